Context: an optimization exercise on an open-source flow, tuned for small area. The choices shown serve that exercise and are no tape-out recipe.
Where RTL was checked, it was by simulation tests only, not by an equivalence proof against the original.
Order is by start time. A run may have started before the one above it ended, and the first run may already hold edits.
Not every run is shown, and edits may drop behaviour that the tests do not exercise.
Only the layout flow was run in run 2; the RTL was not checked for function there.
Power and IR drop assume default switching activity.

`flow/run.sh`:
```
#!/bin/bash
# synth_recipe.tcl (not shown) runs the flow's synth.tcl, then flattens the netlist and writes it again
# the make line also repeats each setting of config.mk as NAME=value (left out here)
make -C /OpenROAD-flow-scripts/flow DESIGN_CONFIG=/design/flow/config.mk WORK_HOME=/design/flow/orfs CLKGATE_MAP_FILE= SYNTH_SCRIPT=/design/flow/synth_recipe.tcl finish
```
`flow/config.mk`:
```
export PLATFORM = sky130hd
export DESIGN_NAME = nec16_core
export DESIGN_NICKNAME = nec16_core
export VERILOG_FILES = /design/flow/design.v
export SDC_FILE = /design/flow/constraint.sdc
export NUM_CORES = 4
export LEC_CHECK = 0
export ABC_AREA = 1
export CAP_MARGIN = 20
export CORE_MARGIN = 2
export CORE_UTILIZATION = 40
export SLEW_MARGIN = 20
```
`flow/constraint.sdc`:
```
create_clock -name core_clock -period 10.0 [get_ports {clk}]
set_input_delay 2.0000 -clock core_clock [delete_from_list [all_inputs] [get_ports {clk}]]
set_output_delay 2.0000 -clock core_clock [all_outputs]
set_load 0.01 [all_outputs]
```
`flow/design.v`:
```
module nec16_core (
    input  wire        clk,
    input  wire        rst,           
    input  wire        step,          
    output wire        ready,         
    output wire        done,          
    output wire        err,           
    output wire [1:0]  err_code,      
    input  wire [3:0]  dbg_sel,
    output wire [15:0] dbg_val,
    input  wire        host_we,
    input  wire [15:0] host_wdata,
    output reg         bus_req,
    output reg         bus_we,
    output wire [15:0] bus_addr,
    output wire [7:0]  bus_wdata,
    input  wire        bus_ack,
    input  wire [7:0]  bus_rdata,
    input  wire        bus_err,
    input  wire [1:0]  bus_err_code
);
    localparam [6:0]
        S_IDLE = 7'd0,
        S_LDPC = 7'd1,    
        S_F0   = 7'd2,    
        S_F1   = 7'd3,    
        S_ADV  = 7'd4,    
        S_RD0  = 7'd5,    
        S_RD1  = 7'd6,    
        S_WR0  = 7'd7,    
        S_WR1  = 7'd8,    
        S_INC0 = 7'd9,    
        S_INC1 = 7'd10,   
        S_CMP1 = 7'd11,
        S_CMP2 = 7'd12,
        S_CMP3 = 7'd13,
        S_LI   = 7'd14,   
        S_JI1  = 7'd15,   
        S_JI2  = 7'd16,   
        S_SW1  = 7'd17,
        S_SW2  = 7'd18,
        S_SW3  = 7'd19,
        S_UJ   = 7'd20,   
        S_SPT  = 7'd21,   
        S_SPW  = 7'd22,   
        S_PR1  = 7'd23,   
        S_PR2  = 7'd24,   
        S_CR   = 7'd25,   
        S_CA1  = 7'd26,   
        S_CA2  = 7'd27,   
        S_CA3  = 7'd28,   
        S_CA4  = 7'd29,   
        S_CA5  = 7'd30,   
        S_SPI0 = 7'd31,   
        S_SPI1 = 7'd32,   
        S_PO1  = 7'd33,   
        S_PO2  = 7'd34,   
        S_PO3  = 7'd35,   
        S_PO4  = 7'd36,   
        S_PO5  = 7'd37,   
        S_SA1  = 7'd38,   
        S_SA2  = 7'd39,   
        S_LA   = 7'd40,   
        S_GM1  = 7'd41,   
        S_GM2  = 7'd42,   
        S_GM3  = 7'd43,   
        S_SM   = 7'd44,   
        S_JM1  = 7'd45,   
        S_JM2  = 7'd46,   
        S_OI1  = 7'd47,   
        S_OI2  = 7'd48,   
        S_AL1  = 7'd49,   
        S_AL2  = 7'd50,   
        S_SH1  = 7'd51,   
        S_SH2  = 7'd52,
        S_SHA  = 7'd53,   
        S_SHL  = 7'd54,   
        S_WT   = 7'd55,   
        S_MU1  = 7'd56,   
        S_MUA  = 7'd57,   
        S_MUL  = 7'd58,   
        S_DV0  = 7'd59,   
        S_DV1  = 7'd60,   
        S_DV2  = 7'd61,   
        S_DVA  = 7'd62,   
        S_DVB  = 7'd63,
        S_DVW  = 7'd64;   
    localparam [2:0] X_R = 3'd0, X_T = 3'd1, X_TS = 3'd2, X_U = 3'd3, X_H = 3'd4, X_Z = 3'd5;
    localparam [1:0] M_ADD = 2'd0, M_XOR = 2'd1, M_OR = 2'd2, M_AND = 2'd3;
    localparam [1:0] U_H = 2'd0, U_S = 2'd1, U_B = 2'd2, U_Q = 2'd3;
    reg [15:0] x [0:15];
    reg [15:0] T, U;
    reg [7:0]  ir0, ir1;
    reg [6:0]  st;
    reg [3:0]  cnt;
    reg        F;
    reg        done_r, err_r;
    reg [1:0]  code_r;
    wire [3:0] opcode = ir0[7:4];
    wire [3:0] regA   = ir0[3:0];
    wire [3:0] regB   = ir1[7:4];
    wire [3:0] rrB    = ir1[3:0];
    reg  [3:0] rsel;
    reg  [2:0] xs;
    reg        yr, yi, ci, sinen, zb;
    reg  [1:0] am;
    reg        tl;
    reg  [1:0] um;
    reg        rwe;
    reg  [3:0] wsel;
    reg  [6:0] nst;
    reg        fin, ferr;
    reg  [1:0] fcode;
    reg        fl;        
    reg        cl, ci_en;   
    wire [15:0] R = x[rsel];
    wire        sin = U[15] & sinen;
    reg  [15:0] X;
    always @(*) begin
        case (xs)
            X_R:  X = R;
            X_T:  X = T;
            X_TS: X = {T[14:0], sin};
            X_U:  X = U;
            X_H:  X = host_wdata;
            default: X = 16'h0000;
        endcase
    end
    wire [15:0] Y = ({16{yr}} & R) ^ {16{yi}};
    wire [16:0] sum = {1'b0, X} + {1'b0, Y} + {16'h0000, ci};
    reg  [15:0] S;
    always @(*) begin
        case (am)
            M_ADD: S = sum[15:0];
            M_XOR: S = X ^ Y;
            M_OR:  S = X | Y;
            default: S = X & Y;
        endcase
    end
    wire c16 = sum[16];
    wire Z   = (S == 16'h0000);
    assign ready    = (st == S_IDLE);
    assign done     = done_r;
    assign err      = err_r;
    assign err_code = code_r;
    assign dbg_val  = R;
    assign bus_addr = T;
    assign bus_wdata = U[7:0];
    wire [7:0] bytein = bus_rdata & {8{~zb}};
    wire ack_ok = bus_ack & ~bus_err;
    always @(*) begin
        rsel = dbg_sel; xs = X_R; yr = 1'b0; yi = 1'b0; ci = 1'b0; am = M_ADD;
        sinen = 1'b0; zb = 1'b0;
        tl = 1'b0; um = U_H; rwe = 1'b0; wsel = 4'd15; nst = st;
        fin = 1'b0; ferr = 1'b0; fcode = 2'd0; fl = 1'b0;
        cl = 1'b0; ci_en = 1'b0;
        bus_req = 1'b0; bus_we = 1'b0;
        case (st)
            S_IDLE: begin
                xs = X_H; wsel = dbg_sel;
                if (step) nst = S_LDPC;
                else rwe = host_we;
            end
            S_LDPC: begin rsel = 4'd15; tl = 1'b1; nst = S_F0; end
            S_F0: begin
                xs = X_T; ci = 1'b1;        
                if (Z) begin fin = 1'b1; ferr = 1'b1; fcode = 2'd1; end
                else begin
                    bus_req = 1'b1;
                    if (bus_ack) begin
                        if (bus_err) begin fin = 1'b1; ferr = 1'b1; fcode = bus_err_code; end
                        else begin tl = 1'b1; um = U_B; nst = S_F1; end
                    end
                end
            end
            S_F1: begin
                xs = X_T; ci = 1'b1; bus_req = 1'b1;
                if (bus_ack) begin
                    if (bus_err) begin fin = 1'b1; ferr = 1'b1; fcode = bus_err_code; end
                    else begin tl = 1'b1; um = U_B; nst = S_ADV; end
                end
            end
            S_ADV: begin
                xs = X_T; rwe = 1'b1; wsel = 4'd15;    
                fl = 1'b1;                             
                case (opcode)
                    4'h0: case (regA)
                        4'h1, 4'h2, 4'h3: nst = S_CMP1;
                        4'h4, 4'h5, 4'h8: nst = S_RD0;
                        4'h6: nst = S_CMP1;            
                        4'h7: nst = S_SW1;
                        4'h9: case (regB)
                            4'h0, 4'h3, 4'h6, 4'h7: nst = (regB == 4'h3) ? S_CA1 : S_RD0;
                            4'h1, 4'h4: nst = S_PR1;
                            4'h2, 4'h5: nst = S_PO1;
                            default: fin = 1'b1;
                        endcase
                        default: fin = 1'b1;
                    endcase
                    4'h1: nst = S_JM1;
                    4'h2, 4'h3: nst = S_GM1;
                    4'h4: nst = S_OI1;
                    4'h5, 4'h6, 4'h7, 4'hb, 4'hc: nst = S_AL1;
                    4'h8: nst = S_AL2;
                    4'h9, 4'ha: nst = S_SH1;
                    4'hd: nst = S_MU1;
                    default: nst = S_DV0;
                endcase
            end
            S_RD0, S_RD1: begin
                xs = X_T; ci = 1'b1; bus_req = 1'b1;
                if (bus_ack) begin
                    if (bus_err) begin fin = 1'b1; ferr = 1'b1; fcode = bus_err_code; end
                    else begin
                        tl = 1'b1; um = U_B;
                        if (st == S_RD0) nst = (opcode == 4'h2) ? S_GM2 : S_RD1;
                        else if (opcode != 4'h0) nst = S_GM2;    
                        else case (regA)
                            4'h4: nst = S_LI;
                            4'h5: nst = S_JI1;
                            4'h8: nst = S_UJ;
                            default: case (regB)
                                4'h0: nst = S_SPT;
                                4'h3: nst = S_CA5;
                                4'h2, 4'h5: nst = S_PO3;
                                4'h6: nst = S_SA1;
                                default: nst = F ? S_LA : S_SA1;    
                            endcase
                        endcase
                    end
                end
            end
            S_WR0, S_WR1: begin
                xs = X_T; ci = 1'b1; bus_req = 1'b1; bus_we = 1'b1;
                if (bus_ack) begin
                    if (bus_err) begin fin = 1'b1; ferr = 1'b1; fcode = bus_err_code; end
                    else begin
                        tl = 1'b1; um = U_B;
                        if (st == S_WR0 && opcode == 4'h0) nst = S_WR1;
                        else if (opcode != 4'h0) fin = 1'b1;       
                        else case (regB)
                            4'h0, 4'h1: nst = S_SPW;
                            4'h4: nst = S_CR;
                            4'h3: nst = S_CA4;
                            default: nst = S_INC0;                 
                        endcase
                    end
                end
            end
            S_INC0: begin rsel = 4'd15; ci = 1'b1; rwe = 1'b1; wsel = 4'd15; nst = S_INC1; end
            S_INC1: begin rsel = 4'd15; ci = 1'b1; rwe = 1'b1; wsel = 4'd15; fin = 1'b1; end
            S_CMP1: begin
                if (regA == 4'h6) begin                
                    rsel = rrB; rwe = 1'b1; wsel = regB; fin = 1'b1;
                end else begin
                    rsel = (regA == 4'h2) ? rrB : regB; tl = 1'b1; nst = S_CMP2;
                end
            end
            S_CMP2: begin
                rsel = (regA == 4'h2) ? regB : rrB;
                xs = X_T; yr = 1'b1; yi = 1'b1; ci = 1'b1;
                fl = 1'b1; nst = S_CMP3;
            end
            S_CMP3: begin xs = X_Z; ci = F; rwe = 1'b1; wsel = 4'd2; fin = 1'b1; end
            S_LI:  begin xs = X_U; rwe = 1'b1; wsel = regB; nst = S_INC0; end
            S_JI1: begin rsel = 4'd2; fl = 1'b1; nst = S_JI2; end
            S_JI2: begin xs = F ? X_U : X_T; rwe = 1'b1; wsel = 4'd15; fin = 1'b1; end
            S_UJ:  begin xs = X_U; rwe = 1'b1; wsel = 4'd15; fin = 1'b1; end
            S_SW1: begin rsel = regB; tl = 1'b1; nst = S_SW2; end
            S_SW2: begin rsel = rrB; rwe = 1'b1; wsel = regB; nst = S_SW3; end
            S_SW3: begin xs = X_T; rwe = 1'b1; wsel = rrB; fin = 1'b1; end
            S_SPT: begin rsel = 4'd13; tl = 1'b1; nst = S_WR0; end
            S_SPW: begin xs = X_T; rwe = 1'b1; wsel = 4'd13;
                         if (regB == 4'h0) nst = S_INC0; else fin = 1'b1; end
            S_PR1: begin rsel = (regB == 4'h4) ? 4'd15 : rrB; um = U_S; nst = S_PR2; end
            S_PR2: begin rsel = 4'd13; tl = 1'b1; nst = S_WR0; end
            S_CR:  begin rsel = rrB; rwe = 1'b1; wsel = 4'd15; nst = S_SPW; end
            S_CA1: begin rsel = 4'd15; ci = 1'b1; um = U_S; nst = S_CA2; end
            S_CA2: begin xs = X_U; ci = 1'b1; um = U_S; nst = S_CA3; end
            S_CA3: begin rsel = 4'd13; tl = 1'b1; nst = S_WR0; end
            S_CA4: begin rsel = 4'd15; tl = 1'b1; nst = S_RD0; end
            S_CA5: begin xs = X_U; rwe = 1'b1; wsel = 4'd15; nst = S_SPI0; end
            S_SPI0: begin rsel = 4'd13; ci = 1'b1; rwe = 1'b1; wsel = 4'd13; nst = S_SPI1; end
            S_SPI1: begin rsel = 4'd13; ci = 1'b1; rwe = 1'b1; wsel = 4'd13; fin = 1'b1; end
            S_PO1: begin rsel = 4'd13; yi = 1'b1; tl = 1'b1; nst = S_PO2; end
            S_PO2: begin xs = X_T; yi = 1'b1; tl = 1'b1; nst = S_RD0; end
            S_PO3: begin rsel = 4'd13; yi = 1'b1; rwe = 1'b1; wsel = 4'd13; nst = S_PO4; end
            S_PO4: begin rsel = 4'd13; yi = 1'b1; rwe = 1'b1; wsel = 4'd13; nst = S_PO5; end
            S_PO5: begin xs = X_U; rwe = 1'b1; wsel = (regB == 4'h5) ? 4'd15 : rrB; fin = 1'b1; end
            S_SA1: begin xs = X_U; tl = 1'b1; fl = 1'b1;
                         nst = (regB == 4'h6) ? S_SA2 : S_RD0; end
            S_SA2: begin rsel = rrB; um = U_S; nst = S_WR0; end
            S_LA:  begin xs = X_U; rwe = 1'b1; wsel = rrB; nst = S_INC0; end
            S_GM1: begin rsel = 4'd1; tl = 1'b1; nst = (opcode == 4'h2) ? S_RD0 : S_SM; end
            S_GM2: begin zb = 1'b1; um = U_B; nst = S_GM3; end
            S_GM3: begin xs = X_U; rwe = 1'b1; wsel = regA; fin = 1'b1; end
            S_SM:  begin rsel = regA; um = U_S; nst = S_WR0; end
            S_JM1: begin rsel = 4'd2; fl = 1'b1; nst = S_JM2; end
            S_JM2: begin rsel = regA; rwe = F; wsel = 4'd15; fin = 1'b1; end
            S_OI1: begin zb = 1'b1; um = U_B; nst = S_OI2; end
            S_OI2: begin rsel = regA; xs = X_U; yr = 1'b1; am = M_OR; rwe = 1'b1; wsel = regA; fin = 1'b1; end
            S_AL1: begin rsel = regA; tl = 1'b1; nst = S_AL2; end
            S_AL2: begin
                rwe = 1'b1; wsel = regA; fin = 1'b1;
                case (opcode)
                    4'h5: begin rsel = regB; xs = X_T; yr = 1'b1; am = M_OR; end
                    4'h6: begin rsel = regB; xs = X_T; yr = 1'b1; am = M_AND; end
                    4'h7: begin rsel = regB; xs = X_T; yr = 1'b1; am = M_XOR; end
                    4'h8: begin rsel = regA; xs = X_Z; yr = 1'b1; yi = 1'b1; end
                    4'hb: begin rsel = regB; xs = X_T; yr = 1'b1; end
                    default: begin rsel = regB; xs = X_T; yr = 1'b1; yi = 1'b1; ci = 1'b1; end
                endcase
            end
            S_SH1: begin rsel = regB; cl = 1'b1; nst = S_SH2; end
            S_SH2: begin
                rsel = regA;
                if (opcode == 4'h9) begin tl = 1'b1; nst = S_SHL; end
                else begin um = U_S; nst = S_SHA; end
            end
            S_SHA: begin xs = X_Z; ci = U[15]; tl = 1'b1; um = U_Q; nst = S_SHL; end   
            S_SHL: begin
                if (cnt == 4'hf) nst = S_WT;
                else begin xs = X_TS; sinen = (opcode == 4'ha); tl = 1'b1; um = U_Q; ci_en = 1'b1; end
            end
            S_WT:  begin xs = X_T; rwe = 1'b1; wsel = regA; fin = 1'b1; end
            S_MU1: begin rsel = regB; um = U_S; cl = 1'b1; nst = S_MUA; end
            S_MUA: begin rsel = regA; xs = X_Z; yr = U[15]; tl = 1'b1; um = U_Q; nst = S_MUL; end
            S_MUL: begin
                if (cnt == 4'hf) nst = S_WT;
                else begin rsel = regA; xs = X_TS; yr = U[15]; tl = 1'b1; um = U_Q; ci_en = 1'b1; end
            end
            S_DV0: begin
                rsel = regB; cl = 1'b1;
                if (Z) begin fin = 1'b1; ferr = 1'b1; fcode = 2'd3; end
                else nst = S_DV1;
            end
            S_DV1: begin rsel = regA; um = U_S; nst = S_DV2; end
            S_DV2: begin xs = X_Z; tl = 1'b1; nst = S_DVA; end
            S_DVA: begin
                rsel = regB; xs = X_TS; sinen = 1'b1; yr = 1'b1; yi = 1'b1; ci = 1'b1;
                fl = 1'b1; nst = S_DVB;
            end
            S_DVB: begin
                rsel = regB; xs = X_TS; sinen = 1'b1; yr = F; yi = F; ci = F;
                tl = 1'b1; um = U_Q; ci_en = 1'b1; nst = (cnt == 4'hf) ? S_DVW : S_DVA;
            end
            S_DVW: begin xs = (opcode == 4'he) ? X_U : X_T; rwe = 1'b1; wsel = regA; fin = 1'b1; end
            default: nst = S_IDLE;
        endcase
        if (fin) nst = S_IDLE;
    end
    reg fv;
    always @(*) begin
        fv = Z;
        case (st)
            S_CMP2: fv = (regA == 4'h1) ? ~Z : c16;
            S_DVA:  fv = c16 | T[15];
            S_SA1:  fv = 1'b1;           
            S_ADV:  fv = 1'b0;
            default: fv = Z;
        endcase
    end
    wire qbit = (st == S_DVB) ? F : 1'b0;
    always @(posedge clk) begin
        if (rst) begin
            st     <= S_IDLE;
            done_r <= 1'b0;
        end else begin
            st     <= nst;
            done_r <= fin;
        end
        if (fin) begin
            err_r  <= ferr;
            code_r <= fcode;
        end
        if (rwe) x[wsel] <= S;
        if (tl) T <= S;
        case (um)
            U_S: U <= S;
            U_B: U <= {bytein, U[15:8]};
            U_Q: U <= {U[14:0], qbit};
            default: ;
        endcase
        if (st == S_F0 && bus_ack) ir0 <= bus_rdata;
        if (st == S_F1 && bus_ack) ir1 <= bus_rdata;
        if (fl) F <= fv;
        if (cl) cnt <= (st == S_SH1) ? (R[3:0] ^ {4{opcode == 4'h9}}) : 4'h0;
        else if (ci_en) cnt <= cnt + 4'd1;
    end
endmodule
```
==> results by group, run 1 <==
Outcome
  • Status: complete, no violations

Clock network
  • Clk latency of the worst-skew pair: between 500 and 600 ps
  • H-Tree Depth: 2
  • TritonCTS buffer count: 36
  • CTS tree: built
  • CTS root buf: clkbuf_16
  • Clk slew on worst S/H paths: 60 ps
  • Max Buffers Root-to-Sink: 3
  • CTS Sinks: 320

Floorplanning
  • Initial Util: 40.8%
  • Die W: 220 um
  • Area of the die: 0.0482 mm^2
  • # IOs: 83
  • Row Count: 78
  • Die Y: 220 um
  • Core area: roughly 0.046 mm^2

Synth
  • Net Count, Synth: 2355
  • Top cell type by total area after synthesis: edfxtp_1
  • Mapped Cells: 2284
  • Most numerous cell in the Yosys netlist: nand2_1
  • Commonest cells in the netlist: 679 x nand2_1, 412 x nand3_1, 312 x edfxtp_1
  • Average instance area after synthesis: 8.13 um^2
  • Sequential area share after synthesis: around half
  • Synth top area share: between 50% and 60%
  • EDFF count, synth: ~310
  • FF+latch count, synth: 320
  • Post-synth cell types: 52
  • Most used DFF post-synth: edfxtp_1
  • Syn Std Cell Area: approximately 0.019 mm^2
  • Synth area leaders: edfxtp_1 50%, nand2_1 14%, nand3_1 11%
  • Yosys warnings: 1
  • Asr flop ratio synth: 0%

Setup path
  • Delay-heaviest family, CP: simple AND/OR/NAND/NOR gates
  • Worst r2r src: st[0]
  • Cell mode on critical path: nand3_1
  • Crit path launch: dbg_sel[0]
  • Reg-to-reg endpoint: U[5]
  • Critical path's slowest cell: clkdlybuf4s50_1
  • Worst Setup End Kind: output port
  • Crit-path max cell delay: 480 ps
  • Crit path buf inv count: 6
  • Crit Path Max Fanout: 43
  • Worst Setup Start Kind: primary input
  • FF-to-FF setup slack: roughly 2300 ps
  • Critical path class: in2out
  • Data required, critical path: 8000 ps
  • WP data arrival: between 7000 and 8000 ps
  • Worst r2r path cells: 37

STA
  • Tmin final: roughly 9500 ps
  • Unrepaired setup endpoints after global routing: false
  • Hold slack final: 616 ps
  • Max-slew violations: 0
  • Setup TNS: 0 ps
  • Final setup fails: 0
  • Clock Skews: 26.4 ps
  • Fin crit share: 95.1%
  • Slack of the critical path: 487 ps
  • Fmax: between 0.1 and 0.15 GHz
  • Rel. slew slack: 27.7%
  • Worst Tran Pin Value: between 1000 and 1500 ps
  • Final Hold Viols: 0

Min path
  • Min-delay src: U[12]
  • Min-Delay Path Depth: 2
  • Hold Path Class: reg2reg
  • Min-Delay Endpoint: U[13]

Routing
  • First-pass iteration count of the detailed router: 6
  • Drt drc: 0
  • Routed len/inst: around 24 um
  • WL final: 71.3 mm
  • Mean number of vias per cell: 5.66
  • Final ANT Viol Nets: 0
  • Routed vias: around 17000
  • Drt initial violations: 1708

Global route
  • Largest net degree at the start of global routing: 50
  • Gr usage total: about 30%
  • Initial antenna violation count: 1
  • Vias in the first global route: 16030
  • First-pass GRT wire length: 105 mm
  • Gr ovfl total: 0

Placement
  • Final Wtd Congestion: 1.00
  • Pre-CTS setup slack: roughly 460 ps
  • HPWL after DPL: 53.1 mm
  • PortBufs: 82
  • # placed instances: around 2900

Layout
  • Area Overhead vs Synth: 15.7%
  • Layout cell share with drive strength beyond 1: under 10%
  • Cell Count, Final, Fillers Out: 3006
  • Fillers: 4403
  • Nets: 2451

Run
  • Maxcap violations: 0
==> worst max-delay path by stage <==
stage                     endpoint  slack (ps)  cells after the start
after floorplan            bus_req        1870                     35
after global placement     bus_req         480                     35
after detailed placement   bus_req         460                     35
after CTS                  bus_req         330                     39
after global routing       bus_req          10                     34
final                      bus_req         490                     34
==> per-stage QoR <==
step	utilization, %	instance area (um^2)
CTS	47.0	21400
detailed placement	44.5	20300
global placement	44.5	20300
global route	47.2	21500
floorplan	-	18600
finish	47.2	21500
==> area by class of cell <==
cell class / count / area, um^2 / area share (%)
diodes: 1 / 2.50 / 0.0116
clock buffers: 41 / 941 / 4.38
clock inverters: 22 / 215 / 1.00
inverters: 217 / 815 / 3.79
multi-input cells: 1658 / 7900 / 36.8
flip-flops and latches: 320 / 9530 / 44.3
well taps: 600 / 751 / 3.49
repair buffers: 147 / 1340 / 6.24
==> state kept, by name (all words and copies together), names as in the netlist <==
name and cells:
U 16, ir1 8, T 16, cnt 4, done_r 1, x 256
F 1, st 7, err_r 1, ir0 8, code_r 2
==> tightest hold or removal path, cell delays in order (launching register included) <==
cell and delay (ps):
edfxtp_1 380, nand2_1 70, nand3_1 70
==> cells by family (layout without fill, tap and decap cells) <==
kind of cell,after synthesis,after routing,synth area share (%)
simple gates,1450,1450,34.0
compound gates,171,171,5.44
flops,320,320,51.3
fa+ha+maj,35,35,2.44
xor+xnor,2,2,0.0943
other cells,0,1,0
buf+inv,306,427,6.74
==> what timing repair did <==
action / 4_1_cts / 5_1_grt
endpoints found under the setup margin: 0 / 1
setup buffers: 0 / 0
hold buffers: 0 / 0
resized for setup: 0 / 8
==> routing by layer <==
layer / routed length [um] / vias to the layer above / track usage, %
li1: - / 7979 / -
met1: 30100 / 8167 / 40.9
met2: 33300 / 740 / 48.3
met3: 5240 / 122 / 3.91
met4: 2700 / 0 / 11.1
met5: 0 / - / 0
==> cells in the final DEF (no fill, tap or decap), types with 3 or more instances in the layout <==
cell and instances:
edfxtp_1 312, o2111ai_1 8, nand2_2 6, o21ai_1 3, nor2_1 219, nor2_2 15, or2_2 6, inv_1 185
clkbuf_16 37, nor4_1 15, o22ai_1 18, bufinv_16 3, nor3_1 29, clkdlybuf4s50_1 82, clkinv_1 12, o21bai_1 3
clkinv_2 5, nand3_1 412, dfxtp_1 8, nand2_1 676, o21ai_0 62, nand2_4 3, inv_2 30, o211ai_1 12
a21oi_1 43, buf_4 61, nand3b_1 12, ha_1 33, a31oi_1 6, nor2_4 4, clkbuf_1 4, nand4_1 40
Power of run 1 is not shown: the default activity estimate is doubtful for this run.
==> run 2, diff against run 1 <==
--- a/flow/design.v
+++ b/flow/design.v
@@ -30,7 +30,6 @@
         S_WR0  = 7'd7,    
         S_WR1  = 7'd8,    
         S_INC0 = 7'd9,    
-        S_INC1 = 7'd10,   
         S_CMP1 = 7'd11,
         S_CMP2 = 7'd12,
         S_CMP3 = 7'd13,
@@ -47,16 +46,12 @@
         S_PR2  = 7'd24,   
         S_CR   = 7'd25,   
         S_CA1  = 7'd26,   
-        S_CA2  = 7'd27,   
         S_CA3  = 7'd28,   
         S_CA4  = 7'd29,   
         S_CA5  = 7'd30,   
         S_SPI0 = 7'd31,   
-        S_SPI1 = 7'd32,   
         S_PO1  = 7'd33,   
-        S_PO2  = 7'd34,   
         S_PO3  = 7'd35,   
-        S_PO4  = 7'd36,   
         S_PO5  = 7'd37,   
         S_SA1  = 7'd38,   
         S_SA2  = 7'd39,   
@@ -84,7 +79,8 @@
         S_DV2  = 7'd61,   
         S_DVA  = 7'd62,   
         S_DVB  = 7'd63,
-        S_DVW  = 7'd64;   
+        S_DVW  = 7'd64,   
+        S_CHK  = 7'd65;   
     localparam [2:0] X_R = 3'd0, X_T = 3'd1, X_TS = 3'd2, X_U = 3'd3, X_H = 3'd4, X_Z = 3'd5;
     localparam [1:0] M_ADD = 2'd0, M_XOR = 2'd1, M_OR = 2'd2, M_AND = 2'd3;
     localparam [1:0] U_H = 2'd0, U_S = 2'd1, U_B = 2'd2, U_Q = 2'd3;
@@ -102,7 +98,7 @@
     wire [3:0] rrB    = ir1[3:0];
     reg  [3:0] rsel;
     reg  [2:0] xs;
-    reg        yr, yi, ci, sinen, zb;
+    reg        yr, yi, ci, sinen, zb, two;
     reg  [1:0] am;
     reg        tl;
     reg  [1:0] um;
@@ -126,7 +122,8 @@
             default: X = 16'h0000;
         endcase
     end
-    wire [15:0] Y = ({16{yr}} & R) ^ {16{yi}};
+    wire [15:0] Yb = ({16{yr}} & R) ^ {16{yi}};
+    wire [15:0] Y = {Yb[15:2], Yb[1] | two, Yb[0] & ~two};
     wire [16:0] sum = {1'b0, X} + {1'b0, Y} + {16'h0000, ci};
     reg  [15:0] S;
     always @(*) begin
@@ -149,7 +146,7 @@
     wire [7:0] bytein = bus_rdata & {8{~zb}};
     wire ack_ok = bus_ack & ~bus_err;
     always @(*) begin
-        rsel = dbg_sel; xs = X_R; yr = 1'b0; yi = 1'b0; ci = 1'b0; am = M_ADD;
+        rsel = dbg_sel; xs = X_R; yr = 1'b0; yi = 1'b0; ci = 1'b0; am = M_ADD; two = 1'b0;
         sinen = 1'b0; zb = 1'b0;
         tl = 1'b0; um = U_H; rwe = 1'b0; wsel = 4'd15; nst = st;
         fin = 1'b0; ferr = 1'b0; fcode = 2'd0; fl = 1'b0;
@@ -158,19 +155,20 @@
         case (st)
             S_IDLE: begin
                 xs = X_H; wsel = dbg_sel;
-                if (step) nst = S_LDPC;
+                if (step) nst = S_CHK;
                 else rwe = host_we;
             end
+            S_CHK: begin
+                rsel = 4'd15; ci = 1'b1;    
+                if (c16) begin fin = 1'b1; ferr = 1'b1; fcode = 2'd1; end
+                else nst = S_LDPC;
+            end
             S_LDPC: begin rsel = 4'd15; tl = 1'b1; nst = S_F0; end
             S_F0: begin
-                xs = X_T; ci = 1'b1;        
-                if (Z) begin fin = 1'b1; ferr = 1'b1; fcode = 2'd1; end
-                else begin
-                    bus_req = 1'b1;
-                    if (bus_ack) begin
-                        if (bus_err) begin fin = 1'b1; ferr = 1'b1; fcode = bus_err_code; end
-                        else begin tl = 1'b1; um = U_B; nst = S_F1; end
-                    end
+                xs = X_T; ci = 1'b1; bus_req = 1'b1;    
+                if (bus_ack) begin
+                    if (bus_err) begin fin = 1'b1; ferr = 1'b1; fcode = bus_err_code; end
+                    else begin tl = 1'b1; um = U_B; nst = S_F1; end
                 end
             end
             S_F1: begin
@@ -247,8 +245,7 @@
                     end
                 end
             end
-            S_INC0: begin rsel = 4'd15; ci = 1'b1; rwe = 1'b1; wsel = 4'd15; nst = S_INC1; end
-            S_INC1: begin rsel = 4'd15; ci = 1'b1; rwe = 1'b1; wsel = 4'd15; fin = 1'b1; end
+            S_INC0: begin rsel = 4'd15; two = 1'b1; rwe = 1'b1; wsel = 4'd15; fin = 1'b1; end
             S_CMP1: begin
                 if (regA == 4'h6) begin                
                     rsel = rrB; rwe = 1'b1; wsel = regB; fin = 1'b1;
@@ -275,17 +272,13 @@
             S_PR1: begin rsel = (regB == 4'h4) ? 4'd15 : rrB; um = U_S; nst = S_PR2; end
             S_PR2: begin rsel = 4'd13; tl = 1'b1; nst = S_WR0; end
             S_CR:  begin rsel = rrB; rwe = 1'b1; wsel = 4'd15; nst = S_SPW; end
-            S_CA1: begin rsel = 4'd15; ci = 1'b1; um = U_S; nst = S_CA2; end
-            S_CA2: begin xs = X_U; ci = 1'b1; um = U_S; nst = S_CA3; end
+            S_CA1: begin rsel = 4'd15; two = 1'b1; um = U_S; nst = S_CA3; end
             S_CA3: begin rsel = 4'd13; tl = 1'b1; nst = S_WR0; end
             S_CA4: begin rsel = 4'd15; tl = 1'b1; nst = S_RD0; end
             S_CA5: begin xs = X_U; rwe = 1'b1; wsel = 4'd15; nst = S_SPI0; end
-            S_SPI0: begin rsel = 4'd13; ci = 1'b1; rwe = 1'b1; wsel = 4'd13; nst = S_SPI1; end
-            S_SPI1: begin rsel = 4'd13; ci = 1'b1; rwe = 1'b1; wsel = 4'd13; fin = 1'b1; end
-            S_PO1: begin rsel = 4'd13; yi = 1'b1; tl = 1'b1; nst = S_PO2; end
-            S_PO2: begin xs = X_T; yi = 1'b1; tl = 1'b1; nst = S_RD0; end
-            S_PO3: begin rsel = 4'd13; yi = 1'b1; rwe = 1'b1; wsel = 4'd13; nst = S_PO4; end
-            S_PO4: begin rsel = 4'd13; yi = 1'b1; rwe = 1'b1; wsel = 4'd13; nst = S_PO5; end
+            S_SPI0: begin rsel = 4'd13; two = 1'b1; rwe = 1'b1; wsel = 4'd13; fin = 1'b1; end
+            S_PO1: begin rsel = 4'd13; yi = 1'b1; two = 1'b1; tl = 1'b1; nst = S_RD0; end
+            S_PO3: begin rsel = 4'd13; yi = 1'b1; two = 1'b1; rwe = 1'b1; wsel = 4'd13; nst = S_PO5; end
             S_PO5: begin xs = X_U; rwe = 1'b1; wsel = (regB == 4'h5) ? 4'd15 : rrB; fin = 1'b1; end
             S_SA1: begin xs = X_U; tl = 1'b1; fl = 1'b1;
                          nst = (regB == 4'h6) ? S_SA2 : S_RD0; end
==> flow/flow/run.sh (new file) <==
#!/bin/bash
# The standard layout (standard.sh) with three changes:
#  - synthesis maps with flow/abc.script (an area-oriented ABC script);
#  - ports are buffered with sky130_fd_sc_hd__buf_1;
#  - the clock tree is built from clkbuf_8 without dummy loads.
# Each ORFS step writes its full log under orfs/logs; make's output is in flow_make.log.
set -euo pipefail
HERE=$(pwd)
export AREA_ABC_SCRIPT=$HERE/flow/abc.script
export CTS_ARGS="-sink_clustering_enable -repair_clock_nets -buf_list sky130_fd_sc_hd__clkbuf_8 -dont_use_dummy_load"
bash standard.sh SYNTH_SCRIPT=$HERE/flow/synth.tcl "BUFFER_PORTS_ARGS=-buffer_cell sky130_fd_sc_hd__buf_1" finish > $HERE/flow_make.log 2>&1
==> flow/flow/abc.script (new file) <==
strash
&get -n
&deepsyn -T 60
&put
balance
rewrite
refactor
balance
rewrite
rewrite -z
balance
refactor -z
rewrite -z
balance
dch
amap
topo
==> flow/flow/synth.tcl (new file) <==
# synth_recipe.tcl with one change: the final technology mapping uses flow/abc.script
proc synth {args} { yosys synth -nofsm -noshare {*}$args }
proc abc {args} {
  set i [lsearch -exact $args -script]
  if { $i >= 0 } { lset args [expr { $i + 1 }] $::env(AREA_ABC_SCRIPT) }
  yosys abc {*}$args
}
source $::env(SCRIPTS_DIR)/synth.tcl
# left out here: clear keep_hierarchy, flatten, clean up, hide names made inside functions, write 1_2_yosys.v
==> flow/standard.sh (new file) <==
#!/bin/bash
# synth_recipe.tcl (not shown) runs the flow's synth.tcl, then flattens the netlist and writes it again
# the make line also repeats each setting of config.mk as NAME=value (left out here)
make -C /OpenROAD-flow-scripts/flow DESIGN_CONFIG=/design/flow/config.mk WORK_HOME=/design/flow/orfs CLKGATE_MAP_FILE= SYNTH_SCRIPT=/design/flow/synth_recipe.tcl "${@:-finish}"
--- a/flow/config.mk
+++ b/flow/config.mk
@@ -5,8 +5,7 @@
 export SDC_FILE = /design/flow/constraint.sdc
 export NUM_CORES = 4
 export LEC_CHECK = 0
-export ABC_AREA = 1
 export CAP_MARGIN = 20
 export CORE_MARGIN = 2
-export CORE_UTILIZATION = 40
+export CORE_UTILIZATION = 50
 export SLEW_MARGIN = 20
removed: flow/run.sh
==> results by group, run 2 <==
Floorplanning
  • Die W: 181 um (-18%)
  • Die Y: 181 um (-18%)
  • Core area: 0.0307 mm^2 (-33%)
  • Row Count: 64 (-18%)
  • Area of the die: 0.0326 mm^2 (-32%)
  • # IOs: 83 (unchanged)
  • Initial Util: 50.9% (+10 points)

Synth
  • Post-synth cell types: 42 (-19%)
  • FF+latch count, synth: 320 (unchanged)
  • Commonest cells in the netlist: 312 x edfxtp_1, 302 x nor2_1, 195 x clkinv_1
  • Sequential area share after synthesis: 61.1% (+9.8 points)
  • Yosys warnings: 1 (unchanged)
  • Net Count, Synth: 1540 (-35%)
  • Most numerous cell in the Yosys netlist: edfxtp_1
  • Most used DFF post-synth: edfxtp_1
  • Syn Std Cell Area: 0.0156 mm^2 (-16%)
  • Synth top area share: 60.0% (+9.6 points)
  • Asr flop ratio synth: 0% (unchanged)
  • EDFF count, synth: 312 (unchanged)
  • Mapped Cells: 1469 (-36%)
  • Top cell type by total area after synthesis: edfxtp_1
  • Average instance area after synthesis: 10.6 um^2 (+31%)
  • Synth area leaders: edfxtp_1 60%, nor2_1 7.3%, clkinv_1 4.7%

Setup path
  • Reg-to-reg endpoint: st[0]
  • Worst r2r path cells: 58 (+57%)
  • Worst Setup Start Kind: flop
  • Delay-heaviest family, CP: simple AND/OR/NAND/NOR gates
  • Crit-path max cell delay: 540 ps (+60 ps)
  • WP data arrival: 9810 ps (+2300 ps)
  • Worst r2r src: st[1]
  • Critical path's slowest cell: dfxtp_1
  • Crit path buf inv count: 10 (+4)
  • Data required, critical path: 10480 ps (+2480 ps)
  • FF-to-FF setup slack: 680 ps (-1660 ps)
  • Cell mode on critical path: nor2_1
  • Worst Setup End Kind: flop
  • Critical path class: reg2reg
  • Crit Path Max Fanout: 18 (-58%)

STA
  • Max-slew violations: 0 (unchanged)
  • Setup TNS: 0 ps (unchanged)
  • Clock Skews: 37.0 ps (+10.6 ps)
  • Fmax: 0.107 GHz (+2.0%)
  • Final Hold Viols: 0 (unchanged)
  • Rel. slew slack: 22.9% (-4.8 points)
  • Worst Tran Pin Value: 1150 ps (+72.3 ps)
  • Final setup fails: 0 (unchanged)
  • Slack of the critical path: 677 ps (+190 ps)
  • Tmin final: 9320 ps (-190 ps)
  • Fin crit share: 93.2% (-1.9 points)

Routing
  • Routed vias: 13532 (-20%)
  • Mean number of vias per cell: 6.40 (+13%)
  • First-pass iteration count of the detailed router: 8 (+2)
  • Final ANT Viol Nets: 0 (unchanged)
  • Drt drc: 0 (unchanged)
  • Drt initial violations: 1710 (+0.12%)
  • Routed len/inst: 26.9 um (+13%)
  • WL final: 56.9 mm (-20%)

Layout
  • Nets: 1790 (-27%)
  • Commonest cells after routing, fill and taps aside: 312 x edfxtp_1, 281 x nor2_1, 189 x clkinv_1
  • Area Overhead vs Synth: 16.6%
  • Core Util, Final: 59.3% (+12 points)
  • Largest register FFs: 256 (unchanged)
  • Multi-input gate area: 0.00548 mm^2 (-31%)
  • Commonest non-fill, non-tap cell in the layout: edfxtp_1
  • Layout cell share with drive strength beyond 1: 13.0% (+5.1 points)
  • Largest register by flop count: x
  • Final Cell Area: 0.0182 mm^2 (-15%)
  • Cell Count, Final, Fillers Out: 2114 (-30%)
  • Biggest regs: x x256, T x16, U x16
  • FF/Latch Area: 0.00953 mm^2 (unchanged)
  • Fillers: 2608 (-41%)

Clock network
  • CTS root buf: clkbuf_8
  • CTS tree: built
  • TritonCTS buffer count: 53 (+47%)
  • Clk slew on worst S/H paths: 50 ps (about the same)
  • CTS hold repair buffers: 0 (unchanged)
  • Max Buffers Root-to-Sink: 3 (unchanged)
  • CTS Sinks: 320 (unchanged)
  • Clk latency of the worst-skew pair: 600 ps (+50 ps)
  • H-Tree Depth: 2 (unchanged)

Placement
  • PortBufs: 82 (unchanged)
  • Pre-CTS setup slack: 398 ps (-62.7 ps)
  • HPWL after DPL: 39.7 mm (-25%)
  • Area post-placement: 0.0173 mm^2 (-15%)
  • # placed instances: 2056 (-30%)
  • Final Wtd Congestion: 1.06 (+5.8%)

Min path
  • Min-delay src: st[2]
  • Hold Path Class: reg2reg
  • Min-Delay Path Depth: 2 (unchanged)
  • Min-Delay Endpoint: st[2]

Outcome
  • Status: complete, no violations

Power and ir drop
  • Peak VDD IR: 238 uV
  • LEAKAGE: 0.00604 uW
  • PwrDens: slightly above 300 mW/mm^2

Global route
  • Vias in the first global route: 12909 (-19%)
  • Initial antenna violation count: 1 (unchanged)
  • First-pass GRT wire length: 83.4 mm (-21%)
  • Gr ovfl total: 0 (unchanged)
  • Largest net degree at the start of global routing: 44 (-12%)
  • Gr usage total: 34.6% (+4.7 points)

Run
  • Maxcap violations: 0 (unchanged)
==> run 2: cell count changes in the layout (fill, tap and decap cells not counted), sizes merged, moves of 25 or more <==
cell           delta
clkdlybuf4s50    -82
nand2           -624
a221oi           +25
o221ai           +34
nand4            -36
nor3             +42
nor2             +64
o22ai            +59
inv             -212
o21ai            +47
nand3           -392
buf             +138
clkinv          +170
==> run 2: stage by stage <==
| step | hold WS [ps] | total power, uW |
|---|---|---|
| after floorplan | 543 | 3480 |
| after detailed placement | 528 | 4680 |
| final | 538 | 5650 |
| after global placement | 512 | 4650 |
| after global routing | 559 | 5920 |
| after CTS | 537 | 5600 |
==> run 2: layout make-up <==
cell class | instances | share of cell area, %
Tap cell | 396 | 2.72
Antenna cell | 1 | 0.0138
Timing Repair Buffer | 203 | 6.68
Inverter | 195 | 4.06
Sequential cell | 320 | 52.4
Multi-Input combinational cell | 946 | 30.1
Clock buffer | 53 | 4.01
==> run 2: how the worst max path moves through the flow <==
| stage | end | startpoint | depth (start not counted) | slack [ps] |
|---|---|---|---|---|
| global route | st[2] | st[3] | 62 | -10 |
| floorplan | st[1] | st[4] | 49 | 130 |
| global placement | st[0] | st[2] | 60 | 530 |
| CTS | st[0] | st[5] | 58 | 330 |
| detailed placement | st[0] | st[5] | 58 | 400 |
| finish | st[0] | st[1] | 58 | 680 |
==> run 2: logic make-up after synthesis <==
family                     share of synthesized area (%)
AOI/OAI and AO/OA                                   15.5
buffers and inverters                               5.07
adders and majority gates                           2.90
DFF                                                 61.1
and+or+nand+nor                                     15.5
==> run 2: worst reg2reg max path, delay by kind of cell, from the launching register on <==
| kind | cells | cell delay (ps) |
|---|---|---|
| AO/OA/AOI/OAI | 13 | 2100 |
| adder cells (fa/ha/maj) | 1 | 200 |
| buffers and inverters | 10 | 1730 |
| flip-flops | 1 | 540 |
| AND/OR/NAND/NOR | 34 | 4660 |
==> run 2: power breakdown <==
part	switching (uW)	internal (uW)	leakage, uW
combinational	1800	785	0.00278
clock	460	464	0.000381
sequential	61.8	2080	0.00289
==> run 2: metal layers <==
layer	global-route usage, %	vias to the layer above	routed length, um
met1	49.1	6594	23700
met2	52.6	792	25500
met3	6.16	155	5300
li1	-	5991	-
met4	14.4	0	2430
met5	0	-	0
==> run 2: what timing repair did <==
| action | in CTS | in global routing |
|---|---|---|
| setup buffers | 0 | 4 |
| setup endpoints to repair | 0 | 11 |
| resized for setup | 0 | 28 |
==> run 3, diff against run 2 <==
--- a/flow/design.v
+++ b/flow/design.v
@@ -30,6 +30,7 @@
         S_WR0  = 7'd7,    
         S_WR1  = 7'd8,    
         S_INC0 = 7'd9,    
+        S_INC1 = 7'd10,   
         S_CMP1 = 7'd11,
         S_CMP2 = 7'd12,
         S_CMP3 = 7'd13,
@@ -46,12 +47,16 @@
         S_PR2  = 7'd24,   
         S_CR   = 7'd25,   
         S_CA1  = 7'd26,   
+        S_CA2  = 7'd27,   
         S_CA3  = 7'd28,   
         S_CA4  = 7'd29,   
         S_CA5  = 7'd30,   
         S_SPI0 = 7'd31,   
+        S_SPI1 = 7'd32,   
         S_PO1  = 7'd33,   
+        S_PO2  = 7'd34,   
         S_PO3  = 7'd35,   
+        S_PO4  = 7'd36,   
         S_PO5  = 7'd37,   
         S_SA1  = 7'd38,   
         S_SA2  = 7'd39,   
@@ -98,7 +103,7 @@
     wire [3:0] rrB    = ir1[3:0];
     reg  [3:0] rsel;
     reg  [2:0] xs;
-    reg        yr, yi, ci, sinen, zb, two;
+    reg        yr, yi, ci, sinen, zb;
     reg  [1:0] am;
     reg        tl;
     reg  [1:0] um;
@@ -122,8 +127,7 @@
             default: X = 16'h0000;
         endcase
     end
-    wire [15:0] Yb = ({16{yr}} & R) ^ {16{yi}};
-    wire [15:0] Y = {Yb[15:2], Yb[1] | two, Yb[0] & ~two};
+    wire [15:0] Y = ({16{yr}} & R) ^ {16{yi}};
     wire [16:0] sum = {1'b0, X} + {1'b0, Y} + {16'h0000, ci};
     reg  [15:0] S;
     always @(*) begin
@@ -146,7 +150,7 @@
     wire [7:0] bytein = bus_rdata & {8{~zb}};
     wire ack_ok = bus_ack & ~bus_err;
     always @(*) begin
-        rsel = dbg_sel; xs = X_R; yr = 1'b0; yi = 1'b0; ci = 1'b0; am = M_ADD; two = 1'b0;
+        rsel = dbg_sel; xs = X_R; yr = 1'b0; yi = 1'b0; ci = 1'b0; am = M_ADD;
         sinen = 1'b0; zb = 1'b0;
         tl = 1'b0; um = U_H; rwe = 1'b0; wsel = 4'd15; nst = st;
         fin = 1'b0; ferr = 1'b0; fcode = 2'd0; fl = 1'b0;
@@ -245,7 +249,8 @@
                     end
                 end
             end
-            S_INC0: begin rsel = 4'd15; two = 1'b1; rwe = 1'b1; wsel = 4'd15; fin = 1'b1; end
+            S_INC0: begin rsel = 4'd15; ci = 1'b1; rwe = 1'b1; wsel = 4'd15; nst = S_INC1; end
+            S_INC1: begin rsel = 4'd15; ci = 1'b1; rwe = 1'b1; wsel = 4'd15; fin = 1'b1; end
             S_CMP1: begin
                 if (regA == 4'h6) begin                
                     rsel = rrB; rwe = 1'b1; wsel = regB; fin = 1'b1;
@@ -272,13 +277,17 @@
             S_PR1: begin rsel = (regB == 4'h4) ? 4'd15 : rrB; um = U_S; nst = S_PR2; end
             S_PR2: begin rsel = 4'd13; tl = 1'b1; nst = S_WR0; end
             S_CR:  begin rsel = rrB; rwe = 1'b1; wsel = 4'd15; nst = S_SPW; end
-            S_CA1: begin rsel = 4'd15; two = 1'b1; um = U_S; nst = S_CA3; end
+            S_CA1: begin rsel = 4'd15; ci = 1'b1; um = U_S; nst = S_CA2; end
+            S_CA2: begin xs = X_U; ci = 1'b1; um = U_S; nst = S_CA3; end
             S_CA3: begin rsel = 4'd13; tl = 1'b1; nst = S_WR0; end
             S_CA4: begin rsel = 4'd15; tl = 1'b1; nst = S_RD0; end
             S_CA5: begin xs = X_U; rwe = 1'b1; wsel = 4'd15; nst = S_SPI0; end
-            S_SPI0: begin rsel = 4'd13; two = 1'b1; rwe = 1'b1; wsel = 4'd13; fin = 1'b1; end
-            S_PO1: begin rsel = 4'd13; yi = 1'b1; two = 1'b1; tl = 1'b1; nst = S_RD0; end
-            S_PO3: begin rsel = 4'd13; yi = 1'b1; two = 1'b1; rwe = 1'b1; wsel = 4'd13; nst = S_PO5; end
+            S_SPI0: begin rsel = 4'd13; ci = 1'b1; rwe = 1'b1; wsel = 4'd13; nst = S_SPI1; end
+            S_SPI1: begin rsel = 4'd13; ci = 1'b1; rwe = 1'b1; wsel = 4'd13; fin = 1'b1; end
+            S_PO1: begin rsel = 4'd13; yi = 1'b1; tl = 1'b1; nst = S_PO2; end
+            S_PO2: begin xs = X_T; yi = 1'b1; tl = 1'b1; nst = S_RD0; end
+            S_PO3: begin rsel = 4'd13; yi = 1'b1; rwe = 1'b1; wsel = 4'd13; nst = S_PO4; end
+            S_PO4: begin rsel = 4'd13; yi = 1'b1; rwe = 1'b1; wsel = 4'd13; nst = S_PO5; end
             S_PO5: begin xs = X_U; rwe = 1'b1; wsel = (regB == 4'h5) ? 4'd15 : rrB; fin = 1'b1; end
             S_SA1: begin xs = X_U; tl = 1'b1; fl = 1'b1;
                          nst = (regB == 4'h6) ? S_SA2 : S_RD0; end
==> flow/flow/run.sh (replaced) <==
#!/bin/bash
# The standard layout (standard.sh), with synthesis mapped by flow/abc.script
# (an area-oriented ABC script) and the settings below.
set -euo pipefail
HERE=$(pwd)
export AREA_ABC_SCRIPT=$HERE/flow/abc.script
bash standard.sh SYNTH_SCRIPT=$HERE/flow/synth.tcl finish > $HERE/flow_make.log 2>&1
--- a/flow/config.mk
+++ b/flow/config.mk
@@ -7,5 +7,5 @@
 export LEC_CHECK = 0
 export CAP_MARGIN = 20
 export CORE_MARGIN = 2
-export CORE_UTILIZATION = 50
+export CORE_UTILIZATION = 60
 export SLEW_MARGIN = 20
==> results by group, run 3 <==
Layout
  • Commonest cells after routing, fill and taps aside: 312 x edfxtp_1, 212 x nor2_1, 179 x clkinv_1
  • Area Overhead vs Synth: 24.3%
  • Cell Count, Final, Fillers Out: 2042 (-3.4%)
  • Biggest regs: x x256, T x16, U x16
  • Final Cell Area: 0.0193 mm^2 (+6.3%)
  • Largest register FFs: 256 (unchanged)
  • Core Util, Final: 76.3% (+17 points)
  • Nets: 1757 (-1.8%)
  • Layout cell share with drive strength beyond 1: 16.7% (+3.7 points)
  • Largest register by flop count: x
  • Commonest non-fill, non-tap cell in the layout: edfxtp_1

STA
  • Final Hold Viols: 0 (unchanged)
  • Rel. slew slack: 33.5% (+11 points)
  • Worst Tran Pin Value: 998 ps (-154 ps)
  • Final setup fails: 0 (unchanged)
  • Tmin final: 9700 ps (+375 ps)
  • Fmax: 0.103 GHz (-3.9%)
  • Fin crit share: 97.0% (+3.7 points)
  • Max-slew violations: 0 (unchanged)
  • Clock Skews: 20.0 ps (-17.1 ps)
  • Slack of the critical path: 302 ps (-375 ps)

Synth
  • Average instance area after synthesis: 10.9 um^2 (+2.5%)
  • Mapped Cells: 1428 (-2.8%)
  • FF+latch count, synth: 320 (unchanged)
  • Syn Std Cell Area: 0.0156 mm^2 (-0.34%)
  • Post-synthesis mux area share: 0% (unchanged)
  • Simple-Gate Fraction of Synth Area: 14.4% (-1.1 points)
  • Top cell type by total area after synthesis: edfxtp_1
  • Compound-cell area share of the yosys netlist: 16.6% (+1.1 points)
  • Most numerous cell in the Yosys netlist: edfxtp_1
  • EDFF count, synth: 312 (unchanged)
  • Net Count, Synth: 1499 (-2.7%)
  • Post-synthesis adder-cell area fraction: 2.91% (+0.010 points)
  • Synth area leaders: edfxtp_1 60%, nor2_1 5.8%, clkinv_1 4.5%
  • Commonest cells in the netlist: 312 x edfxtp_1, 242 x nor2_1, 186 x clkinv_1
  • Asr flop ratio synth: 0% (unchanged)
  • Synth top area share: 60.2% (+0.21 points)
  • Sequential area share after synthesis: 61.3% (+0.21 points)
  • Yosys warnings: 1 (unchanged)
  • Post-synthesis xor/xnor area fraction: 0% (unchanged)
  • Post-synth cell types: 49 (+17%)
  • Most used DFF post-synth: edfxtp_1
  • Main combinational cell family by area after synthesis: compound AO/OA/AOI/OAI gates

Floorplanning
  • Die Y: 165 um (-8.7%)
  • Initial Util: 61.4% (+11 points)
  • Row Count: 58 (-9.4%)
  • Area of the die: 0.0272 mm^2 (-17%)
  • # IOs: 83 (unchanged)
  • Core area: 0.0253 mm^2 (-17%)
  • Die W: 165 um (-8.7%)

Placement
  • Area post-placement: 0.0180 mm^2 (+3.9%)
  • Final Wtd Congestion: 1.03 (-3.1%)
  • PortBufs: 82 (unchanged)
  • HPWL after DPL: 42.3 mm (+6.4%)
  • Pre-CTS setup slack: -16.6 ps (-415 ps)
  • # placed instances: 1979 (-3.7%)

Setup path
  • Crit Path Max Fanout: 6 (-12)
  • Crit path buf inv count: 13 (+3)
  • Critical path's slowest cell: or4_4
  • WP data arrival: 10140 ps (+330 ps)
  • Data required, critical path: 10440 ps (-40 ps)
  • Critical path class: reg2reg
  • Crit-path max cell delay: 590 ps (+50 ps)
  • Worst Setup Start Kind: flop
  • Delay-heaviest family, CP: simple AND/OR/NAND/NOR gates
  • Worst Setup End Kind: flop
  • Cell mode on critical path: nor2_1

Routing
  • Drt drc: 0 (unchanged)
  • Mean number of vias per cell: 7.41 (+16%)
  • WL final: 64.8 mm (+14%)
  • Drt initial violations: 3376 (+97%)
  • Routed len/inst: 31.7 um (+18%)
  • First-pass iteration count of the detailed router: 9 (+1)
  • Final ANT Viol Nets: 0 (unchanged)
  • Routed vias: 15140 (+12%)

Min path
  • Hold Path Class: reg2reg

Global route
  • Vias in the first global route: 14959 (+16%)
  • Largest net degree at the start of global routing: 28 (-36%)
  • Gr usage total: 47.6% (+13 points)
  • First-pass GRT wire length: 92.8 mm (+11%)
  • Initial antenna violation count: 5 (+4)
  • Gr ovfl total: 0 (unchanged)

Power and ir drop
  • Peak VDD IR: 365 uV (+54%)
  • LEAKAGE: 0.00651 uW (+7.6%)
  • Tot Pwr: 7440 uW (+32%)
  • PwrDens: 385 mW/mm^2 (+24%)

Clock network
  • CTS tree: built
  • TritonCTS buffer count: 31 (-42%)
  • CTS root buf: clkbuf_16
  • Clk slew on worst S/H paths: 60 ps (about the same)
  • H-Tree Depth: 1 (-1)
  • CTS Sinks: 320 (unchanged)
  • Clk latency of the worst-skew pair: 610 ps (about the same)
  • Max Buffers Root-to-Sink: 3 (unchanged)
  • CTS hold repair buffers: 0 (unchanged)

Outcome
  • Status: complete, no violations

Run
  • Maxcap violations: 0 (unchanged)
run 3: cell types whose count changed after synthesis, moves of 8 or more:
cell	delta
clkinv_1	-9
nand3_1	-8
a22oi_1	+11
o21ai_0	-9
a222oi_1	+19
o221ai_1	-14
nand2_1	+10
a221oi_1	-21
o22ai_1	+14
nor2_1	-60
run 3: final cells by class:
cell class,instances,area [um^2]
well taps,330,413
repair buffers,233,1960
fillers,1527,5990
inverters,186,726
multi-input cells,914,5640
diodes,1,2.50
clock buffers,32,779
flip-flops and latches,320,9530
clock inverters,26,288
run 3: kinds of logic after synthesis:
| logic type | after synthesis |
|---|---|
| adder cells (fa/ha/maj) | 35 |
| flip-flops | 320 |
| AND/OR/NAND/NOR | 498 |
| AO/OA/AOI/OAI | 381 |
| buffers and inverters | 194 |
run 3: worst paths after layout:
check	start	to	slack (ps)	depth (start not counted)
worst max-delay path	st[6]	st[5]	300	55
worst min-delay path	st[5]	st[4]	540	2
worst max register to register	st[6]	st[5]	300	55
worst min register to register	st[5]	st[4]	540	2
run 3: metal layers:
| metal | GRT usage, % | part of all wire (%) | up-vias |
|---|---|---|---|
| met4 | 31.3 | 8.1 | 8 |
| met1 | 57.7 | 32 | 6987 |
| met3 | 19.4 | 16 | 465 |
| li1 | - | - | 5995 |
| met2 | 70.2 | 43 | 1685 |
| met5 | 0.189 | 0.097 | - |
run 3: timing repair:
item                                    4_1_cts  5_1_grt
setup buffers                                 0        4
pin swaps                                     0        7
gates resized for setup                       7       60
endpoints found under the setup margin       11       15
run 3: stage by stage:
stage                     setup TNS (ps)  hold WS, ps
final                                  0          536
after global routing                -115          547
after CTS                              0          530
after detailed placement           -21.9          518
after global placement                 0          529
after floorplan                        0          497
run 3: tightest hold or removal path, delay by kind of cell (launching register included):
family / cells / cell delay (ps)
DFF: 1 / 340
and+or+nand+nor: 2 / 160
run 3: report_power, final:
part	leakage (uW)	internal (uW)	switching [uW]
logic	0.00310	1230	2630
clock network	0.000522	703	564
registers	0.00288	2190	113
==> run 4, diff against run 3 <==
--- a/flow/design.v
+++ b/flow/design.v
@@ -30,7 +30,6 @@
         S_WR0  = 7'd7,    
         S_WR1  = 7'd8,    
         S_INC0 = 7'd9,    
-        S_INC1 = 7'd10,   
         S_CMP1 = 7'd11,
         S_CMP2 = 7'd12,
         S_CMP3 = 7'd13,
@@ -47,16 +46,12 @@
         S_PR2  = 7'd24,   
         S_CR   = 7'd25,   
         S_CA1  = 7'd26,   
-        S_CA2  = 7'd27,   
         S_CA3  = 7'd28,   
         S_CA4  = 7'd29,   
         S_CA5  = 7'd30,   
         S_SPI0 = 7'd31,   
-        S_SPI1 = 7'd32,   
         S_PO1  = 7'd33,   
-        S_PO2  = 7'd34,   
         S_PO3  = 7'd35,   
-        S_PO4  = 7'd36,   
         S_PO5  = 7'd37,   
         S_SA1  = 7'd38,   
         S_SA2  = 7'd39,   
@@ -85,8 +80,9 @@
         S_DVA  = 7'd62,   
         S_DVB  = 7'd63,
         S_DVW  = 7'd64,   
-        S_CHK  = 7'd65;   
-    localparam [2:0] X_R = 3'd0, X_T = 3'd1, X_TS = 3'd2, X_U = 3'd3, X_H = 3'd4, X_Z = 3'd5;
+        S_CHK  = 7'd65,   
+        S_CMPE = 7'd66;   
+    localparam [2:0] X_K = 3'd0, X_T = 3'd1, X_TS = 3'd2, X_U = 3'd3, X_H = 3'd4;
     localparam [1:0] M_ADD = 2'd0, M_XOR = 2'd1, M_OR = 2'd2, M_AND = 2'd3;
     localparam [1:0] U_H = 2'd0, U_S = 2'd1, U_B = 2'd2, U_Q = 2'd3;
     reg [15:0] x [0:15];
@@ -103,7 +99,7 @@
     wire [3:0] rrB    = ir1[3:0];
     reg  [3:0] rsel;
     reg  [2:0] xs;
-    reg        yr, yi, ci, sinen, zb;
+    reg        yr, yi, ci, sinen, zb, two, kneg;
     reg  [1:0] am;
     reg        tl;
     reg  [1:0] um;
@@ -119,7 +115,7 @@
     reg  [15:0] X;
     always @(*) begin
         case (xs)
-            X_R:  X = R;
+            X_K:  X = {{14{kneg}}, kneg | two, kneg & ~two};    
             X_T:  X = T;
             X_TS: X = {T[14:0], sin};
             X_U:  X = U;
@@ -139,7 +135,6 @@
         endcase
     end
     wire c16 = sum[16];
-    wire Z   = (S == 16'h0000);
     assign ready    = (st == S_IDLE);
     assign done     = done_r;
     assign err      = err_r;
@@ -150,7 +145,7 @@
     wire [7:0] bytein = bus_rdata & {8{~zb}};
     wire ack_ok = bus_ack & ~bus_err;
     always @(*) begin
-        rsel = dbg_sel; xs = X_R; yr = 1'b0; yi = 1'b0; ci = 1'b0; am = M_ADD;
+        rsel = dbg_sel; xs = X_K; yr = 1'b0; yi = 1'b0; ci = 1'b0; am = M_ADD; two = 1'b0; kneg = 1'b0;
         sinen = 1'b0; zb = 1'b0;
         tl = 1'b0; um = U_H; rwe = 1'b0; wsel = 4'd15; nst = st;
         fin = 1'b0; ferr = 1'b0; fcode = 2'd0; fl = 1'b0;
@@ -163,11 +158,11 @@
                 else rwe = host_we;
             end
             S_CHK: begin
-                rsel = 4'd15; ci = 1'b1;    
+                rsel = 4'd15; yr = 1'b1; ci = 1'b1;    
                 if (c16) begin fin = 1'b1; ferr = 1'b1; fcode = 2'd1; end
                 else nst = S_LDPC;
             end
-            S_LDPC: begin rsel = 4'd15; tl = 1'b1; nst = S_F0; end
+            S_LDPC: begin rsel = 4'd15; yr = 1'b1; tl = 1'b1; nst = S_F0; end
             S_F0: begin
                 xs = X_T; ci = 1'b1; bus_req = 1'b1;    
                 if (bus_ack) begin
@@ -249,95 +244,92 @@
                     end
                 end
             end
-            S_INC0: begin rsel = 4'd15; ci = 1'b1; rwe = 1'b1; wsel = 4'd15; nst = S_INC1; end
-            S_INC1: begin rsel = 4'd15; ci = 1'b1; rwe = 1'b1; wsel = 4'd15; fin = 1'b1; end
+            S_INC0: begin rsel = 4'd15; yr = 1'b1; two = 1'b1; rwe = 1'b1; wsel = 4'd15; fin = 1'b1; end
             S_CMP1: begin
                 if (regA == 4'h6) begin                
-                    rsel = rrB; rwe = 1'b1; wsel = regB; fin = 1'b1;
+                    rsel = rrB; yr = 1'b1; rwe = 1'b1; wsel = regB; fin = 1'b1;
                 end else begin
-                    rsel = (regA == 4'h2) ? rrB : regB; tl = 1'b1; nst = S_CMP2;
+                    rsel = (regA == 4'h2) ? rrB : regB; yr = 1'b1; tl = 1'b1; nst = S_CMP2;
                 end
             end
             S_CMP2: begin
                 rsel = (regA == 4'h2) ? regB : rrB;
-                xs = X_T; yr = 1'b1; yi = 1'b1; ci = 1'b1;
-                fl = 1'b1; nst = S_CMP3;
+                xs = X_T; yr = 1'b1;
+                if (regA == 4'h1) begin am = M_XOR; tl = 1'b1; nst = S_CMPE; end    
+                else begin yi = 1'b1; ci = 1'b1; fl = 1'b1; nst = S_CMP3; end        
             end
-            S_CMP3: begin xs = X_Z; ci = F; rwe = 1'b1; wsel = 4'd2; fin = 1'b1; end
+            S_CMPE: begin xs = X_T; yi = 1'b1; fl = 1'b1; nst = S_CMP3; end         
+            S_CMP3: begin xs = X_K; ci = F; rwe = 1'b1; wsel = 4'd2; fin = 1'b1; end
             S_LI:  begin xs = X_U; rwe = 1'b1; wsel = regB; nst = S_INC0; end
-            S_JI1: begin rsel = 4'd2; fl = 1'b1; nst = S_JI2; end
+            S_JI1: begin rsel = 4'd2; yr = 1'b1; kneg = 1'b1; fl = 1'b1; nst = S_JI2; end
             S_JI2: begin xs = F ? X_U : X_T; rwe = 1'b1; wsel = 4'd15; fin = 1'b1; end
             S_UJ:  begin xs = X_U; rwe = 1'b1; wsel = 4'd15; fin = 1'b1; end
-            S_SW1: begin rsel = regB; tl = 1'b1; nst = S_SW2; end
-            S_SW2: begin rsel = rrB; rwe = 1'b1; wsel = regB; nst = S_SW3; end
+            S_SW1: begin rsel = regB; yr = 1'b1; tl = 1'b1; nst = S_SW2; end
+            S_SW2: begin rsel = rrB; yr = 1'b1; rwe = 1'b1; wsel = regB; nst = S_SW3; end
             S_SW3: begin xs = X_T; rwe = 1'b1; wsel = rrB; fin = 1'b1; end
-            S_SPT: begin rsel = 4'd13; tl = 1'b1; nst = S_WR0; end
+            S_SPT: begin rsel = 4'd13; yr = 1'b1; tl = 1'b1; nst = S_WR0; end
             S_SPW: begin xs = X_T; rwe = 1'b1; wsel = 4'd13;
                          if (regB == 4'h0) nst = S_INC0; else fin = 1'b1; end
-            S_PR1: begin rsel = (regB == 4'h4) ? 4'd15 : rrB; um = U_S; nst = S_PR2; end
-            S_PR2: begin rsel = 4'd13; tl = 1'b1; nst = S_WR0; end
-            S_CR:  begin rsel = rrB; rwe = 1'b1; wsel = 4'd15; nst = S_SPW; end
-            S_CA1: begin rsel = 4'd15; ci = 1'b1; um = U_S; nst = S_CA2; end
-            S_CA2: begin xs = X_U; ci = 1'b1; um = U_S; nst = S_CA3; end
-            S_CA3: begin rsel = 4'd13; tl = 1'b1; nst = S_WR0; end
-            S_CA4: begin rsel = 4'd15; tl = 1'b1; nst = S_RD0; end
+            S_PR1: begin rsel = (regB == 4'h4) ? 4'd15 : rrB; yr = 1'b1; um = U_S; nst = S_PR2; end
+            S_PR2: begin rsel = 4'd13; yr = 1'b1; tl = 1'b1; nst = S_WR0; end
+            S_CR:  begin rsel = rrB; yr = 1'b1; rwe = 1'b1; wsel = 4'd15; nst = S_SPW; end
+            S_CA1: begin rsel = 4'd15; yr = 1'b1; two = 1'b1; um = U_S; nst = S_CA3; end
+            S_CA3: begin rsel = 4'd13; yr = 1'b1; tl = 1'b1; nst = S_WR0; end
+            S_CA4: begin rsel = 4'd15; yr = 1'b1; tl = 1'b1; nst = S_RD0; end
             S_CA5: begin xs = X_U; rwe = 1'b1; wsel = 4'd15; nst = S_SPI0; end
-            S_SPI0: begin rsel = 4'd13; ci = 1'b1; rwe = 1'b1; wsel = 4'd13; nst = S_SPI1; end
-            S_SPI1: begin rsel = 4'd13; ci = 1'b1; rwe = 1'b1; wsel = 4'd13; fin = 1'b1; end
-            S_PO1: begin rsel = 4'd13; yi = 1'b1; tl = 1'b1; nst = S_PO2; end
-            S_PO2: begin xs = X_T; yi = 1'b1; tl = 1'b1; nst = S_RD0; end
-            S_PO3: begin rsel = 4'd13; yi = 1'b1; rwe = 1'b1; wsel = 4'd13; nst = S_PO4; end
-            S_PO4: begin rsel = 4'd13; yi = 1'b1; rwe = 1'b1; wsel = 4'd13; nst = S_PO5; end
+            S_SPI0: begin rsel = 4'd13; yr = 1'b1; two = 1'b1; rwe = 1'b1; wsel = 4'd13; fin = 1'b1; end
+            S_PO1: begin rsel = 4'd13; yr = 1'b1; kneg = 1'b1; two = 1'b1; tl = 1'b1; nst = S_RD0; end
+            S_PO3: begin rsel = 4'd13; yr = 1'b1; kneg = 1'b1; two = 1'b1; rwe = 1'b1; wsel = 4'd13; nst = S_PO5; end
             S_PO5: begin xs = X_U; rwe = 1'b1; wsel = (regB == 4'h5) ? 4'd15 : rrB; fin = 1'b1; end
             S_SA1: begin xs = X_U; tl = 1'b1; fl = 1'b1;
                          nst = (regB == 4'h6) ? S_SA2 : S_RD0; end
-            S_SA2: begin rsel = rrB; um = U_S; nst = S_WR0; end
+            S_SA2: begin rsel = rrB; yr = 1'b1; um = U_S; nst = S_WR0; end
             S_LA:  begin xs = X_U; rwe = 1'b1; wsel = rrB; nst = S_INC0; end
-            S_GM1: begin rsel = 4'd1; tl = 1'b1; nst = (opcode == 4'h2) ? S_RD0 : S_SM; end
+            S_GM1: begin rsel = 4'd1; yr = 1'b1; tl = 1'b1; nst = (opcode == 4'h2) ? S_RD0 : S_SM; end
             S_GM2: begin zb = 1'b1; um = U_B; nst = S_GM3; end
             S_GM3: begin xs = X_U; rwe = 1'b1; wsel = regA; fin = 1'b1; end
-            S_SM:  begin rsel = regA; um = U_S; nst = S_WR0; end
-            S_JM1: begin rsel = 4'd2; fl = 1'b1; nst = S_JM2; end
-            S_JM2: begin rsel = regA; rwe = F; wsel = 4'd15; fin = 1'b1; end
+            S_SM:  begin rsel = regA; yr = 1'b1; um = U_S; nst = S_WR0; end
+            S_JM1: begin rsel = 4'd2; yr = 1'b1; kneg = 1'b1; fl = 1'b1; nst = S_JM2; end
+            S_JM2: begin rsel = regA; yr = 1'b1; rwe = F; wsel = 4'd15; fin = 1'b1; end
             S_OI1: begin zb = 1'b1; um = U_B; nst = S_OI2; end
             S_OI2: begin rsel = regA; xs = X_U; yr = 1'b1; am = M_OR; rwe = 1'b1; wsel = regA; fin = 1'b1; end
-            S_AL1: begin rsel = regA; tl = 1'b1; nst = S_AL2; end
+            S_AL1: begin rsel = regA; yr = 1'b1; tl = 1'b1; nst = S_AL2; end
             S_AL2: begin
                 rwe = 1'b1; wsel = regA; fin = 1'b1;
                 case (opcode)
                     4'h5: begin rsel = regB; xs = X_T; yr = 1'b1; am = M_OR; end
                     4'h6: begin rsel = regB; xs = X_T; yr = 1'b1; am = M_AND; end
                     4'h7: begin rsel = regB; xs = X_T; yr = 1'b1; am = M_XOR; end
-                    4'h8: begin rsel = regA; xs = X_Z; yr = 1'b1; yi = 1'b1; end
+                    4'h8: begin rsel = regA; xs = X_K; yr = 1'b1; yi = 1'b1; end
                     4'hb: begin rsel = regB; xs = X_T; yr = 1'b1; end
                     default: begin rsel = regB; xs = X_T; yr = 1'b1; yi = 1'b1; ci = 1'b1; end
                 endcase
             end
             S_SH1: begin rsel = regB; cl = 1'b1; nst = S_SH2; end
             S_SH2: begin
-                rsel = regA;
+                rsel = regA; yr = 1'b1;
                 if (opcode == 4'h9) begin tl = 1'b1; nst = S_SHL; end
                 else begin um = U_S; nst = S_SHA; end
             end
-            S_SHA: begin xs = X_Z; ci = U[15]; tl = 1'b1; um = U_Q; nst = S_SHL; end   
+            S_SHA: begin xs = X_K; ci = U[15]; tl = 1'b1; um = U_Q; nst = S_SHL; end   
             S_SHL: begin
                 if (cnt == 4'hf) nst = S_WT;
                 else begin xs = X_TS; sinen = (opcode == 4'ha); tl = 1'b1; um = U_Q; ci_en = 1'b1; end
             end
             S_WT:  begin xs = X_T; rwe = 1'b1; wsel = regA; fin = 1'b1; end
-            S_MU1: begin rsel = regB; um = U_S; cl = 1'b1; nst = S_MUA; end
-            S_MUA: begin rsel = regA; xs = X_Z; yr = U[15]; tl = 1'b1; um = U_Q; nst = S_MUL; end
+            S_MU1: begin rsel = regB; yr = 1'b1; um = U_S; cl = 1'b1; nst = S_MUA; end
+            S_MUA: begin rsel = regA; xs = X_K; yr = U[15]; tl = 1'b1; um = U_Q; nst = S_MUL; end
             S_MUL: begin
                 if (cnt == 4'hf) nst = S_WT;
                 else begin rsel = regA; xs = X_TS; yr = U[15]; tl = 1'b1; um = U_Q; ci_en = 1'b1; end
             end
             S_DV0: begin
-                rsel = regB; cl = 1'b1;
-                if (Z) begin fin = 1'b1; ferr = 1'b1; fcode = 2'd3; end
+                rsel = regB; yr = 1'b1; kneg = 1'b1; cl = 1'b1;      
+                if (!c16) begin fin = 1'b1; ferr = 1'b1; fcode = 2'd3; end
                 else nst = S_DV1;
             end
-            S_DV1: begin rsel = regA; um = U_S; nst = S_DV2; end
-            S_DV2: begin xs = X_Z; tl = 1'b1; nst = S_DVA; end
+            S_DV1: begin rsel = regA; yr = 1'b1; um = U_S; nst = S_DV2; end
+            S_DV2: begin xs = X_K; tl = 1'b1; nst = S_DVA; end
             S_DVA: begin
                 rsel = regB; xs = X_TS; sinen = 1'b1; yr = 1'b1; yi = 1'b1; ci = 1'b1;
                 fl = 1'b1; nst = S_DVB;
@@ -353,13 +345,12 @@
     end
     reg fv;
     always @(*) begin
-        fv = Z;
         case (st)
-            S_CMP2: fv = (regA == 4'h1) ? ~Z : c16;
+            S_JM1, S_JI1: fv = ~c16;     
             S_DVA:  fv = c16 | T[15];
             S_SA1:  fv = 1'b1;           
             S_ADV:  fv = 1'b0;
-            default: fv = Z;
+            default: fv = c16;
         endcase
     end
     wire qbit = (st == S_DVB) ? F : 1'b0;
==> flow/flow/run.sh (replaced) <==
#!/bin/bash
# The standard layout (standard.sh) with three changes:
#  - synthesis maps with flow/abc.script (an area-oriented ABC script);
#  - ports are buffered with sky130_fd_sc_hd__buf_1;
#  - the clock tree is built from clkbuf_8 (clusters of at most 14 sinks) without dummy loads.
# Each ORFS step writes its full log under orfs/logs; make's output is in flow_make.log.
set -euo pipefail
HERE=$(pwd)
export AREA_ABC_SCRIPT=$HERE/flow/abc.script
export CTS_ARGS="-sink_clustering_enable -repair_clock_nets -buf_list sky130_fd_sc_hd__clkbuf_8 -sink_clustering_size 14 -sink_clustering_max_diameter 50 -dont_use_dummy_load"
bash standard.sh SYNTH_SCRIPT=$HERE/flow/synth.tcl "BUFFER_PORTS_ARGS=-buffer_cell sky130_fd_sc_hd__buf_1" finish > $HERE/flow_make.log 2>&1
==> flow/config.mk (replaced) <==
export PLATFORM = sky130hd
export DESIGN_NAME = nec16_core
export DESIGN_NICKNAME = nec16_core
export VERILOG_FILES = /design/flow/design.v
export SDC_FILE = /design/flow/constraint.sdc
export NUM_CORES = 4
export LEC_CHECK = 0
export CAP_MARGIN = 0
export CORE_MARGIN = 2
export CORE_UTILIZATION = 50
export GPL_TIMING_DRIVEN = 0
export SLEW_MARGIN = 0
==> results by group, run 4 <==
STA
  • Setup TNS: 0 ps (unchanged)
  • Worst Tran Pin Value: 1270 ps (+268 ps)
  • Rel. slew slack: 13.4% (-20 points)
  • Tmin final: 9410 ps (-292 ps)
  • Max-slew violations: 0 (unchanged)
  • Final Hold Viols: 0 (unchanged)
  • Fin crit share: 94.1% (-2.9 points)
  • Final setup fails: 0 (unchanged)
  • Clock Skews: 84.1 ps (+64.1 ps)
  • Fmax: 0.106 GHz (+3.1%)

Placement
  • HPWL after DPL: 37.0 mm (-12%)
  • PortBufs: 82 (unchanged)
  • Final Wtd Congestion: 0.958 (-6.8%)
  • # placed instances: 1891 (-4.4%)

Setup path
  • Cell mode on critical path: nor2_1
  • WP data arrival: 9860 ps (-280 ps)
  • Worst Setup End Kind: flop
  • Worst Setup Start Kind: flop
  • Critical path's slowest cell: or3_4
  • Crit Path Max Fanout: 15 (+9)
  • Data required, critical path: 10450 ps (about the same)
  • FF-to-FF setup slack: 590 ps (+290 ps)
  • Critical path class: reg2reg
  • Crit-path max cell delay: 440 ps (-150 ps)

Routing
  • Drt initial violations: 1448 (-57%)
  • First-pass iteration count of the detailed router: 5 (-4)
  • Final ANT Viol Nets: 0 (unchanged)
  • Wl on met1: 21.4 mm (+3.0%)
  • DR WL met2: 24.7 mm (-12%)
  • Drt drc: 0 (unchanged)
  • Routed len/inst: 27.2 um (-14%)
  • Top sig layer: met4
  • WL final: 53.2 mm (-18%)
  • Mean number of vias per cell: 6.49 (-12%)
  • Met3 Wirelength: 4.49 mm (-58%)
  • Routed vias: 12690 (-16%)

Layout
  • Biggest regs: x x256, T x16, U x16
  • Cell Count, Final, Fillers Out: 1955 (-4.3%)
  • Layout cell share with drive strength beyond 1: 14.1% (-2.6 points)
  • Largest register by flop count: x
  • Largest register FFs: 256 (unchanged)
  • Commonest cells after routing, fill and taps aside: 312 x edfxtp_1, 230 x nor2_1, 141 x clkinv_1
  • Commonest non-fill, non-tap cell in the layout: edfxtp_1
  • Nets: 1632 (-7.1%)
  • Fillers: 2573 (+69%)
  • Ant diodes: 0 (-1)
  • Area Overhead vs Synth: 17.6%

Clock network
  • Max Buffers Root-to-Sink: 3 (unchanged)
  • TritonCTS buffer count: 35 (+13%)
  • CTS Sinks: 320 (unchanged)
  • CTS root buf: clkbuf_8
  • Clk latency of the worst-skew pair: 570 ps (-40 ps)
  • CTS hold repair buffers: 0 (unchanged)
  • H-Tree Depth: 2 (+1)
  • CTS tree: built
  • Clk slew on worst S/H paths: 60 ps (about the same)

Global route
  • Vias in the first global route: 12318 (-18%)
  • Largest net degree at the start of global routing: 44 (+57%)
  • Initial antenna violation count: 0 (-5)
  • First-pass GRT wire length: 78.5 mm (-15%)
  • Gr ovfl total: 0 (unchanged)
  • Gr usage total: 32.6% (-15 points)

Min path
  • Hold Path Class: reg2reg

Outcome
  • Status: complete, no violations

Synth
  • FF+latch count, synth: 320 (unchanged)
  • Synth top area share: 60.9% (+0.63 points)
  • Synth area leaders: edfxtp_1 61%, nor2_1 6.2%, clkinv_1 3.9%
  • Top cell type by total area after synthesis: edfxtp_1
  • Mapped Cells: 1375 (-3.7%)
  • Most used DFF post-synth: edfxtp_1
  • Syn Std Cell Area: 0.0154 mm^2 (-1.0%)
  • Asr flop ratio synth: 0% (unchanged)
  • Commonest cells in the netlist: 312 x edfxtp_1, 255 x nor2_1, 160 x clkinv_1
  • Most numerous cell in the Yosys netlist: edfxtp_1
  • Yosys warnings: 1 (unchanged)
  • Average instance area after synthesis: 11.2 um^2 (+2.8%)
  • Post-synth cell types: 51 (+4.1%)
  • EDFF count, synth: 312 (unchanged)
  • Net Count, Synth: 1446 (-3.5%)
  • Sequential area share after synthesis: 61.9% (+0.64 points)

Floorplanning
  • Die Y: 179 um (+8.8%)
  • Area of the die: 0.0322 mm^2 (+18%)
  • Row Count: 64 (+10%)
  • # IOs: 83 (unchanged)
  • Die W: 179 um (+8.8%)
  • Initial Util: 50.6% (-11 points)
  • Core area: 0.0304 mm^2 (+20%)

Run
  • Maxcap violations: 0 (unchanged)
[run 4: changes by cell type in the layout (fill, tap and decap cells not counted), moves of 14 or more]
cell / previous run / this run
buf_1: 0 / 82
buf_4: 150 / 37
clkbuf_16: 31 / 0
clkbuf_8: 0 / 35
clkdlybuf4s50_1: 82 / 0
clkinv_1: 179 / 141
nor2_1: 212 / 230
nor4_1: 31 / 17
o22ai_1: 91 / 65
o41ai_1: 0 / 14
[run 4: cells by family (layout without fill, tap and decap cells)]
group / count (synthesis) / in the layout / synth area share [%]
AND/OR/NAND/NOR: 472 / 476 / 13.4
flip-flops: 320 / 320 / 61.9
adder cells (fa/ha/maj): 35 / 35 / 2.94
buffers and inverters: 168 / 348 / 4.29
AO/OA/AOI/OAI: 380 / 380 / 17.5
[run 4: cell type report]
type	instances	area, um^2	share of cell area, %
plain buffers	8	60.1	0.332
clock buffers	35	482	2.66
inverters	160	649	3.59
multi-input cells	891	5820	32.1
flip-flops and latches	320	9550	52.7
well taps	396	495	2.74
repair buffers	145	1060	5.86
[run 4: final timing paths]
| kind | end | cells after the start | from |
|---|---|---|---|
| setup reg to reg | st[3] | 51 | st[0] |
| setup / recovery | st[3] | 51 | st[0] |
| hold reg to reg | st[2] | 2 | st[2] |
| hold / removal | st[2] | 2 | st[2] |
[run 4: stage by stage]
| stage | instance area (um^2) | setup WS [ps] | utilization (%) | hold slack (ps) |
|---|---|---|---|---|
| after detailed placement | 16900 | -4270 | 55.7 | 588 |
| final | 18100 | 594 | 59.5 | 583 |
| after global placement | 16200 | -7090 | 53.2 | 587 |
| after CTS | 17800 | 22.8 | 58.6 | 590 |
| after floorplan | 15400 | 19.2 | - | 536 |
| after global routing | 18100 | -4.66 | 59.5 | 614 |
[run 4: worst max-delay path: cells and delay by family (launching register included)]
family	cells	cell delay (ps)
AOI/OAI and AO/OA	18	3200
DFF	1	410
and+or+nand+nor	21	3840
adders and majority gates	2	640
buffers and inverters	10	1220
[run 4: routing by layer]
metal	vias to the layer above	GRT usage [%]
met2	706	52.2
met5	-	0
met4	0	14.1
li1	5662	-
met1	6190	44.1
met3	132	5.53
[run 4: timing repair]
action                                 in CTS  in global routing
cloned                                      3                  1
pin swaps                                   7                 11
endpoints found under the hold margin       0                  0
setup buffers                              11                 13
setup endpoints to repair                 240                 30
resized for setup                          71                 44
Power of run 4 is left out: the tool's default activity adds up to more than one toggle a clock period on the data nets, which glitch-free logic cannot reach.
==> run 5, diff against run 4 <==
==> flow/design.v (replaced) <==
module nec16_core (
    input  wire        clk,
    input  wire        rst,           
    input  wire        step,          
    output wire        ready,         
    output wire        done,          
    output wire        err,           
    output wire [1:0]  err_code,      
    input  wire [3:0]  dbg_sel,
    output wire [15:0] dbg_val,
    input  wire        host_we,
    input  wire [15:0] host_wdata,
    output wire        bus_req,
    output wire        bus_we,
    output wire [15:0] bus_addr,
    output wire [7:0]  bus_wdata,
    input  wire        bus_ack,
    input  wire [7:0]  bus_rdata,
    input  wire        bus_err,
    input  wire [1:0]  bus_err_code
);
    localparam [6:0]
        S_IDLE = 7'd0,
        S_ADV  = 7'd1,    
        S_LI   = 7'd2,    
        S_JI1  = 7'd3,    
        S_UJ   = 7'd4,    
        S_SPT  = 7'd5,    
        S_CA5  = 7'd6,    
        S_PO3  = 7'd7,    
        S_SA1S = 7'd8,    
        S_SA1L = 7'd9,    
        S_LA   = 7'd10,   
        S_GM2  = 7'd11,   
        S_SPW  = 7'd12,   
        S_CR   = 7'd13,   
        S_CA4  = 7'd14,   
        S_INC  = 7'd15,   
        S_CHK  = 7'd16,   
        S_LDPC = 7'd17,   
        S_CMP1 = 7'd18,
        S_CMP2 = 7'd19,
        S_CMPE = 7'd20,   
        S_CMP3 = 7'd21,   
        S_COPY = 7'd22,
        S_SW1  = 7'd23,
        S_SW2  = 7'd24,
        S_SW3  = 7'd25,
        S_JI2  = 7'd26,   
        S_PR1  = 7'd27,   
        S_PR2  = 7'd28,   
        S_CA1  = 7'd29,   
        S_CA3  = 7'd30,   
        S_SPI  = 7'd31,   
        S_PO1  = 7'd32,   
        S_PO5  = 7'd33,   
        S_SA2  = 7'd34,   
        S_GM1  = 7'd35,   
        S_GM3  = 7'd36,   
        S_SM   = 7'd37,   
        S_JM1  = 7'd38,   
        S_JM2  = 7'd39,   
        S_OI1  = 7'd40,   
        S_OI2  = 7'd41,   
        S_AL1  = 7'd42,   
        S_AL2  = 7'd43,   
        S_SH1  = 7'd44,   
        S_SH2  = 7'd45,   
        S_SHA  = 7'd46,   
        S_SHL  = 7'd47,   
        S_WT   = 7'd48,   
        S_MU1  = 7'd49,   
        S_MUA  = 7'd50,   
        S_MUL  = 7'd51,   
        S_DV0  = 7'd52,   
        S_DV1  = 7'd53,   
        S_DV2  = 7'd54,   
        S_DVA  = 7'd55,   
        S_DVB  = 7'd56,   
        S_DVW  = 7'd57;   
    localparam [6:0] B_RD = 7'b1000000, B_WR = 7'b1100000, B_LAST = 7'b0010000;
    localparam [6:0] S_F0 = B_RD | S_ADV;
    localparam [2:0] X_K = 3'd0, X_T = 3'd1, X_TS = 3'd2, X_U = 3'd3, X_H = 3'd4;
    localparam [1:0] M_ADD = 2'd0, M_XOR = 2'd1, M_OR = 2'd2, M_AND = 2'd3;
    localparam [1:0] U_H = 2'd0, U_S = 2'd1, U_B = 2'd2, U_Q = 2'd3;
    reg [15:0] x [0:15];
    reg [15:0] T, U;
    reg [7:0]  ir0, ir1;
    reg [6:0]  st;
    reg        F;
    reg        done_r;
    wire [3:0] opcode = ir0[7:4];
    wire [3:0] regA   = ir0[3:0];
    wire [3:0] regB   = ir1[7:4];
    wire [3:0] rrB    = ir1[3:0];
    wire [3:0] cnt    = ir1[3:0];    
    reg  [3:0] rsel;
    reg  [2:0] xs;
    reg        yr, yi, ci, sinen, zb, two, kneg;
    reg  [1:0] am;
    reg        tl;
    reg  [1:0] um;
    reg        rwe;
    reg  [3:0] wsel;
    reg  [6:0] nst;
    reg        fin, ferr;
    reg  [1:0] fcode;
    reg        fl;
    reg  [1:0] fsrc;      
    reg        cl, cinc;
    wire [15:0] R = x[rsel];
    wire        sin = U[15] & sinen;
    reg  [15:0] X;
    always @(*) begin
        case (xs)
            X_K:  X = {{14{kneg}}, kneg | two, kneg & ~two};    
            X_T:  X = T;
            X_TS: X = {T[14:0], sin};
            X_U:  X = U;
            default: X = host_wdata;
        endcase
    end
    wire [15:0] Y = ({16{yr}} & R) ^ {16{yi}};
    wire [16:0] sum = {1'b0, X} + {1'b0, Y} + {16'h0000, ci};
    reg  [15:0] S;
    always @(*) begin
        case (am)
            M_ADD: S = sum[15:0];
            M_XOR: S = X ^ Y;
            M_OR:  S = X | Y;
            default: S = X & Y;
        endcase
    end
    wire c16 = sum[16];
    assign ready     = (st == S_IDLE);
    assign done      = done_r;
    assign err       = F;
    assign err_code  = ir1[1:0];
    assign dbg_val   = R;
    assign bus_addr  = T;
    assign bus_wdata = U[7:0];
    assign bus_req   = st[6];
    assign bus_we    = st[5];
    wire [7:0] bytein = bus_rdata & {8{~zb}};
    always @(*) begin
        rsel = dbg_sel; xs = X_K; yr = 1'b0; yi = 1'b0; ci = 1'b0; am = M_ADD;
        two = 1'b0; kneg = 1'b0; sinen = 1'b0; zb = 1'b0;
        tl = 1'b0; um = U_H; rwe = 1'b0; wsel = 4'd15; nst = st;
        fin = 1'b0; ferr = 1'b0; fcode = 2'd0; fl = 1'b0; fsrc = 2'd0;
        cl = 1'b0; cinc = 1'b0;
        if (st[6]) begin
            xs = X_T; ci = 1'b1;
            if (bus_ack) begin
                if (bus_err) begin fin = 1'b1; ferr = 1'b1; fcode = bus_err_code; end
                else begin
                    tl = 1'b1; um = U_B;
                    if (st[4]) begin
                        nst = {3'b000, st[3:0]};
                        if (st[3:0] == 4'd0) fin = 1'b1;
                    end else nst = st | B_LAST;
                end
            end
        end else case (st)
            S_IDLE: begin
                xs = X_H; wsel = dbg_sel;
                if (step) nst = S_CHK;
                else rwe = host_we;
            end
            S_CHK: begin
                rsel = 4'd15; yr = 1'b1; ci = 1'b1;    
                if (c16) begin fin = 1'b1; ferr = 1'b1; fcode = 2'd1; end
                else nst = S_LDPC;
            end
            S_LDPC: begin rsel = 4'd15; yr = 1'b1; tl = 1'b1; nst = S_F0; end
            S_ADV: begin
                xs = X_T; rwe = 1'b1; wsel = 4'd15;    
                case (opcode)
                    4'h0: case (regA)
                        4'h1, 4'h2, 4'h3: nst = S_CMP1;
                        4'h4: nst = B_RD | S_LI;
                        4'h5: nst = B_RD | S_JI1;
                        4'h6: nst = S_COPY;
                        4'h7: nst = S_SW1;
                        4'h8: nst = B_RD | S_UJ;
                        4'h9: case (regB)
                            4'h0: nst = B_RD | S_SPT;
                            4'h1, 4'h4: nst = S_PR1;
                            4'h2, 4'h5: nst = S_PO1;
                            4'h3: nst = S_CA1;
                            4'h6: nst = B_RD | S_SA1S;
                            4'h7: nst = B_RD | S_SA1L;
                            default: fin = 1'b1;
                        endcase
                        default: fin = 1'b1;
                    endcase
                    4'h1: nst = S_JM1;
                    4'h2, 4'h3: nst = S_GM1;
                    4'h4: nst = S_OI1;
                    4'h5, 4'h6, 4'h7, 4'hb, 4'hc: nst = S_AL1;
                    4'h8: nst = S_AL2;
                    4'h9, 4'ha: nst = S_SH1;
                    4'hd: nst = S_MU1;
                    default: nst = S_DV0;
                endcase
                if (fin) nst = S_IDLE;
            end
            S_INC: begin rsel = 4'd15; yr = 1'b1; two = 1'b1; rwe = 1'b1; wsel = 4'd15; fin = 1'b1; end
            S_CMP1: begin rsel = (regA == 4'h2) ? rrB : regB; yr = 1'b1; tl = 1'b1; nst = S_CMP2; end
            S_CMP2: begin
                rsel = (regA == 4'h2) ? regB : rrB;
                xs = X_T; yr = 1'b1;
                if (regA == 4'h1) begin am = M_XOR; tl = 1'b1; nst = S_CMPE; end    
                else begin yi = 1'b1; ci = 1'b1; fl = 1'b1; nst = S_CMP3; end        
            end
            S_CMPE: begin xs = X_T; yi = 1'b1; fl = 1'b1; nst = S_CMP3; end         
            S_CMP3: begin ci = F; rwe = 1'b1; wsel = 4'd2; fin = 1'b1; end
            S_COPY: begin rsel = rrB; yr = 1'b1; rwe = 1'b1; wsel = regB; fin = 1'b1; end
            S_SW1: begin rsel = regB; yr = 1'b1; tl = 1'b1; nst = S_SW2; end
            S_SW2: begin rsel = rrB; yr = 1'b1; rwe = 1'b1; wsel = regB; nst = S_SW3; end
            S_SW3: begin xs = X_T; rwe = 1'b1; wsel = rrB; fin = 1'b1; end
            S_LI:  begin xs = X_U; rwe = 1'b1; wsel = regB; nst = S_INC; end
            S_JI1: begin rsel = 4'd2; yr = 1'b1; kneg = 1'b1; fl = 1'b1; fsrc = 2'd1; nst = S_JI2; end
            S_JI2: begin xs = F ? X_U : X_T; rwe = 1'b1; wsel = 4'd15; fin = 1'b1; end
            S_UJ:  begin xs = X_U; rwe = 1'b1; wsel = 4'd15; fin = 1'b1; end
            S_SPT: begin rsel = 4'd13; yr = 1'b1; tl = 1'b1; nst = B_WR | S_SPW; end
            S_SPW: begin xs = X_T; rwe = 1'b1; wsel = 4'd13;
                         if (regB == 4'h0) nst = S_INC; else fin = 1'b1; end
            S_PR1: begin rsel = (regB == 4'h4) ? 4'd15 : rrB; yr = 1'b1; um = U_S; nst = S_PR2; end
            S_PR2: begin rsel = 4'd13; yr = 1'b1; tl = 1'b1;
                         nst = (regB == 4'h4) ? (B_WR | S_CR) : (B_WR | S_SPW); end
            S_CR:  begin rsel = rrB; yr = 1'b1; rwe = 1'b1; wsel = 4'd15; nst = S_SPW; end
            S_CA1: begin rsel = 4'd15; yr = 1'b1; two = 1'b1; um = U_S; nst = S_CA3; end
            S_CA3: begin rsel = 4'd13; yr = 1'b1; tl = 1'b1; nst = B_WR | S_CA4; end
            S_CA4: begin rsel = 4'd15; yr = 1'b1; tl = 1'b1; nst = B_RD | S_CA5; end
            S_CA5: begin xs = X_U; rwe = 1'b1; wsel = 4'd15; nst = S_SPI; end
            S_SPI: begin rsel = 4'd13; yr = 1'b1; two = 1'b1; rwe = 1'b1; wsel = 4'd13; fin = 1'b1; end
            S_PO1: begin rsel = 4'd13; yr = 1'b1; kneg = 1'b1; two = 1'b1; tl = 1'b1; nst = B_RD | S_PO3; end
            S_PO3: begin rsel = 4'd13; yr = 1'b1; kneg = 1'b1; two = 1'b1; rwe = 1'b1; wsel = 4'd13; nst = S_PO5; end
            S_PO5: begin xs = X_U; rwe = 1'b1; wsel = (regB == 4'h5) ? 4'd15 : rrB; fin = 1'b1; end
            S_SA1S: begin xs = X_U; tl = 1'b1; nst = S_SA2; end
            S_SA1L: begin xs = X_U; tl = 1'b1; nst = B_RD | S_LA; end
            S_SA2: begin rsel = rrB; yr = 1'b1; um = U_S; nst = B_WR | S_INC; end
            S_LA:  begin xs = X_U; rwe = 1'b1; wsel = rrB; nst = S_INC; end
            S_GM1: begin rsel = 4'd1; yr = 1'b1; tl = 1'b1;
                         nst = (opcode == 4'h2) ? (B_RD | B_LAST | S_GM2) : S_SM; end
            S_GM2: begin zb = 1'b1; um = U_B; nst = S_GM3; end
            S_GM3: begin xs = X_U; rwe = 1'b1; wsel = regA; fin = 1'b1; end
            S_SM:  begin rsel = regA; yr = 1'b1; um = U_S; nst = B_WR | B_LAST | S_IDLE; end
            S_JM1: begin rsel = 4'd2; yr = 1'b1; kneg = 1'b1; fl = 1'b1; fsrc = 2'd1; nst = S_JM2; end
            S_JM2: begin rsel = regA; yr = 1'b1; rwe = F; wsel = 4'd15; fin = 1'b1; end
            S_OI1: begin zb = 1'b1; um = U_B; nst = S_OI2; end
            S_OI2: begin rsel = regA; xs = X_U; yr = 1'b1; am = M_OR; rwe = 1'b1; wsel = regA; fin = 1'b1; end
            S_AL1: begin rsel = regA; yr = 1'b1; tl = 1'b1; nst = S_AL2; end
            S_AL2: begin
                rwe = 1'b1; wsel = regA; fin = 1'b1;
                rsel = regB; xs = X_T; yr = 1'b1;
                case (opcode)
                    4'h5: am = M_OR;
                    4'h6: am = M_AND;
                    4'h7: am = M_XOR;
                    4'h8: begin rsel = regA; xs = X_K; yi = 1'b1; end
                    4'hb: ;
                    default: begin yi = 1'b1; ci = 1'b1; end
                endcase
            end
            S_SH1: begin rsel = regB; cl = 1'b1; nst = S_SH2; end
            S_SH2: begin
                rsel = regA; yr = 1'b1;
                if (opcode == 4'h9) begin tl = 1'b1; nst = S_SHL; end
                else begin um = U_S; nst = S_SHA; end
            end
            S_SHA: begin ci = U[15]; tl = 1'b1; um = U_Q; nst = S_SHL; end
            S_SHL: begin
                if (cnt == 4'hf) nst = S_WT;
                else begin xs = X_TS; sinen = (opcode == 4'ha); tl = 1'b1; um = U_Q; cinc = 1'b1; end
            end
            S_WT:  begin xs = X_T; rwe = 1'b1; wsel = regA; fin = 1'b1; end
            S_MU1: begin rsel = regB; yr = 1'b1; um = U_S; cl = 1'b1; nst = S_MUA; end
            S_MUA: begin rsel = regA; yr = U[15]; tl = 1'b1; um = U_Q; nst = S_MUL; end
            S_MUL: begin
                if (cnt == 4'hf) nst = S_WT;
                else begin rsel = regA; xs = X_TS; yr = U[15]; tl = 1'b1; um = U_Q; cinc = 1'b1; end
            end
            S_DV0: begin
                rsel = regB; yr = 1'b1; kneg = 1'b1; cl = 1'b1;    
                if (!c16) begin fin = 1'b1; ferr = 1'b1; fcode = 2'd3; end
                else nst = S_DV1;
            end
            S_DV1: begin rsel = regA; yr = 1'b1; um = U_S; nst = S_DV2; end
            S_DV2: begin tl = 1'b1; nst = S_DVA; end
            S_DVA: begin
                rsel = regB; xs = X_TS; sinen = 1'b1; yr = 1'b1; yi = 1'b1; ci = 1'b1;
                fl = 1'b1; fsrc = 2'd2; nst = S_DVB;
            end
            S_DVB: begin
                rsel = regB; xs = X_TS; sinen = 1'b1; yr = F; yi = F; ci = F;
                tl = 1'b1; um = U_Q; cinc = 1'b1; nst = (cnt == 4'hf) ? S_DVW : S_DVA;
            end
            S_DVW: begin xs = opcode[0] ? X_T : X_U; rwe = 1'b1; wsel = regA; fin = 1'b1; end
            default: nst = S_IDLE;
        endcase
        if (fin) nst = S_IDLE;
    end
    reg fv;
    always @(*) begin
        case (fsrc)
            2'd1: fv = ~c16;
            2'd2: fv = c16 | T[15];
            default: fv = c16;
        endcase
    end
    wire qbit = (st == S_DVB) ? F : 1'b0;
    always @(posedge clk) begin
        if (rst) begin
            st     <= S_IDLE;
            done_r <= 1'b0;
        end else begin
            st     <= nst;
            done_r <= fin;
        end
        if (rwe) x[wsel] <= S;
        if (tl) T <= S;
        case (um)
            U_S: U <= S;
            U_B: U <= {bytein, U[15:8]};
            U_Q: U <= {U[14:0], qbit};
            default: ;
        endcase
        if (fin) F <= ferr;
        else if (fl) F <= fv;
        if (st == S_F0 && bus_ack) ir0 <= bus_rdata;
        if (fin) ir1[1:0] <= fcode;
        else if (st == (S_F0 | B_LAST) && bus_ack) ir1 <= bus_rdata;
        else if (cl) ir1[3:0] <= (st == S_SH1) ? (R[3:0] ^ {4{opcode == 4'h9}}) : 4'h0;
        else if (cinc) ir1[3:0] <= cnt + 4'd1;
    end
endmodule
==> flow/flow/run.sh (replaced) <==
#!/bin/bash
# The standard layout (standard.sh) with three changes:
#  - synthesis maps with flow/abc.script (an area-oriented ABC script);
#  - ports are buffered with sky130_fd_sc_hd__buf_1;
#  - the clock tree is built from clkbuf_8 without dummy loads.
# Each ORFS step writes its full log under orfs/logs; make's output is in flow_make.log.
set -euo pipefail
HERE=$(pwd)
export AREA_ABC_SCRIPT=$HERE/flow/abc.script
export CTS_ARGS="-sink_clustering_enable -repair_clock_nets -buf_list sky130_fd_sc_hd__clkbuf_8 -dont_use_dummy_load"
bash standard.sh SYNTH_SCRIPT=$HERE/flow/synth.tcl "BUFFER_PORTS_ARGS=-buffer_cell sky130_fd_sc_hd__buf_1" finish > $HERE/flow_make.log 2>&1
==> results by group, run 5 <==
Layout
  • Commonest cells after routing, fill and taps aside: 305 x edfxtp_1, 238 x nor2_1, 158 x clkinv_1
  • Layout cell share with drive strength beyond 1: 15.5% (+1.4 points)
  • Cell Count, Final, Fillers Out: 2007 (+2.7%)
  • Core Util, Final: 61.0% (+1.5 points)
  • Commonest non-fill, non-tap cell in the layout: edfxtp_1
  • Nets: 1691 (+3.6%)
  • Final Cell Area: 0.0181 mm^2 (+0.16%)
  • Multi-input gate area: 0.00564 mm^2 (-3.0%)
  • FF/Latch Area: 0.00933 mm^2 (-2.2%)
  • Largest register by flop count: x
  • Biggest regs: x x256, T x16, U x16
  • Fillers: 2461 (-4.4%)
  • Largest register FFs: 256 (unchanged)
  • Area Overhead vs Synth: 19.6%

Clock network
  • TritonCTS buffer count: 50 (+43%)
  • CTS Sinks: 313 (-2.2%)
  • CTS tree: built
  • CTS hold repair buffers: 0 (unchanged)
  • Clk slew on worst S/H paths: 60 ps (about the same)
  • Max Buffers Root-to-Sink: 3 (unchanged)
  • CTS root buf: clkbuf_8
  • Clk latency of the worst-skew pair: 610 ps (+40 ps)
  • H-Tree Depth: 2 (unchanged)

Outcome
  • Status: complete, no violations

Setup path
  • Crit path buf inv count: 7 (-3)
  • Crit-path max cell delay: 590 ps (+150 ps)
  • Data required, critical path: 10300 ps (-150 ps)
  • Critical path's slowest cell: dfxtp_2
  • Delay-heaviest family, CP: simple AND/OR/NAND/NOR gates
  • Worst Setup End Kind: flop
  • Worst Setup Start Kind: flop
  • WP data arrival: 9930 ps (+70 ps)
  • Critical path class: reg2reg
  • Crit Path Max Fanout: 14 (-1)

Routing
  • WL final: 54.9 mm (+3.2%)
  • Drt initial violations: 1749 (+21%)
  • Drt drc: 0 (unchanged)
  • Routed vias: 12998 (+2.4%)
  • Routed len/inst: 27.3 um (+0.54%)
  • Final ANT Viol Nets: 0 (unchanged)
  • First-pass iteration count of the detailed router: 8 (+3)
  • Mean number of vias per cell: 6.48 (-0.23%)

STA
  • Final setup fails: 0 (unchanged)
  • Fmax: 0.104 GHz (-2.3%)
  • Max-slew violations: 0 (unchanged)
  • Clock Skews: 73.7 ps (-10.4 ps)
  • Fin crit share: 96.3% (+2.3 points)
  • Slack of the critical path: 369 ps (-225 ps)
  • Final Hold Viols: 0 (unchanged)
  • Rel. slew slack: 4.85% (-8.6 points)
  • Worst Tran Pin Value: 1420 ps (+156 ps)
  • Tmin final: 9630 ps (+225 ps)

Floorplanning
  • Die W: 178 um (-0.72%)
  • Die Y: 178 um (-0.72%)
  • # IOs: 83 (unchanged)
  • Row Count: 63 (-1.6%)
  • Core area: 0.0297 mm^2 (-2.3%)
  • Initial Util: 51.0% (+0.45 points)
  • Area of the die: 0.0317 mm^2 (-1.4%)

Synth
  • Asr flop ratio synth: 0% (unchanged)
  • Mapped Cells: 1409 (+2.5%)
  • Syn Std Cell Area: 0.0152 mm^2 (-1.5%)
  • FF+latch count, synth: 313 (-2.2%)
  • Yosys warnings: 1 (unchanged)
  • Synth area leaders: edfxtp_1 60%, nor2_1 6.8%, clkinv_1 4.4%
  • Net Count, Synth: 1482 (+2.5%)
  • Sequential area share after synthesis: 61.4% (-0.46 points)
  • Most used DFF post-synth: edfxtp_1
  • Post-synth cell types: 47 (-7.8%)
  • Commonest cells in the netlist: 305 x edfxtp_1, 274 x nor2_1, 179 x clkinv_1
  • Most numerous cell in the Yosys netlist: edfxtp_1
  • EDFF count, synth: 305 (-2.2%)
  • Synth top area share: 60.4% (-0.48 points)
  • Average instance area after synthesis: 10.8 um^2 (-3.8%)
  • Top cell type by total area after synthesis: edfxtp_1

Run
  • Maxcap violations: 0 (unchanged)

Global route
  • Initial antenna violation count: 1 (+1)
  • Vias in the first global route: 12398 (+0.65%)
  • Gr usage total: 34.5% (+1.9 points)
  • First-pass GRT wire length: 79.1 mm (+0.72%)
  • Largest net degree at the start of global routing: 31 (-30%)
  • Gr ovfl total: 0 (unchanged)

Min path
  • Hold Path Class: reg2reg

Placement
  • # placed instances: 1921 (+1.6%)
  • Final Wtd Congestion: 0.970 (+1.2%)
  • Area post-placement: 0.0167 mm^2 (-1.3%)
  • PortBufs: 82 (unchanged)
  • HPWL after DPL: 37.9 mm (+2.4%)
  • Pre-CTS setup slack: -4390 ps (-127 ps)
## run 5: cell count changes after synthesis, moves of 13 or more
cell / before / now
o221ai_1: 21 / 6
nor2b_1: 7 / 20
o41ai_1: 15 / 0
clkinv_1: 160 / 179
o21ai_0: 93 / 124
nor4_1: 19 / 32
a221oi_1: 26 / 11
nor2_1: 255 / 274
## run 5: final timing paths
kind / from / endpoint / slack, ps / cells past startpoint
hold / removal: st[3] / st[3] / 580 / 2
setup reg to reg: st[6] / F / 370 / 48
setup / recovery: st[6] / F / 370 / 48
hold reg to reg: st[3] / st[3] / 580 / 2
## run 5: area by class of cell
type                            instances  area share, %
Sequential cell                       313           51.5
Multi-Input combinational cell        907           31.1
Timing Repair Buffer                  152           6.08
Inverter                              179           4.23
Clock buffer                           50           3.79
Tap cell                              390           2.69
Buffer                                 10          0.414
Timing Repair inverter                  5          0.241
Antenna cell                            1         0.0138
## run 5: timing repair
item	CTS	global route
setup endpoints to repair	306	40
setup buffers	23	7
endpoints found under the hold margin	0	0
pin swaps	13	9
gates cloned	3	2
gates resized for setup	67	51
## run 5: stage by stage
step           hold WS, ps   TNS, ps
6_report               585         0
5_1_grt                611     -28.1
4_1_cts                583         0
3_5_place_dp           574   -649320
3_3_place_gp           563  -1722260
2_1_floorplan          541         0
## run 5: cells by family (layout without fill, tap and decap cells)
| logic type | after synthesis | after routing | share of synthesized area, % |
|---|---|---|---|
| adder cells (fa/ha/maj) | 37 | 37 | 3.15 |
| AO/OA/AOI/OAI | 359 | 359 | 15.5 |
| AND/OR/NAND/NOR | 511 | 511 | 15.0 |
| other | 0 | 1 | 0 |
| buffers and inverters | 189 | 396 | 4.92 |
| flip-flops | 313 | 313 | 61.4 |
## run 5: layer usage
metal	track usage [%]	routed length (um)
met1	46.8	21700
met2	56.2	26200
met3	5.41	4970
met4	13.1	1960
met5	0	0
## run 5: worst min-delay path, stage by stage, from the launching register on
cell and delay, ps:
dfxtp_4 390, nor2_1 110, a311oi_1 50
Power of run 5 is left out for the same reason.
==> run 6, diff against run 5 <==
--- a/flow/design.v
+++ b/flow/design.v
@@ -168,10 +168,13 @@
             end
             S_CHK: begin
                 rsel = 4'd15; yr = 1'b1; ci = 1'b1;    
-                if (c16) begin fin = 1'b1; ferr = 1'b1; fcode = 2'd1; end
-                else nst = S_LDPC;
+                fl = 1'b1; nst = S_LDPC;
+            end
+            S_LDPC: begin
+                rsel = 4'd15; yr = 1'b1; tl = 1'b1;
+                if (F) begin fin = 1'b1; ferr = 1'b1; fcode = 2'd1; end
+                else nst = S_F0;
             end
-            S_LDPC: begin rsel = 4'd15; yr = 1'b1; tl = 1'b1; nst = S_F0; end
             S_ADV: begin
                 xs = X_T; rwe = 1'b1; wsel = 4'd15;    
                 case (opcode)
@@ -283,10 +286,13 @@
             end
             S_DV0: begin
                 rsel = regB; yr = 1'b1; kneg = 1'b1; cl = 1'b1;    
-                if (!c16) begin fin = 1'b1; ferr = 1'b1; fcode = 2'd3; end
-                else nst = S_DV1;
+                fl = 1'b1; nst = S_DV1;
+            end
+            S_DV1: begin
+                rsel = regA; yr = 1'b1; um = U_S;
+                if (!F) begin fin = 1'b1; ferr = 1'b1; fcode = 2'd3; end
+                else nst = S_DV2;
             end
-            S_DV1: begin rsel = regA; yr = 1'b1; um = U_S; nst = S_DV2; end
             S_DV2: begin tl = 1'b1; nst = S_DVA; end
             S_DVA: begin
                 rsel = regB; xs = X_TS; sinen = 1'b1; yr = 1'b1; yi = 1'b1; ci = 1'b1;
==> flow/flow/run.sh (replaced) <==
#!/bin/bash
# The standard layout (standard.sh) with three changes:
#  - synthesis maps with flow/abc.script (an area-oriented ABC script);
#  - ports are buffered with sky130_fd_sc_hd__buf_1;
#  - the clock tree is built from clkbuf_8 (clusters of at most 14 sinks) without dummy loads.
# Each ORFS step writes its full log under orfs/logs; make's output is in flow_make.log.
set -euo pipefail
HERE=$(pwd)
export AREA_ABC_SCRIPT=$HERE/flow/abc.script
export CTS_ARGS="-sink_clustering_enable -repair_clock_nets -buf_list sky130_fd_sc_hd__clkbuf_8 -sink_clustering_size 14 -sink_clustering_max_diameter 50 -dont_use_dummy_load"
bash standard.sh SYNTH_SCRIPT=$HERE/flow/synth.tcl "BUFFER_PORTS_ARGS=-buffer_cell sky130_fd_sc_hd__buf_1" finish > $HERE/flow_make.log 2>&1
==> results by group, run 6 <==
Outcome
  • Status: complete, no violations

Layout
  • Largest register FFs: 256 (unchanged)
  • Nets: 1635 (-3.3%)
  • Area Overhead vs Synth: 15.9%
  • Commonest cells after routing, fill and taps aside: 305 x edfxtp_1, 261 x nor2_1, 162 x clkinv_1
  • Fillers: 2502 (+1.7%)
  • Biggest regs: x x256, T x16, U x16
  • Layout cell share with drive strength beyond 1: 12.0% (-3.5 points)
  • Largest register by flop count: x
  • Cell Count, Final, Fillers Out: 1950 (-2.8%)
  • Ant diodes: 0 (-1)
  • Final Cell Area: 0.0176 mm^2 (-2.9%)
  • Commonest non-fill, non-tap cell in the layout: edfxtp_1

STA
  • Slack of the critical path: 739 ps (+370 ps)
  • Tmin final: 9260 ps (-370 ps)
  • Final Hold Viols: 0 (unchanged)
  • Worst Tran Pin Value: 1200 ps (-218 ps)
  • Fin crit share: 92.6% (-3.7 points)
  • Clock Skews: 88.0 ps (+14.3 ps)
  • Setup TNS: 0 ps (unchanged)
  • Max-slew violations: 0 (unchanged)
  • Final setup fails: 0 (unchanged)
  • Rel. slew slack: 19.0% (+14 points)
  • Fmax: 0.108 GHz (+4.0%)
  • Unrepaired setup endpoints after global routing: false

Setup path
  • Crit path buf inv count: 9 (+2)
  • Delay-heaviest family, CP: compound AO/OA/AOI/OAI gates
  • Worst Setup Start Kind: flop
  • Worst Setup End Kind: flop
  • Cell mode on critical path: nor2_1
  • Crit Path Max Fanout: 24 (+10)
  • Crit-path max cell delay: 730 ps (+140 ps)
  • Critical path's slowest cell: o32ai_2
  • Crit path launch: st[6]
  • Data required, critical path: 10380 ps (+80 ps)
  • Critical path class: reg2reg
  • WP data arrival: 9640 ps (-290 ps)
  • Worst r2r src: st[6]

Routing
  • Drt initial violations: 1476 (-16%)
  • First-pass iteration count of the detailed router: 6 (-2)
  • Mean number of vias per cell: 6.53 (+0.88%)
  • Routed vias: 12740 (-2.0%)
  • WL final: 52.0 mm (-5.2%)
  • Final ANT Viol Nets: 0 (unchanged)
  • Drt drc: 0 (unchanged)
  • Routed len/inst: 26.7 um (-2.5%)

Run
  • Maxcap violations: 0 (unchanged)

Clock network
  • TritonCTS buffer count: 34 (-32%)
  • H-Tree Depth: 2 (unchanged)
  • CTS tree: built
  • CTS hold repair buffers: 0 (unchanged)
  • CTS root buf: clkbuf_8
  • CTS Sinks: 313 (unchanged)
  • Clk slew on worst S/H paths: 80 ps (+20 ps)
  • Clk latency of the worst-skew pair: 570 ps (-40 ps)
  • Max Buffers Root-to-Sink: 3 (unchanged)

Synth
  • Commonest cells in the netlist: 305 x edfxtp_1, 288 x nor2_1, 173 x clkinv_1
  • Most numerous cell in the Yosys netlist: edfxtp_1
  • Top cell type by total area after synthesis: edfxtp_1
  • FF+latch count, synth: 313 (unchanged)
  • Average instance area after synthesis: 11.0 um^2 (+2.0%)
  • Synth top area share: 60.3% (-0.13 points)
  • Post-synth cell types: 45 (-4.3%)
  • Net Count, Synth: 1458 (-1.6%)
  • Synth area leaders: edfxtp_1 60%, nor2_1 7.1%, clkinv_1 4.3%
  • Most used DFF post-synth: edfxtp_1
  • Sequential area share after synthesis: 61.3% (-0.14 points)
  • Mapped Cells: 1385 (-1.7%)
  • Asr flop ratio synth: 0% (unchanged)
  • Yosys warnings: 1 (unchanged)
  • Syn Std Cell Area: 0.0152 mm^2 (+0.22%)
  • EDFF count, synth: 305 (unchanged)

Global route
  • Vias in the first global route: 12069 (-2.7%)
  • First-pass GRT wire length: 76.3 mm (-3.6%)
  • Gr usage total: 32.9% (-1.6 points)
  • Largest net degree at the start of global routing: 33 (+6.5%)
  • Gr ovfl total: 0 (unchanged)
  • Initial antenna violation count: 0 (-1)

Floorplanning
  • Die W: 178 um (+0.11%)
  • Initial Util: 51.0% (about the same)
  • Die Y: 178 um (+0.11%)
  • Core area: 0.0298 mm^2 (+0.27%)
  • # IOs: 83 (unchanged)
  • Row Count: 63 (unchanged)
  • Area of the die: 0.0318 mm^2 (+0.22%)

Min path
  • Min-delay src: U[5]
  • Hold Path Class: reg2reg

Placement
  • PortBufs: 82 (unchanged)
  • # placed instances: 1903 (-0.94%)
  • Final Wtd Congestion: 1.01 (+3.9%)
  • Pre-CTS setup slack: -1220 ps (+3170 ps)
  • Area post-placement: 0.0168 mm^2 (+0.52%)
  • HPWL after DPL: 35.7 mm (-5.8%)
-- run 6: metal layers --
layer	GRT usage [%]	part of all wire (%)	vias up	wire length (um)
met5	0	0	-	0
met4	12.0	3.6	0	1860
met3	6.31	9.8	119	5080
met2	51.3	45	757	23700
met1	45.9	41	6219	21400
li1	-	-	5645	-
-- run 6: final timing paths --
kind | slack, ps | depth (start not counted) | to
setup / recovery | 740 | 46 | x[3][15]
hold reg to reg | 590 | 2 | U[6]
setup reg to reg | 740 | 46 | x[3][15]
hold / removal | 590 | 2 | U[6]
-- run 6: stage by stage --
stage          hold WS [ps]  util [%]
3_5_place_dp            586      56.4
2_1_floorplan           516         -
4_1_cts                 590      58.6
3_3_place_gp            591      53.7
6_report                592      59.1
5_1_grt                 648      59.1
-- run 6: layout make-up --
| class | count | area (um^2) | share of cell area [%] |
|---|---|---|---|
| well taps | 390 | 488 | 2.77 |
| repair buffers | 136 | 968 | 5.50 |
| multi-input cells | 894 | 5610 | 31.9 |
| flip-flops and latches | 313 | 9330 | 52.9 |
| plain buffers | 10 | 75.1 | 0.426 |
| inverters | 173 | 677 | 3.84 |
| clock buffers | 34 | 468 | 2.66 |
-- run 6: logic make-up after synthesis --
kind of cell    share of synthesized area (%)
simple gates                             13.4
compound gates                           17.3
flops                                    61.3
buf+inv                                  4.77
fa+ha+maj                                3.14
-- run 6: tightest hold or removal path, cell delays in order (launching register included) --
cell and delay (ps):
edfxtp_1 360, a222oi_1 80, clkinv_1 50
-- run 6: what timing repair did --
item | in CTS | in global routing
resized for setup | 24 | 33
pin swaps | 4 | 1
cloned | 4 | 1
setup buffers | 2 | 6
endpoints found under the setup margin | 145 | 110
Power of run 6 is left out for the same reason.
==> run 7, diff against run 6 <==
--- a/flow/design.v
+++ b/flow/design.v
@@ -13,7 +13,7 @@
     output wire        bus_req,
     output wire        bus_we,
     output wire [15:0] bus_addr,
-    output wire [7:0]  bus_wdata,
+    output reg  [7:0]  bus_wdata,     
     input  wire        bus_ack,
     input  wire [7:0]  bus_rdata,
     input  wire        bus_err,
@@ -84,7 +84,9 @@
     localparam [1:0] M_ADD = 2'd0, M_XOR = 2'd1, M_OR = 2'd2, M_AND = 2'd3;
     localparam [1:0] U_H = 2'd0, U_S = 2'd1, U_B = 2'd2, U_Q = 2'd3;
     reg [15:0] x [0:15];
-    reg [15:0] T, U;
+    reg [15:0] T;
+    reg [7:0]  Uh;                    
+    wire [15:0] U = {Uh, bus_wdata};
     reg [7:0]  ir0, ir1;
     reg [6:0]  st;
     reg        F;
@@ -108,7 +110,24 @@
     reg        fl;
     reg  [1:0] fsrc;      
     reg        cl, cinc;
+    reg  [3:0] rs_q;
+    always @(*) rsel = ready ? dbg_sel : rs_q;
     wire [15:0] R = x[rsel];
+    function [3:0] rsel_of(input [6:0] s, input [7:0] i0, input [7:0] i1);
+        case (s)
+            S_CHK, S_LDPC, S_INC, S_CA1, S_CA4: rsel_of = 4'd15;
+            S_SPT, S_PR2, S_CA3, S_SPI, S_PO1, S_PO3: rsel_of = 4'd13;
+            S_JI1, S_JM1: rsel_of = 4'd2;
+            S_GM1: rsel_of = 4'd1;
+            S_CMP1: rsel_of = (i0[3:0] == 4'h2) ? i1[3:0] : i1[7:4];
+            S_CMP2: rsel_of = (i0[3:0] == 4'h2) ? i1[7:4] : i1[3:0];
+            S_COPY, S_SW2, S_CR, S_SA2: rsel_of = i1[3:0];
+            S_PR1: rsel_of = (i1[7:4] == 4'h4) ? 4'd15 : i1[3:0];
+            S_AL2: rsel_of = (i0[7:4] == 4'h8) ? i0[3:0] : i1[7:4];
+            S_SM, S_JM2, S_OI2, S_AL1, S_SH2, S_MUA, S_MUL, S_DV1: rsel_of = i0[3:0];
+            default: rsel_of = i1[7:4];    
+        endcase
+    endfunction
     wire        sin = U[15] & sinen;
     reg  [15:0] X;
     always @(*) begin
@@ -138,12 +157,11 @@
     assign err_code  = ir1[1:0];
     assign dbg_val   = R;
     assign bus_addr  = T;
-    assign bus_wdata = U[7:0];
     assign bus_req   = st[6];
     assign bus_we    = st[5];
     wire [7:0] bytein = bus_rdata & {8{~zb}};
     always @(*) begin
-        rsel = dbg_sel; xs = X_K; yr = 1'b0; yi = 1'b0; ci = 1'b0; am = M_ADD;
+        xs = X_K; yr = 1'b0; yi = 1'b0; ci = 1'b0; am = M_ADD;
         two = 1'b0; kneg = 1'b0; sinen = 1'b0; zb = 1'b0;
         tl = 1'b0; um = U_H; rwe = 1'b0; wsel = 4'd15; nst = st;
         fin = 1'b0; ferr = 1'b0; fcode = 2'd0; fl = 1'b0; fsrc = 2'd0;
@@ -167,11 +185,11 @@
                 else rwe = host_we;
             end
             S_CHK: begin
-                rsel = 4'd15; yr = 1'b1; ci = 1'b1;    
+                yr = 1'b1; ci = 1'b1;    
                 fl = 1'b1; nst = S_LDPC;
             end
             S_LDPC: begin
-                rsel = 4'd15; yr = 1'b1; tl = 1'b1;
+                yr = 1'b1; tl = 1'b1;
                 if (F) begin fin = 1'b1; ferr = 1'b1; fcode = 2'd1; end
                 else nst = S_F0;
             end
@@ -207,68 +225,67 @@
                 endcase
                 if (fin) nst = S_IDLE;
             end
-            S_INC: begin rsel = 4'd15; yr = 1'b1; two = 1'b1; rwe = 1'b1; wsel = 4'd15; fin = 1'b1; end
-            S_CMP1: begin rsel = (regA == 4'h2) ? rrB : regB; yr = 1'b1; tl = 1'b1; nst = S_CMP2; end
+            S_INC: begin yr = 1'b1; two = 1'b1; rwe = 1'b1; wsel = 4'd15; fin = 1'b1; end
+            S_CMP1: begin yr = 1'b1; tl = 1'b1; nst = S_CMP2; end
             S_CMP2: begin
-                rsel = (regA == 4'h2) ? regB : rrB;
                 xs = X_T; yr = 1'b1;
                 if (regA == 4'h1) begin am = M_XOR; tl = 1'b1; nst = S_CMPE; end    
                 else begin yi = 1'b1; ci = 1'b1; fl = 1'b1; nst = S_CMP3; end        
             end
             S_CMPE: begin xs = X_T; yi = 1'b1; fl = 1'b1; nst = S_CMP3; end         
             S_CMP3: begin ci = F; rwe = 1'b1; wsel = 4'd2; fin = 1'b1; end
-            S_COPY: begin rsel = rrB; yr = 1'b1; rwe = 1'b1; wsel = regB; fin = 1'b1; end
-            S_SW1: begin rsel = regB; yr = 1'b1; tl = 1'b1; nst = S_SW2; end
-            S_SW2: begin rsel = rrB; yr = 1'b1; rwe = 1'b1; wsel = regB; nst = S_SW3; end
+            S_COPY: begin yr = 1'b1; rwe = 1'b1; wsel = regB; fin = 1'b1; end
+            S_SW1: begin yr = 1'b1; tl = 1'b1; nst = S_SW2; end
+            S_SW2: begin yr = 1'b1; rwe = 1'b1; wsel = regB; nst = S_SW3; end
             S_SW3: begin xs = X_T; rwe = 1'b1; wsel = rrB; fin = 1'b1; end
             S_LI:  begin xs = X_U; rwe = 1'b1; wsel = regB; nst = S_INC; end
-            S_JI1: begin rsel = 4'd2; yr = 1'b1; kneg = 1'b1; fl = 1'b1; fsrc = 2'd1; nst = S_JI2; end
+            S_JI1: begin yr = 1'b1; kneg = 1'b1; fl = 1'b1; fsrc = 2'd1; nst = S_JI2; end
             S_JI2: begin xs = F ? X_U : X_T; rwe = 1'b1; wsel = 4'd15; fin = 1'b1; end
             S_UJ:  begin xs = X_U; rwe = 1'b1; wsel = 4'd15; fin = 1'b1; end
-            S_SPT: begin rsel = 4'd13; yr = 1'b1; tl = 1'b1; nst = B_WR | S_SPW; end
+            S_SPT: begin yr = 1'b1; tl = 1'b1; nst = B_WR | S_SPW; end
             S_SPW: begin xs = X_T; rwe = 1'b1; wsel = 4'd13;
                          if (regB == 4'h0) nst = S_INC; else fin = 1'b1; end
-            S_PR1: begin rsel = (regB == 4'h4) ? 4'd15 : rrB; yr = 1'b1; um = U_S; nst = S_PR2; end
-            S_PR2: begin rsel = 4'd13; yr = 1'b1; tl = 1'b1;
+            S_PR1: begin yr = 1'b1; um = U_S; nst = S_PR2; end
+            S_PR2: begin yr = 1'b1; tl = 1'b1;
                          nst = (regB == 4'h4) ? (B_WR | S_CR) : (B_WR | S_SPW); end
-            S_CR:  begin rsel = rrB; yr = 1'b1; rwe = 1'b1; wsel = 4'd15; nst = S_SPW; end
-            S_CA1: begin rsel = 4'd15; yr = 1'b1; two = 1'b1; um = U_S; nst = S_CA3; end
-            S_CA3: begin rsel = 4'd13; yr = 1'b1; tl = 1'b1; nst = B_WR | S_CA4; end
-            S_CA4: begin rsel = 4'd15; yr = 1'b1; tl = 1'b1; nst = B_RD | S_CA5; end
+            S_CR:  begin yr = 1'b1; rwe = 1'b1; wsel = 4'd15; nst = S_SPW; end
+            S_CA1: begin yr = 1'b1; two = 1'b1; um = U_S; nst = S_CA3; end
+            S_CA3: begin yr = 1'b1; tl = 1'b1; nst = B_WR | S_CA4; end
+            S_CA4: begin yr = 1'b1; tl = 1'b1; nst = B_RD | S_CA5; end
             S_CA5: begin xs = X_U; rwe = 1'b1; wsel = 4'd15; nst = S_SPI; end
-            S_SPI: begin rsel = 4'd13; yr = 1'b1; two = 1'b1; rwe = 1'b1; wsel = 4'd13; fin = 1'b1; end
-            S_PO1: begin rsel = 4'd13; yr = 1'b1; kneg = 1'b1; two = 1'b1; tl = 1'b1; nst = B_RD | S_PO3; end
-            S_PO3: begin rsel = 4'd13; yr = 1'b1; kneg = 1'b1; two = 1'b1; rwe = 1'b1; wsel = 4'd13; nst = S_PO5; end
+            S_SPI: begin yr = 1'b1; two = 1'b1; rwe = 1'b1; wsel = 4'd13; fin = 1'b1; end
+            S_PO1: begin yr = 1'b1; kneg = 1'b1; two = 1'b1; tl = 1'b1; nst = B_RD | S_PO3; end
+            S_PO3: begin yr = 1'b1; kneg = 1'b1; two = 1'b1; rwe = 1'b1; wsel = 4'd13; nst = S_PO5; end
             S_PO5: begin xs = X_U; rwe = 1'b1; wsel = (regB == 4'h5) ? 4'd15 : rrB; fin = 1'b1; end
             S_SA1S: begin xs = X_U; tl = 1'b1; nst = S_SA2; end
             S_SA1L: begin xs = X_U; tl = 1'b1; nst = B_RD | S_LA; end
-            S_SA2: begin rsel = rrB; yr = 1'b1; um = U_S; nst = B_WR | S_INC; end
+            S_SA2: begin yr = 1'b1; um = U_S; nst = B_WR | S_INC; end
             S_LA:  begin xs = X_U; rwe = 1'b1; wsel = rrB; nst = S_INC; end
-            S_GM1: begin rsel = 4'd1; yr = 1'b1; tl = 1'b1;
+            S_GM1: begin yr = 1'b1; tl = 1'b1;
                          nst = (opcode == 4'h2) ? (B_RD | B_LAST | S_GM2) : S_SM; end
             S_GM2: begin zb = 1'b1; um = U_B; nst = S_GM3; end
             S_GM3: begin xs = X_U; rwe = 1'b1; wsel = regA; fin = 1'b1; end
-            S_SM:  begin rsel = regA; yr = 1'b1; um = U_S; nst = B_WR | B_LAST | S_IDLE; end
-            S_JM1: begin rsel = 4'd2; yr = 1'b1; kneg = 1'b1; fl = 1'b1; fsrc = 2'd1; nst = S_JM2; end
-            S_JM2: begin rsel = regA; yr = 1'b1; rwe = F; wsel = 4'd15; fin = 1'b1; end
+            S_SM:  begin yr = 1'b1; um = U_S; nst = B_WR | B_LAST | S_IDLE; end
+            S_JM1: begin yr = 1'b1; kneg = 1'b1; fl = 1'b1; fsrc = 2'd1; nst = S_JM2; end
+            S_JM2: begin yr = 1'b1; rwe = F; wsel = 4'd15; fin = 1'b1; end
             S_OI1: begin zb = 1'b1; um = U_B; nst = S_OI2; end
-            S_OI2: begin rsel = regA; xs = X_U; yr = 1'b1; am = M_OR; rwe = 1'b1; wsel = regA; fin = 1'b1; end
-            S_AL1: begin rsel = regA; yr = 1'b1; tl = 1'b1; nst = S_AL2; end
+            S_OI2: begin xs = X_U; yr = 1'b1; am = M_OR; rwe = 1'b1; wsel = regA; fin = 1'b1; end
+            S_AL1: begin yr = 1'b1; tl = 1'b1; nst = S_AL2; end
             S_AL2: begin
                 rwe = 1'b1; wsel = regA; fin = 1'b1;
-                rsel = regB; xs = X_T; yr = 1'b1;
+                xs = X_T; yr = 1'b1;
                 case (opcode)
                     4'h5: am = M_OR;
                     4'h6: am = M_AND;
                     4'h7: am = M_XOR;
-                    4'h8: begin rsel = regA; xs = X_K; yi = 1'b1; end
+                    4'h8: begin xs = X_K; yi = 1'b1; end
                     4'hb: ;
                     default: begin yi = 1'b1; ci = 1'b1; end
                 endcase
             end
-            S_SH1: begin rsel = regB; cl = 1'b1; nst = S_SH2; end
+            S_SH1: begin cl = 1'b1; nst = S_SH2; end
             S_SH2: begin
-                rsel = regA; yr = 1'b1;
+                yr = 1'b1;
                 if (opcode == 4'h9) begin tl = 1'b1; nst = S_SHL; end
                 else begin um = U_S; nst = S_SHA; end
             end
@@ -278,28 +295,28 @@
                 else begin xs = X_TS; sinen = (opcode == 4'ha); tl = 1'b1; um = U_Q; cinc = 1'b1; end
             end
             S_WT:  begin xs = X_T; rwe = 1'b1; wsel = regA; fin = 1'b1; end
-            S_MU1: begin rsel = regB; yr = 1'b1; um = U_S; cl = 1'b1; nst = S_MUA; end
-            S_MUA: begin rsel = regA; yr = U[15]; tl = 1'b1; um = U_Q; nst = S_MUL; end
+            S_MU1: begin yr = 1'b1; um = U_S; cl = 1'b1; nst = S_MUA; end
+            S_MUA: begin yr = U[15]; tl = 1'b1; um = U_Q; nst = S_MUL; end
             S_MUL: begin
                 if (cnt == 4'hf) nst = S_WT;
-                else begin rsel = regA; xs = X_TS; yr = U[15]; tl = 1'b1; um = U_Q; cinc = 1'b1; end
+                else begin xs = X_TS; yr = U[15]; tl = 1'b1; um = U_Q; cinc = 1'b1; end
             end
             S_DV0: begin
-                rsel = regB; yr = 1'b1; kneg = 1'b1; cl = 1'b1;    
+                yr = 1'b1; kneg = 1'b1; cl = 1'b1;    
                 fl = 1'b1; nst = S_DV1;
             end
             S_DV1: begin
-                rsel = regA; yr = 1'b1; um = U_S;
+                yr = 1'b1; um = U_S;
                 if (!F) begin fin = 1'b1; ferr = 1'b1; fcode = 2'd3; end
                 else nst = S_DV2;
             end
             S_DV2: begin tl = 1'b1; nst = S_DVA; end
             S_DVA: begin
-                rsel = regB; xs = X_TS; sinen = 1'b1; yr = 1'b1; yi = 1'b1; ci = 1'b1;
+                xs = X_TS; sinen = 1'b1; yr = 1'b1; yi = 1'b1; ci = 1'b1;
                 fl = 1'b1; fsrc = 2'd2; nst = S_DVB;
             end
             S_DVB: begin
-                rsel = regB; xs = X_TS; sinen = 1'b1; yr = F; yi = F; ci = F;
+                xs = X_TS; sinen = 1'b1; yr = F; yi = F; ci = F;
                 tl = 1'b1; um = U_Q; cinc = 1'b1; nst = (cnt == 4'hf) ? S_DVW : S_DVA;
             end
             S_DVW: begin xs = opcode[0] ? X_T : X_U; rwe = 1'b1; wsel = regA; fin = 1'b1; end
@@ -324,12 +341,13 @@
             st     <= nst;
             done_r <= fin;
         end
+        rs_q <= rsel_of(nst, ir0, ir1);
         if (rwe) x[wsel] <= S;
         if (tl) T <= S;
         case (um)
-            U_S: U <= S;
-            U_B: U <= {bytein, U[15:8]};
-            U_Q: U <= {U[14:0], qbit};
+            U_S: {Uh, bus_wdata} <= S;
+            U_B: {Uh, bus_wdata} <= {bytein, U[15:8]};
+            U_Q: {Uh, bus_wdata} <= {U[14:0], qbit};
             default: ;
         endcase
         if (fin) F <= ferr;
==> results by group, run 7 <==
Global route
  • Gr usage total: 32.2% (-0.62 points)
  • Gr ovfl total: 0 (unchanged)
  • Largest net degree at the start of global routing: 53 (+61%)
  • Vias in the first global route: 12314 (+2.0%)
  • Initial antenna violation count: 0 (unchanged)
  • First-pass GRT wire length: 77.8 mm (+2.1%)

Synth
  • Net Count, Synth: 1533 (+5.1%)
  • Synth area leaders: edfxtp_1 59%, nor2_1 7.4%, clkinv_1 4.2%
  • Average instance area after synthesis: 10.6 um^2 (-3.3%)
  • Asr flop ratio synth: 0% (unchanged)
  • Post-synth cell types: 50 (+11%)
  • EDFF count, synth: 305 (unchanged)
  • Top cell type by total area after synthesis: edfxtp_1
  • Mapped Cells: 1459 (+5.3%)
  • Synth top area share: 59.1% (-1.1 points)
  • FF+latch count, synth: 317 (+1.3%)
  • Sequential area share after synthesis: 60.7% (-0.64 points)
  • Syn Std Cell Area: 0.0155 mm^2 (+1.9%)
  • Commonest cells in the netlist: 306 x nor2_1, 305 x edfxtp_1, 175 x clkinv_1
  • Most numerous cell in the Yosys netlist: nor2_1
  • Yosys warnings: 1 (unchanged)
  • Most used DFF post-synth: edfxtp_1

Clock network
  • Clk latency of the worst-skew pair: 580 ps (about the same)
  • H-Tree Depth: 2 (unchanged)
  • CTS tree: built
  • CTS root buf: clkbuf_8
  • CTS Sinks: 317 (+1.3%)
  • TritonCTS buffer count: 34 (unchanged)
  • CTS hold repair buffers: 0 (unchanged)
  • Max Buffers Root-to-Sink: 3 (unchanged)
  • Clk slew on worst S/H paths: 60 ps (-20 ps)

STA
  • Final setup fails: 0 (unchanged)
  • Clock Skews: 83.1 ps (-4.96 ps)
  • Final Hold Viols: 0 (unchanged)
  • Hold slack final: 608 ps (+15.4 ps)
  • Tmin final: 9250 ps (-10.3 ps)
  • Fin crit share: 92.5% (-0.10 points)
  • Fmax: 0.108 GHz (+0.11%)
  • Setup TNS: 0 ps (unchanged)
  • Unrepaired setup endpoints after global routing: false
  • Rel. slew slack: 13.3% (-5.7 points)
  • Max-slew violations: 0 (unchanged)
  • Worst Tran Pin Value: 1290 ps (+84.5 ps)

Floorplanning
  • # IOs: 83 (unchanged)
  • Die Y: 180 um (+0.93%)
  • Initial Util: 50.6% (-0.37 points)
  • Row Count: 64 (+1.6%)
  • Area of the die: 0.0324 mm^2 (+1.9%)
  • Core area: 0.0306 mm^2 (+2.7%)
  • Die W: 180 um (+0.93%)

Setup path
  • Worst Setup End Kind: flop
  • Cell mode on critical path: nor2_1
  • Critical path class: reg2reg
  • Critical path's slowest cell: a221o_2
  • Crit-path max cell delay: 570 ps (-160 ps)
  • Delay-heaviest family, CP: simple AND/OR/NAND/NOR gates
  • Worst Setup Start Kind: flop
  • WP data arrival: 9500 ps (-140 ps)
  • Crit path buf inv count: 4 (-5)
  • Crit Path Max Fanout: 52 (+120%)
  • FF-to-FF setup slack: 750 ps (about the same)
  • Data required, critical path: 10250 ps (-130 ps)

Routing
  • Routed vias: 12918 (+1.4%)
  • Routed len/inst: 26.4 um (-1.1%)
  • Drt initial violations: 1579 (+7.0%)
  • WL final: 52.9 mm (+1.8%)
  • First-pass iteration count of the detailed router: 9 (+3)
  • Wl on met1: 21.9 mm (+2.4%)
  • Drt drc: 0 (unchanged)
  • Final ANT Viol Nets: 0 (unchanged)
  • Mean number of vias per cell: 6.43 (-1.5%)
  • DR WL met2: 24.0 mm (+1.6%)
  • Top sig layer: met5
  • Met3 Wirelength: 4.59 mm (-9.7%)

Placement
  • HPWL after DPL: 37.5 mm (+5.1%)
  • Final Wtd Congestion: 0.995 (-1.3%)
  • # placed instances: 1973 (+3.7%)
  • PortBufs: 82 (unchanged)

Layout
  • Nets: 1688 (+3.2%)
  • Area Overhead vs Synth: 13.6%
  • Largest register by flop count: x
  • Layout cell share with drive strength beyond 1: 8.00% (-4.0 points)
  • Largest register FFs: 256 (unchanged)
  • Biggest regs: x x256, T x16
  • Commonest cells after routing, fill and taps aside: 305 x edfxtp_1, 283 x nor2_1, 170 x clkinv_1
  • Commonest non-fill, non-tap cell in the layout: edfxtp_1
  • Ant diodes: 0 (unchanged)
  • Cell Count, Final, Fillers Out: 2008 (+3.0%)
  • Fillers: 2644 (+5.7%)

Min path
  • Hold Path Class: reg2reg

Run
  • Maxcap violations: 0 (unchanged)

Outcome
  • Status: complete, no violations
run 7: worst paths after layout:
kind,end,from,cells past startpoint
hold reg to reg,bus_wdata[5],bus_wdata[4],2
hold / removal,bus_wdata[5],bus_wdata[4],2
setup / recovery,Uh[6],st[3],46
setup reg to reg,Uh[6],st[3],46
run 7: stage by stage:
stage / setup slack, ps / cell area, um^2 / utilization [%]
2_1_floorplan: 1260 / 15500 / -
3_3_place_gp: -4890 / 16300 / 53.3
3_5_place_dp: -2790 / 17000 / 55.6
4_1_cts: 103 / 17500 / 57.3
5_1_grt: 65.9 / 17600 / 57.5
6_report: 749 / 17600 / 57.5
run 7: timing repair:
action | in CTS | in global routing
setup buffers | 0 | 1
hold endpoints to repair | 0 | 0
endpoints found under the setup margin | 296 | 39
resized for setup | 16 | 10
pin swaps | 0 | 1
run 7: cell families after synthesis:
| logic type | count (synthesis) | share of synthesized area, % |
|---|---|---|
| AOI/OAI and AO/OA | 377 | 16.1 |
| xor gates and xnor gates | 1 | 0.0565 |
| adders and majority gates | 38 | 3.17 |
| buffers and inverters | 185 | 4.72 |
| DFF | 317 | 60.7 |
| and+or+nand+nor | 541 | 15.3 |
run 7: cell type report:
class	instances	area, um^2	share of cell area (%)
plain buffers	10	75.1	0.427
clock buffers	34	468	2.66
inverters	175	678	3.85
multi-input cells	957	5570	31.7
flip-flops and latches	317	9400	53.4
well taps	396	495	2.82
repair buffers	119	902	5.13
run 7: per-layer routing:
metal | up-vias | global-route usage (%)
met5 | - | 1.19
met3 | 142 | 5.70
li1 | 5795 | -
met1 | 6266 | 45.3
met4 | 2 | 13.3
met2 | 713 | 49.9
run 7: worst min-delay path, cell delays in order, from the launching register on:
cell and delay [ps]:
edfxtp_1 370, a222oi_1 90, clkinv_1 50
Power of run 7 is left out for the same reason.
==> run 8, diff against run 7 <==
--- a/flow/config.mk
+++ b/flow/config.mk
@@ -7,6 +7,7 @@
 export LEC_CHECK = 0
 export CAP_MARGIN = 0
 export CORE_MARGIN = 2
-export CORE_UTILIZATION = 50
+export CORE_UTILIZATION = 60
 export GPL_TIMING_DRIVEN = 0
+export PLACE_DENSITY = 0.75
 export SLEW_MARGIN = 0
==> results by group, run 8 <==
Layout
  • Biggest regs: x x256, T x16
  • Final Cell Area: 0.0174 mm^2 (-0.87%)
  • Cell Count, Final, Fillers Out: 1937 (-3.5%)
  • Commonest cells after routing, fill and taps aside: 305 x edfxtp_1, 283 x nor2_1, 170 x clkinv_1
  • Nets: 1682 (-0.36%)
  • Layout cell share with drive strength beyond 1: 7.72% (-0.28 points)
  • Area Overhead vs Synth: 12.6%
  • Commonest non-fill, non-tap cell in the layout: edfxtp_1
  • Largest register FFs: 256 (unchanged)
  • Largest register by flop count: x

Synth
  • Yosys warnings: 1 (unchanged)
  • Sequential area share after synthesis: 60.7% (unchanged)
  • Top cell type by total area after synthesis: edfxtp_1
  • Average instance area after synthesis: 10.6 um^2 (unchanged)
  • Commonest cells in the netlist: 306 x nor2_1, 305 x edfxtp_1, 175 x clkinv_1
  • Asr flop ratio synth: 0% (unchanged)
  • EDFF count, synth: 305 (unchanged)
  • Synth area leaders: edfxtp_1 59%, nor2_1 7.4%, clkinv_1 4.2%
  • Mapped Cells: 1459 (unchanged)
  • Most used DFF post-synth: edfxtp_1
  • Synth top area share: 59.1% (unchanged)
  • Syn Std Cell Area: 0.0155 mm^2 (unchanged)
  • Net Count, Synth: 1533 (unchanged)
  • Post-synth cell types: 50 (unchanged)
  • Most numerous cell in the Yosys netlist: nor2_1
  • FF+latch count, synth: 317 (unchanged)

Setup path
  • Crit path launch: st[2]
  • Reg-to-reg endpoint: Uh[6]
  • Worst r2r src: st[2]
  • Cell mode on critical path: nor2_1
  • Data required, critical path: 10370 ps (+120 ps)
  • Worst Setup Start Kind: flop
  • WP data arrival: 9850 ps (+350 ps)
  • Delay-heaviest family, CP: simple AND/OR/NAND/NOR gates
  • Critical path class: reg2reg
  • Crit path buf inv count: 4 (unchanged)
  • Critical path's slowest cell: or2_1
  • Crit-path max cell delay: 660 ps (+90 ps)
  • Crit Path Max Fanout: 18 (-65%)
  • Worst Setup End Kind: flop
  • Worst r2r path cells: 42 (-8.7%)
  • FF-to-FF setup slack: 520 ps (-230 ps)

STA
  • Hold slack final: 603 ps (-4.78 ps)
  • Final Hold Viols: 0 (unchanged)
  • Fin crit share: 94.8% (+2.3 points)
  • Clock Skews: 103 ps (+20.4 ps)
  • Fmax: 0.105 GHz (-2.4%)
  • Worst Tran Pin Value: 1300 ps (+10.8 ps)
  • Rel. slew slack: 13.2% (-0.12 points)
  • Max-slew violations: 0 (unchanged)
  • Tmin final: 9480 ps (+230 ps)
  • Final setup fails: 0 (unchanged)
  • Unrepaired setup endpoints after global routing: false

Min path
  • Hold Path Class: reg2reg
  • Min-Delay Endpoint: bus_wdata[5]
  • Min-delay src: bus_wdata[4]
  • Min-Delay Path Depth: 2 (unchanged)

Clock network
  • TritonCTS buffer count: 30 (-12%)
  • H-Tree Depth: 1 (-1)
  • Clk slew on worst S/H paths: 80 ps (+20 ps)
  • Max Buffers Root-to-Sink: 3 (unchanged)
  • CTS tree: built
  • CTS hold repair buffers: 0 (unchanged)
  • CTS root buf: clkbuf_8
  • Clk latency of the worst-skew pair: 630 ps (+50 ps)
  • CTS Sinks: 317 (unchanged)

Floorplanning
  • Area of the die: 0.0271 mm^2 (-16%)
  • Row Count: 58 (-9.4%)
  • Core area: 0.0253 mm^2 (-17%)
  • Die Y: 165 um (-8.5%)
  • # IOs: 83 (unchanged)
  • Initial Util: 61.3% (+11 points)
  • Die W: 165 um (-8.5%)

Global route
  • First-pass GRT wire length: 80.4 mm (+3.2%)
  • Vias in the first global route: 12832 (+4.2%)
  • Initial antenna violation count: 2 (+2)
  • Gr usage total: 41.0% (+8.8 points)
  • Largest net degree at the start of global routing: 55 (+3.8%)
  • Gr ovfl total: 0 (unchanged)

Run
  • Maxcap violations: 0 (unchanged)

Routing
  • Mean number of vias per cell: 7.02 (+9.1%)
  • Drt drc: 0 (unchanged)
  • Routed len/inst: 28.7 um (+9.0%)
  • WL final: 55.6 mm (+5.1%)
  • First-pass iteration count of the detailed router: 8 (-1)
  • Final ANT Viol Nets: 0 (unchanged)
  • Routed vias: 13590 (+5.2%)
  • Drt initial violations: 2376 (+50%)

Placement
  • Final Wtd Congestion: 1.06 (+6.5%)
  • PortBufs: 82 (unchanged)
  • HPWL after DPL: 39.7 mm (+5.9%)
  • # placed instances: 1903 (-3.5%)
  • Area post-placement: 0.0168 mm^2 (-0.92%)

Outcome
  • Status: complete, no violations
run 8: cell counts after synthesis:
No cell type changed its count.
run 8: tightest hold or removal path: cells and delay by family (launching register included):
kind,cells,cell delay (ps)
buffers and inverters,1,50
AO/OA/AOI/OAI,1,90
flip-flops,1,390
run 8: metal layers:
metal  track usage (%)  wire [um]  vias to the layer above
met5                 0         11                        -
met4              20.4       3660                        2
met3              10.7       7310                      258
met2              64.7      25200                     1161
met1              52.9      19500                     6405
li1                  -          -                     5764
run 8: timing repair:
action | 4_1_cts | 5_1_grt
resized for setup | 17 | 16
pin swaps | 0 | 2
setup buffers | 0 | 3
cloned | 0 | 0
endpoints found under the setup margin | 223 | 39
run 8: cell type report:
class / instances / area (um^2)
repair buffers: 117 / 848
diodes: 1 / 2.50
plain buffers: 10 / 75.1
multi-input cells: 957 / 5600
inverters: 175 / 691
fillers: 1854 / 7820
well taps: 330 / 413
clock buffers: 30 / 413
flip-flops and latches: 317 / 9400
run 8: worst max path at each step:
stage,end,depth (start not counted)
floorplan,Uh[6],41
global route,Uh[6],42
global placement,bus_wdata[2],21
detailed placement,Uh[7],47
finish,Uh[6],42
CTS,Uh[6],46
run 8: kinds of logic (layout without fill, tap and decap cells):
kind of cell | count (synthesis) | in the layout | synth area share [%]
other | 0 | 1 | 0
xor gates and xnor gates | 1 | 1 | 0.0565
adders and majority gates | 38 | 38 | 3.17
DFF | 317 | 317 | 60.7
AOI/OAI and AO/OA | 377 | 377 | 16.1
buffers and inverters | 185 | 332 | 4.72
and+or+nand+nor | 541 | 541 | 15.3
run 8: metrics by stage:
stage / setup WS, ps / util [%] / TNS, ps
CTS: 173 / 68.6 / 0
global placement: -3960 / 64.2 / -667310
finish: 519 / 69.0 / 0
global route: 21.6 / 69.0 / 0
floorplan: 1260 / - / 0
detailed placement: -2520 / 66.7 / -264240
Power of run 8 is left out for the same reason.
==> run 9, diff against run 8 <==
==> flow/flow/run.sh (replaced) <==
#!/bin/bash
# The standard layout (standard.sh) with three changes:
#  - synthesis maps with flow/abc.script (an area-oriented ABC script);
#  - ports are buffered with sky130_fd_sc_hd__buf_1;
#  - the clock tree is built from clkbuf_8 (clusters of at most 16 sinks) without dummy loads.
# Each ORFS step writes its full log under orfs/logs; make's output is in flow_make.log.
set -euo pipefail
HERE=$(pwd)
export AREA_ABC_SCRIPT=$HERE/flow/abc.script
export CTS_ARGS="-sink_clustering_enable -repair_clock_nets -buf_list sky130_fd_sc_hd__clkbuf_8 -sink_clustering_size 16 -sink_clustering_max_diameter 50 -dont_use_dummy_load"
bash standard.sh SYNTH_SCRIPT=$HERE/flow/synth.tcl "BUFFER_PORTS_ARGS=-buffer_cell sky130_fd_sc_hd__buf_1" finish > $HERE/flow_make.log 2>&1
==> results by group, run 9 <==
Synth
  • Yosys warnings: 1 (unchanged)
  • Commonest cells in the netlist: 306 x nor2_1, 305 x edfxtp_1, 175 x clkinv_1
  • FF+latch count, synth: 317 (unchanged)
  • Average instance area after synthesis: 10.6 um^2 (unchanged)
  • Post-synthesis mux area share: 0% (unchanged)
  • Main combinational cell family by area after synthesis: compound AO/OA/AOI/OAI gates
  • Post-synth cell types: 50 (unchanged)
  • Most used DFF post-synth: edfxtp_1
  • Most numerous cell in the Yosys netlist: nor2_1
  • Synth area leaders: edfxtp_1 59%, nor2_1 7.4%, clkinv_1 4.2%
  • EDFF count, synth: 305 (unchanged)
  • Compound-cell area share of the yosys netlist: 16.1% (unchanged)
  • Top cell type by total area after synthesis: edfxtp_1
  • Mapped Cells: 1459 (unchanged)
  • Simple-Gate Fraction of Synth Area: 15.3% (unchanged)
  • Sequential area share after synthesis: 60.7% (unchanged)
  • Asr flop ratio synth: 0% (unchanged)
  • Syn Std Cell Area: 0.0155 mm^2 (unchanged)
  • Net Count, Synth: 1533 (unchanged)
  • Synth top area share: 59.1% (unchanged)
  • Post-synthesis adder-cell area fraction: 3.17% (unchanged)
  • Post-synthesis xor/xnor area fraction: 0.0565% (unchanged)

Placement
  • PortBufs: 82 (unchanged)
  • Area post-placement: 0.0168 mm^2 (unchanged)
  • HPWL after DPL: 39.7 mm (unchanged)
  • # placed instances: 1903 (unchanged)
  • Final Wtd Congestion: 1.06 (unchanged)

Floorplanning
  • Area of the die: 0.0271 mm^2 (unchanged)
  • Core area: 0.0253 mm^2 (unchanged)
  • Initial Util: 61.3% (unchanged)
  • Die Y: 165 um (unchanged)
  • # IOs: 83 (unchanged)
  • Row Count: 58 (unchanged)
  • Die W: 165 um (unchanged)

Layout
  • Largest register FFs: 256 (unchanged)
  • Layout cell share with drive strength beyond 1: 7.61% (-0.12 points)
  • Commonest non-fill, non-tap cell in the layout: edfxtp_1
  • Largest register by flop count: x
  • Biggest regs: x x256, T x16
  • Commonest cells after routing, fill and taps aside: 305 x edfxtp_1, 283 x nor2_1, 170 x clkinv_1
  • Final Cell Area: 0.0174 mm^2 (-0.16%)
  • Cell Count, Final, Fillers Out: 1935 (-0.10%)
  • Core Util, Final: 68.9% (-0.11 points)
  • Area Overhead vs Synth: 12.4%
  • Nets: 1680 (-0.12%)

STA
  • Clock Skews: 86.0 ps (-17.4 ps)
  • Tmin final: 9590 ps (+109 ps)
  • Rel. slew slack: 13.0% (-0.14 points)
  • Final setup fails: 0 (unchanged)
  • Fmax: 0.104 GHz (-1.1%)
  • Max-slew violations: 0 (unchanged)
  • Worst Tran Pin Value: 1300 ps (+0.0512 ps)
  • Hold slack final: 621 ps (+18.1 ps)
  • Unrepaired setup endpoints after global routing: false
  • Fin crit share: 95.9% (+1.1 points)
  • Final Hold Viols: 0 (unchanged)

Setup path
  • WP data arrival: 9920 ps (+70 ps)
  • Crit Path Max Fanout: 54 (+36)
  • Worst r2r src: st[4]
  • Cell mode on critical path: nor2_1
  • Worst Setup Start Kind: flop
  • Critical path class: reg2reg
  • Crit path launch: st[4]
  • Crit-path max cell delay: 610 ps (-50 ps)
  • Data required, critical path: 10330 ps (-40 ps)
  • Critical path's slowest cell: a221o_1
  • Worst Setup End Kind: flop

Run
  • Maxcap violations: 0 (unchanged)

Clock network
  • CTS Sinks: 317 (unchanged)
  • Clk latency of the worst-skew pair: 600 ps (-30 ps)
  • CTS tree: built
  • TritonCTS buffer count: 28 (-6.7%)
  • CTS root buf: clkbuf_8
  • Clk slew on worst S/H paths: 80 ps (about the same)
  • Max Buffers Root-to-Sink: 3 (unchanged)
  • CTS hold repair buffers: 0 (unchanged)
  • H-Tree Depth: 1 (unchanged)

Routing
  • WL final: 55.6 mm (about the same)
  • First-pass iteration count of the detailed router: 8 (unchanged)
  • Final ANT Viol Nets: 0 (unchanged)
  • Routed vias: 13554 (-0.26%)
  • Routed len/inst: 28.7 um (about the same)
  • Drt initial violations: 2363 (-0.55%)
  • Drt drc: 0 (unchanged)
  • Mean number of vias per cell: 7.00 (-0.16%)

Global route
  • Gr usage total: 40.9% (-0.13 points)
  • Initial antenna violation count: 3 (+1)
  • Largest net degree at the start of global routing: 55 (unchanged)
  • Gr ovfl total: 0 (unchanged)
  • Vias in the first global route: 12868 (+0.28%)
  • First-pass GRT wire length: 80.2 mm (-0.19%)

Min path
  • Min-delay src: bus_wdata[0]
  • Hold Path Class: reg2reg

Outcome
  • Status: complete, no violations
==> run 9: cell count changes in the layout (fill, tap and decap cells not counted), sizes merged <==
cell    delta
clkbuf     -2
==> run 9: path summary, 6_finish.rpt <==
path,endpoint,slack [ps],depth (start not counted)
worst max-delay path,Uh[6],410,47
worst min-delay path,bus_wdata[1],620,2
worst max register to register,Uh[6],410,47
worst min register to register,bus_wdata[1],620,2
==> run 9: metrics by stage <==
stage          worst slack (ps)  TNS, ps
5_1_grt                    10.2        0
4_1_cts                     143        0
2_1_floorplan              1260        0
6_report                    410        0
3_5_place_dp              -2520  -264240
3_3_place_gp              -3960  -667310
==> run 9: metal layers <==
metal	vias to the layer above	track usage [%]	share of wire [%]
li1	5762	-	-
met2	1139	63.8	45
met1	6391	53.4	35
met5	-	0	0.043
met3	258	10.1	13
met4	4	21.3	6.5
==> run 9: layout make-up <==
cell class | count | area [um^2]
sequential | 317 | 9400
fill | 1852 | 7840
multi-input combinational | 957 | 5600
timing repair buffer | 117 | 848
inverter | 175 | 691
tap | 330 | 413
clock buffer | 28 | 385
buffer | 10 | 75.1
antenna | 1 | 2.50
==> run 9: kinds of logic after synthesis <==
family,after synthesis
AND/OR/NAND/NOR,541
AO/OA/AOI/OAI,377
flip-flops,317
buffers and inverters,185
adder cells (fa/ha/maj),38
XOR/XNOR,1
==> run 9: what timing repair did <==
| action | CTS | global route |
|---|---|---|
| gates resized for setup | 17 | 16 |
| setup endpoints to repair | 223 | 39 |
| setup buffers | 0 | 3 |
| pin swaps | 0 | 2 |
==> run 9: worst max-delay path: cells and delay by family, from the launching register on <==
kind / cells / cell delay (ps)
AO/OA/AOI/OAI: 7 / 2340
adder cells (fa/ha/maj): 1 / 460
buffers and inverters: 8 / 2070
flip-flops: 1 / 570
AND/OR/NAND/NOR: 31 / 3880
Power of run 9 is left out for the same reason.
==> run 10, diff against run 9 <==
==> flow/flow/run.sh (replaced) <==
#!/bin/bash
# The standard layout (standard.sh) with these changes:
#  - synthesis maps with flow/abc.script (an area-oriented ABC script) and leaves
#    adders to ABC instead of extracting full/half adder cells (ADDER_MAP_FILE empty);
#  - ports are buffered with sky130_fd_sc_hd__buf_1;
#  - the clock tree is built from clkbuf_8 (clusters of at most 14 sinks) without dummy loads.
# Each ORFS step writes its full log under orfs/logs; make's output is in flow_make.log.
set -euo pipefail
HERE=$(pwd)
export AREA_ABC_SCRIPT=$HERE/flow/abc.script
export CTS_ARGS="-sink_clustering_enable -repair_clock_nets -buf_list sky130_fd_sc_hd__clkbuf_8 -sink_clustering_size 14 -sink_clustering_max_diameter 50 -dont_use_dummy_load"
bash standard.sh SYNTH_SCRIPT=$HERE/flow/synth.tcl ADDER_MAP_FILE= "BUFFER_PORTS_ARGS=-buffer_cell sky130_fd_sc_hd__buf_1" finish > $HERE/flow_make.log 2>&1
==> results by group, run 10 <==
STA
  • Fin crit share: 94.5% (-1.4 points)
  • Max-slew violations: 0 (unchanged)
  • Worst Tran Pin Value: 1220 ps (-82.7 ps)
  • Final Hold Viols: 0 (unchanged)
  • Unrepaired setup endpoints after global routing: false
  • Hold slack final: 620 ps (-1.02 ps)
  • Final setup fails: 0 (unchanged)
  • Rel. slew slack: 17.8% (+4.8 points)
  • Tmin final: 9450 ps (-140 ps)
  • Clock Skews: 109 ps (+22.7 ps)
  • Fmax: 0.106 GHz (+1.5%)

Synth
  • Most numerous cell in the Yosys netlist: edfxtp_1
  • Compound-cell area share of the yosys netlist: 17.6% (+1.5 points)
  • Syn Std Cell Area: 0.0149 mm^2 (-3.9%)
  • Sequential area share after synthesis: 63.1% (+2.5 points)
  • FF+latch count, synth: 317 (unchanged)
  • Post-synth cell types: 46 (-8.0%)
  • Asr flop ratio synth: 0% (unchanged)
  • Net Count, Synth: 1432 (-6.6%)
  • Synth top area share: 61.5% (+2.4 points)
  • Commonest cells in the netlist: 305 x edfxtp_1, 282 x nor2_1, 145 x clkinv_1
  • Post-synthesis mux area share: 0% (unchanged)
  • EDFF count, synth: 305 (unchanged)
  • Average instance area after synthesis: 10.7 um^2 (+0.45%)
  • Top cell type by total area after synthesis: edfxtp_1
  • Synth area leaders: edfxtp_1 62%, nor2_1 7.1%, o21ai_0 3.9%
  • Main combinational cell family by area after synthesis: compound AO/OA/AOI/OAI gates
  • Simple-Gate Fraction of Synth Area: 15.1% (-0.16 points)
  • Post-synthesis adder-cell area fraction: 0% (-3.2 points)
  • Most used DFF post-synth: edfxtp_1
  • Yosys warnings: 1 (unchanged)
  • Mapped Cells: 1396 (-4.3%)
  • Post-synthesis xor/xnor area fraction: 0% (-0.057 points)

Routing
  • Routed vias: 12848 (-5.2%)
  • Drt initial violations: 2010 (-15%)
  • WL final: 49.2 mm (-11%)
  • First-pass iteration count of the detailed router: 6 (-2)
  • Mean number of vias per cell: 6.89 (-1.7%)
  • Final ANT Viol Nets: 0 (unchanged)
  • Drt drc: 0 (unchanged)
  • Routed len/inst: 26.4 um (-8.2%)

Floorplanning
  • Core area: 0.0243 mm^2 (-3.7%)
  • Area of the die: 0.0261 mm^2 (-3.8%)
  • Die Y: 162 um (-1.9%)
  • Initial Util: 61.2% (-0.12 points)
  • Row Count: 57 (-1.7%)
  • # IOs: 83 (unchanged)
  • Die W: 162 um (-1.9%)

Clock network
  • CTS tree: built
  • CTS Sinks: 317 (unchanged)
  • CTS root buf: clkbuf_8
  • Clk slew on worst S/H paths: 80 ps (about the same)
  • H-Tree Depth: 1 (unchanged)
  • Clk latency of the worst-skew pair: 630 ps (+30 ps)
  • CTS hold repair buffers: 0 (unchanged)
  • Max Buffers Root-to-Sink: 3 (unchanged)
  • TritonCTS buffer count: 31 (+11%)

Setup path
  • Data required, critical path: 10400 ps (+70 ps)
  • WP data arrival: 9850 ps (-70 ps)
  • Worst Setup End Kind: flop
  • Crit Path Max Fanout: 16 (-70%)
  • Worst Setup Start Kind: flop
  • Critical path's slowest cell: dfxtp_1
  • Critical path class: reg2reg
  • Crit-path max cell delay: 610 ps (about the same)

Placement
  • HPWL after DPL: 34.6 mm (-13%)
  • PortBufs: 82 (unchanged)
  • Area post-placement: 0.0161 mm^2 (-4.4%)
  • # placed instances: 1831 (-3.8%)
  • Final Wtd Congestion: 1.04 (-2.1%)

Global route
  • First-pass GRT wire length: 72.6 mm (-9.4%)
  • Largest net degree at the start of global routing: 50 (-9.1%)
  • Vias in the first global route: 11833 (-8.0%)
  • Gr ovfl total: 0 (unchanged)
  • Initial antenna violation count: 1 (-2)
  • Gr usage total: 37.5% (-3.4 points)

Run
  • Maxcap violations: 0 (unchanged)

Layout
  • Area Overhead vs Synth: 12.1%
  • Largest register FFs: 256 (unchanged)
  • Final Cell Area: 0.0167 mm^2 (-4.1%)
  • Largest register by flop count: x
  • Cell Count, Final, Fillers Out: 1866 (-3.6%)
  • Layout cell share with drive strength beyond 1: 7.78% (+0.18 points)
  • Ant diodes: 0 (-1)
  • Commonest cells after routing, fill and taps aside: 305 x edfxtp_1, 256 x nor2_1, 140 x clkinv_1
  • Commonest non-fill, non-tap cell in the layout: edfxtp_1
  • Biggest regs: x x256, T x16
  • Nets: 1580 (-6.0%)

Outcome
  • Status: complete, no violations

Min path
  • Hold Path Class: reg2reg
## run 10: cell types whose count changed after synthesis, sizes merged, moves of 10 or more
cell,previous run,this run
a21oi,40,57
a221oi,4,17
a222oi,24,12
a22oi,6,16
clkinv,175,145
ha,36,0
nor2,306,282
nor4,36,22
## run 10: path summary, 6_finish.rpt
check	from	end	slack [ps]	depth (start not counted)
setup / recovery	st[5]	x[14][15]	550	41
hold / removal	bus_wdata[1]	bus_wdata[2]	620	2
setup reg to reg	st[5]	x[14][15]	550	41
hold reg to reg	bus_wdata[1]	bus_wdata[2]	620	2
## run 10: critical path: cells and delay by family (launching register included)
kind	cells	cell delay, ps
compound gates	19	3960
buf+inv	6	1590
flops	1	610
simple gates	16	3110
## run 10: cell families (layout without fill, tap and decap cells)
logic type / after synthesis / after routing
buffers and inverters: 155 / 301
AOI/OAI and AO/OA: 405 / 405
DFF: 317 / 317
and+or+nand+nor: 519 / 519
## run 10: per-layer routing
layer | GRT usage [%] | vias up | wire length [um] | share of wire (%)
met4 | 16.2 | 0 | 2390 | 4.9
met2 | 57.1 | 985 | 22100 | 45
met3 | 6.39 | 186 | 6110 | 12
li1 | - | 5572 | - | -
met1 | 53.8 | 6105 | 18600 | 38
met5 | 0 | - | 0 | 0
## run 10: cell type report
cell class / count / area (um^2)
clock buffers: 31 / 427
repair buffers: 115 / 759
fillers: 1801 / 7620
well taps: 324 / 405
plain buffers: 10 / 75.1
flip-flops and latches: 317 / 9400
inverters: 145 / 588
multi-input cells: 924 / 5040
## run 10: per-stage QoR
step	setup TNS (ps)	setup slack (ps)	utilization, %
2_1_floorplan	0	1340	-
3_3_place_gp	-631530	-3820	64.2
3_5_place_dp	-234090	-2280	66.2
4_1_cts	0	1.29	68.3
5_1_grt	0	102	68.7
6_report	0	551	68.7
## run 10: timing repair
action,CTS,global route
resized for setup,18,15
setup buffers,0,2
endpoints found under the setup margin,203,74
endpoints found under the hold margin,0,0
gates cloned,0,0
pin swaps,0,1
Power of run 10 is left out for the same reason.
==> run 11, diff against run 10 <==
==> flow/flow/run.sh (replaced) <==
#!/bin/bash
# The standard layout (standard.sh) with these changes:
#  - synthesis maps with flow/abc.script (an area-oriented ABC script) and leaves
#    adders to ABC instead of extracting full/half adder cells (ADDER_MAP_FILE empty);
#  - ports are buffered with sky130_fd_sc_hd__buf_1;
#  - the clock tree is built from clkbuf_8 (clusters of at most 16 sinks) without dummy loads.
# Each ORFS step writes its full log under orfs/logs; make's output is in flow_make.log.
set -euo pipefail
HERE=$(pwd)
export AREA_ABC_SCRIPT=$HERE/flow/abc.script
export CTS_ARGS="-sink_clustering_enable -repair_clock_nets -buf_list sky130_fd_sc_hd__clkbuf_8 -sink_clustering_size 16 -sink_clustering_max_diameter 50 -dont_use_dummy_load"
bash standard.sh SYNTH_SCRIPT=$HERE/flow/synth.tcl ADDER_MAP_FILE= "BUFFER_PORTS_ARGS=-buffer_cell sky130_fd_sc_hd__buf_1" finish > $HERE/flow_make.log 2>&1
==> results by group, run 11 <==
Global route
  • Gr ovfl total: 0 (unchanged)
  • First-pass GRT wire length: 72.5 mm (-0.14%)
  • Vias in the first global route: 11831 (-0.017%)
  • Gr usage total: 37.4% (-0.083 points)
  • Initial antenna violation count: 0 (-1)
  • Largest net degree at the start of global routing: 50 (unchanged)

Placement
  • # placed instances: 1831 (unchanged)
  • Final Wtd Congestion: 1.04 (unchanged)
  • HPWL after DPL: 34.6 mm (unchanged)
  • PortBufs: 82 (unchanged)

Layout
  • Biggest regs: x x256, T x16
  • Ant diodes: 0 (unchanged)
  • Cell Count, Final, Fillers Out: 1862 (-0.21%)
  • Largest register by flop count: x
  • Nets: 1576 (-0.25%)
  • Area Overhead vs Synth: 11.8%
  • Commonest non-fill, non-tap cell in the layout: edfxtp_1
  • Core Util, Final: 68.4% (-0.22 points)
  • Fillers: 1823 (+1.2%)
  • Commonest cells after routing, fill and taps aside: 305 x edfxtp_1, 256 x nor2_1, 140 x clkinv_1
  • Layout cell share with drive strength beyond 1: 7.48% (-0.30 points)
  • Largest register FFs: 256 (unchanged)

Synth
  • Most numerous cell in the Yosys netlist: edfxtp_1
  • Top cell type by total area after synthesis: edfxtp_1
  • Most used DFF post-synth: edfxtp_1
  • FF+latch count, synth: 317 (unchanged)
  • Average instance area after synthesis: 10.7 um^2 (unchanged)
  • Post-synth cell types: 46 (unchanged)
  • EDFF count, synth: 305 (unchanged)
  • Asr flop ratio synth: 0% (unchanged)
  • Sequential area share after synthesis: 63.1% (unchanged)
  • Commonest cells in the netlist: 305 x edfxtp_1, 282 x nor2_1, 145 x clkinv_1
  • Yosys warnings: 1 (unchanged)
  • Net Count, Synth: 1432 (unchanged)
  • Mapped Cells: 1396 (unchanged)
  • Synth area leaders: edfxtp_1 62%, nor2_1 7.1%, o21ai_0 3.9%
  • Syn Std Cell Area: 0.0149 mm^2 (unchanged)
  • Synth top area share: 61.5% (unchanged)

STA
  • Rel. slew slack: 6.90% (-11 points)
  • Fin crit share: 94.3% (-0.24 points)
  • Max-slew violations: 0 (unchanged)
  • Setup TNS: 0 ps (unchanged)
  • Final Hold Viols: 0 (unchanged)
  • Tmin final: 9430 ps (-24.2 ps)
  • Fmax: 0.106 GHz (+0.26%)
  • Clock Skews: 116 ps (+7.21 ps)
  • Final setup fails: 0 (unchanged)
  • Hold slack final: 617 ps (-2.92 ps)
  • Unrepaired setup endpoints after global routing: false
  • Worst Tran Pin Value: 1380 ps (+161 ps)

Setup path
  • Crit-path max cell delay: 600 ps (about the same)
  • Worst Setup End Kind: flop
  • Data required, critical path: 10400 ps (about the same)
  • Worst Setup Start Kind: flop
  • Critical path's slowest cell: dfxtp_1
  • Crit Path Max Fanout: 16 (unchanged)
  • Critical path class: reg2reg
  • WP data arrival: 9820 ps (-30 ps)

Outcome
  • Status: complete, no violations

Routing
  • Routed len/inst: 26.4 um (about the same)
  • Drt initial violations: 1905 (-5.2%)
  • Mean number of vias per cell: 6.88 (-0.14%)
  • Final ANT Viol Nets: 0 (unchanged)
  • Drt drc: 0 (unchanged)
  • First-pass iteration count of the detailed router: 6 (unchanged)
  • WL final: 49.2 mm (-0.13%)
  • Routed vias: 12803 (-0.35%)

Clock network
  • CTS Sinks: 317 (unchanged)
  • CTS hold repair buffers: 0 (unchanged)
  • TritonCTS buffer count: 29 (-6.5%)
  • Clk latency of the worst-skew pair: 620 ps (about the same)
  • Clk slew on worst S/H paths: 90 ps (about the same)
  • CTS tree: built
  • H-Tree Depth: 1 (unchanged)
  • CTS root buf: clkbuf_8
  • Max Buffers Root-to-Sink: 3 (unchanged)

Floorplanning
  • Row Count: 57 (unchanged)
  • # IOs: 83 (unchanged)
  • Initial Util: 61.2% (unchanged)
  • Die Y: 162 um (unchanged)
  • Die W: 162 um (unchanged)
  • Area of the die: 0.0261 mm^2 (unchanged)
  • Core area: 0.0243 mm^2 (unchanged)

Min path
  • Hold Path Class: reg2reg

Run
  • Maxcap violations: 0 (unchanged)
## run 11: through the flow
step           worst slack (ps)  area (um^2)
4_1_cts                    13.7        16600
5_1_grt                    22.3        16600
6_report                    575        16600
3_3_place_gp              -3820        15600
2_1_floorplan              1340        14900
3_5_place_dp              -2280        16100
## run 11: cell families (layout without fill, tap and decap cells)
family | count (synthesis) | after routing | share of synthesized area, %
flops | 317 | 317 | 63.1
simple gates | 519 | 519 | 15.1
compound gates | 405 | 405 | 17.6
buf+inv | 155 | 297 | 4.16
## run 11: cell type report
| type | count | area [um^2] | area share (%) |
|---|---|---|---|
| inverter | 145 | 586 | 3.52 |
| clock buffer | 29 | 399 | 2.40 |
| timing repair buffer | 113 | 744 | 4.47 |
| tap | 324 | 405 | 2.44 |
| sequential | 317 | 9400 | 56.5 |
| buffer | 10 | 75.1 | 0.451 |
| multi-input combinational | 924 | 5030 | 30.3 |
## run 11: worst paths after layout
kind / from / end / slack, ps / cells after the start
worst max-delay path: st[5] / x[7][15] / 570 / 41
worst min-delay path: bus_wdata[1] / bus_wdata[2] / 620 / 2
worst max register to register: st[5] / x[7][15] / 570 / 41
worst min register to register: bus_wdata[1] / bus_wdata[2] / 620 / 2
## run 11: per-layer routing
layer	up-vias	routed length [um]	GRT usage, %
met2	966	21800	56.8
met4	0	2580	16.7
li1	5551	-	-
met3	195	6110	7.14
met5	-	0	0
met1	6091	18600	53.2
## run 11: what timing repair did
action | 4_1_cts | 5_1_grt
setup buffers | 0 | 1
gates resized for setup | 18 | 15
pin swaps | 0 | 1
setup endpoints to repair | 204 | 74
## run 11: worst max-delay path, delay by kind of cell (launching register included)
kind            cells  cell delay (ps)
buf+inv             6             1570
flops               1              600
simple gates       16             3130
compound gates     19             3960
Power of run 11 is left out for the same reason.
==> run 12, diff against run 11 <==
==> flow/flow/run.sh (replaced) <==
#!/bin/bash
# The standard layout (standard.sh) with these changes:
#  - synthesis maps with flow/abc.script (deepsyn, then &nf mapping) and leaves
#    adders to ABC instead of extracting full/half adder cells (ADDER_MAP_FILE empty);
#  - ports are buffered with sky130_fd_sc_hd__buf_1;
#  - the clock tree is built from clkbuf_8 (clusters of at most 14 sinks) without dummy loads.
# Each ORFS step writes its full log under orfs/logs; make's output is in flow_make.log.
set -euo pipefail
HERE=$(pwd)
export AREA_ABC_SCRIPT=$HERE/flow/abc.script
export CTS_ARGS="-sink_clustering_enable -repair_clock_nets -buf_list sky130_fd_sc_hd__clkbuf_8 -sink_clustering_size 14 -sink_clustering_max_diameter 50 -dont_use_dummy_load"
bash standard.sh SYNTH_SCRIPT=$HERE/flow/synth.tcl ADDER_MAP_FILE= "BUFFER_PORTS_ARGS=-buffer_cell sky130_fd_sc_hd__buf_1" finish > $HERE/flow_make.log 2>&1
--- a/flow/flow/abc.script
+++ b/flow/flow/abc.script
@@ -12,6 +12,8 @@
 refactor -z
 rewrite -z
 balance
-dch
-amap
+&get -n
+&dch
+&nf -R 1000
+&put
 topo
==> results by group, run 12 <==
Outcome
  • Status: complete, no violations

Setup path
  • Cell mode on critical path: nand2_1
  • WP data arrival: 9840 ps (+20 ps)
  • Critical path's slowest cell: nor3_1
  • Data required, critical path: 10460 ps (+60 ps)
  • Crit-path max cell delay: 1010 ps (+410 ps)
  • Crit Path Max Fanout: 21 (+5)
  • Worst r2r path cells: 33 (-20%)
  • Worst Setup End Kind: flop
  • Critical path class: reg2reg
  • Worst Setup Start Kind: flop

Floorplanning
  • Die Y: 161 um (-0.64%)
  • Area of the die: 0.0258 mm^2 (-1.3%)
  • Row Count: 57 (unchanged)
  • # IOs: 83 (unchanged)
  • Initial Util: 60.8% (-0.44 points)
  • Core area: 0.0242 mm^2 (-0.59%)
  • Die W: 161 um (-0.64%)

Clock network
  • Clk latency of the worst-skew pair: 610 ps (about the same)
  • Postcts setup bufs: 0 (unchanged)
  • H-Tree Depth: 1 (unchanged)
  • Clk slew on worst S/H paths: 80 ps (about the same)
  • TritonCTS buffer count: 29 (unchanged)
  • Max Buffers Root-to-Sink: 3 (unchanged)
  • CTS Sinks: 317 (unchanged)
  • CTS root buf: clkbuf_8
  • CTS tree: built

Layout
  • Nets: 1475 (-6.4%)
  • Cell Count, Final, Fillers Out: 1761 (-5.4%)
  • Largest register FFs: 256 (unchanged)
  • Ant diodes: 0 (unchanged)
  • Area Overhead vs Synth: 11.5%
  • Commonest cells after routing, fill and taps aside: 305 x edfxtp_1, 176 x nand2_1, 159 x nor2_1
  • Commonest non-fill, non-tap cell in the layout: edfxtp_1
  • Layout cell share with drive strength beyond 1: 7.24% (-0.24 points)
  • Biggest regs: x x256, T x16
  • Core Util, Final: 67.8% (-0.67 points)
  • Largest register by flop count: x

Routing
  • Drt drc: 0 (unchanged)
  • Mean number of vias per cell: 7.01 (+1.9%)
  • First-pass iteration count of the detailed router: 6 (unchanged)
  • Routed vias: 12340 (-3.6%)
  • Routed len/inst: 26.8 um (+1.5%)
  • Final ANT Viol Nets: 0 (unchanged)
  • WL final: 47.2 mm (-4.0%)
  • Drt initial violations: 1982 (+4.0%)

Synth
  • EDFF count, synth: 305 (unchanged)
  • Yosys warnings: 1 (unchanged)
  • Top cell type by total area after synthesis: edfxtp_1
  • Post-synth cell types: 51 (+11%)
  • Sequential area share after synthesis: 64.0% (+0.83 points)
  • Most numerous cell in the Yosys netlist: edfxtp_1
  • Synth top area share: 62.3% (+0.81 points)
  • Net Count, Synth: 1335 (-6.8%)
  • Most used DFF post-synth: edfxtp_1
  • Asr flop ratio synth: 0% (unchanged)
  • Commonest cells in the netlist: 305 x edfxtp_1, 178 x nand2_1, 178 x nor2_1
  • Synth area leaders: edfxtp_1 62%, nand2_1 4.5%, nor2_1 4.5%
  • Syn Std Cell Area: 0.0147 mm^2 (-1.3%)
  • Mapped Cells: 1299 (-6.9%)
  • Average instance area after synthesis: 11.3 um^2 (+6.1%)
  • FF+latch count, synth: 317 (unchanged)

STA
  • Max-slew violations: 0 (unchanged)
  • Slack of the critical path: 621 ps (+46.2 ps)
  • Final setup fails: 0 (unchanged)
  • Worst Tran Pin Value: 1320 ps (-54.6 ps)
  • Tmin final: 9380 ps (-46.2 ps)
  • Clock Skews: 111 ps (-4.93 ps)
  • Unrepaired setup endpoints after global routing: false
  • Final Hold Viols: 0 (unchanged)
  • Fin crit share: 93.8% (-0.46 points)
  • Rel. slew slack: 11.7% (+4.8 points)
  • Fmax: 0.107 GHz (+0.49%)

Global route
  • Vias in the first global route: 11441 (-3.3%)
  • Largest net degree at the start of global routing: 30 (-40%)
  • Initial antenna violation count: 0 (unchanged)
  • First-pass GRT wire length: 70.2 mm (-3.2%)
  • Gr usage total: 36.3% (-1.1 points)
  • Gr ovfl total: 0 (unchanged)

Min path
  • Min-Delay Path Depth: 2 (unchanged)
  • Hold Path Class: reg2reg

Placement
  • PortBufs: 82 (unchanged)
  • HPWL after DPL: 33.1 mm (-4.5%)
  • # placed instances: 1731 (-5.5%)
  • Pre-CTS setup slack: -972 ps (+1310 ps)
  • Final Wtd Congestion: 1.04 (+0.72%)

Run
  • Maxcap violations: 0 (unchanged)
[run 12: metrics by stage]
| step | hold WS [ps] | instance area, um^2 | TNS, ps |
|---|---|---|---|
| 6_report | 567 | 16400 | 0 |
| 3_3_place_gp | 562 | 15400 | -161360 |
| 3_5_place_dp | 569 | 15900 | -22820 |
| 2_1_floorplan | 523 | 14700 | 0 |
| 5_1_grt | 566 | 16400 | 0 |
| 4_1_cts | 554 | 16300 | 0 |
[run 12: cell families (layout without fill, tap and decap cells)]
group,Yosys count,in the layout,synth area share (%)
xor+xnor,7,7,0.417
mux,17,17,1.16
compound gates,370,370,16.3
fa+ha+maj,1,1,0.0681
buf+inv,27,165,0.945
flops,317,317,64.0
simple gates,560,560,17.1
[run 12: worst paths after layout]
kind                  end  slack [ps]  startpoint
setup / recovery    Uh[7]         620       st[4]
hold / removal    rs_q[2]         570      ir1[2]
setup reg to reg    Uh[7]         620       st[4]
hold reg to reg   rs_q[2]         570      ir1[2]
[run 12: cell type report]
class                      instances  area [um^2]
sequential                       317         9400
fill                            1815         7790
multi-input combinational        955         5310
timing repair buffer             109          736
tap                              324          405
clock buffer                      29          399
buffer                            10         75.1
inverter                          17         63.8
[run 12: repair_timing]
item,in CTS,in global routing
endpoints found under the setup margin,72,36
hold buffers,0,0
gates cloned,0,0
resized for setup,5,6
[run 12: per-layer routing]
metal | part of all wire [%] | vias to the layer above | track usage [%]
met2 | 45 | 911 | 54.8
met4 | 3.4 | 0 | 12.0
met5 | 0 | - | 0
met3 | 13 | 123 | 6.71
li1 | - | 5351 | -
met1 | 39 | 5955 | 54.0
[run 12: worst max-delay path: cells and delay by family (launching register included)]
| kind | cells | cell delay (ps) |
|---|---|---|
| compound gates | 16 | 4460 |
| fa+ha+maj | 1 | 420 |
| flops | 1 | 580 |
| mux | 1 | 160 |
| simple gates | 15 | 3620 |
Power of run 12 is left out for the same reason.
==> run 13, diff against run 12 <==
==> flow/flow/run.sh (replaced) <==
#!/bin/bash
# The standard layout (standard.sh) with these changes:
#  - synthesis maps with flow/abc.script (deepsyn, then &nf mapping) and leaves
#    adders to ABC instead of extracting full/half adder cells (ADDER_MAP_FILE empty);
#  - ports are buffered with sky130_fd_sc_hd__buf_1;
#  - the clock tree is built from clkbuf_8 (clusters of at most 16 sinks) without dummy loads.
# Each ORFS step writes its full log under orfs/logs; make's output is in flow_make.log.
set -euo pipefail
HERE=$(pwd)
export AREA_ABC_SCRIPT=$HERE/flow/abc.script
export CTS_ARGS="-sink_clustering_enable -repair_clock_nets -buf_list sky130_fd_sc_hd__clkbuf_8 -sink_clustering_size 16 -sink_clustering_max_diameter 50 -dont_use_dummy_load"
bash standard.sh SYNTH_SCRIPT=$HERE/flow/synth.tcl ADDER_MAP_FILE= "BUFFER_PORTS_ARGS=-buffer_cell sky130_fd_sc_hd__buf_1" finish > $HERE/flow_make.log 2>&1
==> results by group, run 13 <==
Layout
  • Nets: 1472 (-0.20%)
  • Area Overhead vs Synth: 11.2%
  • Commonest non-fill, non-tap cell in the layout: edfxtp_1
  • Layout cell share with drive strength beyond 1: 7.11% (-0.12 points)
  • Ant diodes: 0 (unchanged)
  • Largest register by flop count: x
  • Commonest cells after routing, fill and taps aside: 305 x edfxtp_1, 176 x nand2_1, 159 x nor2_1
  • Fillers: 1828 (+0.72%)
  • Largest register FFs: 256 (unchanged)
  • Biggest regs: x x256, T x16
  • Final Cell Area: 0.0163 mm^2 (-0.22%)

Synth
  • Asr flop ratio synth: 0% (unchanged)
  • Synth top area share: 62.3% (unchanged)
  • Yosys warnings: 1 (unchanged)
  • Syn Std Cell Area: 0.0147 mm^2 (unchanged)
  • Top cell type by total area after synthesis: edfxtp_1
  • Sequential area share after synthesis: 64.0% (unchanged)
  • Post-synth cell types: 51 (unchanged)
  • Average instance area after synthesis: 11.3 um^2 (unchanged)
  • EDFF count, synth: 305 (unchanged)
  • FF+latch count, synth: 317 (unchanged)
  • Most numerous cell in the Yosys netlist: edfxtp_1
  • Synth area leaders: edfxtp_1 62%, nand2_1 4.5%, nor2_1 4.5%
  • Commonest cells in the netlist: 305 x edfxtp_1, 178 x nand2_1, 178 x nor2_1
  • Net Count, Synth: 1335 (unchanged)
  • Most used DFF post-synth: edfxtp_1
  • Mapped Cells: 1299 (unchanged)

Clock network
  • Postcts setup bufs: 0 (unchanged)
  • CTS root buf: clkbuf_8
  • CTS hold repair buffers: 0 (unchanged)
  • Clk latency of the worst-skew pair: 620 ps (about the same)
  • Max Buffers Root-to-Sink: 3 (unchanged)
  • Clk slew on worst S/H paths: 90 ps (about the same)
  • CTS tree: built
  • TritonCTS buffer count: 26 (-10%)
  • CTS Sinks: 317 (unchanged)
  • # resized after CTS: 5 (unchanged)
  • H-Tree Depth: 1 (unchanged)

Setup path
  • Critical path class: reg2reg
  • Worst Setup End Kind: flop
  • Data required, critical path: 10460 ps (about the same)
  • Cell mode on critical path: nand2_1
  • Crit Path Max Fanout: 18 (-14%)
  • WP data arrival: 9750 ps (-90 ps)
  • Worst Setup Start Kind: flop
  • Crit-path max cell delay: 870 ps (-140 ps)
  • Critical path's slowest cell: dfxtp_1

Floorplanning
  • Row Count: 57 (unchanged)
  • Initial Util: 60.8% (unchanged)
  • Die Y: 161 um (unchanged)
  • Area of the die: 0.0258 mm^2 (unchanged)
  • # IOs: 83 (unchanged)
  • Core area: 0.0242 mm^2 (unchanged)
  • Die W: 161 um (unchanged)

STA
  • Fin crit share: 92.9% (-0.84 points)
  • Worst Tran Pin Value: 1350 ps (+25.3 ps)
  • Clock Skews: 141 ps (+29.9 ps)
  • Max-slew violations: 0 (unchanged)
  • Final Hold Viols: 0 (unchanged)
  • Rel. slew slack: 10.1% (-1.7 points)
  • Fmax: 0.108 GHz (+0.91%)
  • Unrepaired setup endpoints after global routing: false
  • Slack of the critical path: 705 ps (+84.1 ps)
  • Final setup fails: 0 (unchanged)
  • Tmin final: 9290 ps (-84.1 ps)

Routing
  • Mean number of vias per cell: 7.02 (+0.11%)
  • Routed vias: 12333 (-0.057%)
  • Drt drc: 0 (unchanged)
  • Routed len/inst: 26.9 um (+0.38%)
  • Final ANT Viol Nets: 0 (unchanged)
  • First-pass iteration count of the detailed router: 8 (+2)
  • WL final: 47.3 mm (+0.21%)
  • Drt initial violations: 2039 (+2.9%)

Global route
  • Vias in the first global route: 11433 (-0.070%)
  • First-pass GRT wire length: 70.1 mm (-0.14%)
  • Gr ovfl total: 0 (unchanged)
  • Largest net degree at the start of global routing: 30 (unchanged)
  • Gr usage total: 36.3% (-0.057 points)
  • Initial antenna violation count: 0 (unchanged)

Placement
  • Final Wtd Congestion: 1.04 (unchanged)
  • Area post-placement: 0.0159 mm^2 (unchanged)
  • Pre-CTS setup slack: -972 ps (unchanged)
  • PortBufs: 82 (unchanged)
  • HPWL after DPL: 33.1 mm (unchanged)

Outcome
  • Status: complete, no violations

Run
  • Maxcap violations: 0 (unchanged)

Min path
  • Hold Path Class: reg2reg
-- run 13: logic make-up (layout without fill, tap and decap cells) --
| group | count (synthesis) | after routing | synth area share [%] |
|---|---|---|---|
| DFF | 317 | 317 | 64.0 |
| buffers and inverters | 27 | 162 | 0.945 |
| xor gates and xnor gates | 7 | 7 | 0.417 |
| AOI/OAI and AO/OA | 370 | 370 | 16.3 |
| adders and majority gates | 1 | 1 | 0.0681 |
| muxes | 17 | 17 | 1.16 |
| and+or+nand+nor | 560 | 560 | 17.1 |
-- run 13: cell type report --
| cell class | instances | area (um^2) | area share (%) |
|---|---|---|---|
| buffer | 10 | 75.1 | 0.459 |
| clock buffer | 26 | 358 | 2.19 |
| inverter | 17 | 63.8 | 0.390 |
| multi-input combinational | 955 | 5310 | 32.5 |
| sequential | 317 | 9400 | 57.5 |
| tap | 324 | 405 | 2.48 |
| timing repair buffer | 109 | 736 | 4.50 |
-- run 13: layer usage --
metal,share of wire [%],global-route usage [%]
met1,39,53.8
met4,3.8,12.0
met5,0,0
met3,13,6.56
met2,45,55.1
-- run 13: final timing paths --
kind,startpoint,to,slack (ps),cells after the start
max,st[5],Uh[7],710,38
min,ir1[2],rs_q[2],570,2
max reg2reg,st[5],Uh[7],710,38
min reg2reg,ir1[2],rs_q[2],570,2
-- run 13: worst max-delay path: cells and delay by family, from the launching register on --
family / cells / cell delay, ps
AO/OA/AOI/OAI: 17 / 4360
adder cells (fa/ha/maj): 1 / 410
flip-flops: 1 / 870
AND/OR/NAND/NOR: 20 / 3560
-- run 13: through the flow --
step	util (%)	std cells	setup TNS [ps]	hold WS (ps)
floorplan	-	1299	0	523
global placement	63.7	1705	-161360	562
detailed placement	65.8	1731	-22820	569
CTS	67.3	1757	0	549
global route	67.6	1758	0	563
finish	67.6	1758	0	569
Power of run 13 is left out for the same reason.

==> static timing again, ports no longer ideal <==
How much do the figures lean on ideal ports? The routed layouts below were timed once more, with nothing changed but the port constraints.
Step 1 sets driving cells, clkbuf_16 on the clock port and buf_2 on the other inputs (assumed; they add their load-dependent delay and slew).
Step 2 also shifts input and output timing later by t, the mid clock arrival at the registers, as if the neighbouring blocks saw the same clock.
Three values: ideal ports, drivers, drivers and shift; two values: the first two.
run	t (ns)	slack for setup (ns)	worst slew at a driven data input, ns
run 1	0.597	0.487 / 0.459 / 0.459	0.05
run 2	0.631	0.677 / 0.677 / 0.677	0.05
run 3	0.650	0.302 / 0.302 / -0.050	0.05
run 4	0.578	0.594 / 0.594 / 0.594	0.04
run 5	0.623	0.369 / 0.369 / 0.369	0.03
run 6	0.584	0.739 / 0.739 / 0.739	0.04
run 7	0.586	0.749 / 0.749 / 0.749	0.03
run 8	0.621	0.519 / 0.519 / 0.478	0.08
run 9	0.605	0.410 / 0.410 / 0.329	0.08
run 10	0.621	0.551 / 0.551 / 0.551	0.04
run 11	0.608	0.575 / 0.575 / 0.575	0.04
run 12	0.602	0.621 / 0.621 / 0.621	0.04
run 13	0.594	0.705 / 0.705 / 0.705	0.04
Met with ideal ports but missed after step 2: setup timing in run 3. For run 3, which loses most, drivers alone change the setup slack by 0.000 ns; drivers and shift together by -0.352 ns.
